From an optimization exercise on the open Yosys and OpenROAD flow, aimed at small area and a short achievable clock period; shortcuts taken in it are not production practice.
RTL that was checked went through simulation tests only; none was proved equivalent to the original.
Order is by start time. A run may have started before the one above it ended, and the first run may already hold edits.
Some runs may be left out. An edit can pass the tests and still lose a function that they never use.
Function not checked in runs 2, 3 and 5: the RTL went through the layout flow alone.
Power is estimated from default activity; no workload was simulated.

### flow/design.v
module glue_timer (
    input  wire       clk,
    input  wire       rst,         
    input  wire       wr_en,       
    input  wire [2:0] wr_off,      
    input  wire [7:0] wr_data,
    input  wire       tick,
    output wire [7:0] count,       
    output wire       irq
);
    localparam [1:0] RUNNING   = 2'd0;
    localparam [1:0] TRIGGERED = 2'd1;
    localparam [1:0] PAUSED    = 2'd2;
    localparam [2:0] OFF_TARGET = 3'd0;
    localparam [2:0] OFF_COUNT  = 3'd1;
    localparam [2:0] OFF_RESET  = 3'd2;
    localparam [2:0] OFF_TRIG   = 3'd3;
    localparam [2:0] OFF_PAUSE  = 3'd4;
    localparam [2:0] OFF_CONT   = 3'd5;
    reg signed [15:0] ticks;
    reg        [7:0]  target;
    reg        [1:0]  mode;
    reg               irq_q;
    reg signed [15:0] n_ticks;
    reg        [7:0]  n_target;
    reg        [1:0]  n_mode;
    reg               n_irq;
    reg signed [15:0] t;
    always @(*) begin
        n_ticks  = ticks;
        n_target = target;
        n_mode   = mode;
        n_irq    = irq_q;
        if (wr_en) begin
            case (wr_off)
                OFF_TARGET: begin
                    n_target = wr_data;
                    n_ticks  = 16'sd0;
                    n_mode   = RUNNING;
                    n_irq    = 1'b0;
                end
                OFF_RESET: begin
                    n_ticks  = 16'sd0;
                    n_mode   = RUNNING;
                    n_irq    = 1'b0;
                end
                OFF_TRIG: begin
                    n_ticks  = 16'sd0;
                    n_mode   = TRIGGERED;
                    n_irq    = 1'b1;
                end
                OFF_PAUSE: begin
                    n_mode   = PAUSED;
                end
                OFF_CONT: begin
                    n_mode   = RUNNING;
                    n_irq    = 1'b0;
                end
                default: ;  
            endcase
        end
        t = n_ticks + 16'sd1;
        if (tick && n_mode != PAUSED) begin
            if (t >= $signed({8'd0, n_target})) begin
                n_ticks = t - $signed({8'd0, n_target});
                n_mode  = TRIGGERED;
                n_irq   = 1'b1;
            end else begin
                n_ticks = t;
            end
        end
    end
    always @(posedge clk) begin
        if (rst) begin
            ticks  <= 16'sd0;
            target <= 8'd255;
            mode   <= PAUSED;
            irq_q  <= 1'b0;
        end else begin
            ticks  <= n_ticks;
            target <= n_target;
            mode   <= n_mode;
            irq_q  <= n_irq;
        end
    end
    assign count = ticks[7:0];
    assign irq   = irq_q;
endmodule
module glue_disk (
    input  wire        clk,
    input  wire        rst,              
    input  wire        store_open,
    input  wire        store_writable,
    input  wire [40:0] store_size,
    input  wire        wr_en,            
    input  wire        rd_en,            
    input  wire [2:0]  off,              
    input  wire [7:0]  wr_data,
    output reg  [7:0]  rd_data,          
    output wire [40:0] st_addr,
    output wire        st_re,
    output wire        st_we,
    output wire [7:0]  st_wdata,
    input  wire [7:0]  st_rdata
);
    localparam [2:0] OFF_CMD    = 3'd0;
    localparam [2:0] OFF_DATA   = 3'd5;
    localparam [2:0] OFF_STATUS = 3'd6;
    localparam OK  = 1'b0;
    localparam NOK = 1'b1;
    localparam [7:0] CMD_SELECT = 8'h00;
    localparam [7:0] CMD_SEEK   = 8'h01;
    reg        status;
    reg [7:0]  param [0:3];
    reg [40:0] pos;
    wire        is_param  = (off >= 3'd1) && (off <= 3'd4);
    wire [1:0]  param_idx = off[1:0] - 2'd1;
    wire [31:0] block     = {param[3], param[2], param[1], param[0]};
    wire [40:0] seek_off  = {block, 9'd0};
    wire        pos_in    = pos < store_size;
    wire data_rd = rd_en && off == OFF_DATA;
    wire data_wr = wr_en && off == OFF_DATA;
    assign st_addr  = pos;
    assign st_re    = store_open && data_rd && pos_in;
    assign st_we    = store_open && data_wr && store_writable && pos_in;
    assign st_wdata = wr_data;
    always @(*) begin
        rd_data = 8'h00;
        if (rd_en) begin
            if (off == OFF_STATUS)
                rd_data = {7'd0, status};
            else if (off == OFF_DATA && st_re)
                rd_data = st_rdata;
        end
    end
    always @(posedge clk) begin
        if (rst) begin
            status   <= store_open ? OK : NOK;
            param[0] <= 8'h00;
            param[1] <= 8'h00;
            param[2] <= 8'h00;
            param[3] <= 8'h00;
            pos      <= 41'd0;
        end else if (!store_open) begin
            if ((wr_en && off != OFF_STATUS) || data_rd)
                status <= NOK;
        end else begin
            if (wr_en) begin
                if (off == OFF_CMD) begin
                    if (wr_data == CMD_SELECT) begin
                        status <= OK;
                    end else if (wr_data == CMD_SEEK) begin
                        pos    <= seek_off;
                        status <= (seek_off <= store_size) ? OK : NOK;
                    end
                end else if (is_param) begin
                    param[param_idx] <= wr_data;
                end else if (off == OFF_DATA) begin
                    if (st_we) begin
                        pos    <= pos + 41'd1;
                        status <= OK;
                    end else begin
                        status <= NOK;
                    end
                end
            end else if (data_rd) begin
                if (st_re) begin
                    pos    <= pos + 41'd1;
                    status <= OK;
                end else begin
                    status <= NOK;
                end
            end
        end
    end
endmodule
module fuzix_glue (
    input  wire        clk,
    input  wire        rst,              
    input  wire        store_open,
    input  wire        store_writable,
    input  wire [40:0] store_size,
    input  wire        bus_valid,
    input  wire        bus_rd,           
    input  wire        bus_sync,         
    input  wire [15:0] bus_addr,
    input  wire [7:0]  bus_wdata,
    output reg         data_drive,       
    output reg  [7:0]  data_out,         
    input  wire        tick,
    output wire        irq,
    output wire        mem_re,
    output wire        mem_we,
    output wire [15:0] mem_addr,
    output wire [7:0]  mem_wdata,
    input  wire [7:0]  mem_rdata,
    output wire        st_re,
    output wire        st_we,
    output wire [40:0] st_addr,
    output wire [7:0]  st_wdata,
    input  wire [7:0]  st_rdata
);
    wire in_disk  = (bus_addr >= 16'hFE60) && (bus_addr <= 16'hFE66);
    wire in_timer = (bus_addr >= 16'hFE80) && (bus_addr <= 16'hFE85);
    wire in_mem   = !in_disk && !in_timer;
    wire [2:0] disk_off  = bus_addr[2:0];
    wire [2:0] timer_off = bus_addr[2:0];
    wire cyc = bus_valid && !rst;
    wire rd  = cyc && bus_rd;
    wire wr  = cyc && !bus_rd;
    assign mem_re    = rd && in_mem;
    assign mem_we    = wr && in_mem;
    assign mem_addr  = bus_addr;
    assign mem_wdata = bus_wdata;
    wire [7:0] timer_count;
    glue_timer u_timer (
        .clk     (clk),
        .rst     (rst),
        .wr_en   (wr && in_timer),
        .wr_off  (timer_off),
        .wr_data (bus_wdata),
        .tick    (tick && !rst),
        .count   (timer_count),
        .irq     (irq)
    );
    wire [7:0] disk_rdata;
    glue_disk u_disk (
        .clk            (clk),
        .rst            (rst),
        .store_open     (store_open),
        .store_writable (store_writable),
        .store_size     (store_size),
        .wr_en          (wr && in_disk),
        .rd_en          (rd && in_disk),
        .off            (disk_off),
        .wr_data        (bus_wdata),
        .rd_data        (disk_rdata),
        .st_addr        (st_addr),
        .st_re          (st_re),
        .st_we          (st_we),
        .st_wdata       (st_wdata),
        .st_rdata       (st_rdata)
    );
    reg [7:0] rdata;
    always @(*) begin
        if (in_disk)
            rdata = disk_rdata;
        else if (in_timer)
            rdata = (timer_off == 3'd1) ? timer_count : 8'h00;
        else
            rdata = mem_rdata;
    end
    always @(posedge clk) begin
        if (rst) begin
            data_drive <= 1'b0;
            data_out   <= 8'h00;
        end else if (cyc) begin
            data_drive <= bus_rd;
            if (bus_rd)
                data_out <= rdata;
        end
    end
endmodule
### flow/config.mk
export PLATFORM = sky130hd
export DESIGN_NAME = fuzix_glue
export DESIGN_NICKNAME = fuzix_glue
export VERILOG_FILES = /design/flow/design.v
export SDC_FILE = /design/flow/constraint.sdc
export NUM_CORES = 4
export LEC_CHECK = 0
export CAP_MARGIN = 20
export CORE_MARGIN = 2
export CORE_UTILIZATION = 40
export SLEW_MARGIN = 20
### flow/constraint.sdc
create_clock -name core_clock -period 4.5 [get_ports {clk}]
set_input_delay 0.9000 -clock core_clock [delete_from_list [all_inputs] [get_ports {clk}]]
set_output_delay 0.9000 -clock core_clock [all_outputs]
set_load 0.01 [all_outputs]
### flow/run.sh
#!/bin/bash
# synth_recipe.tcl (not shown) runs the flow's synth.tcl, then flattens the netlist and writes it again
# the make line also repeats each setting of config.mk as NAME=value (left out here)
make -C /OpenROAD-flow-scripts/flow DESIGN_CONFIG=/design/flow/config.mk WORK_HOME=/design/flow/orfs CLKGATE_MAP_FILE= SYNTH_SCRIPT=/design/flow/synth_recipe.tcl finish
==> PnR_summary.wiki, run 1 <==
{| class="wikitable"
! Metric !! Value
|-
| Run status || no timing/DRC/antenna violations
|-
| CP max FO || 3
|-
| WL final || between 20000 and 30000 microns
|-
| Total power of the final layout || ~2.5 mW
|-
| Distinct cell type count after synthesis || between 80 and 90
|-
| Core area || between 20000 and 25000 sq um
|-
| Largest area contributor in the synthesized netlist || dfxtp_1
|-
| Largest clock skew in the final design || approximately 8.4 ps
|-
| Post-route DRC || 0
|-
| Class of the tightest hold or removal check || flip-flop to flip-flop
|-
| Layout fillers || approximately 2100
|-
| # port buffers || about 170
|-
| End point of the critical path || st_we
|-
| Number of placed cells counting well taps || approximately 1600
|-
| Avg WL per Cell || ~18 microns
|-
| Total power per unit cell area || roughly 200 nW/um^2
|-
| Fin crit share || a little over nine tenths
|-
| Final std cells w/o fill || approximately 1600
|-
| Leftover overflow at the end of global routing || 0
|-
| Cell area reported after detailed placement || 11500 sq um
|-
| Sequential cell area in the final layout || roughly 2500 sq um
|-
| Largest vdd supply drop || around 0.23 mV
|-
| Number of enable-type register cells in the synthesized netlist || 33
|-
| Drt initial violations || around 500
|-
| Area contributors post-synth || dfxtp_1 17%, ha_1 12%, edfxtp_1 11%
|-
| Layout-stage area growth over the synthesis result || 36.8%
|-
| Final count of pins violating max slew || 0
|-
| Clock network latency to the later pin of the worst-skew pair || ~360 ps
|-
| Maximum clock frequency || ~0.23 GHz
|-
| Cell with the largest stage delay on the worst path || clkdlybuf4s50_1
|-
| Cell count after synthesis || 1102
|-
| Initial cell density of the core || between 40% and 50%
|-
| Area taken by multi-input logic gates || 5930 sq um
|-
| Number of global-route vias before repair || between 8000 and 9000
|-
| Wire length of the first global-routing pass || roughly 46000 microns
|-
| Number of buffers inserted for hold repair after clock tree synthesis || 0
|-
| Clock Pin Slew Worst Setup and Hold Paths || 70 ps
|-
| Worst reg-to-reg path cell count || 13
|-
| Last weighted congestion value of the routability-driven placer || roughly 0.93
|-
| Max-slew headroom at the worst pin || between 30% and 40%
|-
| Number of sinks on the clock net || 110
|-
| Net Count, Synth || ~1300
|-
| Sequential fraction of the synthesis area || approximately 28%
|-
| Yosys top cell area share || 17.3%
|-
| Placement row count || 54
|-
| Clock buffers created by TritonCTS || 9
|-
| Slew at the pin with the worst max-slew slack || 999 ps
|-
| GRT Resource Usage Total || between 20 and 25%
|-
| Data required time of the critical path || about 3600 ps
|-
| Start-to-end type of the worst setup path || input pin to output port
|-
| Launching instance or port of the critical path || store_size[20]
|-
| Hold Fails Final Rpt || 0
|-
| Die Footprint || about 23000 sq um
|-
| Dominant synthesized flop cell || dfxtp_1
|-
| Routed via count || around 9300
|-
| Critical Path Sink Type || output port
|-
| Post-detailed-route count of antenna-violating nets || 0
|-
| Pin count of the biggest net entering global routing || 51
|-
| Worst min-delay path startpoint || u_timer.target[6]$_SDFF_PP1_
|-
| TritonCTS clock tree || built
|-
| Net count reported at finish || about 1500
|-
| HPWL after detailed placement || roughly 23000 microns
|-
| RR Endpoint || u_timer.ticks[11]$_SDFF_PP0_
|-
| Largest incremental delay on the critical path || 450 ps
|-
| Share of post-route cells with drive strength above 1 || between 10% and 20%
|-
| Netlist area before placement || roughly 9000 sq um
|-
| Max Buffers Root-to-Sink || 2
|-
| Crit path DAT || 3450 ps
|-
| # H-tree levels || 3
|-
| Setup slack on the worst flop-to-flop path || about 900 ps
|-
| Clk root buf || clkbuf_16
|-
| Floorplan die height || around 150 microns
|-
| Post-layout minimum cycle time || 4350 ps
|-
| Startpoint class of the critical path || input pin
|-
| Final setup violation count || 0
|-
| Number of warnings reported in the yosys synthesis log || 3
|-
| Critical register-to-register path startpoint || u_timer.ticks[2]$_SDFF_PP0_
|-
| Number of vias per cell || approximately 5.7
|-
| Die boundary width || between 150 and 200 microns
|-
| Max-Cap Viols || 0
|-
| Leak Pwr || between 5 and 6 nW
|-
| Finished Cell Area || between 10000 and 15000 sq um
|-
| Number of antenna violations at the first check in global routing || 0
|-
| Syn avg cell area || around 8.1 sq um
|-
| Number of detailed-route iterations in the first pass || 5
|-
| Worst path cell trace || clkdlybuf4s50_1 -> inv_1 -> ha_1 -> a2111oi_0 -> o21ai_1 -> a221oi_2 -> a21oi_1 -> buf_4 -> nor4_2 -> dlygate4sd2_1
|-
| Io pins || between 150 and 200
|-
| Number of storage elements in the synthesis netlist || 110
|-
| Setup repair after global routing missed its margin || no
|-
| Share of synthesized flip-flops with an asynchronous set or reset || 0%
|}
[worst min-delay path by stage]
stage                     cells past startpoint                      endpoint
after global routing                          2  u_timer.target[6]$_SDFF_PP1_
final                                         2  u_timer.target[6]$_SDFF_PP1_
after detailed placement                      2  u_timer.target[4]$_SDFF_PP1_
after CTS                                     2  u_timer.target[4]$_SDFF_PP1_
after floorplan                               2  u_timer.target[2]$_SDFF_PP1_
after global placement                        2  u_timer.target[2]$_SDFF_PP1_
[worst max-delay path: cells and delay by family]
| kind | cells | cell delay, ps |
|---|---|---|
| buf+inv | 4 | 990 |
| fa+ha+maj | 1 | 300 |
| simple gates | 1 | 320 |
| compound gates | 4 | 930 |
[synthesized netlist by cell type, drive strengths merged (3+ instances only)]
cell type / n
nor3b: 5
or2: 8
or3b: 3
or3: 10
o21a: 13
o22ai: 9
xor2: 6
nand2b: 14
nand2: 86
ha: 86
a211oi: 5
inv: 53
nor2b: 7
xnor2: 8
nor4: 15
nand3: 48
and4: 4
o32ai: 12
o211ai: 17
a22oi: 3
o31ai: 15
buf: 47
a32oi: 4
o21ai: 45
or4: 7
a21oi: 104
a31oi: 8
a2111oi: 4
and2: 34
mux2: 9
dfxtp: 77
edfxtp: 33
nor2: 89
clkbuf: 39
o31a: 4
mux2i: 16
a221oi: 8
nor3: 32
nand4: 37
a21o: 16
and3: 28
[placed cells by master, fill, tap and decap left out, drive strengths merged, types with 6 or more instances in the layout]
cell           instances
clkbuf                15
inv                   53
edfxtp                33
a21o                  16
o21ai                 45
o21a                  13
dfxtp                 77
mux2                   9
dlymetal6s2s          16
nor2                  89
xor2                   6
buf                  141
or4                    7
o31ai                 15
ha                    86
nor3                  32
nand3                 48
nor2b                  7
mux2i                 16
o211ai                17
or3                   10
nand4                 37
clkdlybuf4s50        154
nor4                  15
nand2b                14
and2                  34
nand2                 86
o22ai                  9
a31oi                  8
or2                    8
o32ai                 12
a221oi                 8
a21oi                104
and3                  28
xnor2                  8
[power by group]
| group | switching [mW] | internal (mW) | leakage [nW] |
|---|---|---|---|
| combinational | 0.246 | 0.277 | 4.00 |
| clock | 0.382 | 0.493 | 0.161 |
| sequential | 0.0240 | 1.04 | 0.936 |
[flip-flops by register name (all words and copies together), names as in the netlist]
signal and flops:
data_drive 1, u_timer.target 8, u_disk.pos 41, u_disk.status 1, u_timer.mode 2, data_out 8
u_timer.ticks 16, u_disk.param 32, u_timer.irq_q 1
[metal layers]
| layer | up-vias | track usage (%) | wire length (microns) |
|---|---|---|---|
| li1 | 4557 | - | - |
| met2 | 271 | 44.6 | 15000 |
| met5 | - | 0 | 0 |
| met1 | 4415 | 29.5 | 12300 |
| met3 | 44 | 2.13 | 1250 |
| met4 | 0 | 8.55 | 726 |
[kinds of logic after synthesis]
logic type | Yosys count | synth area share (%)
and+or+nand+nor | 435 | 26.1
AOI/OAI and AO/OA | 292 | 21.3
buffers and inverters | 139 | 7.48
DFF | 110 | 28.5
adders and majority gates | 87 | 12.3
muxes | 25 | 2.94
xor gates and xnor gates | 14 | 1.38
[cell type report]
type / count / share of cell area, %
inverters: 53 / 1.63
multi-input cells: 853 / 48.8
well taps: 280 / 2.88
diodes: 1 / 0.0206
clock buffers: 15 / 2.64
flip-flops and latches: 110 / 20.8
repair buffers: 314 / 23.2
clock inverters: 1 / 0.0411
[through the flow]
stage	setup slack (ps)	util (%)	hold WS [ps]	TNS (ps)
2_1_floorplan	13.8	-	450	0
3_3_place_gp	-383	52.9	466	-5090
3_5_place_dp	-428	52.9	474	-6310
4_1_cts	25.6	54.6	491	0
5_1_grt	32.7	55.8	526	0
6_report	147	55.8	491	0
[timing repair]
item | CTS | global route
setup buffers | 0 | 6
gates resized for setup | 11 | 53
setup endpoints to repair | 10 | 18
pin swaps | 4 | 28
==> run 2: changes to the inputs <==
==> flow/design.v (replaced) <==
module glue_timer (
    input  wire       clk,
    input  wire       rst,         
    input  wire       wr_en,       
    input  wire [2:0] wr_off,      
    input  wire [7:0] wr_data,
    input  wire       tick,
    output wire [7:0] count,       
    output wire       irq
);
    reg [15:0] ticks;
    reg [7:0]  target;
    reg        paused;
    reg        irq_q;
    wire w_target = wr_en && wr_off == 3'd0;
    wire w_reset  = wr_en && wr_off == 3'd2;
    wire w_trig   = wr_en && wr_off == 3'd3;
    wire w_pause  = wr_en && wr_off == 3'd4;
    wire w_cont   = wr_en && wr_off == 3'd5;
    wire w_zero   = w_target || w_reset || w_trig;
    wire n_paused = w_pause || (paused && !(w_zero || w_cont));
    wire n_irq_w  = w_trig || (irq_q && !(w_target || w_reset || w_cont));
    wire do_tick  = tick && !n_paused;
    wire [15:0] t     = ticks + 16'd1;
    wire [16:0] d     = {t[15], t} - {9'd0, target};
    wire        fire1 = !d[16];
    wire [7:0]  n_target = w_target ? wr_data : target;
    wire        fire0    = n_target[7:1] == 7'd0;
    wire        fire     = w_zero ? fire0 : fire1;
    always @(posedge clk) begin
        if (rst) begin
            ticks  <= 16'd0;
            target <= 8'd255;
            paused <= 1'b1;
            irq_q  <= 1'b0;
        end else begin
            target <= n_target;
            paused <= n_paused;
            irq_q  <= n_irq_w || (do_tick && fire);
            if (do_tick) begin
                if (w_zero)
                    ticks <= {15'd0, !(fire0 && n_target[0])};
                else
                    ticks <= fire1 ? d[15:0] : t;
            end else if (w_zero) begin
                ticks <= 16'd0;
            end
        end
    end
    assign count = ticks[7:0];
    assign irq   = irq_q;
endmodule
module glue_disk (
    input  wire        clk,
    input  wire        rst,              
    input  wire        store_open,
    input  wire        store_writable,
    input  wire [40:0] store_size,
    input  wire        wr_en,            
    input  wire        rd_en,            
    input  wire [2:0]  off,              
    input  wire [7:0]  wr_data,
    output reg         status,           
    output wire [40:0] st_addr,
    output wire        st_re,
    output wire        st_we,
    output wire [7:0]  st_wdata
);
    localparam OK  = 1'b0;
    localparam NOK = 1'b1;
    reg [7:0]  param [0:3];
    reg [40:0] pos;
    reg        pos_in;                   
    wire [31:0] block    = {param[3], param[2], param[1], param[0]};
    wire [31:0] size_blk = store_size[40:9];
    wire        size_lo  = |store_size[8:0];
    wire        blk_lt   = block < size_blk;
    wire        blk_eq   = block == size_blk;
    wire        seek_le  = blk_lt || blk_eq;
    wire        seek_lt  = blk_lt || (blk_eq && size_lo);
    wire [40:0] pos_inc  = pos + 41'd1;
    wire is_data  = off == 3'd5;
    wire is_cmd   = off == 3'd0;
    wire data_rd  = rd_en && is_data;
    wire data_wr  = wr_en && is_data;
    wire xfer     = data_rd || data_wr;
    wire xfer_ok  = store_open && pos_in && (data_rd || store_writable);
    wire do_seek  = store_open && wr_en && is_cmd && wr_data == 8'h01;
    wire do_sel   = store_open && wr_en && is_cmd && wr_data == 8'h00;
    wire do_inc   = xfer && xfer_ok;
    assign st_addr  = pos;
    assign st_re    = data_rd && xfer_ok;
    assign st_we    = data_wr && xfer_ok;
    assign st_wdata = wr_data;
    always @(posedge clk) begin
        if (rst) begin
            status   <= store_open ? OK : NOK;
            param[0] <= 8'h00;
            param[1] <= 8'h00;
            param[2] <= 8'h00;
            param[3] <= 8'h00;
            pos      <= 41'd0;
            pos_in   <= |store_size;
        end else begin
            if (!store_open) begin
                if ((wr_en && off != 3'd6) || data_rd)
                    status <= NOK;
            end else if (do_sel) begin
                status <= OK;
            end else if (do_seek) begin
                status <= seek_le ? OK : NOK;
            end else if (xfer) begin
                status <= xfer_ok ? OK : NOK;
            end
            if (store_open && wr_en && off == 3'd1) param[0] <= wr_data;
            if (store_open && wr_en && off == 3'd2) param[1] <= wr_data;
            if (store_open && wr_en && off == 3'd3) param[2] <= wr_data;
            if (store_open && wr_en && off == 3'd4) param[3] <= wr_data;
            if (do_seek) begin
                pos    <= {block, 9'd0};
                pos_in <= seek_lt;
            end else if (do_inc) begin
                pos    <= pos_inc;
                pos_in <= pos_inc != store_size;
            end
        end
    end
endmodule
module fuzix_glue (
    input  wire        clk,
    input  wire        rst,              
    input  wire        store_open,
    input  wire        store_writable,
    input  wire [40:0] store_size,
    input  wire        bus_valid,
    input  wire        bus_rd,           
    input  wire        bus_sync,         
    input  wire [15:0] bus_addr,
    input  wire [7:0]  bus_wdata,
    output reg         data_drive,       
    output reg  [7:0]  data_out,         
    input  wire        tick,
    output wire        irq,
    output wire        mem_re,
    output wire        mem_we,
    output wire [15:0] mem_addr,
    output wire [7:0]  mem_wdata,
    input  wire [7:0]  mem_rdata,
    output wire        st_re,
    output wire        st_we,
    output wire [40:0] st_addr,
    output wire [7:0]  st_wdata,
    input  wire [7:0]  st_rdata
);
    wire hi_fe   = bus_addr[15:8] == 8'hFE;
    wire in_disk  = hi_fe && bus_addr[7:3] == 5'b01100 && bus_addr[2:0] != 3'd7;
    wire in_timer = hi_fe && bus_addr[7:3] == 5'b10000 && !(bus_addr[2] && bus_addr[1]);
    wire in_mem   = !in_disk && !in_timer;
    wire [2:0] off = bus_addr[2:0];
    wire cyc = bus_valid && !rst;
    wire rd  = cyc && bus_rd;
    wire wr  = cyc && !bus_rd;
    assign mem_re    = rd && in_mem;
    assign mem_we    = wr && in_mem;
    assign mem_addr  = bus_addr;
    assign mem_wdata = bus_wdata;
    wire [7:0] timer_count;
    glue_timer u_timer (
        .clk     (clk),
        .rst     (rst),
        .wr_en   (wr && in_timer),
        .wr_off  (off),
        .wr_data (bus_wdata),
        .tick    (tick),
        .count   (timer_count),
        .irq     (irq)
    );
    wire       disk_status;
    glue_disk u_disk (
        .clk            (clk),
        .rst            (rst),
        .store_open     (store_open),
        .store_writable (store_writable),
        .store_size     (store_size),
        .wr_en          (wr && in_disk),
        .rd_en          (rd && in_disk),
        .off            (off),
        .wr_data        (bus_wdata),
        .status         (disk_status),
        .st_addr        (st_addr),
        .st_re          (st_re),
        .st_we          (st_we),
        .st_wdata       (st_wdata)
    );
    reg [7:0] rdata;
    always @(*) begin
        if (in_disk) begin
            if (off == 3'd6)
                rdata = {7'd0, disk_status};
            else if (off == 3'd5 && st_re)
                rdata = st_rdata;
            else
                rdata = 8'h00;
        end else if (in_timer)
            rdata = (off == 3'd1) ? timer_count : 8'h00;
        else
            rdata = mem_rdata;
    end
    always @(posedge clk) begin
        if (rst)
            data_drive <= 1'b0;
        else if (bus_valid)
            data_drive <= bus_rd;
        if (rd)
            data_out <= rdata;
    end
endmodule
--- a/flow/config.mk
+++ b/flow/config.mk
@@ -7,5 +7,6 @@
 export LEC_CHECK = 0
 export CAP_MARGIN = 20
 export CORE_MARGIN = 2
-export CORE_UTILIZATION = 40
+export CORE_UTILIZATION = 50
+export SETUP_SLACK_MARGIN = 2.0
 export SLEW_MARGIN = 20
==> PnR_summary.wiki, run 2 <==
{| class="wikitable"
! Metric !! Value
|-
| TritonCTS clock tree || built
|-
| Sequential fraction of the synthesis area || 27.3%
|-
| Io pins || roughly 180
|-
| GR Layer Usage met3 || 7.07%
|-
| Die Footprint || between 15000 and 20000 sq um
|-
| Hold Fails Final Rpt || 0
|-
| Net count reported at finish || 1488
|-
| Crit path DAT || approximately 2500 ps
|-
| Most frequent cells in the layout || 91 x buf_4, 90 x clkdlybuf4s50_1, 77 x nand2_1, 77 x a21oi_1, 77 x dfxtp_1
|-
| Setup repair after global routing missed its margin || yes
|-
| Net switching power || approximately 610 uW
|-
| Sequential cell area in the final layout || 2350 sq um
|-
| Number of enable-type register cells in the synthesized netlist || 10
|-
| Worst path cell trace || buf_6 -> nand4b_1 -> or4_4 -> buf_12 -> nor4_4 -> and3_4 -> buf_6
|-
| Final std cells w/o fill || around 1600
|-
| Launching instance or port of the critical path || bus_addr[8]
|-
| Routed via count || 10200
|-
| Flop pwr share || 45.5%
|-
| Critical register-to-register path startpoint || u_disk.pos[1]$_SDFFE_PP0P_
|-
| Largest incremental delay on the critical path || approximately 510 ps
|-
| Number of storage elements in the synthesis netlist || 110
|-
| # port buffers || 174
|-
| Leftover overflow at the end of global routing || 0
|-
| Net Count, Synth || about 1200
|-
| Combinational fraction of design power || 14.3%
|-
| Buf/Inv on CP || 3
|-
| Syn avg cell area || 7.62 sq um
|-
| Number of vias per cell || ~6.4
|-
| Cell family contributing the most delay on the critical path || simple AND/OR/NAND/NOR gates
|-
| Core area || between 15000 and 20000 sq um
|-
| Area taken by multi-input logic gates || between 6000 and 7000 sq um
|-
| Most common cell after layout, fill and taps aside || buf_4
|-
| Floorplan die height || around 130 microns
|-
| Clk root buf || clkbuf_16
|-
| Slew at the pin with the worst max-slew slack || approximately 940 ps
|-
| Yosys top cell area share || around a quarter
|-
| Max reg flops || 41
|-
| Finished Cell Area || around 13000 sq um
|-
| Number of sinks on the clock net || 110
|-
| Initial cell density of the core || between 50% and 60%
|-
| Number of detailed-route iterations in the first pass || 8
|-
| Clock Pin Slew Worst Setup and Hold Paths || roughly 80 ps
|-
| Distinct cell type count after synthesis || 76
|-
| Share of total power consumed by net switching || between 20% and 30%
|-
| Top cell by count, worst path || buf_6
|-
| Clock buffers created by TritonCTS || 9
|-
| Post-detailed-route count of antenna-violating nets || 0
|-
| Placement row count || between 40 and 50
|-
| Worst hold slack across all endpoints || just over 500 ps
|-
| Hold path cells || 2
|-
| Critical Path Sink Type || output port
|-
| Fin crit share || 75.5%
|-
| Largest vdd supply drop || 0.193 mV
|-
| Number of placed cells counting well taps || 1439
|-
| Cell with the largest stage delay on the worst path || or4_4
|-
| Met2 GRT Util || around 60%
|-
| CP max FO || 3
|-
| Run status || no timing/DRC/antenna violations
|-
| Worst Hold Endpoint || u_disk.param[3][7]$_SDFFE_PP0P_
|-
| Pin count of the biggest net entering global routing || 71
|-
| Final sum of negative setup slack || 0 ps
|-
| Layout fillers || ~1100
|-
| Share of post-route cells with drive strength above 1 || between 30 and 40%
|-
| Utilization after layout || roughly 80%
|-
| Largest area contributor in the synthesized netlist || dfxtp_1
|-
| Number of buffers inserted for hold repair after clock tree synthesis || 0
|-
| Avg WL per Cell || roughly 23 microns
|-
| Gr busiest metal || met2
|-
| Startpoint class of the critical path || input pin
|-
| Final count of pins violating max slew || 0
|-
| Largest registers || u_disk.pos (41), u_disk.param (32), u_timer.ticks (16)
|-
| Final setup violation count || 0
|-
| WL final || around 36000 microns
|-
| RR Endpoint || u_disk.pos_in$_DFFE_PP_
|-
| Die boundary width || ~130 microns
|-
| Largest clock skew in the final design || between 10 and 15 ps
|-
| Netlist area before placement || 8450 sq um
|-
| Max Buffers Root-to-Sink || 2
|-
| Number of warnings reported in the yosys synthesis log || 4
|-
| Area contributors post-synth || dfxtp_1 24%, a21oi_1 6.5%, ha_1 6.2%
|-
| Top cells by count, synth || 110 x a21oi_1, 103 x nand2_1, 100 x dfxtp_1
|-
| Data required time of the critical path || about 3600 ps
|-
| Layout-stage area growth over the synthesis result || 56.7%
|-
| Top register by number of flip-flops || u_disk.pos
|-
| Drt initial violations || 1162
|-
| Maximum clock frequency || around 0.3 GHz
|-
| Number of global-route vias before repair || roughly 9000
|-
| Cell count after synthesis || approximately 1100
|-
| Class of the tightest hold or removal check || flip-flop to flip-flop
|-
| # H-tree levels || 3
|-
| Clk network pwr share || between 40% and 50%
|-
| Total power per unit cell area || 164 nW/um^2
|-
| Inserted Diodes || 0
|-
| Last weighted congestion value of the routability-driven placer || around 0.95
|-
| Share of synthesized flip-flops with an asynchronous set or reset || 0%
|-
| Max-slew headroom at the worst pin || between 30% and 40%
|-
| Post-route DRC || 0
|-
| GRT Resource Usage Total || a little over a third
|-
| Number of antenna violations at the first check in global routing || 0
|-
| Setup slack on the worst flop-to-flop path || 1130 ps
|-
| Met1 global-route usage || between 40% and 50%
|-
| Internal power of the cells || between 1.5 and 2 mW
|-
| Clock network latency to the later pin of the worst-skew pair || ~380 ps
|-
| Worst min-delay path startpoint || u_disk.param[3][7]$_SDFFE_PP0P_
|-
| Cell area reported after detailed placement || 10400 sq um
|-
| Max-Cap Viols || 0
|-
| Post-layout minimum cycle time || ~3400 ps
|-
| HPWL after detailed placement || around 21000 microns
|-
| Dominant synthesized flop cell || dfxtp_1
|-
| Leak Pwr || a little over 5 nW
|-
| Start-to-end type of the worst setup path || input pin to output port
|-
| Most common cell in the netlist || a21oi_1
|-
| Worst reg-to-reg path cell count || 11
|-
| Wire length of the first global-routing pass || ~51000 microns
|}
-- run 2: power by group through the flow --
| stage | registers, mW | clock network [mW] | logic [mW] |
|---|---|---|---|
| after floorplan | 1.02 | 0 | 0.125 |
| after global placement | 1.01 | 0 | 0.287 |
| after detailed placement | 1.01 | 0 | 0.288 |
| after CTS | 0.989 | 0.866 | 0.289 |
| after global routing | 0.988 | 0.900 | 0.326 |
| final | 0.987 | 0.871 | 0.311 |
-- run 2: worst max path at each step --
stage / end / slack, ps / depth (start not counted)
floorplan: u_disk.pos_in$_DFFE_PP_ / 1520 / 10
global placement: st_we / 550 / 6
detailed placement: st_we / 490 / 6
CTS: st_we / 1130 / 7
global route: st_we / 1050 / 7
finish: st_we / 1100 / 7
-- run 2: per-layer routing --
layer  up-vias  routed length [microns]
li1       4529                        -
met1      4812                    13700
met2       691                    16600
met3       146                     3990
met4         0                     1620
met5         -                        0
-- run 2: timing repair --
item	CTS	global route
resized for setup	357	161
endpoints found under the setup margin	146	110
setup buffers	81	28
pin swaps	117	98
cloned	13	4
-- run 2: through the flow --
step           power, mW  setup slack, ps
2_1_floorplan       1.14             1520
3_3_place_gp        1.30              549
3_5_place_dp        1.30              486
4_1_cts             2.14             1130
5_1_grt             2.21             1050
6_report            2.17             1100
-- run 2: final cells by class --
cell class	count	share of cell area (%)
Sequential cell	110	17.8
Inverter	63	1.83
Clock inverter	5	0.444
Tap cell	220	2.08
Multi-Input combinational cell	851	51.4
Timing Repair Buffer	321	24.6
Clock buffer	11	1.92
-- run 2: cell families (layout without fill, tap and decap cells) --
logic type / after synthesis / after routing / synth area share [%]
adders and majority gates: 43 / 43 / 6.46
buffers and inverters: 152 / 400 / 8.55
AOI/OAI and AO/OA: 277 / 279 / 20.4
xor gates and xnor gates: 78 / 78 / 8.09
and+or+nand+nor: 423 / 425 / 26.1
DFF: 110 / 110 / 27.3
muxes: 26 / 26 / 3.10
-- run 2: worst reg2reg max path: cells and delay by family (launching register included) --
| kind | cells | cell delay, ps |
|---|---|---|
| DFF | 1 | 360 |
| buffers and inverters | 2 | 380 |
| AOI/OAI and AO/OA | 2 | 550 |
| and+or+nand+nor | 6 | 1710 |
| adders and majority gates | 1 | 150 |
==> run 3: changes to the inputs <==
--- a/flow/config.mk
+++ b/flow/config.mk
@@ -8,5 +8,5 @@
 export CAP_MARGIN = 20
 export CORE_MARGIN = 2
 export CORE_UTILIZATION = 50
-export SETUP_SLACK_MARGIN = 2.0
+export SETUP_SLACK_MARGIN = 1.6
 export SLEW_MARGIN = 20
==> PnR_summary.wiki, run 3 <==
{| class="wikitable"
! Metric !! Value
|-
| Run status || no timing/DRC/antenna violations
|-
| Number of sinks on the clock net || 110
|-
| Syn avg cell area || 7.62 sq um
|-
| Sequential fraction of the synthesis area || 27.3%
|-
| Cell with the largest stage delay on the worst path || or4_4
|-
| Number of global-route vias before repair || a little under 9000
|-
| Worst path setup slack after routing || 1120 ps
|-
| Pin count of the biggest net entering global routing || just over 70
|-
| Worst path cell trace || buf_6 -> nand4b_1 -> or4_4 -> buf_6 -> nor4_4 -> buf_4 -> and3_4 -> buf_6
|-
| Leftover overflow at the end of global routing || 0
|-
| Largest clock skew in the final design || 13.3 ps
|-
| Number of antenna violations at the first check in global routing || 0
|-
| Number of detailed-route iterations in the first pass || 6
|-
| Max-slew headroom at the worst pin || between 40% and 50%
|-
| Setup repair after global routing missed its margin || yes
|-
| Routed metal-1 wirelength || approximately 13000 microns
|-
| Post-detailed-route count of antenna-violating nets || 0
|-
| Fin crit share || about three quarters
|-
| Clock buffers created by TritonCTS || 9
|-
| Avg WL per Cell || 21.6 microns
|-
| Largest vdd supply drop || around 0.21 mV
|-
| Floorplan die height || 134 microns
|-
| Number of buffers inserted for hold repair after clock tree synthesis || 0
|-
| Top register by number of flip-flops || u_disk.pos
|-
| Layout-stage area growth over the synthesis result || 50.7%
|-
| Post-layout minimum cycle time || 3380 ps
|-
| Share of synthesized flip-flops with an asynchronous set or reset || 0%
|-
| Initial cell density of the core || ~50%
|-
| Startpoint class of the critical path || input pin
|-
| Net Count, Synth || roughly 1200
|-
| Routed via count || about 9900
|-
| Largest incremental delay on the critical path || ~540 ps
|-
| Cell count after synthesis || roughly 1100
|-
| Layout fillers || 1175
|-
| Max-Cap Viols || 0
|-
| Final sum of negative setup slack || 0 ps
|-
| Leak Pwr || 5.04 nW
|-
| Cell area reported after detailed placement || around 10000 sq um
|-
| Final count of pins violating max slew || 0
|-
| Total power per unit cell area || around 170 nW/um^2
|-
| Critical Path Sink Type || output port
|-
| Io pins || around 180
|-
| HPWL after detailed placement || around 21000 microns
|-
| Placement row count || between 40 and 50
|-
| Most frequent cells in the layout || 121 x clkdlybuf4s50_1, 97 x nand2_1, 91 x a21oi_1
|-
| Dominant synthesized flop cell || dfxtp_1
|-
| Netlist area before placement || between 8000 and 9000 sq um
|-
| Top cells by count, synth || 110 x a21oi_1, 103 x nand2_1, 100 x dfxtp_1
|-
| Start-to-end type of the worst setup path || input pin to output port
|-
| Data required time of the critical path || about 3600 ps
|-
| Largest area contributor in the synthesized netlist || dfxtp_1
|-
| WL final || roughly 34000 microns
|-
| Slew at the pin with the worst max-slew slack || about 860 ps
|-
| Number of vias per cell || between 6 and 7
|-
| Die Footprint || ~18000 sq um
|-
| Last weighted congestion value of the routability-driven placer || 0.954
|-
| Maximum clock frequency || 0.296 GHz
|-
| Inserted Diodes || 0
|-
| Max reg flops || ~40
|-
| Class of the tightest hold or removal check || flip-flop to flip-flop
|-
| Most common cell in the netlist || a21oi_1
|-
| Share of post-route cells with drive strength above 1 || between 20% and 30%
|-
| Distinct cell type count after synthesis || 76
|-
| CP max FO || 2
|-
| Final setup violation count || 0
|-
| Pre-CTS setup slack || 485 ps
|-
| Post-route DRC || 0
|-
| Crit path DAT || 2480 ps
|-
| Wire length of the first global-routing pass || 47100 microns
|-
| Core area || 16500 sq um
|-
| Clock Pin Slew Worst Setup and Hold Paths || roughly 90 ps
|-
| Net count reported at finish || between 1000 and 1500
|-
| Number of enable-type register cells in the synthesized netlist || 10
|-
| Worst hold slack across all endpoints || just under 500 ps
|-
| Most common cell after layout, fill and taps aside || clkdlybuf4s50_1
|-
| Yosys top cell area share || a little under a quarter
|-
| Uppermost layer routed || met4
|-
| Clock network latency to the later pin of the worst-skew pair || around 400 ps
|-
| Die boundary width || 134 microns
|-
| Utilization after layout || between 70% and 80%
|-
| Clk root buf || clkbuf_16
|-
| TritonCTS clock tree || built
|-
| Drt initial violations || 1157
|-
| Top cell by count, worst path || buf_6
|-
| Met2 wire len || approximately 15000 microns
|-
| Hold Fails Final Rpt || 0
|-
| Finished Cell Area || between 10000 and 15000 sq um
|-
| # H-tree levels || 3
|-
| WL met3 || roughly 3700 microns
|-
| Area contributors post-synth || dfxtp_1 24%, a21oi_1 6.5%, ha_1 6.2%
|-
| GRT Resource Usage Total || about a third
|-
| Number of storage elements in the synthesis netlist || 110
|-
| # port buffers || between 150 and 200
|-
| Number of warnings reported in the yosys synthesis log || 4
|-
| Max Buffers Root-to-Sink || 2
|-
| Largest registers || u_disk.pos (41), u_disk.param (32), u_timer.ticks (16)
|}
==> run 3: cell counts after synthesis <==
No cell type changed its count.
==> run 3: worst max-delay path: cells and delay by family <==
family                 cells  cell delay, ps
AND/OR/NAND/NOR            4            1070
buffers and inverters      4             500
==> run 3: path summary, 6_finish.rpt <==
| path | from | end | slack [ps] | cells past startpoint |
|---|---|---|---|---|
| worst max-delay path | bus_addr[8] | st_we | 1120 | 8 |
| worst min-delay path | u_disk.param[3][4]$_SDFFE_PP0P_ | u_disk.param[3][4]$_SDFFE_PP0P_ | 490 | 2 |
| worst max register to register | u_disk.pos[31]$_SDFFE_PP0P_ | u_disk.pos_in$_DFFE_PP_ | 1190 | 8 |
| worst min register to register | u_disk.param[3][4]$_SDFFE_PP0P_ | u_disk.param[3][4]$_SDFFE_PP0P_ | 490 | 2 |
==> run 3: cells by family after synthesis <==
family	count (synthesis)	share of synthesized area, %
multiplexers	26	3.10
buffers and inverters	152	8.55
AO/OA/AOI/OAI	277	20.4
adder cells (fa/ha/maj)	43	6.46
flip-flops	110	27.3
XOR/XNOR	78	8.09
AND/OR/NAND/NOR	423	26.1
==> run 3: metrics by stage <==
step                      power [mW]  std cells
after global placement          1.30       1445
after floorplan                 1.14       1109
after detailed placement        1.30       1445
after global routing            2.21       1563
final                           2.17       1563
after CTS                       2.15       1531
==> run 3: routing by layer <==
| layer | vias to the layer above | GRT usage [%] |
|---|---|---|
| li1 | 4481 | - |
| met1 | 4636 | 45.4 |
| met2 | 612 | 52.9 |
| met3 | 148 | 8.43 |
| met4 | 0 | 11.3 |
| met5 | - | 0 |
==> run 3: area by class of cell <==
class,instances,area (sq um),area share (%)
tap,220,275,2.16
inverter,63,240,1.89
clock buffer,9,225,1.77
clock inverter,7,91.3,0.718
multi-input combinational,847,6490,51.0
sequential,110,2360,18.5
timing repair buffer,307,3050,24.0
==> run 3: where the power goes <==
group / leakage (nW) / total (mW) / internal [mW] / switching (mW)
Combinational: 3.97 / 0.297 / 0.141 / 0.156
Clock: 0.153 / 0.882 / 0.408 / 0.474
Sequential: 0.914 / 0.987 / 0.985 / 0.00122
==> run 3: timing repair <==
item,CTS,global route
setup buffers,62,26
cloned,8,6
resized for setup,218,207
endpoints found under the setup margin,114,70
pin swaps,50,105
==> run 4: changes to the inputs <==
--- a/flow/design.v
+++ b/flow/design.v
@@ -21,12 +21,10 @@
     wire n_paused = w_pause || (paused && !(w_zero || w_cont));
     wire n_irq_w  = w_trig || (irq_q && !(w_target || w_reset || w_cont));
     wire do_tick  = tick && !n_paused;
-    wire [15:0] t     = ticks + 16'd1;
-    wire [16:0] d     = {t[15], t} - {9'd0, target};
-    wire        fire1 = !d[16];
     wire [7:0]  n_target = w_target ? wr_data : target;
-    wire        fire0    = n_target[7:1] == 7'd0;
-    wire        fire     = w_zero ? fire0 : fire1;
+    wire        tz       = n_target == 8'd0;
+    wire [15:0] t    = w_zero ? 16'd1 : ticks + 16'd1;
+    wire        fire = tz ? !t[15] : (t[7:0] == n_target);
     always @(posedge clk) begin
         if (rst) begin
             ticks  <= 16'd0;
@@ -37,14 +35,10 @@
             target <= n_target;
             paused <= n_paused;
             irq_q  <= n_irq_w || (do_tick && fire);
-            if (do_tick) begin
-                if (w_zero)
-                    ticks <= {15'd0, !(fire0 && n_target[0])};
-                else
-                    ticks <= fire1 ? d[15:0] : t;
-            end else if (w_zero) begin
+            if (do_tick)
+                ticks <= (fire && !tz) ? 16'd0 : t;
+            else if (w_zero)
                 ticks <= 16'd0;
-            end
         end
     end
     assign count = ticks[7:0];
@@ -61,16 +55,14 @@
     input  wire [2:0]  off,              
     input  wire [7:0]  wr_data,
     output reg         status,           
+    output reg         pos_in,           
     output wire [40:0] st_addr,
-    output wire        st_re,
-    output wire        st_we,
     output wire [7:0]  st_wdata
 );
     localparam OK  = 1'b0;
     localparam NOK = 1'b1;
     reg [7:0]  param [0:3];
     reg [40:0] pos;
-    reg        pos_in;                   
     wire [31:0] block    = {param[3], param[2], param[1], param[0]};
     wire [31:0] size_blk = store_size[40:9];
     wire        size_lo  = |store_size[8:0];
@@ -89,8 +81,6 @@
     wire do_sel   = store_open && wr_en && is_cmd && wr_data == 8'h00;
     wire do_inc   = xfer && xfer_ok;
     assign st_addr  = pos;
-    assign st_re    = data_rd && xfer_ok;
-    assign st_we    = data_wr && xfer_ok;
     assign st_wdata = wr_data;
     always @(posedge clk) begin
         if (rst) begin
@@ -160,8 +150,20 @@
     wire cyc = bus_valid && !rst;
     wire rd  = cyc && bus_rd;
     wire wr  = cyc && !bus_rd;
-    assign mem_re    = rd && in_mem;
-    assign mem_we    = wr && in_mem;
+    wire pos_in;
+    glue_strobe u_strobe (
+        .rst            (rst),
+        .bus_valid      (bus_valid),
+        .bus_rd         (bus_rd),
+        .bus_addr       (bus_addr),
+        .store_open     (store_open),
+        .store_writable (store_writable),
+        .pos_in         (pos_in),
+        .mem_re         (mem_re),
+        .mem_we         (mem_we),
+        .st_re          (st_re),
+        .st_we          (st_we)
+    );
     assign mem_addr  = bus_addr;
     assign mem_wdata = bus_wdata;
     wire [7:0] timer_count;
@@ -187,9 +189,8 @@
         .off            (off),
         .wr_data        (bus_wdata),
         .status         (disk_status),
+        .pos_in         (pos_in),
         .st_addr        (st_addr),
-        .st_re          (st_re),
-        .st_we          (st_we),
         .st_wdata       (st_wdata)
     );
     reg [7:0] rdata;
@@ -197,7 +198,7 @@
         if (in_disk) begin
             if (off == 3'd6)
                 rdata = {7'd0, disk_status};
-            else if (off == 3'd5 && st_re)
+            else if (off == 3'd5 && store_open && pos_in)
                 rdata = st_rdata;
             else
                 rdata = 8'h00;
@@ -215,3 +216,27 @@
             data_out <= rdata;
     end
 endmodule
+module glue_strobe (
+    input  wire        rst,
+    input  wire        bus_valid,
+    input  wire        bus_rd,
+    input  wire [15:0] bus_addr,
+    input  wire        store_open,
+    input  wire        store_writable,
+    input  wire        pos_in,
+    output wire        mem_re,
+    output wire        mem_we,
+    output wire        st_re,
+    output wire        st_we
+);
+    wire hi_fe    = bus_addr[15:8] == 8'hFE;
+    wire in_disk  = hi_fe && bus_addr[7:3] == 5'b01100 && bus_addr[2:0] != 3'd7;
+    wire in_timer = hi_fe && bus_addr[7:3] == 5'b10000 && !(bus_addr[2] && bus_addr[1]);
+    wire is_data  = hi_fe && bus_addr[7:0] == 8'h65;
+    wire cyc      = bus_valid && !rst;
+    wire xfer     = cyc && is_data && store_open && pos_in;
+    assign mem_re = cyc && bus_rd && !in_disk && !in_timer;
+    assign mem_we = cyc && !bus_rd && !in_disk && !in_timer;
+    assign st_re  = xfer && bus_rd;
+    assign st_we  = xfer && !bus_rd && store_writable;
+endmodule
==> flow/flow/run.sh (new file) <==
#!/bin/bash
# Own flow: the standard layout (standard.sh, unchanged synthesis and
# steps), except that the port buffers are the small sky130_fd_sc_hd__buf_1
# instead of the default delay-cell buffer; repair_design/repair_timing
# resize them afterwards wherever timing or slew needs it.
set -euo pipefail
export BUFFER_PORTS_ARGS="-buffer_cell sky130_fd_sc_hd__buf_1"
bash standard.sh > standard.log 2>&1
==> flow/standard.sh (new file) <==
#!/bin/bash
# synth_recipe.tcl (not shown) runs the flow's synth.tcl, then flattens the netlist and writes it again
# the make line also repeats each setting of config.mk as NAME=value (left out here)
make -C /OpenROAD-flow-scripts/flow DESIGN_CONFIG=/design/flow/config.mk WORK_HOME=/design/flow/orfs CLKGATE_MAP_FILE= SYNTH_SCRIPT=/design/flow/synth_recipe.tcl "${@:-finish}"
--- a/flow/config.mk
+++ b/flow/config.mk
@@ -8,5 +8,5 @@
 export CAP_MARGIN = 20
 export CORE_MARGIN = 2
 export CORE_UTILIZATION = 50
-export SETUP_SLACK_MARGIN = 1.6
+export SETUP_SLACK_MARGIN = 2.0
 export SLEW_MARGIN = 20
removed: flow/run.sh
==> PnR_summary.wiki, run 4 <==
{| class="wikitable"
! Metric !! Value
|-
| Worst hold slack across all endpoints || ~480 ps
|-
| # port buffers || 174
|-
| Slew at the pin with the worst max-slew slack || 948 ps
|-
| Routed via count || between 8000 and 9000
|-
| Inserted Diodes || 0
|-
| Number of detailed-route iterations in the first pass || 5
|-
| Final count of pins violating max slew || 0
|-
| Max reg flops || between 40 and 50
|-
| Max Buffers Root-to-Sink || 2
|-
| Clock Pin Slew Worst Setup and Hold Paths || 80 ps
|-
| Fin crit share || 67.1%
|-
| Number of warnings reported in the yosys synthesis log || 4
|-
| Initial cell density of the core || just over 50%
|-
| Class of the tightest hold or removal check || flip-flop to flip-flop
|-
| Io pins || 176
|-
| Yosys top cell area share || between 20% and 30%
|-
| Share of cell area taken by muxes after synthesis || under 10%
|-
| Layout fillers || 1486
|-
| Number of buffers inserted for hold repair after clock tree synthesis || 0
|-
| Startpoint class of the critical path || input pin
|-
| Most common cell in the netlist || nor2_1
|-
| Number of sinks on the clock net || 110
|-
| Share of synthesized flip-flops with an asynchronous set or reset || 0%
|-
| Die boundary width || between 100 and 150 microns
|-
| Number of antenna violations at the first check in global routing || 0
|-
| Leak Pwr || approximately 3.9 nW
|-
| Met1 global-route usage || 46.5%
|-
| Die Footprint || about 17000 sq um
|-
| Area contributors post-synth || dfxtp_1 25%, a21oi_1 7.4%, xnor2_1 6.6%
|-
| Maximum clock frequency || ~0.33 GHz
|-
| Net Count, Synth || around 1200
|-
| Distinct cell type count after synthesis || 70
|-
| Hold Fails Final Rpt || 0
|-
| Run status || no timing/DRC/antenna violations
|-
| Top register by number of flip-flops || u_disk.pos
|-
| # H-tree levels || 3
|-
| Utilization after layout || between 60% and 70%
|-
| Last weighted congestion value of the routability-driven placer || roughly 0.94
|-
| Wire length of the first global-routing pass || between 30000 and 40000 microns
|-
| GR Layer Usage met3 || approximately 5%
|-
| Cell count after synthesis || approximately 1100
|-
| Data required time of the critical path || 4710 ps
|-
| Post-detailed-route count of antenna-violating nets || 0
|-
| Dominant synthesized flop cell || dfxtp_1
|-
| Parity-gate share of the synthesized area counting xor and xnor cells || a little over 9%
|-
| Largest registers || u_disk.pos (41), u_disk.param (32), u_timer.ticks (16)
|-
| Worst path setup slack after routing || approximately 1500 ps
|-
| Post-route DRC || 0
|-
| WL final || approximately 28000 microns
|-
| Core area || approximately 16000 sq um
|-
| Clock network latency to the later pin of the worst-skew pair || around 360 ps
|-
| Placement row count || 46
|-
| Leftover overflow at the end of global routing || 0
|-
| Largest area contributor in the synthesized netlist || dfxtp_1
|-
| Pre-CTS setup slack || 745 ps
|-
| TritonCTS clock tree || built
|-
| Critical Path Sink Type || flip-flop
|-
| Share of post-route cells with drive strength above 1 || between 10% and 20%
|-
| Avg WL per Cell || 19.3 microns
|-
| Number of enable-type register cells in the synthesized netlist || 10
|-
| Clock buffers created by TritonCTS || 9
|-
| Number of global-route vias before repair || ~7100
|-
| Start-to-end type of the worst setup path || input pin to flip-flop
|-
| Synthesized-area fraction occupied by and/or/nand/nor cells || 27.2%
|-
| Number of vias per cell || around 5.8
|-
| Crit path DAT || around 3200 ps
|-
| Max-slew headroom at the worst pin || between 30% and 40%
|-
| Drt initial violations || approximately 700
|-
| Layout-stage area growth over the synthesis result || 27.0%
|-
| Syn avg cell area || approximately 7.6 sq um
|-
| Fraction of the mapped netlist area in compound gates || between 15 and 20%
|-
| HPWL after detailed placement || 19200 microns
|-
| Netlist area before placement || between 8000 and 9000 sq um
|-
| Floorplan die height || ~130 microns
|-
| Largest vdd supply drop || roughly 0.17 mV
|-
| Largest family of logic cells by synthesized area || simple AND/OR/NAND/NOR gates
|-
| Total power per unit cell area || about 200 nW/um^2
|-
| GRT Resource Usage Total || 30.6%
|-
| Final setup violation count || 0
|-
| Net count reported at finish || between 1000 and 1500
|-
| Sequential fraction of the synthesis area || between 20% and 30%
|-
| CP max FO || 8
|-
| Max-Cap Viols || 0
|-
| Most frequent cells in the layout || 146 x buf_1, 112 x nor2_1, 112 x a21oi_1
|-
| Clk root buf || clkbuf_16
|-
| Largest clock skew in the final design || just over 7 ps
|-
| Gr busiest metal || met1
|-
| Number of storage elements in the synthesis netlist || 110
|-
| Setup repair after global routing missed its margin || yes
|-
| Top cells by count, synth || 121 x nor2_1, 118 x a21oi_1, 100 x dfxtp_1
|-
| Fraction of the mapped netlist area in adder cells || ~5.3%
|-
| Most common cell after layout, fill and taps aside || buf_1
|-
| Final sum of negative setup slack || 0 ps
|-
| Pin count of the biggest net entering global routing || 84
|-
| Post-layout minimum cycle time || a little over 3000 ps
|-
| Met2 GRT Util || 44.6%
|}
-- run 4: cell families (layout without fill, tap and decap cells) --
logic type,Yosys count,after routing
simple gates,420,421
xor+xnor,85,85
mux,39,39
fa+ha+maj,34,34
buf+inv,132,315
compound gates,232,233
flops,110,110
-- run 4: where the power goes --
| group | switching, mW | leakage, nW | internal, mW | total, mW |
|---|---|---|---|---|
| Combinational | 0.160 | 2.90 | 0.0999 | 0.260 |
| Clock | 0.414 | 0.137 | 0.385 | 0.799 |
| Sequential | 0.00208 | 0.908 | 0.989 | 0.991 |
| Total | 0.577 | 3.94 | 1.47 | 2.05 |
-- run 4: per-stage QoR --
step	std cells	total power, mW	instance area (sq um)
floorplan	1052	1.15	8150
global route	1453	2.12	10200
CTS	1416	2.04	9420
global placement	1380	1.24	8770
detailed placement	1380	1.24	8770
finish	1453	2.05	10200
-- run 4: metal layers --
metal  vias to the layer above  share of wire, %
li1                       4073                 -
met1                      3985                47
met2                       377                43
met3                        39               8.2
met4                         0               2.2
met5                         -                 0
-- run 4: cell type report --
| cell class | count | area, sq um | area share (%) |
|---|---|---|---|
| Inverter | 46 | 180 | 1.77 |
| Clock buffer | 9 | 225 | 2.21 |
| Sequential cell | 110 | 2340 | 22.9 |
| Tap cell | 216 | 270 | 2.65 |
| Multi-Input combinational cell | 812 | 5680 | 55.8 |
| Clock inverter | 7 | 56.3 | 0.553 |
| Timing Repair Buffer | 253 | 1440 | 14.1 |
-- run 4: critical path, cell delays in order --
cell and delay, ps:
buf_1 80, and4b_1 280, nand4_1 190, buf_4 200
nor2_4 100, buf_12 140, buf_4 140, mux2i_4 260
xnor2_2 110, nor4_2 320, and4_4 340, or3_4 140
a21oi_2 40
-- run 4: final timing paths --
check | from | endpoint | slack (ps) | cells after the start
setup / recovery | bus_addr[8] | u_timer.ticks[15]$_SDFFE_PP0P_ | 1480 | 13
hold / removal | u_disk.param[2][7]$_SDFFE_PP0P_ | u_disk.param[2][7]$_SDFFE_PP0P_ | 480 | 2
setup reg to reg | u_disk.pos[15]$_SDFFE_PP0P_ | u_disk.pos_in$_DFFE_PP_ | 1540 | 9
hold reg to reg | u_disk.param[2][7]$_SDFFE_PP0P_ | u_disk.param[2][7]$_SDFFE_PP0P_ | 480 | 2
-- run 4: repair_timing --
item | 4_1_cts | 5_1_grt
pin swaps | 10 | 42
cloned | 0 | 6
setup endpoints to repair | 75 | 82
resized for setup | 59 | 135
setup buffers | 20 | 31
==> run 5: changes to the inputs <==
--- a/flow/design.v
+++ b/flow/design.v
@@ -21,10 +21,13 @@
     wire n_paused = w_pause || (paused && !(w_zero || w_cont));
     wire n_irq_w  = w_trig || (irq_q && !(w_target || w_reset || w_cont));
     wire do_tick  = tick && !n_paused;
-    wire [7:0]  n_target = w_target ? wr_data : target;
-    wire        tz       = n_target == 8'd0;
-    wire [15:0] t    = w_zero ? 16'd1 : ticks + 16'd1;
-    wire        fire = tz ? !t[15] : (t[7:0] == n_target);
+    wire [15:0] t_inc;
+    glue_inc #(.W(16), .G(4)) u_inc (.a(ticks), .ci(1'b1), .y(t_inc));
+    wire        tz     = target == 8'd0;
+    wire        fire_r = tz ? !t_inc[15] : (t_inc[7:0] == target);
+    wire        wrap_r = fire_r && !tz;              
+    wire        fire_z = w_target ? (wr_data[7:1] == 7'd0) : (target[7:1] == 7'd0);
+    wire        one_z  = w_target ? (wr_data != 8'd1) : (target != 8'd1);
     always @(posedge clk) begin
         if (rst) begin
             ticks  <= 16'd0;
@@ -32,17 +35,49 @@
             paused <= 1'b1;
             irq_q  <= 1'b0;
         end else begin
-            target <= n_target;
+            if (w_target)
+                target <= wr_data;
             paused <= n_paused;
-            irq_q  <= n_irq_w || (do_tick && fire);
-            if (do_tick)
-                ticks <= (fire && !tz) ? 16'd0 : t;
-            else if (w_zero)
-                ticks <= 16'd0;
+            irq_q  <= n_irq_w || (do_tick && (w_zero ? fire_z : fire_r));
+            if (w_zero)
+                ticks <= {15'd0, do_tick && one_z};
+            else if (do_tick)
+                ticks <= wrap_r ? 16'd0 : t_inc;
         end
     end
     assign count = ticks[7:0];
     assign irq   = irq_q;
+endmodule
+module glue_inc #(
+    parameter W = 16,
+    parameter G = 4
+) (
+    input  wire [W-1:0] a,
+    input  wire         ci,
+    output wire [W-1:0] y
+);
+    localparam NG = (W + G - 1) / G;
+    wire [NG-1:0] ones;      
+    wire [NG-1:0] pg;        
+    genvar g, i;
+    generate
+        for (g = 0; g < NG; g = g + 1) begin : grp
+            if ((g + 1) * G <= W)
+                assign ones[g] = &a[(g + 1) * G - 1 : g * G];
+            else
+                assign ones[g] = &a[W - 1 : g * G];
+            if (g == 0)
+                assign pg[g] = 1'b1;
+            else
+                assign pg[g] = &ones[g - 1 : 0];
+        end
+        for (i = 0; i < W; i = i + 1) begin : bits
+            if (i % G == 0)
+                assign y[i] = a[i] ^ (ci & pg[i / G]);
+            else
+                assign y[i] = a[i] ^ (ci & pg[i / G] & (&a[i - 1 : (i / G) * G]));
+        end
+    endgenerate
 endmodule
 module glue_disk (
     input  wire        clk,
@@ -66,11 +101,14 @@
     wire [31:0] block    = {param[3], param[2], param[1], param[0]};
     wire [31:0] size_blk = store_size[40:9];
     wire        size_lo  = |store_size[8:0];
-    wire        blk_lt   = block < size_blk;
-    wire        blk_eq   = block == size_blk;
-    wire        seek_le  = blk_lt || blk_eq;
-    wire        seek_lt  = blk_lt || (blk_eq && size_lo);
-    wire [40:0] pos_inc  = pos + 41'd1;
+    wire        blk_gt, blk_lt;
+    glue_cmp #(.W(32)) u_cmp (.a(block), .b(size_blk), .gt(blk_gt), .lt(blk_lt));
+    wire        seek_le  = !blk_gt;
+    wire        seek_lt  = blk_lt || (!blk_gt && size_lo);
+    wire [40:0] cin_need = pos ^ store_size;
+    wire [40:0] cout     = pos & ~store_size;
+    wire        at_end   = cin_need[0] && !cout[40] &&
+                           (cout[39:0] == cin_need[40:1]);
     wire is_data  = off == 3'd5;
     wire is_cmd   = off == 3'd0;
     wire data_rd  = rd_en && is_data;
@@ -80,6 +118,8 @@
     wire do_seek  = store_open && wr_en && is_cmd && wr_data == 8'h01;
     wire do_sel   = store_open && wr_en && is_cmd && wr_data == 8'h00;
     wire do_inc   = xfer && xfer_ok;
+    wire [40:0] pos_add;
+    glue_inc #(.W(41), .G(4)) u_inc (.a(pos), .ci(do_inc), .y(pos_add));
     assign st_addr  = pos;
     assign st_wdata = wr_data;
     always @(posedge clk) begin
@@ -109,12 +149,39 @@
             if (do_seek) begin
                 pos    <= {block, 9'd0};
                 pos_in <= seek_lt;
-            end else if (do_inc) begin
-                pos    <= pos_inc;
-                pos_in <= pos_inc != store_size;
+            end else begin
+                pos    <= pos_add;
+                if (do_inc)
+                    pos_in <= !at_end;
             end
         end
     end
+endmodule
+module glue_cmp #(
+    parameter W = 32
+) (
+    input  wire [W-1:0] a,
+    input  wire [W-1:0] b,
+    output wire         gt,
+    output wire         lt
+);
+    reg [W-1:0] g, l;
+    integer n, k;
+    always @(*) begin
+        g = a & ~b;
+        l = ~a & b;
+        for (n = W; n > 1; n = (n + 1) / 2)
+            for (k = 0; k < (n + 1) / 2; k = k + 1)
+                if (2 * k + 1 < n) begin
+                    g[k] = g[2 * k + 1] | (!l[2 * k + 1] & g[2 * k]);
+                    l[k] = l[2 * k + 1] | (!g[2 * k + 1] & l[2 * k]);
+                end else begin
+                    g[k] = g[2 * k];
+                    l[k] = l[2 * k];
+                end
+    end
+    assign gt = g[0];
+    assign lt = l[0];
 endmodule
 module fuzix_glue (
     input  wire        clk,
--- a/flow/config.mk
+++ b/flow/config.mk
@@ -8,5 +8,5 @@
 export CAP_MARGIN = 20
 export CORE_MARGIN = 2
 export CORE_UTILIZATION = 50
-export SETUP_SLACK_MARGIN = 2.0
+export SETUP_SLACK_MARGIN = 1.8
 export SLEW_MARGIN = 20
==> PnR_summary.wiki, run 5 <==
{| class="wikitable"
! Metric !! Value
|-
| Run status || no timing/DRC/antenna violations
|-
| Top register by number of flip-flops || u_disk.pos
|-
| Drt initial violations || about 410
|-
| HPWL after detailed placement || 16400 microns
|-
| WL final || between 20000 and 25000 microns
|-
| Syn avg cell area || around 8.3 sq um
|-
| Critical Path Sink Type || output port
|-
| Utilization after layout || a little under two thirds
|-
| Last weighted congestion value of the routability-driven placer || around 0.86
|-
| Post-layout minimum cycle time || ~3000 ps
|-
| Number of buffers inserted for hold repair after clock tree synthesis || 0
|-
| Max-Cap Viols || 0
|-
| Max-slew headroom at the worst pin || about 38%
|-
| Avg WL per Cell || roughly 17 microns
|-
| Io pins || 176
|-
| Share of cell area taken by muxes after synthesis || under 10%
|-
| Synthesized-area fraction occupied by and/or/nand/nor cells || between 20% and 30%
|-
| Data required time of the critical path || 3600 ps
|-
| Most common cell after layout, fill and taps aside || buf_1
|-
| Total power of the final layout || 2.05 mW
|-
| Fraction of the mapped netlist area in adder cells || between 10% and 20%
|-
| Post-route DRC || 0
|-
| TritonCTS clock tree || built
|-
| Top cells by count, synth || 107 x nor2_1, 100 x dfxtp_1, 60 x nand2_1
|-
| Worst reg-to-reg path cell count || 9
|-
| Number of warnings reported in the yosys synthesis log || 5
|-
| GRT Resource Usage Total || a little over a quarter
|-
| Critical register-to-register path startpoint || u_disk.pos[8]$_SDFF_PP0_
|-
| Worst min-delay path startpoint || data_drive$_SDFFE_PP0P_
|-
| Number of antenna violations at the first check in global routing || 0
|-
| Startpoint class of the critical path || input pin
|-
| Largest registers || u_disk.pos (41), u_disk.param (32), u_timer.ticks (16)
|-
| CP max FO || 5
|-
| Final setup violation count || 0
|-
| Netlist area before placement || approximately 7700 sq um
|-
| Leak Pwr || roughly 4.0 nW
|-
| Die boundary width || 128 microns
|-
| Number of vias per cell || ~5.5
|-
| Number of global-route vias before repair || approximately 6200
|-
| Total power per unit cell area || about 210 nW/um^2
|-
| Number of sinks on the clock net || 110
|-
| Routed via count || about 7200
|-
| Most frequent cells in the layout || 166 x buf_1, 100 x nor2_1, 99 x dfxtp_1
|-
| Largest area contributor in the synthesized netlist || dfxtp_1
|-
| Number of storage elements in the synthesis netlist || 110
|-
| Core area || around 15000 sq um
|-
| Parity-gate share of the synthesized area counting xor and xnor cells || 9.46%
|-
| Class of the tightest hold or removal check || flip-flop to flip-flop
|-
| Leftover overflow at the end of global routing || 0
|-
| Die Footprint || 16400 sq um
|-
| Dominant synthesized flop cell || dfxtp_1
|-
| Net count reported at finish || 1254
|-
| Pin count of the biggest net entering global routing || 83
|-
| Number of enable-type register cells in the synthesized netlist || 10
|-
| Fin crit share || between 60% and 70%
|-
| Most common cell in the netlist || nor2_1
|-
| Maximum clock frequency || approximately 0.33 GHz
|-
| Wire length of the first global-routing pass || between 30000 and 40000 microns
|-
| Final count of pins violating max slew || 0
|-
| Fraction of the mapped netlist area in compound gates || between 10% and 20%
|-
| Start-to-end type of the worst setup path || input pin to output port
|-
| Placement row count || 45
|-
| Area contributors post-synth || dfxtp_1 26%, ha_1 8.1%, xor2_1 5.8%
|-
| Cell count after synthesis || slightly above 900
|-
| # port buffers || 174
|-
| Launching instance or port of the critical path || bus_addr[8]
|-
| # H-tree levels || 3
|-
| Clock Pin Slew Worst Setup and Hold Paths || around 70 ps
|-
| Largest family of logic cells by synthesized area || simple AND/OR/NAND/NOR gates
|-
| Clk root buf || clkbuf_16
|-
| Share of post-route cells with drive strength above 1 || between 10% and 20%
|-
| Slew at the pin with the worst max-slew slack || 935 ps
|-
| Largest vdd supply drop || roughly 0.20 mV
|-
| Hold path cells || 2
|-
| Crit path DAT || ~2100 ps
|-
| Max Buffers Root-to-Sink || 2
|-
| Distinct cell type count after synthesis || approximately 70
|-
| Setup repair after global routing missed its margin || yes
|-
| Share of synthesized flip-flops with an asynchronous set or reset || 0%
|-
| Yosys top cell area share || 26.1%
|-
| Sequential fraction of the synthesis area || 30.0%
|-
| Clock network latency to the later pin of the worst-skew pair || approximately 370 ps
|-
| Number of detailed-route iterations in the first pass || 8
|-
| Largest clock skew in the final design || between 7 and 8 ps
|-
| Post-detailed-route count of antenna-violating nets || 0
|-
| Initial cell density of the core || between 50% and 60%
|-
| Inserted Diodes || 0
|-
| Clock buffers created by TritonCTS || 9
|-
| Net Count, Synth || ~1100
|-
| Layout-stage area growth over the synthesis result || 25.4%
|-
| Hold Fails Final Rpt || 0
|-
| Floorplan die height || between 100 and 150 microns
|-
| Final sum of negative setup slack || 0 ps
|-
| Max reg flops || around 40
|}
## run 5: kinds of logic (layout without fill, tap and decap cells)
logic type | Yosys count | in the layout
xor+xnor | 83 | 83
buf+inv | 123 | 314
compound gates | 150 | 150
flops | 110 | 110
simple gates | 362 | 363
mux | 33 | 33
fa+ha+maj | 67 | 67
## run 5: final timing paths
| check | endpoint | slack, ps |
|---|---|---|
| max reg2reg | u_disk.pos[39]$_SDFF_PP0_ | 1640 |
| min | data_drive$_SDFFE_PP0P_ | 490 |
| min reg2reg | data_drive$_SDFFE_PP0P_ | 490 |
| max | mem_re | 1470 |
## run 5: power by group
group	internal, mW	leakage (nW)	switching, mW
combinational	0.0820	3.00	0.140
clock	0.418	0.144	0.412
sequential	0.992	0.899	0.00197
total	1.49	4.04	0.554
## run 5: through the flow
step	cells	area [sq um]	hold slack, ps	worst slack [ps]
after floorplan	928	7820	453	1590
after global routing	1308	9640	519	1330
after global placement	1240	8380	476	932
after CTS	1268	8860	492	1560
after detailed placement	1240	8380	479	888
final	1308	9640	492	1470
## run 5: layer usage
layer  wire, microns  global-route usage [%]  part of all wire, %  vias up
li1                -                       -                    -     3642
met1           10300                    35.8                   45     3373
met2           10900                    43.3                   48      184
met3            1040                    4.51                  4.6       33
met4             479                    6.85                  2.1        0
met5               0                       0                    0        -
## run 5: critical path: stages
cell and delay [ps]:
buf_1 80, nand4b_1 260, nor3_2 260, nand2_2 190
a31oi_4 240, nor3_2 60, buf_2 140
## run 5: cell type report
class | instances | area, sq um
inverters | 59 | 229
flip-flops and latches | 110 | 2300
multi-input cells | 696 | 5290
well taps | 188 | 235
fillers | 1375 | 5450
repair buffers | 239 | 1280
clock inverters | 6 | 51.3
clock buffers | 10 | 250
## run 5: timing repair
item                                    CTS  global route
hold endpoints to repair                  0             0
gates resized for setup                  27            96
pin swaps                                 6            36
endpoints found under the setup margin   81            97
setup buffers                            12            35
gates cloned                              0             5
==> run 6: changes to the inputs <==
==> flow/design.v: back to that of run 4 <==
--- a/flow/config.mk
+++ b/flow/config.mk
@@ -8,5 +8,5 @@
 export CAP_MARGIN = 20
 export CORE_MARGIN = 2
 export CORE_UTILIZATION = 50
-export SETUP_SLACK_MARGIN = 1.8
+export SETUP_SLACK_MARGIN = 1.6
 export SLEW_MARGIN = 20
==> PnR_summary.wiki, run 6 <==
{| class="wikitable"
! Metric !! Value
|-
| Fin crit share || about 65%
|-
| Number of antenna violations at the first check in global routing || 0
|-
| Most common cell in the netlist || nor2_1
|-
| Crit path DAT || ~2000 ps
|-
| Layout-stage area growth over the synthesis result || 22.1%
|-
| Share of synthesized flip-flops with an asynchronous set or reset || 0%
|-
| Setup repair after global routing missed its margin || yes
|-
| Drt initial violations || between 500 and 600
|-
| Leftover overflow at the end of global routing || 0
|-
| HPWL after detailed placement || approximately 19000 microns
|-
| Pin count of the biggest net entering global routing || 85
|-
| Largest area contributor in the synthesized netlist || dfxtp_1
|-
| Placement row count || 46
|-
| Largest clock skew in the final design || 9.42 ps
|-
| Leak Pwr || 3.75 nW
|-
| Routed via count || 8253
|-
| Floorplan die height || around 130 microns
|-
| Sequential fraction of the synthesis area || 28.7%
|-
| Top cells by count, synth || 121 x nor2_1, 118 x a21oi_1, 100 x dfxtp_1
|-
| Netlist area before placement || ~8000 sq um
|-
| Dominant synthesized flop cell || dfxtp_1
|-
| Initial cell density of the core || about half
|-
| Critical Path Sink Type || output port
|-
| Avg WL per Cell || ~19 microns
|-
| Largest registers || u_disk.pos (41), u_disk.param (32), u_timer.ticks (16)
|-
| Launching instance or port of the critical path || bus_addr[8]
|-
| Run status || no timing/DRC/antenna violations
|-
| Clock buffers created by TritonCTS || 9
|-
| Final count of pins violating max slew || 0
|-
| Clock network latency to the later pin of the worst-skew pair || 360 ps
|-
| GRT Resource Usage Total || between 20% and 30%
|-
| Cell count after synthesis || ~1100
|-
| Last weighted congestion value of the routability-driven placer || around 0.85
|-
| Clock Pin Slew Worst Setup and Hold Paths || around 80 ps
|-
| Top register by number of flip-flops || u_disk.pos
|-
| Sequential cell area in the final layout || approximately 2300 sq um
|-
| Net Count, Synth || ~1200
|-
| Max-Cap Viols || 0
|-
| Core area || between 15000 and 20000 sq um
|-
| Yosys top cell area share || about a quarter
|-
| Net count reported at finish || around 1300
|-
| Most frequent cells in the layout || 158 x buf_1, 114 x nor2_1, 114 x a21oi_1
|-
| Number of detailed-route iterations in the first pass || 4
|-
| WL final || between 20000 and 30000 microns
|-
| # H-tree levels || 3
|-
| Gr busiest metal || met1
|-
| Final sum of negative setup slack || 0 ps
|-
| Number of warnings reported in the yosys synthesis log || 4
|-
| Slew at the pin with the worst max-slew slack || around 940 ps
|-
| Met2 GRT Util || between 40% and 50%
|-
| Layout fillers || ~1500
|-
| Wire length of the first global-routing pass || 39400 microns
|-
| Maximum clock frequency || between 0.3 and 0.4 GHz
|-
| Start-to-end type of the worst setup path || input pin to output port
|-
| GR Layer Usage met3 || 4.89%
|-
| Total power per unit cell area || 208 nW/um^2
|-
| Utilization after layout || between 60% and 70%
|-
| CP max FO || 18
|-
| Max Buffers Root-to-Sink || 2
|-
| Max-slew headroom at the worst pin || between 30% and 40%
|-
| Data required time of the critical path || ~3600 ps
|-
| Final setup violation count || 0
|-
| Area contributors post-synth || dfxtp_1 25%, a21oi_1 7.4%, xnor2_1 6.6%
|-
| Worst min-delay path startpoint || u_disk.param[2][7]$_SDFFE_PP0P_
|-
| Largest vdd supply drop || roughly 0.17 mV
|-
| Die Footprint || about 17000 sq um
|-
| Startpoint class of the critical path || input pin
|-
| Post-detailed-route count of antenna-violating nets || 0
|-
| Class of the tightest hold or removal check || flip-flop to flip-flop
|-
| Number of buffers inserted for hold repair after clock tree synthesis || 0
|-
| Distinct cell type count after synthesis || 70
|-
| Io pins || 176
|-
| # port buffers || between 150 and 200
|-
| Share of post-route cells with drive strength above 1 || roughly 15%
|-
| Syn avg cell area || between 7 and 8 sq um
|-
| Number of sinks on the clock net || 110
|-
| Area taken by multi-input logic gates || 5600 sq um
|-
| Max reg flops || 41
|-
| TritonCTS clock tree || built
|-
| Number of storage elements in the synthesis netlist || between 100 and 150
|-
| Clk root buf || clkbuf_16
|-
| Most common cell after layout, fill and taps aside || buf_1
|-
| Number of global-route vias before repair || roughly 7100
|-
| Hold Fails Final Rpt || 0
|-
| Post-layout minimum cycle time || 2920 ps
|-
| Die boundary width || roughly 130 microns
|-
| Number of enable-type register cells in the synthesized netlist || 10
|-
| Total power of the final layout || ~2 mW
|-
| Met1 global-route usage || 46.8%
|-
| Critical register-to-register path startpoint || u_disk.pos[0]$_SDFFE_PP0P_
|-
| Number of vias per cell || between 5 and 6
|-
| Post-route DRC || 0
|-
| Inserted Diodes || 0
|}
==> run 6: changes by cell type after synthesis, sizes merged, moves of 13 or more <==
| cell | delta |
|---|---|
| nor3 | +13 |
| maj3 | -17 |
| xor2 | -26 |
| nand2 | +14 |
| a21oi | +85 |
| xnor2 | +28 |
| o21ai | +23 |
| clkbuf | +18 |
| ha | -16 |
| inv | -13 |
| nor2 | +14 |
| a211oi | -28 |
==> run 6: final timing paths <==
| path | slack, ps | to | cells after the start |
|---|---|---|---|
| worst max-delay path | 1580 | mem_re | 6 |
| worst max register to register | 1650 | u_disk.pos_in$_DFFE_PP_ | 10 |
| worst min-delay path | 480 | u_disk.param[2][7]$_SDFFE_PP0P_ | 2 |
| worst min register to register | 480 | u_disk.param[2][7]$_SDFFE_PP0P_ | 2 |
==> run 6: layer usage <==
| layer | wire (microns) | vias up |
|---|---|---|
| li1 | - | 4025 |
| met1 | 12700 | 3849 |
| met2 | 11300 | 350 |
| met3 | 2230 | 29 |
| met4 | 355 | 0 |
| met5 | 0 | - |
==> run 6: cells by family (layout without fill, tap and decap cells) <==
logic type	after synthesis	in the layout	synth area share, %
and+or+nand+nor	420	421	27.2
adders and majority gates	34	34	5.30
muxes	39	39	4.87
buffers and inverters	132	287	8.00
xor gates and xnor gates	85	85	9.28
DFF	110	110	28.7
AOI/OAI and AO/OA	232	233	16.7
==> run 6: area by class of cell <==
type	instances	area share (%)
clock inverter	7	0.652
sequential	110	23.9
inverter	46	1.76
multi-input combinational	812	57.2
timing repair buffer	225	11.4
tap	216	2.76
clock buffer	9	2.30
==> run 6: timing repair <==
| action | CTS | global route |
|---|---|---|
| setup endpoints to repair | 25 | 37 |
| gates resized for setup | 64 | 83 |
| pin swaps | 10 | 35 |
| gates cloned | 0 | 2 |
| setup buffers | 12 | 15 |
==> run 6: stage by stage <==
step | hold slack, ps | instances | setup slack [ps] | instance area, sq um
finish | 482 | 1425 | 1580 | 9790
global route | 508 | 1425 | 1490 | 9790
CTS | 482 | 1408 | 1570 | 9320
floorplan | 449 | 1052 | 1460 | 8050
global placement | 465 | 1380 | 793 | 8680
detailed placement | 471 | 1380 | 778 | 8680
==> run 6: where the power goes <==
| group | switching, mW | internal [mW] | total [mW] |
|---|---|---|---|
| Sequential | 0.00187 | 0.989 | 0.990 |
| Clock | 0.411 | 0.390 | 0.800 |
| Combinational | 0.154 | 0.0890 | 0.243 |
==> run 6: critical path: stages <==
cell and delay [ps]:
buf_6 90, and4b_1 290, and4_4 280, nand2_4 130, and3_4 210, buf_6 110
==> run 7: changes to the inputs <==
--- a/flow/config.mk
+++ b/flow/config.mk
@@ -7,6 +7,8 @@
 export LEC_CHECK = 0
 export CAP_MARGIN = 20
 export CORE_MARGIN = 2
-export CORE_UTILIZATION = 50
-export SETUP_SLACK_MARGIN = 1.6
+export CORE_UTILIZATION = 60
+export CTS_BUF_LIST = sky130_fd_sc_hd__clkbuf_8
+export CTS_CLUSTER_SIZE = 10
+export SETUP_SLACK_MARGIN = 1.5
 export SLEW_MARGIN = 20
==> PnR_summary.wiki, run 7 <==
{| class="wikitable"
! Metric !! Value
|-
| Run status || no timing/DRC/antenna violations
|-
| Number of enable-type register cells in the synthesized netlist || 10
|-
| Met1 global-route usage || around 51%
|-
| Final count of pins violating max slew || 0
|-
| Pre-CTS setup slack || 720 ps
|-
| Share of synthesized flip-flops with an asynchronous set or reset || 0%
|-
| Initial cell density of the core || 61.1%
|-
| Clock network latency to the later pin of the worst-skew pair || 410 ps
|-
| Inserted Diodes || 0
|-
| Worst path cell trace || clkbuf_2 -> and3b_2 -> and4_4 -> and2_4 -> and4_4 -> or4_1 -> nor3_1 -> nand4_1 -> nor4_1 -> a41oi_1
|-
| Class of the tightest hold or removal check || flip-flop to flip-flop
|-
| Drt initial violations || about 750
|-
| Fin crit share || 66.1%
|-
| Number of vias per cell || between 6 and 7
|-
| Slew at the pin with the worst max-slew slack || around 730 ps
|-
| Netlist area before placement || around 8000 sq um
|-
| Setup repair after global routing missed its margin || yes
|-
| Post-layout minimum cycle time || 2980 ps
|-
| Max-Cap Viols || 0
|-
| Routed via count || approximately 8300
|-
| Syn avg cell area || approximately 7.6 sq um
|-
| Gr busiest metal || met1
|-
| Pin count of the biggest net entering global routing || 48
|-
| Dominant synthesized flop cell || dfxtp_1
|-
| # H-tree levels || 3
|-
| Layout fillers || approximately 1200
|-
| Core area || around 13000 sq um
|-
| Largest incremental delay on the critical path || 470 ps
|-
| Share of post-route cells with drive strength above 1 || slightly above 10%
|-
| Wire length of the first global-routing pass || around 38000 microns
|-
| GRT Resource Usage Total || around a third
|-
| CP max FO || 5
|-
| Io pins || about 180
|-
| Final sum of negative setup slack || 0 ps
|-
| Clk root buf || clkbuf_8
|-
| Net Count, Synth || 1175
|-
| Finished Cell Area || 9200 sq um
|-
| Number of placed cells counting well taps || approximately 1300
|-
| Last weighted congestion value of the routability-driven placer || about 0.96
|-
| Post-route DRC || 0
|-
| Largest registers || u_disk.pos (41), u_disk.param (32), u_timer.ticks (16)
|-
| Distinct cell type count after synthesis || 70
|-
| Most common cell after layout, fill and taps aside || buf_1
|-
| Number of detailed-route iterations in the first pass || 5
|-
| Utilization after layout || a little over two thirds
|-
| Leftover overflow at the end of global routing || 0
|-
| Number of sinks on the clock net || 110
|-
| Net count reported at finish || around 1300
|-
| Floorplan die height || 120 microns
|-
| TritonCTS clock tree || built
|-
| Largest vdd supply drop || about 0.15 mV
|-
| Post-detailed-route count of antenna-violating nets || 0
|-
| Max reg flops || ~40
|-
| Startpoint class of the critical path || input pin
|-
| Number of warnings reported in the yosys synthesis log || 4
|-
| Number of buffers inserted for hold repair after clock tree synthesis || 0
|-
| GR Layer Usage met3 || 4.61%
|-
| Max Buffers Root-to-Sink || 2
|-
| Clock buffers created by TritonCTS || 9
|-
| Sequential fraction of the synthesis area || around 29%
|-
| Top register by number of flip-flops || u_disk.pos
|-
| Crit path DAT || 3110 ps
|-
| Number of antenna violations at the first check in global routing || 0
|-
| Most frequent cells in the layout || 168 x buf_1, 118 x nor2_1, 117 x a21oi_1
|-
| Largest area contributor in the synthesized netlist || dfxtp_1
|-
| Area contributors post-synth || dfxtp_1 25%, a21oi_1 7.4%, xnor2_1 6.6%
|-
| Most common cell in the netlist || nor2_1
|-
| Cell area reported after detailed placement || roughly 8600 sq um
|-
| Number of storage elements in the synthesis netlist || 110
|-
| Cell with the largest stage delay on the worst path || or4_1
|-
| Maximum clock frequency || 0.336 GHz
|-
| Start-to-end type of the worst setup path || input pin to flip-flop
|-
| Total power per unit cell area || roughly 200 nW/um^2
|-
| Worst path setup slack after routing || between 1500 and 2000 ps
|-
| Die Footprint || around 14000 sq um
|-
| WL final || around 25000 microns
|-
| Data required time of the critical path || 4630 ps
|-
| Hold Fails Final Rpt || 0
|-
| Critical Path Sink Type || flip-flop
|-
| Avg WL per Cell || 18.1 microns
|-
| HPWL after detailed placement || ~18000 microns
|-
| Top cells by count, synth || 121 x nor2_1, 118 x a21oi_1, 100 x dfxtp_1
|-
| Yosys top cell area share || 25.0%
|-
| Clock Pin Slew Worst Setup and Hold Paths || about 120 ps
|-
| Die boundary width || about 120 microns
|-
| Cell count after synthesis || around 1100
|-
| Layout-stage area growth over the synthesis result || 14.7%
|-
| # port buffers || about 170
|-
| Number of global-route vias before repair || between 7000 and 8000
|-
| Total power of the final layout || 1.84 mW
|-
| Placement row count || 42
|-
| Top cell by count, worst path || and4_4
|-
| Final setup violation count || 0
|-
| Largest clock skew in the final design || between 9 and 10 ps
|-
| Worst hold slack across all endpoints || ~490 ps
|-
| Final std cells w/o fill || 1371
|-
| Leak Pwr || about 3.5 nW
|-
| Max-slew headroom at the worst pin || around 50%
|-
| Met2 GRT Util || about half
|}
## run 7: cell counts after synthesis
Identical to the previous run, type by type.
## run 7: repair_timing
item / in CTS / in global routing
setup buffers: 4 / 10
pin swaps: 2 / 12
gates resized for setup: 30 / 48
endpoints found under the setup margin: 48 / 47
## run 7: layout make-up
class | count | area (sq um) | share of cell area [%]
clock buffer | 9 | 124 | 1.35
clock inverter | 7 | 71.3 | 0.775
inverter | 46 | 173 | 1.88
multi-input combinational | 810 | 5300 | 57.6
sequential | 110 | 2340 | 25.5
tap | 176 | 220 | 2.39
timing repair buffer | 213 | 971 | 10.6
## run 7: path summary, 6_finish.rpt
| kind | start | end | slack, ps | depth (start not counted) |
|---|---|---|---|---|
| min | u_disk.param[2][6]$_SDFFE_PP0P_ | u_disk.param[2][6]$_SDFFE_PP0P_ | 490 | 2 |
| min reg2reg | u_disk.param[2][6]$_SDFFE_PP0P_ | u_disk.param[2][6]$_SDFFE_PP0P_ | 490 | 2 |
| max | bus_addr[5] | u_disk.pos_in$_DFFE_PP_ | 1520 | 10 |
| max reg2reg | u_disk.pos[1]$_SDFFE_PP0P_ | u_disk.pos_in$_DFFE_PP_ | 1570 | 9 |
## run 7: critical path, delay by kind of cell
family | cells | cell delay, ps
AND/OR/NAND/NOR | 8 | 1900
AO/OA/AOI/OAI | 1 | 190
buffers and inverters | 1 | 110
## run 7: logic make-up (layout without fill, tap and decap cells)
| family | Yosys count | count (layout) | synth area share, % |
|---|---|---|---|
| adders and majority gates | 34 | 34 | 5.30 |
| xor gates and xnor gates | 85 | 85 | 9.28 |
| and+or+nand+nor | 420 | 420 | 27.2 |
| AOI/OAI and AO/OA | 232 | 232 | 16.7 |
| DFF | 110 | 110 | 28.7 |
| muxes | 39 | 39 | 4.87 |
| buffers and inverters | 132 | 275 | 8.00 |
## run 7: per-layer routing
layer | vias up | share of wire, %
li1 | 3980 | -
met3 | 35 | 8.8
met5 | - | 0
met4 | 0 | 1.8
met1 | 3900 | 47
met2 | 406 | 43
## run 7: power by group
part | internal [mW] | total (mW) | switching [mW] | leakage, nW
Clock | 0.220 | 0.620 | 0.400 | 0.100
Combinational | 0.0822 | 0.228 | 0.146 | 2.49
Sequential | 0.988 | 0.990 | 0.00209 | 0.909
Total | 1.29 | 1.84 | 0.547 | 3.50
==> run 8: changes to the inputs <==
--- a/flow/config.mk
+++ b/flow/config.mk
@@ -8,7 +8,5 @@
 export CAP_MARGIN = 20
 export CORE_MARGIN = 2
 export CORE_UTILIZATION = 60
-export CTS_BUF_LIST = sky130_fd_sc_hd__clkbuf_8
-export CTS_CLUSTER_SIZE = 10
 export SETUP_SLACK_MARGIN = 1.5
 export SLEW_MARGIN = 20
==> PnR_summary.wiki, run 8 <==
{| class="wikitable"
! Metric !! Value
|-
| Worst path cell trace || buf_1 -> and3b_2 -> and4_4 -> and2_4 -> and4_4 -> or4_1 -> nor3_1 -> nand4_1 -> nor4_1 -> a41oi_1
|-
| Final std cells w/o fill || 1368
|-
| Hold Fails Final Rpt || 0
|-
| Post-detailed-route count of antenna-violating nets || 0
|-
| Top cell by count, worst path || and4_4
|-
| WL final || between 20000 and 25000 microns
|-
| Number of antenna violations at the first check in global routing || 0
|-
| Number of placed cells counting well taps || approximately 1300
|-
| Flop pwr share || approximately 50%
|-
| Clock Pin Slew Worst Setup and Hold Paths || roughly 80 ps
|-
| Crit path DAT || ~3100 ps
|-
| Cell count after synthesis || ~1100
|-
| Largest clock skew in the final design || ~6.4 ps
|-
| Yosys top cell area share || between 20% and 30%
|-
| Setup repair after global routing missed its margin || yes
|-
| Clock buffers created by TritonCTS || 9
|-
| Largest area contributor in the synthesized netlist || dfxtp_1
|-
| Run status || no timing/DRC/antenna violations
|-
| Net Count, Synth || between 1000 and 1500
|-
| Max Buffers Root-to-Sink || 2
|-
| Top register by number of flip-flops || u_disk.pos
|-
| Number of sinks on the clock net || 110
|-
| Initial cell density of the core || between 60% and 70%
|-
| Largest registers || u_disk.pos (41), u_disk.param (32), u_timer.ticks (16)
|-
| Number of storage elements in the synthesis netlist || 110
|-
| Floorplan die height || between 100 and 150 microns
|-
| CP max FO || 5
|-
| Inserted Diodes || 0
|-
| Number of global-route vias before repair || ~7300
|-
| Dominant synthesized flop cell || dfxtp_1
|-
| Max reg flops || 41
|-
| Cell family contributing the most delay on the critical path || simple AND/OR/NAND/NOR gates
|-
| Most common cell in the netlist || nor2_1
|-
| Finished Cell Area || just over 9000 sq um
|-
| Fin crit share || between 60% and 70%
|-
| Most frequent cells in the layout || 168 x buf_1, 118 x nor2_1, 117 x a21oi_1
|-
| Leak Pwr || approximately 3.5 nW
|-
| Maximum clock frequency || 0.330 GHz
|-
| Worst hold slack across all endpoints || about 480 ps
|-
| Leftover overflow at the end of global routing || 0
|-
| Cell with the largest stage delay on the worst path || or4_1
|-
| Pin count of the biggest net entering global routing || between 40 and 50
|-
| Netlist area before placement || approximately 8000 sq um
|-
| Net count reported at finish || about 1300
|-
| Slew at the pin with the worst max-slew slack || about 750 ps
|-
| # H-tree levels || 3
|-
| Distinct cell type count after synthesis || 70
|-
| Core area || 13100 sq um
|-
| Top cells by count, synth || 121 x nor2_1, 118 x a21oi_1, 100 x dfxtp_1
|-
| Share of synthesized flip-flops with an asynchronous set or reset || 0%
|-
| Drt initial violations || slightly below 700
|-
| Layout-stage area growth over the synthesis result || 15.0%
|-
| Critical Path Sink Type || flip-flop
|-
| Largest incremental delay on the critical path || approximately 470 ps
|-
| Number of enable-type register cells in the synthesized netlist || 10
|-
| Max-Cap Viols || 0
|-
| Combinational fraction of design power || about 11%
|-
| Post-layout minimum cycle time || slightly above 3000 ps
|-
| Routed via count || around 8300
|-
| Avg WL per Cell || approximately 18 microns
|-
| Number of warnings reported in the yosys synthesis log || 4
|-
| Cell area reported after detailed placement || roughly 8600 sq um
|-
| Die boundary width || 120 microns
|-
| Clock network latency to the later pin of the worst-skew pair || 370 ps
|-
| Net switching power || between 500 and 600 uW
|-
| Utilization after layout || approximately 70%
|-
| Number of vias per cell || between 6 and 7
|-
| Wire length of the first global-routing pass || 38400 microns
|-
| Max-slew headroom at the worst pin || 50.2%
|-
| Placement row count || 42
|-
| Share of total power consumed by net switching || between 20% and 30%
|-
| Most common cell after layout, fill and taps aside || buf_1
|-
| Io pins || roughly 180
|-
| Final sum of negative setup slack || 0 ps
|-
| Share of post-route cells with drive strength above 1 || about 10%
|-
| Largest vdd supply drop || 0.165 mV
|-
| Syn avg cell area || 7.62 sq um
|-
| Startpoint class of the critical path || input pin
|-
| Area contributors post-synth || dfxtp_1 25%, a21oi_1 7.4%, xnor2_1 6.6%
|-
| TritonCTS clock tree || built
|-
| Data required time of the critical path || roughly 4600 ps
|-
| Total power per unit cell area || approximately 220 nW/um^2
|-
| Final setup violation count || 0
|-
| Die Footprint || about 14000 sq um
|-
| Start-to-end type of the worst setup path || input pin to flip-flop
|-
| Post-route DRC || 0
|-
| Clk root buf || clkbuf_16
|-
| GRT Resource Usage Total || approximately 34%
|-
| Number of buffers inserted for hold repair after clock tree synthesis || 0
|-
| Sequential fraction of the synthesis area || between 20% and 30%
|-
| HPWL after detailed placement || 18100 microns
|-
| Number of detailed-route iterations in the first pass || 5
|-
| # port buffers || between 150 and 200
|-
| Last weighted congestion value of the routability-driven placer || a little under 1
|-
| Class of the tightest hold or removal check || flip-flop to flip-flop
|-
| Clk network pwr share || between 40% and 50%
|-
| Buf/Inv on CP || 1
|-
| Final count of pins violating max slew || 0
|-
| Internal power of the cells || approximately 1.5 mW
|}
-- run 8: changes by cell type in the layout (fill, tap and decap cells not counted), moves of 2 or more --
cell       delta
buf_4         -2
clkbuf_16     +9
clkbuf_8      -9
dfxtp_1       +4
dfxtp_2       +4
dfxtp_4       -8
-- run 8: power by group through the flow --
stage | sequential [mW] | clock (mW) | combinational [mW]
after global routing | 0.995 | 0.871 | 0.250
after detailed placement | 1.02 | 0 | 0.216
after floorplan | 1.02 | 0 | 0.126
after global placement | 1.02 | 0 | 0.215
final | 0.994 | 0.820 | 0.229
after CTS | 0.995 | 0.826 | 0.220
-- run 8: per-stage QoR --
step,setup WS [ps],power [mW]
finish,1470,2.04
global placement,768,1.23
CTS,1490,2.04
detailed placement,720,1.23
floorplan,1460,1.15
global route,1400,2.12
-- run 8: worst paths after layout --
path,start,cells past startpoint,endpoint,slack [ps]
worst max-delay path,bus_addr[7],10,u_disk.pos_in$_DFFE_PP_,1470
worst min-delay path,u_disk.param[2][0]$_SDFFE_PP0P_,2,u_disk.param[2][0]$_SDFFE_PP0P_,480
worst max register to register,u_disk.pos[12]$_SDFFE_PP0P_,8,u_disk.pos_in$_DFFE_PP_,1500
worst min register to register,u_disk.param[2][0]$_SDFFE_PP0P_,2,u_disk.param[2][0]$_SDFFE_PP0P_,480
-- run 8: layer usage --
metal	share of wire [%]	vias to the layer above	GRT usage (%)
met4	2.0	0	10.9
met1	46	3906	50.8
met5	0	-	0
met2	43	425	50.5
met3	9.4	38	4.90
li1	-	3976	-
-- run 8: repair_timing --
item                       in CTS  in global routing
gates resized for setup        32                 30
cloned                          1                  0
hold endpoints to repair        0                  0
setup buffers                   6                  4
pin swaps                       2                  9
setup endpoints to repair      48                 49
-- run 8: worst reg2reg max path: stages (launching register included) --
cell,delay (ps)
dfxtp_1,460
nand2_1,220
nor3_4,370
and2_0,410
nand2_1,210
o31ai_2,440
nand4_1,150
nor4_1,280
a41oi_1,180
-- run 8: final cells by class --
| type | instances | area [sq um] |
|---|---|---|
| multi-input combinational | 811 | 5280 |
| fill | 1192 | 3920 |
| sequential | 110 | 2320 |
| timing repair buffer | 209 | 931 |
| clock buffer | 9 | 225 |
| tap | 176 | 220 |
| inverter | 46 | 173 |
| clock inverter | 7 | 71.3 |
-- run 8: logic make-up (layout without fill, tap and decap cells) --
| kind of cell | count (synthesis) | after routing | synth area share [%] |
|---|---|---|---|
| simple gates | 420 | 421 | 27.2 |
| compound gates | 232 | 232 | 16.7 |
| buf+inv | 132 | 271 | 8.00 |
| flops | 110 | 110 | 28.7 |
| xor+xnor | 85 | 85 | 9.28 |
| mux | 39 | 39 | 4.87 |
| fa+ha+maj | 34 | 34 | 5.30 |
==> run 9: changes to the inputs <==
==> flow/flow/run.sh (replaced) <==
#!/bin/bash
# Own flow: the standard layout (standard.sh: ORFS with the standard flow's
# synthesis script and steps), with two changes to how the layout is made:
#  - ABC maps the logic with the classic delay-driven mapper (map -D, then
#    buffering and gate sizing) from flow/abc_map.script instead of ORFS's
#    abc_speed.script; registers are not touched by ABC, so the registers,
#    their names and their cells are those of the standard synthesis;
#  - the port buffers are the small sky130_fd_sc_hd__buf_1 instead of the
#    default delay-cell buffer; repair_design/repair_timing resize them
#    afterwards wherever timing or slew needs it.
# ORFS's scripts folder is copied here and only abc_speed.script replaced.
set -euo pipefail
rm -rf scripts
cp -r "$FLOW_HOME/scripts" scripts
cp flow/abc_map.script scripts/abc_speed.script
export SCRIPTS_DIR="$PWD/scripts"
export BUFFER_PORTS_ARGS="-buffer_cell sky130_fd_sc_hd__buf_1"
bash standard.sh > standard.log 2>&1
==> flow/flow/abc_map.script (new file) <==
strash
dch
map -D 1500
buffer -c
topo
stime -c
upsize -c -D 1500
dnsize -c -D 1500
==> PnR_summary.wiki, run 9 <==
{| class="wikitable"
! Metric !! Value
|-
| Net count reported at finish || ~1300
|-
| Routed via count || 8149
|-
| Met2 GRT Util || about half
|-
| Critical Path Sink Type || flip-flop
|-
| Last weighted congestion value of the routability-driven placer || slightly below 1
|-
| Class of the tightest hold or removal check || flip-flop to flip-flop
|-
| WL final || 23500 microns
|-
| Number of antenna violations at the first check in global routing || 0
|-
| Leak Pwr || 3.38 nW
|-
| Top register by number of flip-flops || u_disk.pos
|-
| Final count of pins violating max slew || 0
|-
| TritonCTS clock tree || built
|-
| Post-route DRC || 0
|-
| Number of enable-type register cells in the synthesized netlist || 10
|-
| Largest clock skew in the final design || around 10 ps
|-
| Met1 global-route usage || between 40% and 50%
|-
| Share of post-route cells with drive strength above 1 || 8.99%
|-
| Post-layout minimum cycle time || approximately 3000 ps
|-
| Placement row count || slightly above 40
|-
| Cell count after synthesis || 1068
|-
| Max-slew headroom at the worst pin || between 50% and 60%
|-
| # H-tree levels || 3
|-
| Worst reg-to-reg path cell count || 12
|-
| Yosys top cell area share || 26.0%
|-
| Worst path setup slack after routing || between 1000 and 1500 ps
|-
| Total power of the final layout || approximately 2 mW
|-
| Post-detailed-route count of antenna-violating nets || 0
|-
| # port buffers || 174
|-
| HPWL after detailed placement || between 15000 and 20000 microns
|-
| Number of global-route vias before repair || 6980
|-
| Most common cell in the netlist || nand2_1
|-
| Share of total power consumed by net switching || ~28%
|-
| Number of warnings reported in the yosys synthesis log || 4
|-
| Start-to-end type of the worst setup path || flip-flop to flip-flop
|-
| Io pins || about 180
|-
| Cell area reported after detailed placement || about 8000 sq um
|-
| Gr busiest metal || met2
|-
| Die boundary width || approximately 120 microns
|-
| GRT Resource Usage Total || between 30% and 40%
|-
| Max Buffers Root-to-Sink || 2
|-
| Worst hold slack across all endpoints || about 470 ps
|-
| Number of vias per cell || 5.84
|-
| Avg WL per Cell || 16.8 microns
|-
| Hold Fails Final Rpt || 0
|-
| Fin crit share || about two thirds
|-
| Combinational fraction of design power || approximately a tenth
|-
| Utilization after layout || a little under three quarters
|-
| Leftover overflow at the end of global routing || 0
|-
| Share of synthesized flip-flops with an asynchronous set or reset || 0%
|-
| Clk network pwr share || 41.0%
|-
| Floorplan die height || 117 microns
|-
| Internal power of the cells || about 1.4 mW
|-
| Final setup violation count || 0
|-
| Maximum clock frequency || 0.330 GHz
|-
| Clock buffers created by TritonCTS || 9
|-
| GR Layer Usage met3 || 6.02%
|-
| Setup repair after global routing missed its margin || yes
|-
| Max reg flops || 41
|-
| Largest vdd supply drop || between 0.15 and 0.2 mV
|-
| Max-Cap Viols || 0
|-
| Number of storage elements in the synthesis netlist || 110
|-
| Final std cells w/o fill || 1396
|-
| Inserted Diodes || 0
|-
| Netlist area before placement || around 7700 sq um
|-
| Core area || ~13000 sq um
|-
| Net switching power || between 500 and 600 uW
|-
| Area contributors post-synth || dfxtp_1 26%, nand2_1 8.4%, a21oi_1 7.7%
|-
| Initial cell density of the core || between 60% and 70%
|-
| Drt initial violations || roughly 650
|-
| Wire length of the first global-routing pass || around 35000 microns
|-
| Flop pwr share || between 40% and 50%
|-
| Crit path DAT || between 3000 and 4000 ps
|-
| Distinct cell type count after synthesis || about 50
|-
| Number of detailed-route iterations in the first pass || 7
|-
| Clk root buf || clkbuf_16
|-
| Total power per unit cell area || 224 nW/um^2
|-
| Pre-CTS setup slack || between 900 and 1000 ps
|-
| Hold path cells || 2
|-
| Net Count, Synth || 1191
|-
| Layout-stage area growth over the synthesis result || 15.8%
|-
| Most frequent cells in the layout || 171 x nand2_1, 171 x buf_1, 119 x a21oi_1
|-
| Run status || no timing/DRC/antenna violations
|-
| Syn avg cell area || 7.21 sq um
|-
| CP max FO || 4
|-
| Sequential fraction of the synthesis area || 29.9%
|-
| Clock Pin Slew Worst Setup and Hold Paths || about 80 ps
|-
| Slew at the pin with the worst max-slew slack || a little over 700 ps
|-
| Largest area contributor in the synthesized netlist || dfxtp_1
|-
| Number of placed cells counting well taps || 1358
|-
| Number of sinks on the clock net || 110
|-
| Dominant synthesized flop cell || dfxtp_1
|-
| Final sum of negative setup slack || 0 ps
|-
| Top cells by count, synth || 173 x nand2_1, 119 x a21oi_1, 111 x inv_1
|-
| Die Footprint || approximately 14000 sq um
|-
| Largest registers || u_disk.pos (41), u_disk.param (32), u_timer.ticks (16)
|-
| Startpoint class of the critical path || flip-flop
|-
| Finished Cell Area || around 9000 sq um
|-
| Data required time of the critical path || about 4600 ps
|-
| Pin count of the biggest net entering global routing || 53
|-
| Clock network latency to the later pin of the worst-skew pair || 360 ps
|}
-- run 9: cell types whose count changed after synthesis, sizes merged, moves of 10 or more --
| cell | previous run | this run |
|---|---|---|
| nand2 | 74 | 174 |
| o21ai | 52 | 70 |
| xor2 | 25 | 51 |
| mux2i | 39 | 0 |
| xnor2 | 60 | 17 |
| a21o | 10 | 0 |
| nor2 | 122 | 71 |
| nand3 | 35 | 51 |
| clkbuf | 42 | 22 |
| and3 | 25 | 2 |
| inv | 46 | 114 |
| a22oi | 6 | 31 |
| nand2b | 13 | 0 |
| nand4 | 30 | 49 |
-- run 9: cell type report --
cell class	instances	area, sq um
Clock buffer	9	225
Multi-Input combinational cell	777	4720
Tap cell	172	215
Fill cell	1142	3650
Sequential cell	110	2300
Timing Repair Buffer	206	938
Clock inverter	7	71.3
Inverter	115	445
-- run 9: final timing paths --
kind	startpoint	endpoint	slack, ps
max	u_disk.pos[9]$_SDFFE_PP0P_	u_disk.pos_in$_DFFE_PP_	1470
min	u_timer.ticks[9]$_SDFFE_PP0P_	u_timer.ticks[9]$_SDFFE_PP0P_	470
max reg2reg	u_disk.pos[9]$_SDFFE_PP0P_	u_disk.pos_in$_DFFE_PP_	1470
min reg2reg	u_timer.ticks[9]$_SDFFE_PP0P_	u_timer.ticks[9]$_SDFFE_PP0P_	470
-- run 9: cells by family after synthesis --
logic type	count (synthesis)	synth area share, %
and+or+nand+nor	428	27.6
AOI/OAI and AO/OA	246	18.3
buffers and inverters	182	10.9
DFF	110	29.9
xor gates and xnor gates	68	7.74
adders and majority gates	34	5.53
-- run 9: per-layer routing --
| layer | up-vias | share of wire (%) |
|---|---|---|
| met3 | 49 | 8.2 |
| met5 | - | 0 |
| met4 | 0 | 2.5 |
| met2 | 366 | 45 |
| li1 | 3960 | - |
| met1 | 3774 | 44 |
-- run 9: power groups by stage --
| stage | Combinational (mW) | Sequential (mW) | Clock (mW) |
|---|---|---|---|
| 6_report | 0.187 | 0.994 | 0.820 |
| 5_1_grt | 0.206 | 0.994 | 0.861 |
| 4_1_cts | 0.180 | 0.994 | 0.820 |
| 3_5_place_dp | 0.177 | 1.02 | 0 |
| 3_3_place_gp | 0.176 | 1.02 | 0 |
| 2_1_floorplan | 0.113 | 1.02 | 0 |
-- run 9: critical path, stage by stage, from the launching register on --
cell,delay [ps]
dfxtp_1,430
inv_1,120
nor2_1,210
nand3_1,270
nor4_4,380
nand2_1,150
xor2_1,210
nand2_1,130
o2111ai_1,140
nor4_2,350
nand4_1,170
o21ai_1,150
nand2_1,70
-- run 9: timing repair --
action / in CTS / in global routing
setup buffers: 5 / 16
pin swaps: 6 / 12
endpoints found under the setup margin: 74 / 83
cloned: 1 / 0
hold buffers: 0 / 0
gates resized for setup: 19 / 17
==> run 10: changes to the inputs <==
--- a/flow/design.v
+++ b/flow/design.v
@@ -21,10 +21,18 @@
     wire n_paused = w_pause || (paused && !(w_zero || w_cont));
     wire n_irq_w  = w_trig || (irq_q && !(w_target || w_reset || w_cont));
     wire do_tick  = tick && !n_paused;
-    wire [7:0]  n_target = w_target ? wr_data : target;
-    wire        tz       = n_target == 8'd0;
-    wire [15:0] t    = w_zero ? 16'd1 : ticks + 16'd1;
-    wire        fire = tz ? !t[15] : (t[7:0] == n_target);
+    wire        tz     = target == 8'd0;
+    wire [7:0]  need   = ticks[7:0] ^ target;
+    wire [7:0]  cout   = ticks[7:0] & ~target;
+    wire        hit    = need[0] && !cout[7] && (cout[6:0] == need[7:1]);
+    wire        neg1   = ticks[15] ^ (&ticks[14:0]);    
+    wire        fire_r = tz ? !neg1 : hit;
+    wire        wrap_r = fire_r && !tz;              
+    wire        fire_z = w_target ? (wr_data[7:1] == 7'd0) : (target[7:1] == 7'd0);
+    wire        one_z  = w_target ? (wr_data != 8'd1) : (target != 8'd1);
+    wire [15:0] t_add;
+    glue_inc #(.W(16), .G(4)) u_inc (.a(ticks), .ci(do_tick), .y(t_add));
+    wire        clr    = w_zero || (do_tick && wrap_r);
     always @(posedge clk) begin
         if (rst) begin
             ticks  <= 16'd0;
@@ -32,17 +40,49 @@
             paused <= 1'b1;
             irq_q  <= 1'b0;
         end else begin
-            target <= n_target;
+            if (w_target)
+                target <= wr_data;
             paused <= n_paused;
-            irq_q  <= n_irq_w || (do_tick && fire);
-            if (do_tick)
-                ticks <= (fire && !tz) ? 16'd0 : t;
-            else if (w_zero)
-                ticks <= 16'd0;
+            irq_q  <= n_irq_w || (do_tick && (w_zero ? fire_z : fire_r));
+            if (clr)
+                ticks <= {15'd0, w_zero && do_tick && one_z};
+            else
+                ticks <= t_add;
         end
     end
     assign count = ticks[7:0];
     assign irq   = irq_q;
+endmodule
+module glue_inc #(
+    parameter W = 16,
+    parameter G = 4
+) (
+    input  wire [W-1:0] a,
+    input  wire         ci,
+    output wire [W-1:0] y
+);
+    localparam NG = (W + G - 1) / G;
+    wire [NG-1:0] ones;      
+    wire [NG-1:0] pg;        
+    genvar g, i;
+    generate
+        for (g = 0; g < NG; g = g + 1) begin : grp
+            if ((g + 1) * G <= W)
+                assign ones[g] = &a[(g + 1) * G - 1 : g * G];
+            else
+                assign ones[g] = &a[W - 1 : g * G];
+            if (g == 0)
+                assign pg[g] = 1'b1;
+            else
+                assign pg[g] = &ones[g - 1 : 0];
+        end
+        for (i = 0; i < W; i = i + 1) begin : bits
+            if (i % G == 0)
+                assign y[i] = a[i] ^ (ci & pg[i / G]);
+            else
+                assign y[i] = a[i] ^ (ci & pg[i / G] & (&a[i - 1 : (i / G) * G]));
+        end
+    endgenerate
 endmodule
 module glue_disk (
     input  wire        clk,
==> PnR_summary.wiki, run 10 <==
{| class="wikitable"
! Metric !! Value
|-
| Max Buffers Root-to-Sink || 2
|-
| Setup slack on the worst flop-to-flop path || around 1400 ps
|-
| Routed via count || 8042
|-
| CP max FO || 7
|-
| Placement row count || between 40 and 50
|-
| Most common cell after layout, fill and taps aside || buf_1
|-
| Total power of the final layout || between 1.5 and 2 mW
|-
| Io pins || between 150 and 200
|-
| Die Footprint || ~14000 sq um
|-
| Number of warnings reported in the yosys synthesis log || 4
|-
| Max reg flops || 41
|-
| Final std cells w/o fill || around 1400
|-
| Buf/Inv on CP || 1
|-
| Cell count after synthesis || 1046
|-
| Number of antenna violations at the first check in global routing || 0
|-
| Data required time of the critical path || 4610 ps
|-
| Post-detailed-route count of antenna-violating nets || 0
|-
| Last weighted congestion value of the routability-driven placer || about 1.0
|-
| Syn avg cell area || around 7.3 sq um
|-
| Startpoint class of the critical path || flip-flop
|-
| Number of detailed-route iterations in the first pass || 5
|-
| Avg WL per Cell || 17.0 microns
|-
| Share of synthesized flip-flops with an asynchronous set or reset || 0%
|-
| Floorplan die height || between 100 and 150 microns
|-
| Dominant synthesized flop cell || dfxtp_1
|-
| Clock Pin Slew Worst Setup and Hold Paths || around 80 ps
|-
| Share of post-route cells with drive strength above 1 || a little over a tenth
|-
| Layout-stage area growth over the synthesis result || 15.5%
|-
| Yosys top cell area share || approximately a quarter
|-
| Most frequent cells in the layout || 165 x buf_1, 133 x nand2_1, 127 x inv_1
|-
| Cell family contributing the most delay on the critical path || simple AND/OR/NAND/NOR gates
|-
| Post-route DRC || 0
|-
| Inserted Diodes || 0
|-
| Top cell by count, worst path || nand2_1
|-
| Drt initial violations || 913
|-
| Setup repair after global routing missed its margin || yes
|-
| Net count reported at finish || between 1000 and 1500
|-
| Sequential fraction of the synthesis area || 30.0%
|-
| Number of enable-type register cells in the synthesized netlist || 10
|-
| Distinct cell type count after synthesis || between 50 and 60
|-
| Final setup violation count || 0
|-
| Leftover overflow at the end of global routing || 0
|-
| GRT Resource Usage Total || roughly a third
|-
| Slew at the pin with the worst max-slew slack || 741 ps
|-
| Number of storage elements in the synthesis netlist || 110
|-
| Net Count, Synth || 1178
|-
| Top cells by count, synth || 136 x nand2_1, 129 x inv_1, 100 x dfxtp_1
|-
| Number of buffers inserted for hold repair after clock tree synthesis || 0
|-
| Start-to-end type of the worst setup path || flip-flop to flip-flop
|-
| Largest clock skew in the final design || about 7.9 ps
|-
| Final sum of negative setup slack || 0 ps
|-
| Largest incremental delay on the critical path || about 520 ps
|-
| Core area || 12600 sq um
|-
| Post-layout minimum cycle time || 3080 ps
|-
| Largest vdd supply drop || around 0.24 mV
|-
| Max-Cap Viols || 0
|-
| Cell with the largest stage delay on the worst path || dfxtp_1
|-
| Critical Path Sink Type || flip-flop
|-
| TritonCTS clock tree || built
|-
| Worst path cell trace || nand2_2 -> nor3_4 -> nand3_2 -> nor4_4 -> nand3_1 -> inv_1 -> nand2_1 -> and2_1 -> nand2_1 -> nand4_1 -> nor3_1 -> nand4_1 -> o21ai_1 -> nand2_1
|-
| Netlist area before placement || about 7700 sq um
|-
| Total power per unit cell area || roughly 220 nW/um^2
|-
| WL final || approximately 23000 microns
|-
| Number of global-route vias before repair || 6790
|-
| Final count of pins violating max slew || 0
|-
| Leak Pwr || approximately 3.5 nW
|-
| Run status || no timing/DRC/antenna violations
|-
| Wire length of the first global-routing pass || 34800 microns
|-
| Pin count of the biggest net entering global routing || 43
|-
| Number of sinks on the clock net || 110
|-
| Area contributors post-synth || dfxtp_1 26%, ha_1 7.0%, nand2_1 6.7%
|-
| Hold Fails Final Rpt || 0
|-
| Max-slew headroom at the worst pin || 50.2%
|-
| HPWL after detailed placement || ~18000 microns
|-
| Layout fillers || approximately 1100
|-
| Top register by number of flip-flops || u_disk.pos
|-
| Maximum clock frequency || around 0.33 GHz
|-
| Utilization after layout || between 70% and 80%
|-
| Clock buffers created by TritonCTS || 9
|-
| Crit path DAT || around 3200 ps
|-
| # port buffers || roughly 170
|-
| Largest area contributor in the synthesized netlist || dfxtp_1
|-
| Number of placed cells counting well taps || approximately 1300
|-
| Most common cell in the netlist || nand2_1
|-
| # H-tree levels || 3
|-
| Number of vias per cell || between 5 and 6
|-
| Initial cell density of the core || between 60% and 70%
|-
| Clk root buf || clkbuf_16
|-
| Fin crit share || 68.4%
|-
| Clock network latency to the later pin of the worst-skew pair || 360 ps
|-
| Die boundary width || between 100 and 150 microns
|-
| Class of the tightest hold or removal check || flip-flop to flip-flop
|-
| Largest registers || u_disk.pos (41), u_disk.param (32), u_timer.ticks (16)
|}
-- run 10: changes by cell type after synthesis, sizes merged, moves of 8 or more --
cell    before  now
or2         11   19
a21oi      121  100
xnor2       17    7
ha          34   43
nor2        71   89
clkbuf      22   13
nand4       49   36
inv        114  132
nand2      174  143
-- run 10: what timing repair did --
action,CTS,global route
setup endpoints to repair,49,50
resized for setup,15,41
pin swaps,2,13
setup buffers,2,17
-- run 10: cell type report --
| type | instances | area [sq um] | area share (%) |
|---|---|---|---|
| inverters | 134 | 503 | 5.68 |
| repair buffers | 199 | 896 | 10.1 |
| clock inverters | 6 | 53.8 | 0.607 |
| clock buffers | 10 | 229 | 2.58 |
| multi-input cells | 745 | 4660 | 52.6 |
| well taps | 172 | 215 | 2.43 |
| flip-flops and latches | 110 | 2300 | 26.0 |
-- run 10: stage by stage --
| stage | instance area [sq um] | hold slack [ps] | setup slack, ps |
|---|---|---|---|
| detailed placement | 8250 | 460 | 785 |
| finish | 8860 | 475 | 1420 |
| floorplan | 7680 | 449 | 1580 |
| CTS | 8590 | 474 | 1510 |
| global placement | 8250 | 461 | 824 |
| global route | 8860 | 507 | 1280 |
-- run 10: report_power, final --
part | switching, mW | internal [mW] | total (mW)
registers | 0.00147 | 0.992 | 0.994
clock network | 0.404 | 0.389 | 0.793
logic | 0.133 | 0.0639 | 0.197
total | 0.538 | 1.45 | 1.98
-- run 10: kinds of logic after synthesis --
family / Yosys count / synth area share (%)
AO/OA/AOI/OAI: 246 / 19.2
XOR/XNOR: 51 / 5.82
adder cells (fa/ha/maj): 43 / 7.01
buffers and inverters: 191 / 11.2
flip-flops: 110 / 30.0
multiplexers: 1 / 0.130
AND/OR/NAND/NOR: 404 / 26.6
-- run 10: per-layer routing --
layer,track usage [%],wire [microns]
met1,48.8,10600
met2,49.5,10200
met3,5.36,2120
met4,10.9,555
met5,0,0
-- run 10: final timing paths --
path                                from                 endpoint  cells past startpoint
max          u_disk.pos[16]$_SDFFE_PP0P_  u_disk.pos_in$_DFFE_PP_                     14
min              data_drive$_SDFFE_PP0P_  data_drive$_SDFFE_PP0P_                      2
max reg2reg  u_disk.pos[16]$_SDFFE_PP0P_  u_disk.pos_in$_DFFE_PP_                     14
min reg2reg      data_drive$_SDFFE_PP0P_  data_drive$_SDFFE_PP0P_                      2
-- run 10: worst min-delay path: cells and delay by family, from the launching register on --
family | cells | cell delay [ps]
flip-flops | 1 | 320
AND/OR/NAND/NOR | 2 | 110
==> run 11: changes to the inputs <==
==> flow/design.v: back to that of run 4 <==
--- a/flow/config.mk
+++ b/flow/config.mk
@@ -7,6 +7,6 @@
 export LEC_CHECK = 0
 export CAP_MARGIN = 20
 export CORE_MARGIN = 2
-export CORE_UTILIZATION = 60
-export SETUP_SLACK_MARGIN = 1.5
+export CORE_UTILIZATION = 70
+export SETUP_SLACK_MARGIN = 1.6
 export SLEW_MARGIN = 20
==> PnR_summary.wiki, run 11 <==
{| class="wikitable"
! Metric !! Value
|-
| Run status || no timing/DRC/antenna violations
|-
| Number of vias per cell || about 6.3
|-
| Number of warnings reported in the yosys synthesis log || 4
|-
| Fin crit share || around two thirds
|-
| Number of placed cells counting well taps || between 1000 and 1500
|-
| Cell area reported after detailed placement || ~8000 sq um
|-
| Net count reported at finish || 1353
|-
| Netlist area before placement || 7700 sq um
|-
| Worst min-delay path startpoint || u_timer.ticks[9]$_SDFFE_PP0P_
|-
| Area taken by multi-input logic gates || ~4900 sq um
|-
| WL final || 24700 microns
|-
| Die Footprint || approximately 12000 sq um
|-
| Pin count of the biggest net entering global routing || 53
|-
| Net Count, Synth || approximately 1200
|-
| Leftover overflow at the end of global routing || 0
|-
| Last weighted congestion value of the routability-driven placer || between 0.9 and 1
|-
| Hold Fails Final Rpt || 0
|-
| Core area || 10800 sq um
|-
| Total power of the final layout || about 1.8 mW
|-
| Syn avg cell area || slightly above 7 sq um
|-
| Largest clock skew in the final design || 13.0 ps
|-
| Share of post-route cells with drive strength above 1 || 13.6%
|-
| Post-route DRC || 0
|-
| Class of the tightest hold or removal check || flip-flop to flip-flop
|-
| Placement row count || 38
|-
| Worst Hold Endpoint || u_timer.ticks[9]$_SDFFE_PP0P_
|-
| Number of sinks on the clock net || 110
|-
| # port buffers || around 170
|-
| HPWL after detailed placement || approximately 17000 microns
|-
| TritonCTS clock tree || built
|-
| Number of detailed-route iterations in the first pass || 8
|-
| Clock Pin Slew Worst Setup and Hold Paths || around 110 ps
|-
| Inserted Diodes || 0
|-
| Sequential fraction of the synthesis area || between 20% and 30%
|-
| Routed via count || 8704
|-
| Clock buffers created by TritonCTS || 9
|-
| Most common cell in the netlist || nand2_1
|-
| Number of global-route vias before repair || 7252
|-
| Top register by number of flip-flops || u_disk.pos
|-
| Startpoint class of the critical path || input pin
|-
| Final count of pins violating max slew || 0
|-
| Number of storage elements in the synthesis netlist || 110
|-
| Post-detailed-route count of antenna-violating nets || 0
|-
| Start-to-end type of the worst setup path || input pin to flip-flop
|-
| Number of enable-type register cells in the synthesized netlist || 10
|-
| Die boundary width || about 110 microns
|-
| Number of antenna violations at the first check in global routing || 0
|-
| Worst hold slack across all endpoints || around 480 ps
|-
| Critical register-to-register path startpoint || u_disk.pos[10]$_SDFFE_PP0P_
|-
| Max Buffers Root-to-Sink || 2
|-
| Largest registers || u_disk.pos (41), u_disk.param (32), u_timer.ticks (16)
|-
| Slew at the pin with the worst max-slew slack || approximately 730 ps
|-
| Floorplan die height || ~110 microns
|-
| Clk root buf || clkbuf_8
|-
| Layout-stage area growth over the synthesis result || 17.3%
|-
| Final std cells w/o fill || between 1000 and 1500
|-
| CP max FO || 16
|-
| Drt initial violations || 1080
|-
| Distinct cell type count after synthesis || 51
|-
| Critical Path Sink Type || flip-flop
|-
| Initial cell density of the core || between 70% and 80%
|-
| Cell count after synthesis || 1068
|-
| Leak Pwr || 3.44 nW
|-
| Sequential cell area in the final layout || roughly 2300 sq um
|-
| Hold path cells || 2
|-
| Max reg flops || slightly above 40
|-
| Yosys top cell area share || about a quarter
|-
| Max-Cap Viols || 0
|-
| Share of synthesized flip-flops with an asynchronous set or reset || 0%
|-
| Largest area contributor in the synthesized netlist || dfxtp_1
|-
| RR Endpoint || u_disk.pos_in$_DFFE_PP_
|-
| Wire length of the first global-routing pass || 35400 microns
|-
| Crit path DAT || between 3000 and 4000 ps
|-
| Post-layout minimum cycle time || approximately 2900 ps
|-
| Largest vdd supply drop || 0.187 mV
|-
| Worst reg-to-reg path cell count || 10
|-
| Maximum clock frequency || roughly 0.34 GHz
|-
| Data required time of the critical path || 4820 ps
|-
| Final setup violation count || 0
|-
| # H-tree levels || 3
|-
| Layout fillers || roughly 730
|-
| Pre-CTS setup slack || ~790 ps
|-
| Final sum of negative setup slack || 0 ps
|-
| Setup repair after global routing missed its margin || yes
|-
| GRT Resource Usage Total || slightly below 40%
|-
| Max-slew headroom at the worst pin || ~50%
|-
| Most frequent cells in the layout || 164 x nand2_1, 164 x buf_1, 117 x a21oi_1
|-
| Avg WL per Cell || roughly 18 microns
|-
| Clock network latency to the later pin of the worst-skew pair || about 410 ps
|-
| Utilization after layout || between 80% and 90%
|-
| Setup slack on the worst flop-to-flop path || approximately 1600 ps
|-
| Total power per unit cell area || 202 nW/um^2
|-
| Worst path setup slack after routing || about 1600 ps
|-
| Io pins || about 180
|-
| Area contributors post-synth || dfxtp_1 26%, nand2_1 8.4%, a21oi_1 7.7%
|-
| Dominant synthesized flop cell || dfxtp_1
|-
| Top cells by count, synth || 173 x nand2_1, 119 x a21oi_1, 111 x inv_1
|-
| Finished Cell Area || approximately 9000 sq um
|}
[run 11: area by class of cell]
type	instances	area share, %
clock inverters	6	0.582
well taps	140	1.94
multi-input cells	777	53.9
inverters	115	4.99
flip-flops and latches	110	25.6
repair buffers	216	11.2
clock buffers	10	1.65
repair inverters	1	0.0832
[run 11: metal layers]
| metal | up-vias | wire, microns | track usage, % |
|---|---|---|---|
| li1 | 3984 | - | - |
| met1 | 3962 | 9600 | 51.6 |
| met2 | 637 | 11100 | 60.6 |
| met3 | 121 | 2790 | 6.40 |
| met4 | 0 | 1220 | 17.8 |
| met5 | - | 0 | 0 |
[run 11: cells by family after synthesis]
kind of cell,Yosys count,synth area share [%]
flops,110,29.9
buf+inv,182,10.9
compound gates,246,18.3
fa+ha+maj,34,5.53
simple gates,428,27.6
xor+xnor,68,7.74
[run 11: worst max-delay path by stage]
stage,slack (ps),start,endpoint,cells after the start
4_1_cts,1590,bus_addr[0],mem_we,7
2_1_floorplan,1580,bus_addr[8],u_timer.ticks[9]$_SDFFE_PP0P_,15
3_5_place_dp,790,bus_addr[4],u_disk.pos[36]$_SDFFE_PP0P_,11
3_3_place_gp,870,bus_addr[4],u_disk.pos[36]$_SDFFE_PP0P_,11
5_1_grt,1420,u_disk.pos[9]$_SDFFE_PP0P_,u_disk.pos_in$_DFFE_PP_,12
6_report,1560,bus_addr[4],u_disk.param[0][1]$_SDFFE_PP0P_,10
[run 11: repair_timing]
| item | CTS | global route |
|---|---|---|
| setup endpoints to repair | 90 | 82 |
| pin swaps | 8 | 16 |
| resized for setup | 28 | 65 |
| hold endpoints to repair | 0 | 0 |
| setup buffers | 11 | 23 |
| gates cloned | 2 | 0 |
| hold buffers | 0 | 0 |
[run 11: critical path, cell delays in order]
cell	delay, ps
buf_1	80
or2_4	270
nor4_4	170
buf_4	190
nand3_4	100
nor3_2	220
inv_1	230
nor4_4	600
o21ai_0	270
a21oi_1	240
[run 11: power by group]
part	internal [mW]	leakage (nW)	switching, mW	total (mW)
clock network	0.245	0.107	0.387	0.632
logic	0.0638	2.44	0.134	0.197
registers	0.992	0.903	0.00185	0.994
total	1.30	3.44	0.523	1.82
==> run 12: changes to the inputs <==
--- a/flow/config.mk
+++ b/flow/config.mk
@@ -7,6 +7,6 @@
 export LEC_CHECK = 0
 export CAP_MARGIN = 20
 export CORE_MARGIN = 2
-export CORE_UTILIZATION = 70
-export SETUP_SLACK_MARGIN = 1.6
+export CORE_UTILIZATION = 60
+export SETUP_SLACK_MARGIN = 1.8
 export SLEW_MARGIN = 20
==> PnR_summary.wiki, run 12 <==
{| class="wikitable"
! Metric !! Value
|-
| Die boundary width || ~120 microns
|-
| Io pins || ~180
|-
| Area contributors post-synth || dfxtp_1 26%, nand2_1 8.4%, a21oi_1 7.7%
|-
| Final sum of negative setup slack || 0 ps
|-
| Routed via count || roughly 8300
|-
| Clock buffers created by TritonCTS || 9
|-
| Max Buffers Root-to-Sink || 2
|-
| Number of detailed-route iterations in the first pass || 5
|-
| Post-detailed-route count of antenna-violating nets || 0
|-
| Total power of the final layout || 2.01 mW
|-
| Die Footprint || 13800 sq um
|-
| Number of buffers inserted for hold repair after clock tree synthesis || 0
|-
| Max-slew headroom at the worst pin || a little over half
|-
| Post-layout minimum cycle time || just under 3000 ps
|-
| Share of post-route cells with drive strength above 1 || 16.1%
|-
| Netlist area before placement || 7700 sq um
|-
| Initial cell density of the core || roughly three fifths
|-
| Fin crit share || 65.7%
|-
| Net count reported at finish || 1355
|-
| CP max FO || 3
|-
| Cell family contributing the most delay on the critical path || buffers and inverters
|-
| Run status || no timing/DRC/antenna violations
|-
| Largest clock skew in the final design || a little under 10 ps
|-
| Startpoint class of the critical path || input pin
|-
| Top cells by count, synth || 173 x nand2_1, 119 x a21oi_1, 111 x inv_1
|-
| TritonCTS clock tree || built
|-
| Clock network latency to the later pin of the worst-skew pair || between 300 and 400 ps
|-
| Max reg flops || between 40 and 50
|-
| Post-route DRC || 0
|-
| Cell with the largest stage delay on the worst path || nor2_4
|-
| Buf/Inv on CP || 6
|-
| Hold Fails Final Rpt || 0
|-
| Inserted Diodes || 0
|-
| Layout fillers || 1018
|-
| Pre-CTS setup slack || between 700 and 800 ps
|-
| Setup repair after global routing missed its margin || yes
|-
| Core area || around 13000 sq um
|-
| Worst path cell trace || buf_8 -> clkinv_8 -> nand4_1 -> nor2_4 -> nand4_4 -> buf_4 -> buf_4 -> clkinvlp_4 -> nor3_1 -> clkbuf_2
|-
| Number of enable-type register cells in the synthesized netlist || 10
|-
| Yosys top cell area share || a little over a quarter
|-
| Syn avg cell area || just over 7 sq um
|-
| Top register by number of flip-flops || u_disk.pos
|-
| Most frequent cells in the layout || 168 x nand2_1, 162 x buf_1, 114 x a21oi_1
|-
| WL final || 23900 microns
|-
| Placement row count || 41
|-
| Last weighted congestion value of the routability-driven placer || 0.999
|-
| Number of global-route vias before repair || approximately 7300
|-
| Maximum clock frequency || 0.338 GHz
|-
| Total power per unit cell area || 213 nW/um^2
|-
| Cell count after synthesis || between 1000 and 1500
|-
| Most common cell after layout, fill and taps aside || nand2_1
|-
| Crit path DAT || a little over 2000 ps
|-
| Largest vdd supply drop || around 0.20 mV
|-
| Class of the tightest hold or removal check || flip-flop to flip-flop
|-
| Share of synthesized flip-flops with an asynchronous set or reset || 0%
|-
| Start-to-end type of the worst setup path || input pin to output port
|-
| Clock Pin Slew Worst Setup and Hold Paths || ~80 ps
|-
| GRT Resource Usage Total || between 30% and 40%
|-
| Slew at the pin with the worst max-slew slack || about 700 ps
|-
| Top cell by count, worst path || buf_4
|-
| Clk root buf || clkbuf_16
|-
| Largest incremental delay on the critical path || 190 ps
|-
| Worst path setup slack after routing || 1550 ps
|-
| Largest area contributor in the synthesized netlist || dfxtp_1
|-
| # port buffers || ~170
|-
| Final count of pins violating max slew || 0
|-
| Final setup violation count || 0
|-
| Net Count, Synth || approximately 1200
|-
| HPWL after detailed placement || 17200 microns
|-
| Floorplan die height || 117 microns
|-
| Avg WL per Cell || about 17 microns
|-
| Number of antenna violations at the first check in global routing || 0
|-
| Pin count of the biggest net entering global routing || 53
|-
| Number of sinks on the clock net || 110
|-
| Drt initial violations || slightly above 700
|-
| Most common cell in the netlist || nand2_1
|-
| Distinct cell type count after synthesis || 51
|-
| Sequential fraction of the synthesis area || between 20 and 30%
|-
| Layout-stage area growth over the synthesis result || 22.6%
|-
| Dominant synthesized flop cell || dfxtp_1
|-
| Leak Pwr || roughly 3.5 nW
|-
| Largest registers || u_disk.pos (41), u_disk.param (32), u_timer.ticks (16)
|-
| Leftover overflow at the end of global routing || 0
|-
| Critical Path Sink Type || output port
|-
| Number of vias per cell || between 5 and 6
|-
| Max-Cap Viols || 0
|-
| # H-tree levels || 3
|-
| Data required time of the critical path || around 3600 ps
|-
| Number of warnings reported in the yosys synthesis log || 4
|-
| Wire length of the first global-routing pass || about 37000 microns
|-
| Number of storage elements in the synthesis netlist || 110
|}
-- run 12: cell counts after synthesis --
Identical to the previous run, type by type.
-- run 12: kinds of logic (layout without fill, tap and decap cells) --
kind of cell | count (synthesis) | in the layout | synth area share, %
adders and majority gates | 34 | 34 | 5.53
and+or+nand+nor | 428 | 429 | 27.6
AOI/OAI and AO/OA | 246 | 246 | 18.3
buffers and inverters | 182 | 350 | 10.9
xor gates and xnor gates | 68 | 68 | 7.74
DFF | 110 | 110 | 29.9
-- run 12: timing repair --
item,4_1_cts,5_1_grt
setup endpoints to repair,98,98
cloned,1,0
pin swaps,34,23
setup buffers,31,7
resized for setup,93,27
-- run 12: worst register-to-register path: stages (launching register included) --
cell and delay [ps]:
dfxtp_2 390, nand2_1 170, nor2_2 210, nand3_4 150, nor3_4 310, nand2_1 170, nor2_2 160, xor2_1 220
and2_1 160, o2111ai_1 130, nor2_2 160, nand4_1 130, o21ai_1 140, nand2_1 100
-- run 12: cell type report --
| class | instances | area (sq um) | share of cell area [%] |
|---|---|---|---|
| Timing Repair Buffer | 219 | 1100 | 11.6 |
| Inverter | 115 | 475 | 5.04 |
| Clock buffer | 9 | 225 | 2.39 |
| Tap cell | 172 | 215 | 2.28 |
| Sequential cell | 110 | 2310 | 24.5 |
| Clock inverter | 7 | 71.3 | 0.756 |
| Multi-Input combinational cell | 777 | 5040 | 53.4 |
-- run 12: path summary, 6_finish.rpt --
| path | from | endpoint | slack [ps] | cells after the start |
|---|---|---|---|---|
| min reg2reg | data_drive$_SDFFE_PP0P_ | data_drive$_SDFFE_PP0P_ | 480 | 2 |
| max | bus_addr[8] | mem_we | 1550 | 10 |
| max reg2reg | u_disk.pos[3]$_SDFFE_PP0P_ | u_disk.pos_in$_DFFE_PP_ | 1650 | 13 |
| min | data_drive$_SDFFE_PP0P_ | data_drive$_SDFFE_PP0P_ | 480 | 2 |
-- run 12: power by group --
group | switching, mW | internal (mW) | leakage (nW)
Sequential | 0.00136 | 0.992 | 0.902
Combinational | 0.135 | 0.0628 | 2.50
Clock | 0.421 | 0.394 | 0.146
Total | 0.557 | 1.45 | 3.55
-- run 12: routing by layer --
metal | part of all wire, % | global-route usage [%] | routed length (microns) | up-vias
met1 | 44 | 47.6 | 10500 | 3867
met5 | 0 | 0 | 0 | -
met4 | 2.5 | 12.0 | 603 | 0
met2 | 46 | 55.2 | 11000 | 370
met3 | 7.6 | 5.30 | 1830 | 52
li1 | - | - | - | 3983
-- run 12: stage by stage --
stage	std cells	util (%)	hold slack [ps]	instance area [sq um]
5_1_grt	1409	75.1	495	9430
3_3_place_gp	1354	66.0	452	8290
3_5_place_dp	1354	66.0	459	8290
4_1_cts	1402	73.8	472	9280
2_1_floorplan	1068	-	438	7810
6_report	1409	75.1	475	9430
==> run 13: changes to the inputs <==
--- a/flow/config.mk
+++ b/flow/config.mk
@@ -7,6 +7,6 @@
 export LEC_CHECK = 0
 export CAP_MARGIN = 20
 export CORE_MARGIN = 2
-export CORE_UTILIZATION = 60
-export SETUP_SLACK_MARGIN = 1.8
+export CORE_UTILIZATION = 65
+export SETUP_SLACK_MARGIN = 1.6
 export SLEW_MARGIN = 20
==> PnR_summary.wiki, run 13 <==
{| class="wikitable"
! Metric !! Value
|-
| Number of sinks on the clock net || 110
|-
| Total power of the final layout || roughly 2 mW
|-
| Met2 GRT Util || between 50% and 60%
|-
| Share of cell area taken by muxes after synthesis || 0%
|-
| Top register by number of flip-flops || u_disk.pos
|-
| Slew at the pin with the worst max-slew slack || approximately 730 ps
|-
| Utilization after layout || roughly four fifths
|-
| Max reg flops || 41
|-
| Area taken by multi-input logic gates || around 5000 sq um
|-
| Setup repair after global routing missed its margin || yes
|-
| Largest family of logic cells by synthesized area || simple AND/OR/NAND/NOR gates
|-
| CP max FO || 8
|-
| RR Endpoint || u_disk.pos_in$_DFFE_PP_
|-
| Number of vias per cell || between 6 and 7
|-
| Yosys top cell area share || roughly a quarter
|-
| Distinct cell type count after synthesis || a little over 50
|-
| Number of buffers inserted for hold repair after clock tree synthesis || 0
|-
| Pre-CTS setup slack || 939 ps
|-
| Clock buffers created by TritonCTS || 9
|-
| Critical register-to-register path startpoint || u_disk.pos[10]$_SDFFE_PP0P_
|-
| Clk root buf || clkbuf_16
|-
| Net count reported at finish || between 1000 and 1500
|-
| Run status || no timing/DRC/antenna violations
|-
| Routed via count || roughly 8600
|-
| Hold path cells || 2
|-
| Maximum clock frequency || around 0.33 GHz
|-
| Dominant synthesized flop cell || dfxtp_1
|-
| Largest vdd supply drop || approximately 0.2 mV
|-
| Share of post-route cells with drive strength above 1 || ~15%
|-
| Total power per unit cell area || approximately 210 nW/um^2
|-
| # H-tree levels || 3
|-
| Finished Cell Area || about 9300 sq um
|-
| Worst path cell trace || buf_1 -> inv_1 -> nand4_1 -> nor2_4 -> nand4_4 -> nor2_4 -> buf_12 -> nand2_8 -> buf_6 -> o21ai_4 -> xnor2_2 -> nor3b_4 -> nand4_4 -> nand4_1 -> a21oi_2
|-
| Net Count, Synth || between 1000 and 1500
|-
| WL final || approximately 25000 microns
|-
| Crit path DAT || about 3200 ps
|-
| Setup slack on the worst flop-to-flop path || 1620 ps
|-
| Wire length of the first global-routing pass || 36300 microns
|-
| Leftover overflow at the end of global routing || 0
|-
| Leak Pwr || 3.57 nW
|-
| Cell area reported after detailed placement || ~8200 sq um
|-
| Number of antenna violations at the first check in global routing || 0
|-
| Most common cell in the netlist || nand2_1
|-
| Cell with the largest stage delay on the worst path || nor3b_4
|-
| Syn avg cell area || between 7 and 8 sq um
|-
| Fraction of the mapped netlist area in compound gates || 18.3%
|-
| Most frequent cells in the layout || 169 x nand2_1, 167 x buf_1, 114 x a21oi_1
|-
| Netlist area before placement || ~7700 sq um
|-
| Number of detailed-route iterations in the first pass || 7
|-
| Most common cell after layout, fill and taps aside || nand2_1
|-
| Die Footprint || 12700 sq um
|-
| Sequential cell area in the final layout || approximately 2300 sq um
|-
| Max-slew headroom at the worst pin || 51.2%
|-
| Clock Pin Slew Worst Setup and Hold Paths || around 80 ps
|-
| # port buffers || between 150 and 200
|-
| Parity-gate share of the synthesized area counting xor and xnor cells || under 10%
|-
| Final sum of negative setup slack || 0 ps
|-
| Worst Hold Endpoint || u_timer.ticks[9]$_SDFFE_PP0P_
|-
| Synthesized-area fraction occupied by and/or/nand/nor cells || about 28%
|-
| Initial cell density of the core || ~67%
|-
| Number of warnings reported in the yosys synthesis log || 4
|-
| Inserted Diodes || 0
|-
| Worst path setup slack after routing || approximately 1500 ps
|-
| Class of the tightest hold or removal check || flip-flop to flip-flop
|-
| Floorplan die height || 113 microns
|-
| GRT Resource Usage Total || roughly 36%
|-
| Worst reg-to-reg path cell count || 10
|-
| Max Buffers Root-to-Sink || 2
|-
| Top cells by count, synth || 173 x nand2_1, 119 x a21oi_1, 111 x inv_1
|-
| Met1 global-route usage || approximately 50%
|-
| Worst hold slack across all endpoints || 469 ps
|-
| Pin count of the biggest net entering global routing || 53
|-
| Final std cells w/o fill || approximately 1400
|-
| Die boundary width || 113 microns
|-
| Number of enable-type register cells in the synthesized netlist || 10
|-
| Max-Cap Viols || 0
|-
| Sequential fraction of the synthesis area || about 30%
|-
| Startpoint class of the critical path || input pin
|-
| Placement row count || 39
|-
| Core area || 11500 sq um
|-
| Hold Fails Final Rpt || 0
|-
| Layout-stage area growth over the synthesis result || 21.1%
|-
| Largest clock skew in the final design || ~7.5 ps
|-
| Number of global-route vias before repair || 7269
|-
| Number of placed cells counting well taps || between 1000 and 1500
|-
| Gr busiest metal || met2
|-
| Layout fillers || approximately 830
|-
| GR Layer Usage met3 || roughly 6.0%
|-
| Drt initial violations || a little over 900
|-
| Worst min-delay path startpoint || u_timer.ticks[9]$_SDFFE_PP0P_
|-
| Start-to-end type of the worst setup path || input pin to flip-flop
|-
| Share of synthesized flip-flops with an asynchronous set or reset || 0%
|-
| Area contributors post-synth || dfxtp_1 26%, nand2_1 8.4%, a21oi_1 7.7%
|-
| Io pins || ~180
|-
| Cell count after synthesis || around 1100
|-
| Largest area contributor in the synthesized netlist || dfxtp_1
|-
| Final count of pins violating max slew || 0
|-
| Number of storage elements in the synthesis netlist || 110
|-
| Post-route DRC || 0
|-
| Final setup violation count || 0
|-
| Clock network latency to the later pin of the worst-skew pair || about 370 ps
|-
| HPWL after detailed placement || ~17000 microns
|-
| Avg WL per Cell || 18.0 microns
|-
| Post-detailed-route count of antenna-violating nets || 0
|-
| TritonCTS clock tree || built
|-
| Largest registers || u_disk.pos (41), u_disk.param (32), u_timer.ticks (16)
|-
| Post-layout minimum cycle time || roughly 3000 ps
|-
| Last weighted congestion value of the routability-driven placer || approximately 0.95
|-
| Data required time of the critical path || 4730 ps
|-
| Fraction of the mapped netlist area in adder cells || 5.53%
|-
| Critical Path Sink Type || flip-flop
|-
| Fin crit share || around two thirds
|-
| Largest incremental delay on the critical path || 300 ps
|}
[run 13: cell counts after synthesis]
Identical to the previous run, type by type.
[run 13: area by class of cell]
cell class                 instances  share of cell area (%)
timing repair buffer             220                    11.5
tap                              143                    1.92
clock buffer                      10                    2.56
inverter                         115                    4.83
clock inverter                     6                   0.577
multi-input combinational        778                    53.8
sequential                       110                    24.8
[run 13: kinds of logic (layout without fill, tap and decap cells)]
logic type                 Yosys count  after routing
adders and majority gates           34             34
xor gates and xnor gates            68             68
AOI/OAI and AO/OA                  246            246
buffers and inverters              182            351
DFF                                110            110
and+or+nand+nor                    428            430
[run 13: worst max-delay path by stage]
stage | slack, ps | cells past startpoint | start | to
floorplan | 1580 | 15 | bus_addr[8] | u_timer.ticks[9]$_SDFFE_PP0P_
global placement | 950 | 9 | bus_addr[4] | u_disk.pos[24]$_SDFFE_PP0P_
detailed placement | 940 | 11 | bus_addr[4] | u_disk.pos[18]$_SDFFE_PP0P_
global route | 1370 | 15 | bus_addr[8] | u_timer.ticks[11]$_SDFFE_PP0P_
finish | 1490 | 15 | bus_addr[8] | u_timer.ticks[3]$_SDFFE_PP0P_
CTS | 1570 | 7 | bus_addr[4] | mem_we
[run 13: per-layer routing]
layer / wire, microns / up-vias / part of all wire, %
met3: 2580 / 94 / 10
met2: 11300 / 577 / 45
met4: 970 / 0 / 3.9
met5: 0 / - / 0
li1: - / 4002 / -
met1: 10000 / 3887 / 40
[run 13: worst max-delay path, delay by kind of cell]
kind                   cells  cell delay, ps
AO/OA/AOI/OAI              2             260
AND/OR/NAND/NOR            8            1540
XOR/XNOR                   1             100
buffers and inverters      4             430
[run 13: what timing repair did]
action | in CTS | in global routing
setup buffers | 12 | 26
setup endpoints to repair | 93 | 95
gates resized for setup | 33 | 81
pin swaps | 10 | 31
cloned | 1 | 1
[run 13: where the power goes]
part | switching, mW | leakage, nW | internal (mW) | total [mW]
clock network | 0.409 | 0.147 | 0.401 | 0.810
logic | 0.134 | 2.52 | 0.0611 | 0.195
registers | 0.00173 | 0.902 | 0.991 | 0.993
total | 0.545 | 3.57 | 1.45 | 2.00
==> run 14: changes to the inputs <==
==> flow/design.v: back to that of run 10 <==
==> PnR_summary.wiki, run 14 <==
{| class="wikitable"
! Metric !! Value
|-
| Most common cell after layout, fill and taps aside || buf_1
|-
| Largest clock skew in the final design || roughly 8.7 ps
|-
| Die Footprint || 12700 sq um
|-
| GRT Resource Usage Total || 36.7%
|-
| Setup repair after global routing missed its margin || yes
|-
| # port buffers || 174
|-
| Maximum clock frequency || 0.335 GHz
|-
| Pin count of the biggest net entering global routing || 42
|-
| Area contributors post-synth || dfxtp_1 26%, ha_1 7.0%, nand2_1 6.7%
|-
| Number of global-route vias before repair || about 7300
|-
| Die boundary width || 113 microns
|-
| Slew at the pin with the worst max-slew slack || just under 800 ps
|-
| Number of sinks on the clock net || 110
|-
| Post-route DRC || 0
|-
| Core area || around 11000 sq um
|-
| Largest vdd supply drop || ~0.22 mV
|-
| Netlist area before placement || between 7000 and 8000 sq um
|-
| Layout-stage area growth over the synthesis result || 17.8%
|-
| Distinct cell type count after synthesis || 58
|-
| Last weighted congestion value of the routability-driven placer || 0.977
|-
| # H-tree levels || 3
|-
| Final count of pins violating max slew || 0
|-
| Dominant synthesized flop cell || dfxtp_1
|-
| Inserted Diodes || 0
|-
| Routed via count || 8336
|-
| Final setup violation count || 0
|-
| Clock Pin Slew Worst Setup and Hold Paths || 80 ps
|-
| Max Buffers Root-to-Sink || 2
|-
| Max reg flops || 41
|-
| Final sum of negative setup slack || 0 ps
|-
| Sequential fraction of the synthesis area || approximately 30%
|-
| Most frequent cells in the layout || 165 x buf_1, 130 x nand2_1, 126 x inv_1
|-
| Cell with the largest stage delay on the worst path || nor3_2
|-
| Fin crit share || 66.4%
|-
| Yosys top cell area share || 26.1%
|-
| Number of storage elements in the synthesis netlist || 110
|-
| Layout fillers || 878
|-
| Hold Fails Final Rpt || 0
|-
| TritonCTS clock tree || built
|-
| Initial cell density of the core || approximately two thirds
|-
| Wire length of the first global-routing pass || about 37000 microns
|-
| Clk root buf || clkbuf_16
|-
| Io pins || between 150 and 200
|-
| Number of vias per cell || about 6.2
|-
| Number of warnings reported in the yosys synthesis log || 4
|-
| Cell count after synthesis || between 1000 and 1500
|-
| Number of detailed-route iterations in the first pass || 6
|-
| Run status || no timing/DRC/antenna violations
|-
| Largest registers || u_disk.pos (41), u_disk.param (32), u_timer.ticks (16)
|-
| Net Count, Synth || approximately 1200
|-
| CP max FO || 3
|-
| Drt initial violations || between 1000 and 1500
|-
| Top cells by count, synth || 136 x nand2_1, 129 x inv_1, 100 x dfxtp_1
|-
| Avg WL per Cell || 18.0 microns
|-
| Net count reported at finish || 1335
|-
| Clock network latency to the later pin of the worst-skew pair || ~370 ps
|-
| Startpoint class of the critical path || input pin
|-
| Leak Pwr || approximately 3.6 nW
|-
| Placement row count || 39
|-
| Top register by number of flip-flops || u_disk.pos
|-
| HPWL after detailed placement || between 15000 and 20000 microns
|-
| Floorplan die height || between 100 and 150 microns
|-
| Total power per unit cell area || 224 nW/um^2
|-
| Share of post-route cells with drive strength above 1 || between 10% and 20%
|-
| Post-detailed-route count of antenna-violating nets || 0
|-
| Syn avg cell area || 7.34 sq um
|-
| Share of synthesized flip-flops with an asynchronous set or reset || 0%
|-
| Class of the tightest hold or removal check || flip-flop to flip-flop
|-
| Number of enable-type register cells in the synthesized netlist || 10
|-
| Clock buffers created by TritonCTS || 9
|-
| Worst path cell trace || buf_1 -> nor2_4 -> nand4_1 -> nor3_2 -> nand2_1 -> nor2_2 -> nand2_2 -> nor2_1 -> buf_2
|-
| Start-to-end type of the worst setup path || input pin to output port
|-
| Largest area contributor in the synthesized netlist || dfxtp_1
|-
| Max-Cap Viols || 0
|-
| Crit path DAT || 2090 ps
|-
| Largest incremental delay on the critical path || between 200 and 250 ps
|-
| Data required time of the critical path || ~3600 ps
|-
| Max-slew headroom at the worst pin || 47.8%
|-
| Critical Path Sink Type || output port
|-
| Most common cell in the netlist || nand2_1
|-
| Leftover overflow at the end of global routing || 0
|-
| Total power of the final layout || ~2 mW
|-
| Number of antenna violations at the first check in global routing || 0
|-
| Post-layout minimum cycle time || around 3000 ps
|-
| Utilization after layout || 78.9%
|-
| Number of buffers inserted for hold repair after clock tree synthesis || 0
|-
| WL final || roughly 24000 microns
|}
==> run 14: report_power, final <==
| group | leakage, nW | switching (mW) | total (mW) | internal (mW) |
|---|---|---|---|---|
| clock | 0.146 | 0.433 | 0.834 | 0.401 |
| sequential | 0.905 | 0.00161 | 0.992 | 0.990 |
| combinational | 2.59 | 0.134 | 0.197 | 0.0630 |
==> run 14: cells by family (layout without fill, tap and decap cells) <==
group | count (synthesis) | count (layout) | synth area share, %
buf+inv | 191 | 353 | 11.2
simple gates | 404 | 404 | 26.6
xor+xnor | 51 | 51 | 5.82
flops | 110 | 110 | 30.0
fa+ha+maj | 43 | 43 | 7.01
mux | 1 | 1 | 0.130
compound gates | 246 | 246 | 19.2
==> run 14: metrics by stage <==
stage	instance area (sq um)	worst slack, ps	instances	hold slack, ps
floorplan	7700	1590	1046	449
global placement	8250	959	1314	464
detailed placement	8250	907	1314	469
CTS	8670	1570	1335	481
global route	9040	1420	1351	517
finish	9040	1510	1351	479
==> run 14: timing repair <==
action | CTS | global route
setup endpoints to repair | 66 | 80
cloned | 0 | 0
endpoints found under the hold margin | 0 | 0
pin swaps | 7 | 17
setup buffers | 5 | 16
resized for setup | 21 | 70
==> run 14: worst paths after layout <==
| kind | startpoint | to | slack (ps) | cells past startpoint |
|---|---|---|---|---|
| hold reg to reg | u_timer.ticks[8]$_SDFF_PP0_ | u_timer.ticks[8]$_SDFF_PP0_ | 480 | 2 |
| setup / recovery | bus_addr[4] | st_re | 1510 | 9 |
| hold / removal | u_timer.ticks[8]$_SDFF_PP0_ | u_timer.ticks[8]$_SDFF_PP0_ | 480 | 2 |
| setup reg to reg | u_disk.pos[0]$_SDFFE_PP0P_ | u_disk.pos_in$_DFFE_PP_ | 1600 | 14 |
==> run 14: critical path: cells and delay by family <==
kind	cells	cell delay, ps
buffers and inverters	2	250
AND/OR/NAND/NOR	7	930
==> run 14: final cells by class <==
class | count | area (sq um) | area share [%]
sequential | 110 | 2320 | 25.7
timing repair buffer | 203 | 927 | 10.3
multi-input combinational | 745 | 4800 | 53.1
inverter | 134 | 507 | 5.60
tap | 143 | 179 | 1.98
clock buffer | 9 | 225 | 2.49
clock inverter | 7 | 80.1 | 0.885
==> run 14: routing by layer <==
metal / vias to the layer above / global-route usage (%) / share of wire, %
li1: 3910 / - / -
met1: 3804 / 53.4 / 42
met2: 541 / 54.5 / 43
met3: 81 / 5.99 / 11
met4: 0 / 14.4 / 3.7
met5: - / 0 / 0
==> run 15: changes to the inputs <==
--- a/flow/config.mk
+++ b/flow/config.mk
@@ -8,5 +8,5 @@
 export CAP_MARGIN = 20
 export CORE_MARGIN = 2
 export CORE_UTILIZATION = 65
-export SETUP_SLACK_MARGIN = 1.6
+export SETUP_SLACK_MARGIN = 1.7
 export SLEW_MARGIN = 20
==> PnR_summary.wiki, run 15 <==
{| class="wikitable"
! Metric !! Value
|-
| Die boundary width || roughly 110 microns
|-
| Pin count of the biggest net entering global routing || 43
|-
| Data required time of the critical path || 4620 ps
|-
| Layout fillers || 754
|-
| Run status || no timing/DRC/antenna violations
|-
| Top register by number of flip-flops || u_disk.pos
|-
| Share of cell area taken by muxes after synthesis || 0.130%
|-
| GRT Resource Usage Total || about 37%
|-
| Routed via count || between 8000 and 9000
|-
| Placement row count || 39
|-
| Final count of pins violating max slew || 0
|-
| Number of buffers inserted for hold repair after clock tree synthesis || 0
|-
| Most common cell in the netlist || nand2_1
|-
| Setup slack on the worst flop-to-flop path || roughly 1500 ps
|-
| Distinct cell type count after synthesis || between 50 and 60
|-
| Buf/Inv on CP || 2
|-
| Largest registers || u_disk.pos (41), u_disk.param (32), u_timer.ticks (16)
|-
| Number of warnings reported in the yosys synthesis log || 4
|-
| Critical register-to-register path startpoint || u_disk.pos[10]$_SDFFE_PP0P_
|-
| Largest family of logic cells by synthesized area || simple AND/OR/NAND/NOR gates
|-
| Worst hold slack across all endpoints || about 470 ps
|-
| Final std cells w/o fill || 1378
|-
| Clock Pin Slew Worst Setup and Hold Paths || ~80 ps
|-
| # H-tree levels || 3
|-
| Clock network latency to the later pin of the worst-skew pair || roughly 370 ps
|-
| Clock buffers created by TritonCTS || 9
|-
| Utilization after layout || between 80% and 90%
|-
| Synthesized-area fraction occupied by and/or/nand/nor cells || a little over a quarter
|-
| Post-route DRC || 0
|-
| Initial cell density of the core || ~67%
|-
| Number of antenna violations at the first check in global routing || 0
|-
| Net count reported at finish || 1362
|-
| Floorplan die height || about 110 microns
|-
| Parity-gate share of the synthesized area counting xor and xnor cells || around 5.8%
|-
| Number of storage elements in the synthesis netlist || 110
|-
| Setup repair after global routing missed its margin || yes
|-
| Most frequent cells in the layout || 157 x buf_1, 127 x nand2_1, 124 x inv_1
|-
| Max-slew headroom at the worst pin || 42.9%
|-
| Number of global-route vias before repair || about 7300
|-
| Avg WL per Cell || between 15 and 20 microns
|-
| HPWL after detailed placement || 17900 microns
|-
| Max Buffers Root-to-Sink || 2
|-
| Largest vdd supply drop || between 0.2 and 0.3 mV
|-
| Last weighted congestion value of the routability-driven placer || just under 1
|-
| Crit path DAT || a little over 3000 ps
|-
| Hold Fails Final Rpt || 0
|-
| Sequential fraction of the synthesis area || 30.0%
|-
| Syn avg cell area || 7.34 sq um
|-
| Cell with the largest stage delay on the worst path || dfxtp_1
|-
| Worst min-delay path startpoint || data_drive$_SDFFE_PP0P_
|-
| Fraction of the mapped netlist area in adder cells || 7.01%
|-
| Io pins || between 150 and 200
|-
| Max-Cap Viols || 0
|-
| Pre-CTS setup slack || roughly 900 ps
|-
| Post-detailed-route count of antenna-violating nets || 0
|-
| Maximum clock frequency || 0.334 GHz
|-
| Final setup violation count || 0
|-
| Number of placed cells counting well taps || around 1300
|-
| Net Count, Synth || between 1000 and 1500
|-
| Worst path setup slack after routing || approximately 1500 ps
|-
| Area contributors post-synth || dfxtp_1 26%, ha_1 7.0%, nand2_1 6.7%
|-
| Startpoint class of the critical path || flip-flop
|-
| Yosys top cell area share || 26.1%
|-
| Largest area contributor in the synthesized netlist || dfxtp_1
|-
| Final sum of negative setup slack || 0 ps
|-
| Largest incremental delay on the critical path || 510 ps
|-
| Leftover overflow at the end of global routing || 0
|-
| Number of sinks on the clock net || 110
|-
| WL final || ~26000 microns
|-
| Worst path cell trace || nand4_1 -> buf_4 -> nor4_2 -> nand2_2 -> xnor2_2 -> xor2_1 -> nand3_1 -> a2111oi_4 -> buf_4 -> nand4_1 -> o21ai_1 -> nand2_1
|-
| Core area || between 10000 and 15000 sq um
|-
| Netlist area before placement || around 7700 sq um
|-
| Start-to-end type of the worst setup path || flip-flop to flip-flop
|-
| Largest clock skew in the final design || roughly 6.1 ps
|-
| Fin crit share || 66.5%
|-
| Layout-stage area growth over the synthesis result || 24.3%
|-
| Class of the tightest hold or removal check || flip-flop to flip-flop
|-
| Share of post-route cells with drive strength above 1 || a little under a fifth
|-
| TritonCTS clock tree || built
|-
| Dominant synthesized flop cell || dfxtp_1
|-
| Number of vias per cell || about 6.3
|-
| CP max FO || 7
|-
| Number of enable-type register cells in the synthesized netlist || 10
|-
| Post-layout minimum cycle time || ~3000 ps
|-
| Number of detailed-route iterations in the first pass || 7
|-
| Total power per unit cell area || approximately 220 nW/um^2
|-
| Inserted Diodes || 0
|-
| # port buffers || 174
|-
| Fraction of the mapped netlist area in compound gates || 19.2%
|-
| Cell count after synthesis || 1046
|-
| Launching instance or port of the critical path || u_disk.pos[10]$_SDFFE_PP0P_
|-
| Top cells by count, synth || 136 x nand2_1, 129 x inv_1, 100 x dfxtp_1
|-
| Max reg flops || 41
|-
| Drt initial violations || 1123
|-
| Wire length of the first global-routing pass || roughly 38000 microns
|-
| Share of synthesized flip-flops with an asynchronous set or reset || 0%
|-
| Most common cell after layout, fill and taps aside || buf_1
|-
| Critical Path Sink Type || flip-flop
|-
| Cell family contributing the most delay on the critical path || simple AND/OR/NAND/NOR gates
|-
| Leak Pwr || between 3 and 4 nW
|-
| Die Footprint || about 13000 sq um
|-
| Clk root buf || clkbuf_16
|-
| Slew at the pin with the worst max-slew slack || around 850 ps
|}
run 15: cell count changes in the layout (fill, tap and decap cells not counted), moves of 4 or more:
cell	previous run	this run
nor2_1	67	62
buf_1	165	157
nand3_2	4	8
buf_6	4	8
nand3_1	51	46
dfxtp_2	9	15
buf_4	25	48
dfxtp_1	88	81
run 15: through the flow:
step                      cell area [sq um]  power, mW
after CTS                              8950       2.06
after floorplan                        7700       1.14
after global placement                 8250       1.20
final                                  9540       2.09
after detailed placement               8250       1.20
after global routing                   9540       2.13
run 15: path summary, 6_finish.rpt:
path / end / cells past startpoint
worst max register to register: u_disk.pos_in$_DFFE_PP_ / 12
worst max-delay path: u_disk.pos_in$_DFFE_PP_ / 12
worst min-delay path: data_drive$_SDFFE_PP0P_ / 2
worst min register to register: data_drive$_SDFFE_PP0P_ / 2
run 15: what timing repair did:
item / CTS / global route
setup buffers: 25 / 23
endpoints found under the setup margin: 88 / 91
pin swaps: 22 / 45
gates resized for setup: 47 / 106
run 15: cells by family after synthesis:
logic type | after synthesis
AO/OA/AOI/OAI | 246
XOR/XNOR | 51
adder cells (fa/ha/maj) | 43
buffers and inverters | 191
flip-flops | 110
multiplexers | 1
AND/OR/NAND/NOR | 404
run 15: power breakdown:
group          total [mW]  internal (mW)  switching (mW)
sequential          0.992          0.990         0.00187
combinational       0.211         0.0678           0.144
clock               0.886          0.453           0.433
run 15: metal layers:
metal | up-vias | part of all wire, % | GRT usage [%]
li1 | 3957 | - | -
met3 | 93 | 13 | 6.48
met2 | 667 | 45 | 57.8
met1 | 3958 | 39 | 53.9
met5 | - | 0 | 0
met4 | 0 | 3.4 | 11.1
run 15: layout make-up:
cell class                      instances  area (sq um)  area share, %
Tap cell                              143           179           1.88
Clock buffer                            9           225           2.36
Clock inverter                          7           100           1.05
Inverter                              134           514           5.39
Timing Repair Buffer                  230          1190           12.4
Multi-Input combinational cell        745          5000           52.4
Sequential cell                       110          2340           24.5
run 15: tightest hold or removal path: cells and delay by family (launching register included):
family           cells  cell delay (ps)
and+or+nand+nor      2              110
DFF                  1              320

==> separate check: timing with driven ports <==
The results above use ideal ports. As a check the final layouts listed here were re-extracted and re-timed, cells and wires unchanged. Step 1 (the two cells are an assumption about what drives the block):
set clk [get_ports {clk}]
set_driving_cell -lib_cell sky130_fd_sc_hd__clkbuf_16 $clk
set_driving_cell -lib_cell sky130_fd_sc_hd__buf_2 [delete_from_list [all_inputs] $clk]
Step 2 adds t to the input delays and takes it off the output delays; t is the mean of the earliest and latest rising clock arrival at the registers after step 1. Input paths then give back, and output paths get back, about the clock's delay inside the block. Three values: ideal, step 1, step 2; two values: the first two.
run | t, ns | setup slack, ns | slew at the worst register clock pin (ns)
run 1 | 0.404 | 0.147 / 0.119 / -0.112 | 0.08 / 0.08
run 2 | 0.415 | 1.101 / 1.070 / 1.006 | 0.09 / 0.09
run 3 | 0.425 | 1.120 / 1.086 / 1.005 | 0.09 / 0.09
run 4 | 0.403 | 1.482 / 1.506 / 1.102 | 0.08 / 0.08
run 5 | 0.412 | 1.469 / 1.449 / 1.167 | 0.08 / 0.08
run 6 | 0.400 | 1.583 / 1.548 / 1.203 | 0.08 / 0.08
run 7 | 0.444 | 1.524 / 1.536 / 1.097 | 0.12 / 0.12
run 8 | 0.407 | 1.473 / 1.494 / 1.087 | 0.08 / 0.08
run 9 | 0.406 | 1.472 / 1.472 / 1.217 | 0.08 / 0.08
run 10 | 0.399 | 1.423 / 1.423 / 1.202 | 0.08 / 0.08
run 11 | 0.439 | 1.555 / 1.522 / 1.125 | 0.12 / 0.12
run 12 | 0.410 | 1.546 / 1.494 / 1.208 | 0.08 / 0.08
run 13 | 0.405 | 1.491 / 1.512 / 1.107 | 0.08 / 0.08
run 14 | 0.403 | 1.514 / 1.479 / 1.312 | 0.09 / 0.09
run 15 | 0.407 | 1.510 / 1.496 / 1.247 | 0.08 / 0.08
With both steps, setup timing fails in run 1, where it was met with ideal ports. For run 11, which loses most, drivers alone change the setup slack by -0.033 ns; drivers and shift together by -0.430 ns.
